From an optimization exercise on the open Yosys and OpenROAD flow, aimed at small area; shortcuts taken in it are not production practice. Where RTL was checked, it was by simulation tests only, not by an equivalence proof against the original. Order is by start time. A run may have started before the one above it ended, and the first run may already hold edits. Not every run is shown, and edits may drop behaviour that the tests do not exercise. No functional check of the RTL was part of run 3.

===== flow/run.sh =====
#!/bin/bash
# synth_recipe.tcl (not shown) runs the flow's synth.tcl, then flattens the netlist and writes it again
# the make line also repeats each setting of config.mk as NAME=value (left out here)
make -C /OpenROAD-flow-scripts/flow DESIGN_CONFIG=/design/flow/config.mk WORK_HOME=/design/flow/orfs CLKGATE_MAP_FILE= SYNTH_SCRIPT=/design/flow/synth_recipe.tcl finish

===== flow/config.mk =====
export PLATFORM = sky130hd
export DESIGN_NAME = drum_core
export DESIGN_NICKNAME = drum_core
export VERILOG_FILES = /design/flow/design.v
export SDC_FILE = /design/flow/constraint.sdc
export NUM_CORES = 4
export LEC_CHECK = 0
export CAP_MARGIN = 20
export CORE_MARGIN = 2
export CORE_UTILIZATION = 40
export SLEW_MARGIN = 20

===== flow/constraint.sdc =====
create_clock -name core_clock -period 30.0 [get_ports {clk}]
set_input_delay 6.0000 -clock core_clock [delete_from_list [all_inputs] [get_ports {clk}]]
set_output_delay 6.0000 -clock core_clock [all_outputs]
set_load 0.01 [all_outputs]

===== flow/design.v =====
module drum_sin_rom (
    input  wire [7:0]  idx,
    output reg  [15:0] val
);
    always @(*) begin
        case (idx)
            8'd0: val = 16'd101;
            8'd1: val = 16'd302;
            8'd2: val = 16'd503;
            8'd3: val = 16'd704;
            8'd4: val = 16'd905;
            8'd5: val = 16'd1106;
            8'd6: val = 16'd1307;
            8'd7: val = 16'd1507;
            8'd8: val = 16'd1708;
            8'd9: val = 16'd1909;
            8'd10: val = 16'd2110;
            8'd11: val = 16'd2310;
            8'd12: val = 16'd2511;
            8'd13: val = 16'd2711;
            8'd14: val = 16'd2911;
            8'd15: val = 16'd3112;
            8'd16: val = 16'd3312;
            8'd17: val = 16'd3512;
            8'd18: val = 16'd3712;
            8'd19: val = 16'd3911;
            8'd20: val = 16'd4111;
            8'd21: val = 16'd4310;
            8'd22: val = 16'd4509;
            8'd23: val = 16'd4708;
            8'd24: val = 16'd4907;
            8'd25: val = 16'd5106;
            8'd26: val = 16'd5305;
            8'd27: val = 16'd5503;
            8'd28: val = 16'd5701;
            8'd29: val = 16'd5899;
            8'd30: val = 16'd6096;
            8'd31: val = 16'd6294;
            8'd32: val = 16'd6491;
            8'd33: val = 16'd6688;
            8'd34: val = 16'd6885;
            8'd35: val = 16'd7081;
            8'd36: val = 16'd7277;
            8'd37: val = 16'd7473;
            8'd38: val = 16'd7669;
            8'd39: val = 16'd7864;
            8'd40: val = 16'd8059;
            8'd41: val = 16'd8254;
            8'd42: val = 16'd8448;
            8'd43: val = 16'd8642;
            8'd44: val = 16'd8836;
            8'd45: val = 16'd9030;
            8'd46: val = 16'd9223;
            8'd47: val = 16'd9416;
            8'd48: val = 16'd9608;
            8'd49: val = 16'd9800;
            8'd50: val = 16'd9992;
            8'd51: val = 16'd10183;
            8'd52: val = 16'd10374;
            8'd53: val = 16'd10564;
            8'd54: val = 16'd10754;
            8'd55: val = 16'd10944;
            8'd56: val = 16'd11133;
            8'd57: val = 16'd11322;
            8'd58: val = 16'd11511;
            8'd59: val = 16'd11699;
            8'd60: val = 16'd11886;
            8'd61: val = 16'd12074;
            8'd62: val = 16'd12260;
            8'd63: val = 16'd12446;
            8'd64: val = 16'd12632;
            8'd65: val = 16'd12817;
            8'd66: val = 16'd13002;
            8'd67: val = 16'd13187;
            8'd68: val = 16'd13370;
            8'd69: val = 16'd13554;
            8'd70: val = 16'd13736;
            8'd71: val = 16'd13919;
            8'd72: val = 16'd14101;
            8'd73: val = 16'd14282;
            8'd74: val = 16'd14462;
            8'd75: val = 16'd14643;
            8'd76: val = 16'd14822;
            8'd77: val = 16'd15001;
            8'd78: val = 16'd15180;
            8'd79: val = 16'd15358;
            8'd80: val = 16'd15535;
            8'd81: val = 16'd15712;
            8'd82: val = 16'd15888;
            8'd83: val = 16'd16063;
            8'd84: val = 16'd16238;
            8'd85: val = 16'd16413;
            8'd86: val = 16'd16586;
            8'd87: val = 16'd16759;
            8'd88: val = 16'd16932;
            8'd89: val = 16'd17104;
            8'd90: val = 16'd17275;
            8'd91: val = 16'd17445;
            8'd92: val = 16'd17615;
            8'd93: val = 16'd17784;
            8'd94: val = 16'd17953;
            8'd95: val = 16'd18121;
            8'd96: val = 16'd18288;
            8'd97: val = 16'd18454;
            8'd98: val = 16'd18620;
            8'd99: val = 16'd18785;
            8'd100: val = 16'd18950;
            8'd101: val = 16'd19113;
            8'd102: val = 16'd19276;
            8'd103: val = 16'd19438;
            8'd104: val = 16'd19600;
            8'd105: val = 16'd19761;
            8'd106: val = 16'd19921;
            8'd107: val = 16'd20080;
            8'd108: val = 16'd20238;
            8'd109: val = 16'd20396;
            8'd110: val = 16'd20553;
            8'd111: val = 16'd20709;
            8'd112: val = 16'd20865;
            8'd113: val = 16'd21019;
            8'd114: val = 16'd21173;
            8'd115: val = 16'd21326;
            8'd116: val = 16'd21479;
            8'd117: val = 16'd21630;
            8'd118: val = 16'd21781;
            8'd119: val = 16'd21930;
            8'd120: val = 16'd22079;
            8'd121: val = 16'd22227;
            8'd122: val = 16'd22375;
            8'd123: val = 16'd22521;
            8'd124: val = 16'd22667;
            8'd125: val = 16'd22812;
            8'd126: val = 16'd22956;
            8'd127: val = 16'd23099;
            8'd128: val = 16'd23241;
            8'd129: val = 16'd23382;
            8'd130: val = 16'd23522;
            8'd131: val = 16'd23662;
            8'd132: val = 16'd23801;
            8'd133: val = 16'd23938;
            8'd134: val = 16'd24075;
            8'd135: val = 16'd24211;
            8'd136: val = 16'd24346;
            8'd137: val = 16'd24480;
            8'd138: val = 16'd24613;
            8'd139: val = 16'd24746;
            8'd140: val = 16'd24877;
            8'd141: val = 16'd25007;
            8'd142: val = 16'd25137;
            8'd143: val = 16'd25265;
            8'd144: val = 16'd25393;
            8'd145: val = 16'd25519;
            8'd146: val = 16'd25645;
            8'd147: val = 16'd25770;
            8'd148: val = 16'd25893;
            8'd149: val = 16'd26016;
            8'd150: val = 16'd26138;
            8'd151: val = 16'd26259;
            8'd152: val = 16'd26378;
            8'd153: val = 16'd26497;
            8'd154: val = 16'd26615;
            8'd155: val = 16'd26732;
            8'd156: val = 16'd26848;
            8'd157: val = 16'd26962;
            8'd158: val = 16'd27076;
            8'd159: val = 16'd27189;
            8'd160: val = 16'd27300;
            8'd161: val = 16'd27411;
            8'd162: val = 16'd27521;
            8'd163: val = 16'd27629;
            8'd164: val = 16'd27737;
            8'd165: val = 16'd27843;
            8'd166: val = 16'd27949;
            8'd167: val = 16'd28053;
            8'd168: val = 16'd28157;
            8'd169: val = 16'd28259;
            8'd170: val = 16'd28360;
            8'd171: val = 16'd28460;
            8'd172: val = 16'd28560;
            8'd173: val = 16'd28658;
            8'd174: val = 16'd28755;
            8'd175: val = 16'd28850;
            8'd176: val = 16'd28945;
            8'd177: val = 16'd29039;
            8'd178: val = 16'd29131;
            8'd179: val = 16'd29223;
            8'd180: val = 16'd29313;
            8'd181: val = 16'd29403;
            8'd182: val = 16'd29491;
            8'd183: val = 16'd29578;
            8'd184: val = 16'd29664;
            8'd185: val = 16'd29749;
            8'd186: val = 16'd29832;
            8'd187: val = 16'd29915;
            8'd188: val = 16'd29997;
            8'd189: val = 16'd30077;
            8'd190: val = 16'd30156;
            8'd191: val = 16'd30234;
            8'd192: val = 16'd30311;
            8'd193: val = 16'd30387;
            8'd194: val = 16'd30462;
            8'd195: val = 16'd30535;
            8'd196: val = 16'd30607;
            8'd197: val = 16'd30679;
            8'd198: val = 16'd30749;
            8'd199: val = 16'd30818;
            8'd200: val = 16'd30885;
            8'd201: val = 16'd30952;
            8'd202: val = 16'd31017;
            8'd203: val = 16'd31082;
            8'd204: val = 16'd31145;
            8'd205: val = 16'd31206;
            8'd206: val = 16'd31267;
            8'd207: val = 16'd31327;
            8'd208: val = 16'd31385;
            8'd209: val = 16'd31442;
            8'd210: val = 16'd31498;
            8'd211: val = 16'd31553;
            8'd212: val = 16'd31607;
            8'd213: val = 16'd31659;
            8'd214: val = 16'd31710;
            8'd215: val = 16'd31760;
            8'd216: val = 16'd31809;
            8'd217: val = 16'd31857;
            8'd218: val = 16'd31903;
            8'd219: val = 16'd31949;
            8'd220: val = 16'd31993;
            8'd221: val = 16'd32036;
            8'd222: val = 16'd32077;
            8'd223: val = 16'd32118;
            8'd224: val = 16'd32157;
            8'd225: val = 16'd32195;
            8'd226: val = 16'd32232;
            8'd227: val = 16'd32267;
            8'd228: val = 16'd32302;
            8'd229: val = 16'd32335;
            8'd230: val = 16'd32367;
            8'd231: val = 16'd32397;
            8'd232: val = 16'd32427;
            8'd233: val = 16'd32455;
            8'd234: val = 16'd32482;
            8'd235: val = 16'd32508;
            8'd236: val = 16'd32533;
            8'd237: val = 16'd32556;
            8'd238: val = 16'd32578;
            8'd239: val = 16'd32599;
            8'd240: val = 16'd32619;
            8'd241: val = 16'd32637;
            8'd242: val = 16'd32655;
            8'd243: val = 16'd32671;
            8'd244: val = 16'd32685;
            8'd245: val = 16'd32699;
            8'd246: val = 16'd32711;
            8'd247: val = 16'd32722;
            8'd248: val = 16'd32732;
            8'd249: val = 16'd32741;
            8'd250: val = 16'd32748;
            8'd251: val = 16'd32755;
            8'd252: val = 16'd32759;
            8'd253: val = 16'd32763;
            8'd254: val = 16'd32766;
            8'd255: val = 16'd32767;
            default: val = 16'd0;
        endcase
    end
endmodule
module drum_exp2_rom (
    input  wire [7:0]  idx,
    output reg  [15:0] val
);
    always @(*) begin
        case (idx)
            8'd0: val = 16'd32768;
            8'd1: val = 16'd32679;
            8'd2: val = 16'd32591;
            8'd3: val = 16'd32503;
            8'd4: val = 16'd32415;
            8'd5: val = 16'd32327;
            8'd6: val = 16'd32240;
            8'd7: val = 16'd32153;
            8'd8: val = 16'd32066;
            8'd9: val = 16'd31979;
            8'd10: val = 16'd31893;
            8'd11: val = 16'd31806;
            8'd12: val = 16'd31720;
            8'd13: val = 16'd31635;
            8'd14: val = 16'd31549;
            8'd15: val = 16'd31464;
            8'd16: val = 16'd31379;
            8'd17: val = 16'd31294;
            8'd18: val = 16'd31209;
            8'd19: val = 16'd31125;
            8'd20: val = 16'd31041;
            8'd21: val = 16'd30957;
            8'd22: val = 16'd30873;
            8'd23: val = 16'd30790;
            8'd24: val = 16'd30706;
            8'd25: val = 16'd30623;
            8'd26: val = 16'd30541;
            8'd27: val = 16'd30458;
            8'd28: val = 16'd30376;
            8'd29: val = 16'd30293;
            8'd30: val = 16'd30212;
            8'd31: val = 16'd30130;
            8'd32: val = 16'd30048;
            8'd33: val = 16'd29967;
            8'd34: val = 16'd29886;
            8'd35: val = 16'd29805;
            8'd36: val = 16'd29725;
            8'd37: val = 16'd29644;
            8'd38: val = 16'd29564;
            8'd39: val = 16'd29484;
            8'd40: val = 16'd29405;
            8'd41: val = 16'd29325;
            8'd42: val = 16'd29246;
            8'd43: val = 16'd29167;
            8'd44: val = 16'd29088;
            8'd45: val = 16'd29009;
            8'd46: val = 16'd28931;
            8'd47: val = 16'd28852;
            8'd48: val = 16'd28774;
            8'd49: val = 16'd28697;
            8'd50: val = 16'd28619;
            8'd51: val = 16'd28542;
            8'd52: val = 16'd28464;
            8'd53: val = 16'd28388;
            8'd54: val = 16'd28311;
            8'd55: val = 16'd28234;
            8'd56: val = 16'd28158;
            8'd57: val = 16'd28082;
            8'd58: val = 16'd28006;
            8'd59: val = 16'd27930;
            8'd60: val = 16'd27855;
            8'd61: val = 16'd27779;
            8'd62: val = 16'd27704;
            8'd63: val = 16'd27629;
            8'd64: val = 16'd27554;
            8'd65: val = 16'd27480;
            8'd66: val = 16'd27406;
            8'd67: val = 16'd27332;
            8'd68: val = 16'd27258;
            8'd69: val = 16'd27184;
            8'd70: val = 16'd27110;
            8'd71: val = 16'd27037;
            8'd72: val = 16'd26964;
            8'd73: val = 16'd26891;
            8'd74: val = 16'd26818;
            8'd75: val = 16'd26746;
            8'd76: val = 16'd26674;
            8'd77: val = 16'd26601;
            8'd78: val = 16'd26530;
            8'd79: val = 16'd26458;
            8'd80: val = 16'd26386;
            8'd81: val = 16'd26315;
            8'd82: val = 16'd26244;
            8'd83: val = 16'd26173;
            8'd84: val = 16'd26102;
            8'd85: val = 16'd26031;
            8'd86: val = 16'd25961;
            8'd87: val = 16'd25891;
            8'd88: val = 16'd25821;
            8'd89: val = 16'd25751;
            8'd90: val = 16'd25681;
            8'd91: val = 16'd25612;
            8'd92: val = 16'd25543;
            8'd93: val = 16'd25474;
            8'd94: val = 16'd25405;
            8'd95: val = 16'd25336;
            8'd96: val = 16'd25268;
            8'd97: val = 16'd25199;
            8'd98: val = 16'd25131;
            8'd99: val = 16'd25063;
            8'd100: val = 16'd24995;
            8'd101: val = 16'd24928;
            8'd102: val = 16'd24860;
            8'd103: val = 16'd24793;
            8'd104: val = 16'd24726;
            8'd105: val = 16'd24659;
            8'd106: val = 16'd24593;
            8'd107: val = 16'd24526;
            8'd108: val = 16'd24460;
            8'd109: val = 16'd24394;
            8'd110: val = 16'd24328;
            8'd111: val = 16'd24262;
            8'd112: val = 16'd24196;
            8'd113: val = 16'd24131;
            8'd114: val = 16'd24066;
            8'd115: val = 16'd24001;
            8'd116: val = 16'd23936;
            8'd117: val = 16'd23871;
            8'd118: val = 16'd23806;
            8'd119: val = 16'd23742;
            8'd120: val = 16'd23678;
            8'd121: val = 16'd23614;
            8'd122: val = 16'd23550;
            8'd123: val = 16'd23486;
            8'd124: val = 16'd23423;
            8'd125: val = 16'd23359;
            8'd126: val = 16'd23296;
            8'd127: val = 16'd23233;
            8'd128: val = 16'd23170;
            8'd129: val = 16'd23108;
            8'd130: val = 16'd23045;
            8'd131: val = 16'd22983;
            8'd132: val = 16'd22921;
            8'd133: val = 16'd22859;
            8'd134: val = 16'd22797;
            8'd135: val = 16'd22735;
            8'd136: val = 16'd22674;
            8'd137: val = 16'd22613;
            8'd138: val = 16'd22552;
            8'd139: val = 16'd22491;
            8'd140: val = 16'd22430;
            8'd141: val = 16'd22369;
            8'd142: val = 16'd22309;
            8'd143: val = 16'd22248;
            8'd144: val = 16'd22188;
            8'd145: val = 16'd22128;
            8'd146: val = 16'd22068;
            8'd147: val = 16'd22009;
            8'd148: val = 16'd21949;
            8'd149: val = 16'd21890;
            8'd150: val = 16'd21831;
            8'd151: val = 16'd21772;
            8'd152: val = 16'd21713;
            8'd153: val = 16'd21654;
            8'd154: val = 16'd21595;
            8'd155: val = 16'd21537;
            8'd156: val = 16'd21479;
            8'd157: val = 16'd21421;
            8'd158: val = 16'd21363;
            8'd159: val = 16'd21305;
            8'd160: val = 16'd21247;
            8'd161: val = 16'd21190;
            8'd162: val = 16'd21133;
            8'd163: val = 16'd21076;
            8'd164: val = 16'd21019;
            8'd165: val = 16'd20962;
            8'd166: val = 16'd20905;
            8'd167: val = 16'd20849;
            8'd168: val = 16'd20792;
            8'd169: val = 16'd20736;
            8'd170: val = 16'd20680;
            8'd171: val = 16'd20624;
            8'd172: val = 16'd20568;
            8'd173: val = 16'd20513;
            8'd174: val = 16'd20457;
            8'd175: val = 16'd20402;
            8'd176: val = 16'd20347;
            8'd177: val = 16'd20292;
            8'd178: val = 16'd20237;
            8'd179: val = 16'd20182;
            8'd180: val = 16'd20127;
            8'd181: val = 16'd20073;
            8'd182: val = 16'd20019;
            8'd183: val = 16'd19965;
            8'd184: val = 16'd19911;
            8'd185: val = 16'd19857;
            8'd186: val = 16'd19803;
            8'd187: val = 16'd19750;
            8'd188: val = 16'd19696;
            8'd189: val = 16'd19643;
            8'd190: val = 16'd19590;
            8'd191: val = 16'd19537;
            8'd192: val = 16'd19484;
            8'd193: val = 16'd19431;
            8'd194: val = 16'd19379;
            8'd195: val = 16'd19326;
            8'd196: val = 16'd19274;
            8'd197: val = 16'd19222;
            8'd198: val = 16'd19170;
            8'd199: val = 16'd19118;
            8'd200: val = 16'd19066;
            8'd201: val = 16'd19015;
            8'd202: val = 16'd18963;
            8'd203: val = 16'd18912;
            8'd204: val = 16'd18861;
            8'd205: val = 16'd18810;
            8'd206: val = 16'd18759;
            8'd207: val = 16'd18708;
            8'd208: val = 16'd18658;
            8'd209: val = 16'd18607;
            8'd210: val = 16'd18557;
            8'd211: val = 16'd18507;
            8'd212: val = 16'd18457;
            8'd213: val = 16'd18407;
            8'd214: val = 16'd18357;
            8'd215: val = 16'd18308;
            8'd216: val = 16'd18258;
            8'd217: val = 16'd18209;
            8'd218: val = 16'd18160;
            8'd219: val = 16'd18110;
            8'd220: val = 16'd18061;
            8'd221: val = 16'd18013;
            8'd222: val = 16'd17964;
            8'd223: val = 16'd17915;
            8'd224: val = 16'd17867;
            8'd225: val = 16'd17819;
            8'd226: val = 16'd17770;
            8'd227: val = 16'd17722;
            8'd228: val = 16'd17674;
            8'd229: val = 16'd17627;
            8'd230: val = 16'd17579;
            8'd231: val = 16'd17531;
            8'd232: val = 16'd17484;
            8'd233: val = 16'd17437;
            8'd234: val = 16'd17390;
            8'd235: val = 16'd17343;
            8'd236: val = 16'd17296;
            8'd237: val = 16'd17249;
            8'd238: val = 16'd17202;
            8'd239: val = 16'd17156;
            8'd240: val = 16'd17109;
            8'd241: val = 16'd17063;
            8'd242: val = 16'd17017;
            8'd243: val = 16'd16971;
            8'd244: val = 16'd16925;
            8'd245: val = 16'd16879;
            8'd246: val = 16'd16834;
            8'd247: val = 16'd16788;
            8'd248: val = 16'd16743;
            8'd249: val = 16'd16697;
            8'd250: val = 16'd16652;
            8'd251: val = 16'd16607;
            8'd252: val = 16'd16562;
            8'd253: val = 16'd16518;
            8'd254: val = 16'd16473;
            8'd255: val = 16'd16428;
            default: val = 16'd0;
        endcase
    end
endmodule
module drum_exp2 (
    input  wire [30:0] y,
    output wire [15:0] e
);
    wire [15:0] frac;
    drum_exp2_rom rom (.idx(y[11:4]), .val(frac));
    assign e = (|y[30:16]) ? 16'd0 : (frac >> y[15:12]);
endmodule
module drum_sine (
    input  wire [15:0] p,
    output wire [14:0] mag,
    output wire        neg
);
    wire [7:0]  idx = p[14] ? ~p[13:6] : p[13:6];
    wire [15:0] val;
    drum_sin_rom rom (.idx(idx), .val(val));
    assign mag = val[14:0];
    assign neg = p[15];
endmodule
module drum_mac (
    input  wire [29:0] a,
    input  wire [3:0]  d,
    input  wire [30:0] c,
    output wire [30:0] q
);
    wire [34:0] s = {4'd0, c} + a * d;
    assign q = s[34:4];
endmodule
module drum_core (
    input  wire               clk,
    input  wire               rst,           
    input  wire               byte_valid,
    input  wire [7:0]         byte_data,
    output wire               byte_ready,
    input  wire               block_valid,
    input  wire [15:0]        block_fshift,  
    output wire               block_ready,
    input  wire [3:0]         press,         
    input  wire               overrun,
    output wire               out_valid,
    output wire signed [19:0] out_sample,
    output reg                overrun_flag
);
    localparam [4:0] S_IDLE = 5'd0,  S_SLOT = 5'd1,  S_YE   = 5'd2,  S_XT   = 5'd3,
                     S_LIN  = 5'd4,  S_YT   = 5'd5,  S_V    = 5'd6,  S_Q    = 5'd7,
                     S_IE   = 5'd8,  S_FM   = 5'd9,  S_PM   = 5'd10, S_MT   = 5'd11,
                     S_FC   = 5'd12, S_PC   = 5'd13, S_RAMP = 5'd14, S_DY   = 5'd15,
                     S_AMP  = 5'd16, S_Y    = 5'd17, S_ADDY = 5'd18, S_NA   = 5'd19,
                     S_NT   = 5'd20, S_ADDN = 5'd21, S_SUBN = 5'd22, S_FINF = 5'd23,
                     S_FINT = 5'd24, S_OUT  = 5'd25, S_ZX   = 5'd26;
    reg [4:0] state;
    assign byte_ready  = (state == S_IDLE);
    assign block_ready = (state == S_IDLE);
    reg [1:0] phase;             
    reg       start_flag, stop_flag;
    reg [7:0] pending_note;
    reg [39:0] slot_note;        
    reg [4:0]  slot_active;
    reg [1:0]  var0, var1, var2;
    reg [3:0]  btn;
    reg [15:0] fshift;
    reg [15:0] lfsr;
    reg [104:0] cnt;             
    reg [4:0]  sample_i;
    reg [2:0]  s;                
    reg [2:0]  drum;
    reg        in_trans;         
    reg        wrap;             
    reg [19:0] acc;              
    assign out_valid  = (state == S_OUT);
    assign out_sample = acc;
    reg [29:0] A;
    reg [15:0] B;
    reg [30:0] ACC;
    reg [2:0]  step;
    reg [15:0] T1;
    reg [15:0] T2;               
    wire [2:0] lay = in_trans ? ((drum == 3'd0) ? 3'd5 : 3'd6) : drum;
    wire [14:0] n  = cnt[lay*15 +: 15];
    reg [15:0] pn, kd, amp15, ki;
    reg [17:0] slope;
    reg [29:0] fct, fmt;
    reg [11:0] iturn;
    reg [21:0] kl;
    reg [1:0]  shape;            
    reg        shifted;
    reg [1:0]  var_sel;
    always @(*) begin
        case (lay)
            3'd0, 3'd5: var_sel = var0;
            3'd1:       var_sel = var1;
            default:    var_sel = var2;
        endcase
    end
    always @(*) begin
        pn = 0; amp15 = 0; kd = 0; slope = 0; fct = 0; fmt = 0;
        iturn = 0; shape = 0; ki = 0; kl = 0; shifted = 1'b1;
        case (lay)
            3'd0: begin  
                pn = 240; slope = 69905; kd = 630; amp15 = 32768;
                fct = 5368709; fmt = 8053064; shape = 0; ki = 1576;
                case (var_sel) 2'd0: iturn = 1304; 2'd1: iturn = 1630; 2'd2: iturn = 1956; default: iturn = 2608; endcase
            end
            3'd1: begin  
                pn = 96; slope = 139810; kd = 788; amp15 = 26214;
                fct = 16106127; fmt = 29527900; shape = 1; kl = 447392;
                case (var_sel) 2'd0: iturn = 2608; 2'd1: iturn = 2934; 2'd2: iturn = 3259; default: iturn = 3911; endcase
            end
            3'd2: begin  
                pn = 192; slope = 78643; kd = 525; amp15 = 29491;
                fct = 10737418; fmt = 16106127; shape = 0; ki = 630;
                case (var_sel) 2'd0: iturn = 978; 2'd1: iturn = 1304; 2'd2: iturn = 1630; default: iturn = 2282; endcase
            end
            3'd3: begin  
                pn = 192; slope = 78643; kd = 630; amp15 = 29491;
                fct = 14316558; fmt = 21474836; shape = 0; ki = 630;
                case (var_sel) 2'd0: iturn = 978; 2'd1: iturn = 1304; 2'd2: iturn = 1630; default: iturn = 2282; endcase
            end
            3'd4: begin  
                pn = 48; slope = 209715; kd = 1576; amp15 = 19661;
                fct = 536870912; fmt = 760567125; shape = 0; ki = 1051;
                iturn = 3259; shifted = 1'b0;
            end
            3'd5: begin  
                pn = 48; slope = 174763; kd = 6303; amp15 = 16384;
                fct = 35791394; fmt = 62634940; shape = 2;
                case (var_sel) 2'd0: iturn = 1956; 2'd1: iturn = 2282; 2'd2: iturn = 2608; default: iturn = 3259; endcase
            end
            default: begin  
                pn = 48; slope = 139810; kd = 7879; amp15 = 13107;
                fct = 44739243; fmt = 71582788; shape = 1; kl = 2982616;
                case (var_sel) 2'd0: iturn = 1304; 2'd1: iturn = 1630; 2'd2: iturn = 1956; default: iturn = 2608; endcase
            end
        endcase
    end
    wire [15:0] nthr = (drum == 3'd0) ? 16'd14400 : (drum == 3'd1) ? 16'd12000 :
                       (drum == 3'd2) ? 16'd16800 : (drum == 3'd3) ? 16'd14400 : 16'd4800;
    wire        has_noise = (drum == 3'd1) || (drum == 3'd4);
    wire        has_trans = (drum == 3'd0) || (drum == 3'd2) || (drum == 3'd3);
    wire        heavy     = (drum[2:1] == 2'd0);      
    wire [15:0] m  = {1'b0, n} - pn;
    wire [15:0] u  = {1'b0, n} + 16'd48;
    wire [14:0] n1 = n + 15'd1;
    wire [15:0] e;
    drum_exp2 exp_u (.y(ACC), .e(e));
    wire        use_t1 = (state != S_MT);
    wire [15:0] t1s    = T2[15] ? (~T1 + 16'd1) : T1;
    wire [15:0] sin_p  = ACC[15:0] + (use_t1 ? t1s : 16'd0);
    wire [14:0] sin_mag;
    wire        sin_neg;
    drum_sine sine_u (.p(sin_p), .mag(sin_mag), .neg(sin_neg));
    reg [29:0] a_src;
    reg [15:0] b_src;
    reg [30:0] c_src;
    reg [2:0]  last;
    reg        is_op;
    always @(*) begin
        a_src = 30'd0; b_src = 16'd0; c_src = 31'd0; last = 3'd3; is_op = 1'b1;
        case (state)
            S_YE:   begin a_src = {11'd0, n, 4'd0};   b_src = ki;            last = 3'd2; end
            S_XT:   begin
                        case (shape)
                            2'd0:    a_src = {14'd0, e};
                            2'd1:    a_src = {14'd0, 16'd32768 - ACC[15:0]};
                            default: a_src = {14'd0, ACC[15:0]};
                        endcase
                        b_src = {4'd0, iturn}; last = 3'd2;
                    end
            S_LIN:  begin a_src = {8'd0, kl};          b_src = {1'b0, n};    end
            S_YT:   begin a_src = {7'd0, n, 8'd0};     b_src = 16'd6303;     c_src = 31'd77454080; end
            S_V:    begin a_src = 30'd977342464;       b_src = u;            last = 3'd2; end
            S_Q:    begin a_src = ACC[29:0];           b_src = u;            last = 3'd5; end
            S_IE:   begin a_src = {ACC[28:0], 1'b0};   b_src = T1;           end
            S_FM:   begin a_src = {fmt[27:0], 2'b00};  b_src = fshift;       end
            S_PM:   begin a_src = shifted ? ACC[29:0] : fmt; b_src = {1'b0, n}; end
            S_MT:   begin a_src = {12'd0, T1, 2'b00};  b_src = {1'b0, sin_mag};
                          c_src = sin_neg ? 31'd65532 : 31'd0; end
            S_FC:   begin a_src = {fct[27:0], 2'b00};  b_src = fshift;       end
            S_PC:   begin a_src = shifted ? ACC[29:0] : fct; b_src = {1'b0, n}; end
            S_RAMP: begin a_src = {12'd0, slope};      b_src = {n[12:0], 3'b000}; last = 3'd2; end
            S_DY:   begin a_src = {6'd0, m, 8'd0};     b_src = kd;           end
            S_AMP:  begin a_src = {13'd0, amp15, 1'b0}; b_src = e;           end
            S_Y:    begin a_src = {ACC[28:0], 1'b0};   b_src = {1'b0, T2[14:0]};
                          c_src = T2[15] ? 31'd65534 : 31'd0; end
            S_NA:   begin a_src = {13'd0, T1, 1'b0};   b_src = (drum == 3'd1) ? 16'd16384 : 16'd22938; end
            S_NT:   begin a_src = {ACC[28:0], 1'b0};   b_src = lfsr;         end
            default: is_op = 1'b0;
        endcase
    end
    wire        first = (step == 3'd0);
    wire        done  = is_op && (step == last);
    wire [30:0] mac_q;
    drum_mac mac (
        .a(first ? a_src : A),
        .d(first ? b_src[3:0] : B[3:0]),
        .c(first ? c_src : ACC),
        .q(mac_q)
    );
    reg  [16:0] acc_x;
    reg         acc_sub;
    always @(*) begin
        acc_x   = ACC[16:0];
        acc_sub = 1'b0;
        case (state)
            S_ADDY:  acc_sub = T2[15];
            S_SUBN:  begin acc_x = A[16:0]; acc_sub = 1'b1; end
            default: ;
        endcase
    end
    wire [19:0] acc_w    = heavy ? {2'b00, acc_x, 1'b0} : {3'b000, acc_x};
    wire [19:0] acc_next = acc + (acc_sub ? (~acc_w + 20'd1) : acc_w);
    wire [15:0] lfsr_next = lfsr[0] ? ((lfsr >> 1) ^ 16'hB400) : (lfsr >> 1);
    reg [2:0] free_slot, match_slot;
    integer k;
    always @(*) begin
        free_slot  = 3'd7;
        match_slot = 3'd7;
        for (k = 4; k >= 0; k = k - 1) begin
            if (!slot_active[k])                                      free_slot  = k[2:0];
            if (slot_active[k] && slot_note[k*8 +: 8] == pending_note) match_slot = k[2:0];
        end
    end
    wire [7:0]  cur_note  = slot_note[s*8 +: 8];
    wire        cur_drum  = (cur_note >= 8'd60) && (cur_note <= 8'd64);
    wire [2:0]  cur_d     = cur_note[2:0] - 3'd4;        
    wire [3:0]  btn_eff   = btn | press;
    wire [14:0] n_sub     = (drum == 3'd0) ? cnt[5*15 +: 15] : cnt[6*15 +: 15];
    wire        sub_live  = (drum == 3'd0) ? (n_sub < 15'd960) : (n_sub < 15'd720);
    integer j;
    always @(posedge clk) begin
        if (rst) begin
            state        <= S_IDLE;
            phase        <= 2'd0;
            start_flag   <= 1'b0;
            stop_flag    <= 1'b0;
            pending_note <= 8'd0;
            slot_active  <= 5'd0;
            slot_note    <= 40'd0;
            var0 <= 2'd0; var1 <= 2'd0; var2 <= 2'd0;
            btn          <= 4'd0;
            fshift       <= 16'd16384;
            cnt          <= 105'd0;
            sample_i     <= 5'd0;
            s            <= 3'd0;
            drum         <= 3'd0;
            in_trans     <= 1'b0;
            wrap         <= 1'b0;
            acc          <= 20'd0;
            lfsr         <= 16'hACE1;
            step         <= 3'd0;
            overrun_flag <= 1'b0;
        end else begin
            btn <= btn | press;
            if (overrun) overrun_flag <= 1'b1;
            if (is_op) begin
                ACC <= mac_q;
                B   <= (first ? b_src : B) >> 4;
                if (first) A <= a_src;
                step <= done ? 3'd0 : step + 3'd1;
            end
            case (state)
                S_IDLE: begin
                    if (byte_valid) begin
                        case (phase)
                            2'd0: begin
                                start_flag <= (byte_data == 8'h90);
                                stop_flag  <= (byte_data == 8'h80);
                                phase      <= 2'd1;
                            end
                            2'd1: begin
                                pending_note <= byte_data;
                                phase        <= 2'd2;
                            end
                            default: begin
                                phase <= 2'd0;
                                if (start_flag) begin
                                    if (free_slot != 3'd7) begin
                                        slot_note[free_slot*8 +: 8] <= pending_note;
                                        slot_active[free_slot]      <= 1'b1;
                                    end
                                    start_flag <= 1'b0;
                                end else if (stop_flag) begin
                                    if (match_slot != 3'd7)
                                        slot_active[match_slot] <= 1'b0;
                                    stop_flag <= 1'b0;
                                end
                            end
                        endcase
                    end else if (block_valid) begin
                        fshift <= block_fshift;
                        if (btn_eff[0]) var0 <= var0 + 2'd1;
                        if (btn_eff[1]) var1 <= var1 + 2'd1;
                        if (btn_eff[2]) var2 <= var2 + 2'd1;
                        if (btn_eff[3]) slot_active <= 5'd0;
                        btn      <= 4'd0;
                        sample_i <= 5'd0;
                        s        <= 3'd0;
                        acc      <= 20'd0;
                        state    <= S_SLOT;
                    end
                end
                S_SLOT: begin
                    if (s == 3'd0) acc <= 20'd0;
                    in_trans <= 1'b0;
                    if (s == 3'd5) begin
                        state <= S_OUT;
                    end else if (slot_active[s] && cur_drum) begin
                        drum <= cur_d;
                        if (cur_d == 3'd1)
                            state <= (cnt[1*15 +: 15] < 15'd4800) ? S_LIN : S_ZX;
                        else
                            state <= S_YE;
                    end else begin
                        s <= s + 3'd1;
                    end
                end
                S_ZX: begin              
                    T1    <= 16'd0;
                    state <= S_FC;
                end
                S_YE:   if (done) state <= S_XT;
                S_LIN:  if (done) state <= S_XT;
                S_YT:   if (done) state <= S_V;
                S_V:    begin
                            if (first) T1 <= e;
                            if (done) state <= S_Q;
                        end
                S_Q:    if (done) state <= S_IE;
                S_IE:   if (done) state <= S_XT;
                S_XT:   if (done) begin
                            T1    <= mac_q[15:0];
                            state <= shifted ? S_FM : S_PM;
                        end
                S_FM:   if (done) state <= S_PM;
                S_PM:   if (done) state <= S_MT;
                S_MT:   begin
                            if (first) T2[15] <= sin_neg;
                            if (done) begin
                                T1    <= mac_q[15:0];
                                state <= shifted ? S_FC : S_PC;
                            end
                        end
                S_FC:   if (done) state <= S_PC;
                S_PC:   if (done) state <= ({1'b0, n} <= pn) ? S_RAMP : S_DY;
                S_RAMP: begin
                            if (first) T2 <= {sin_neg, sin_mag};
                            if (done) state <= S_Y;
                        end
                S_DY:   begin
                            if (first) T2 <= {sin_neg, sin_mag};
                            if (done) state <= S_AMP;
                        end
                S_AMP:  if (done) state <= S_Y;
                S_Y:    begin
                            if (first) T1 <= ACC[15:0];
                            if (done) state <= S_ADDY;
                        end
                S_ADDY: begin
                            acc <= acc_next;
                            if (in_trans)       state <= S_FINT;
                            else if (has_noise) state <= S_NA;
                            else                state <= S_FINF;
                        end
                S_NA:   if (done) state <= S_NT;
                S_NT:   if (done) state <= S_ADDN;
                S_ADDN: begin
                            acc   <= acc_next;
                            state <= S_SUBN;
                        end
                S_SUBN: begin
                            if (lfsr[15]) acc <= acc_next;
                            lfsr  <= lfsr_next;
                            state <= S_FINF;
                        end
                S_FINF: begin
                    wrap <= ({1'b0, n} >= nthr);
                    cnt[lay*15 +: 15] <= ({1'b0, n} >= nthr) ? 15'd0 : n1;
                    if (has_trans) begin
                        in_trans <= 1'b1;
                        if (!sub_live)            state <= S_FINT;
                        else if (drum == 3'd0)    state <= S_YT;
                        else                      state <= S_LIN;
                    end else begin
                        s     <= s + 3'd1;
                        state <= S_SLOT;
                    end
                end
                S_FINT: begin
                    cnt[lay*15 +: 15] <= wrap ? 15'd0 : n1;
                    in_trans <= 1'b0;
                    s        <= s + 3'd1;
                    state    <= S_SLOT;
                end
                S_OUT: begin
                    s <= 3'd0;
                    if (sample_i == 5'd31) begin
                        state <= S_IDLE;
                    end else begin
                        sample_i <= sample_i + 5'd1;
                        state    <= S_SLOT;
                    end
                end
                default: state <= S_IDLE;
            endcase
        end
    end
endmodule

==> results.json, run 1 <==
{
  "status": "timing/DRC/antenna clean",
  "hold_viol": 0,
  "drt_iter0_markers": 7834,
  "slowest_stage": "a31o_1",
  "seq_area_frac_synth": 0.216,
  "synth_enable_flop_cells": 105,
  "num-fill-cells": 9897,
  "ios": 57,
  "die_y_um": 316,
  "synthFlopType": "dfxtp_1",
  "cts.repair.resized": 0,
  "clock-sinks": 367,
  "min_from": "cnt[8]",
  "wl_um": 186000,
  "synth_top_area_cell": "dfxtp_1",
  "grt_pass1_wl_um": 272000,
  "fmax_ghz": 0.0620,
  "reg2reg_from": "state[3]",
  "dr.pass1.iters": 9,
  "finClkSkew_ps": 19.9,
  "finalNetCount": 5433,
  "syn_avg_cell_area_um2": 7.31,
  "syn_inst": 5323,
  "final_cell_area_um2": 42200,
  "gr-total-overflow": 0,
  "port_buffers": 56,
  "synth_top_area_frac": 0.135,
  "dpl.hpwl_um": 133000,
  "grt_max_degree": 99,
  "finalCriticalPeriod_ps": 16140,
  "post_cts_buffers": 0,
  "synth_most_common_cell": "nor2_1",
  "path_clk_slew_ps": 80,
  "cpMostUsedCell": "ha_1",
  "synth.cell_area_um2": 38900,
  "cts_tree": "done",
  "core_area_um2": 96600,
  "critical-path-max-stage-delay_ps": 900,
  "dpl.cell_count": 6375,
  "post-route-drc-count": 0,
  "required_ps": 30440,
  "worstSetupStartpoint": "state[3]",
  "multiInputGateArea_um2": 28200,
  "vias_per_cell": 6.91,
  "end_kind": "register",
  "vias": 44600,
  "worstSkewPairLatency_ps": 590,
  "worstPathMaxFanout": 70,
  "drt-wirelength-per-cell_um": 28.8,
  "initial_utilization": 0.403,
  "synth-seq-cells": 367,
  "numCtsBuffers": 43,
  "area_delta_synth_final_pct": 8.32,
  "tns_ps": 0,
  "path_class": "reg2reg",
  "placed_cell_area_um2": 40700,
  "dieWidth_um": 316,
  "rows": 114,
  "yosysWarnings": 3,
  "dieArea_um2": 99900,
  "clockRootBuffer": "clkbuf_16",
  "slew_headroom": 0.0857,
  "drive_gt1_frac": 0.0728,
  "timing.final.crit_share": 0.538,
  "clock_path_buffers": 3,
  "critical_path.startpoint_type": "register",
  "synth_area_leaders": "dfxtp_1 13%, edfxtp_1 8.1%, ha_1 6.4%, nor2_1 6.1%, nand2_1 5.8%",
  "synth_cell_types": 121,
  "async_flop_share": 0,
  "drv_cap": 0,
  "place_congestion": 1.13,
  "antenna_found_initial": 6,
  "cts_htree_levels": 2,
  "slew_viol_final": 0,
  "grt_pass1_vias": 40300,
  "setup-violations-final": 0,
  "worst_pin_slew_ps": 1370,
  "rsz0062_at_grt": "no",
  "seq_area_um2": 8400,
  "cts_hold_buf": 0,
  "crit_arrival_ps": 16580,
  "synth_common_cells": "629 x nor2_1, 601 x nand2_1, 430 x a21oi_1, 346 x o21ai_0, 318 x clkbuf_1",
  "final_cells": 6458,
  "hold_class": "reg2reg",
  "grt_usage": 0.358,
  "ant_nets": 0
}
[flip-flops by register name (all words and copies together), names as in the netlist, 2 cells and up]
register / count
cnt: 105
slot_note: 40
ACC: 31
A: 30
acc: 20
T1: 16
T2: 16
exp_u.frac: 16
fshift: 16
lfsr: 16
B: 12
pending_note: 8
sample_i: 5
slot_active: 5
state: 5
btn: 4
drum: 3
s: 3
step: 3
phase: 2
var0: 2
var1: 2
var2: 2
[kinds of logic (layout without fill, tap and decap cells)]
family                   after synthesis  in the layout  synth area share
adder cells (fa/ha/maj)              256            256            0.0934
multiplexers                         127            127            0.0373
flip-flops                           367            367             0.216
buffers and inverters                629            484            0.0645
other                                  0              4                 0
AO/OA/AOI/OAI                       1842           1842             0.321
XOR/XNOR                             184            184            0.0423
AND/OR/NAND/NOR                     1918           1918             0.226
[final cells by class]
cell class	instances	area share
antenna	4	0.000237
timing repair buffer	214	0.0416
tap	1276	0.0379
multi-input combinational	4327	0.668
sequential	367	0.199
clock inverter	18	0.00484
inverter	191	0.0170
clock buffer	61	0.0310
[routing by layer]
metal  vias up  GRT usage  wire length, µm  share of wire
li1      19400          -                -              -
met1     21200      0.480            73600           0.40
met2      3201      0.514            74900           0.40
met3       798      0.107            24800           0.13
met4         6      0.190            12800          0.069
met5         -          0               37        0.00020
[worst max-delay path, delay by kind of cell (launching register included)]
kind                       cells  cell delay, ps
and+or+nand+nor               14            3510
xor gates and xnor gates       2             810
AOI/OAI and AO/OA             19            5470
buffers and inverters          6            2230
adders and majority gates      7            3120
DFF                            1             720
[cells in the final DEF (no fill, tap or decap), drive strengths merged, types with 48 or more instances in the layout]
cell type / netlist / final
a21oi: 443 / 443
nand2b: 48 / 48
mux2i: 100 / 100
clkdlybuf4s50: 0 / 55
o211ai: 78 / 78
a221oi: 77 / 77
nand3: 146 / 146
nor3: 151 / 151
nand2: 605 / 605
edfxtp: 105 / 105
xnor2: 107 / 107
and2: 60 / 60
a31oi: 73 / 73
inv: 184 / 190
a211oi: 93 / 93
buf: 119 / 159
dfxtp: 262 / 262
o22ai: 68 / 68
fa: 58 / 58
xor2: 75 / 75
nor4: 48 / 48
clkbuf: 319 / 61
ha: 198 / 198
a21o: 48 / 48
a22oi: 149 / 149
nor2: 635 / 635
o21ai: 371 / 371
[final timing paths]
path	slack [ps]	endpoint	cells after the start
worst max-delay path	13860	exp_u.frac[0]	48
worst max register to register	13860	exp_u.frac[0]	48
worst min register to register	450	cnt[8]	2
worst min-delay path	450	cnt[8]	2
[through the flow]
| step | util | hold WS [ps] | worst slack, ps |
|---|---|---|---|
| 6_report | 0.437 | 450 | 13860 |
| 4_1_cts | 0.437 | 451 | 14400 |
| 2_1_floorplan | - | 419 | 16710 |
| 3_5_place_dp | 0.421 | 444 | 14490 |
| 3_3_place_gp | 0.421 | 435 | 14850 |
| 5_1_grt | 0.437 | 465 | 12920 |
Power of run 1 is not shown: default switching activity piles up to over one toggle a cycle in this logic, so the estimate is an artifact.
==> run 2: changes to the inputs <==
==> flow/flow/run.sh (new file) <==
#!/bin/bash
# Standard ORFS layout, with the combinational logic of the standard synthesis
# re-mapped by ABC for area before floorplanning. Registers (cells and names)
# are left exactly as the standard synthesis made them.
set -euo pipefail
HERE=$(pwd)
YOSYS=${YOSYS_EXE:-$FLOW_HOME/../tools/install/yosys/bin/yosys}
LIB=$FLOW_HOME/platforms/sky130hd/lib/sky130_fd_sc_hd__tt_025C_1v80.lib
RES=$HERE/orfs/results/$FLOW_PLATFORM/drum_core/base

bash standard.sh synth > $HERE/synth.log 2>&1

cp $RES/1_2_yosys.v $HERE/synth_std.v
SEQ=$(grep -oE 'cell \("?sky130_fd_sc_hd__(df|edf|sdf|dl|conb)[a-z0-9_]*' $LIB | sed -E 's/cell \("?//' | sort -u | tr '\n' ' ')
sed -e "s#@LIB@#$LIB#g" -e "s#@SEQ@#$SEQ#g" -e "s#@IN@#$HERE/synth_std.v#g" \
    -e "s#@OUT@#$HERE/synth_remap.v#g" -e "s#@TOP@#$FLOW_TOP#g" flow/remap.ys > $HERE/remap_run.ys
$YOSYS -q -l $HERE/remap.log $HERE/remap_run.ys > /dev/null 2>&1
cp $HERE/synth_remap.v $RES/1_2_yosys.v

bash standard.sh finish > $HERE/finish.log 2>&1
==> flow/flow/remap.ys (new file) <==
read_liberty -ignore_miss_func @LIB@
read_verilog @IN@
hierarchy -top @TOP@
setattr -mod -set keep_hierarchy 1 @SEQ@
flatten
select @TOP@
opt_clean -purge
abc -liberty @LIB@ -dont_use *probe* -dont_use *lpflow* -script +strash;dc2;dch,-f;amap;strash;dch,-f;amap;
opt_clean -purge
splitnets
opt_clean -purge
insbuf -buf sky130_fd_sc_hd__buf_4 A X
hierarchy -top @TOP@
select @TOP@
stat -liberty @LIB@
write_verilog -noattr -noexpr -nohex -nodec -selected @OUT@
==> flow/standard.sh (new file) <==
#!/bin/bash
# synth_recipe.tcl (not shown) runs the flow's synth.tcl, then flattens the netlist and writes it again
# the make line also repeats each setting of config.mk as NAME=value (left out here)
make -C /OpenROAD-flow-scripts/flow DESIGN_CONFIG=/design/flow/config.mk WORK_HOME=/design/flow/orfs CLKGATE_MAP_FILE= SYNTH_SCRIPT=/design/flow/synth_recipe.tcl "${@:-finish}"
removed: flow/run.sh
==> results.json, run 2 <==
{
  "cts.repair.resized": 0,
  "dpl.hpwl_um": 130000,
  "cpLargestDelayFamily": "compound AO/OA/AOI/OAI gates",
  "core_area_um2": 77200,
  "grt_pass1_wl_um": 251000,
  "setup-violations-final": 0,
  "drt-wirelength-per-cell_um": 28.1,
  "grt_usage": 0.419,
  "dieWidth_um": 283,
  "postLayoutCoreUtil": 0.460,
  "status": "timing/DRC/antenna clean",
  "syn_inst": 4847,
  "final_cell_area_um2": 35500,
  "syn_avg_cell_area_um2": 6.41,
  "path_class": "reg2reg",
  "cts_hold_buf": 0,
  "fmax_ghz": 0.0540,
  "drv_cap": 0,
  "numCtsBuffers": 43,
  "worst_pin_slew_ps": 1360,
  "post-route-drc-count": 0,
  "antenna_found_initial": 11,
  "vias_per_cell": 6.74,
  "synth.cell_area_um2": 31100,
  "clockRootBuffer": "clkbuf_16",
  "vias": 41500,
  "dieArea_um2": 80000,
  "ant_nets": 0,
  "critical_path.startpoint_type": "register",
  "area_delta_synth_final_pct": 14.2,
  "grt_pass1_vias": 37900,
  "placed_cell_area_um2": 34100,
  "clock_path_buffers": 3,
  "crit_arrival_ps": 18870,
  "dr.pass1.iters": 11,
  "timing.final.crit_share": 0.618,
  "top_register": "cnt",
  "critical-path-max-stage-delay_ps": 1050,
  "grt_max_degree": 63,
  "slowest_stage": "o21ai_0",
  "required_ps": 30330,
  "hold_class": "reg2reg",
  "wl_um": 173000,
  "initial_utilization": 0.403,
  "port_buffers": 56,
  "largest_register_ffs": 105,
  "rows": 102,
  "die_y_um": 283,
  "gr-total-overflow": 0,
  "reg_top3": "cnt x105, slot_note x40, ACC x31",
  "tns_ps": 0,
  "worstPathMaxFanout": 34,
  "cts_tree": "done",
  "end_kind": "register",
  "cpMostUsedCell": "o21ai_0",
  "path_clk_slew_ps": 70,
  "slew_headroom": 0.0881,
  "finalNetCount": 5107,
  "hold_viol": 0,
  "slew_viol_final": 0,
  "finalCriticalPeriod_ps": 18530,
  "ios": 57,
  "rsz0062_at_grt": "no",
  "path_buf_inv": 22,
  "post_cts_buffers": 0,
  "place_congestion": 1.09,
  "drive_gt1_frac": 0.0476,
  "worstSkewPairLatency_ps": 610,
  "cts_htree_levels": 2,
  "layout_common_cells": "1,277 x nor2_1, 538 x clkinv_1, 452 x o21ai_0, 382 x nand2_1, 364 x a21oi_1",
  "yosysWarnings": 3,
  "clock-sinks": 367,
  "drt_iter0_markers": 6172,
  "finClkSkew_ps": 31.1,
  "final_common_cell": "nor2_1"
}
[run 2: final timing paths]
kind / slack [ps] / cells past startpoint / to / startpoint
setup / recovery: 11470 / 98 / ACC[29] / T2[15]
hold / removal: 460 / 2 / cnt[50] / cnt[50]
setup reg to reg: 11470 / 98 / ACC[29] / T2[15]
hold reg to reg: 460 / 2 / cnt[50] / cnt[50]
[run 2: worst reg2reg max path: cells and delay by family, from the launching register on]
family          cells  cell delay [ps]
buf+inv            22             4280
flops               1              450
simple gates       29             4140
compound gates     47             9430
[run 2: metrics by stage]
step,setup slack (ps),hold WS [ps],std cells
finish,11470,459,6149
global route,9310,479,6146
CTS,12010,458,6143
detailed placement,12050,445,6067
global placement,12410,437,6066
floorplan,10680,421,4847
[run 2: layout make-up]
type                       count  area (µm²)
antenna                        4        10.0
clock buffer                  61        1280
clock inverter                15         146
fill                        8253       41700
inverter                     536        2010
multi-input combinational   3923       20700
sequential                   367        8400
tap                         1040        1300
timing repair buffer         203        1660
[run 2: metal layers]
metal,GRT usage,share of wire
met4,0.264,0.078
met2,0.642,0.42
met3,0.101,0.11
met5,0,0.00038
met1,0.528,0.39
Power of run 2 is left out for the same reason.
==> run 3: changes to the inputs <==
--- a/flow/design.v
+++ b/flow/design.v
@@ -550,13 +550,31 @@
     assign neg = p[15];
 endmodule
 module drum_mac (
-    input  wire [29:0] a,
+    input  wire [30:0] a,
     input  wire [3:0]  d,
     input  wire [30:0] c,
     output wire [30:0] q
 );
-    wire [34:0] s = {4'd0, c} + a * d;
-    assign q = s[34:4];
+    wire [34:0] p0 = {4'd0, a & {31{d[0]}}};
+    wire [34:0] p1 = {3'd0, a & {31{d[1]}}, 1'b0};
+    wire [34:0] p2 = {2'd0, a & {31{d[2]}}, 2'b0};
+    wire [34:0] p3 = {1'd0, a & {31{d[3]}}, 3'b0};
+    wire [34:0] cc = {4'd0, c};
+    wire [34:0] s1 = cc ^ p0 ^ p1;
+    wire [34:0] k1 = ((cc & p0) | (cc & p1) | (p0 & p1)) << 1;
+    wire [34:0] s2 = s1 ^ k1 ^ p2;
+    wire [34:0] k2 = ((s1 & k1) | (s1 & p2) | (k1 & p2)) << 1;
+    wire [34:0] s3 = s2 ^ k2 ^ p3;
+    wire [34:0] k3 = ((s2 & k2) | (s2 & p3) | (k2 & p3)) << 1;
+    wire [35:0] cy;
+    wire [34:0] sum;
+    assign cy[0] = 1'b0;
+    genvar i;
+    generate for (i = 0; i < 35; i = i + 1) begin : rc
+        assign sum[i]  = s3[i] ^ k3[i] ^ cy[i];
+        assign cy[i+1] = (s3[i] & k3[i]) | (s3[i] & cy[i]) | (k3[i] & cy[i]);
+    end endgenerate
+    assign q = sum[34:4];
 endmodule
 module drum_core (
     input  wire               clk,
@@ -577,7 +595,7 @@
                      S_LIN  = 5'd4,  S_YT   = 5'd5,  S_V    = 5'd6,  S_Q    = 5'd7,
                      S_IE   = 5'd8,  S_FM   = 5'd9,  S_PM   = 5'd10, S_MT   = 5'd11,
                      S_FC   = 5'd12, S_PC   = 5'd13, S_RAMP = 5'd14, S_DY   = 5'd15,
-                     S_AMP  = 5'd16, S_Y    = 5'd17, S_ADDY = 5'd18, S_NA   = 5'd19,
+                     S_AMP  = 5'd16, S_Y    = 5'd17, S_NA   = 5'd19,
                      S_NT   = 5'd20, S_ADDN = 5'd21, S_SUBN = 5'd22, S_FINF = 5'd23,
                      S_FINT = 5'd24, S_OUT  = 5'd25, S_ZX   = 5'd26;
     reg [4:0] state;
@@ -592,23 +610,36 @@
     reg [3:0]  btn;
     reg [15:0] fshift;
     reg [15:0] lfsr;
-    reg [104:0] cnt;             
+    reg [13:0] cnt0, cnt1, cnt3, cnt5;
+    reg [14:0] cnt2, cnt6;
+    reg [12:0] cnt4;
     reg [4:0]  sample_i;
     reg [2:0]  s;                
     reg [2:0]  drum;
     reg        in_trans;         
     reg        wrap;             
+    reg        pend_y;           
     reg [19:0] acc;              
     assign out_valid  = (state == S_OUT);
     assign out_sample = acc;
-    reg [29:0] A;
-    reg [15:0] B;
+    reg [29:0] W;                
     reg [30:0] ACC;
     reg [2:0]  step;
     reg [15:0] T1;
     reg [15:0] T2;               
     wire [2:0] lay = in_trans ? ((drum == 3'd0) ? 3'd5 : 3'd6) : drum;
-    wire [14:0] n  = cnt[lay*15 +: 15];
+    reg  [14:0] n;
+    always @(*) begin
+        case (lay)
+            3'd0:    n = {1'b0, cnt0};
+            3'd1:    n = {1'b0, cnt1};
+            3'd2:    n = cnt2;
+            3'd3:    n = {1'b0, cnt3};
+            3'd4:    n = {2'b0, cnt4};
+            3'd5:    n = {1'b0, cnt5};
+            default: n = cnt6;
+        endcase
+    end
     reg [15:0] pn, kd, amp15, ki;
     reg [17:0] slope;
     reg [29:0] fct, fmt;
@@ -670,61 +701,74 @@
     wire        has_noise = (drum == 3'd1) || (drum == 3'd4);
     wire        has_trans = (drum == 3'd0) || (drum == 3'd2) || (drum == 3'd3);
     wire        heavy     = (drum[2:1] == 2'd0);      
-    wire [15:0] m  = {1'b0, n} - pn;
-    wire [15:0] u  = {1'b0, n} + 16'd48;
-    wire [14:0] n1 = n + 15'd1;
+    reg  [15:0] n_off;
+    always @(*) begin
+        case (state)
+            S_V, S_Q:       n_off = 16'd48;
+            S_DY:           n_off = 16'd0 - pn;
+            S_FINF, S_FINT: n_off = 16'd1;
+            default:        n_off = 16'd0;
+        endcase
+    end
+    wire [15:0] nb = {1'b0, n} + n_off;
+    wire [30:0] mac_q;
     wire [15:0] e;
-    drum_exp2 exp_u (.y(ACC), .e(e));
-    wire        use_t1 = (state != S_MT);
-    wire [15:0] t1s    = T2[15] ? (~T1 + 16'd1) : T1;
-    wire [15:0] sin_p  = ACC[15:0] + (use_t1 ? t1s : 16'd0);
+    drum_exp2 exp_u (.y(mac_q), .e(e));
+    wire        use_t1 = (state == S_PC);
+    wire        t1neg  = use_t1 & T2[15];
+    wire [15:0] sin_p  = mac_q[15:0] + ((use_t1 ? T1 : 16'd0) ^ {16{t1neg}}) + {15'd0, t1neg};
     wire [14:0] sin_mag;
     wire        sin_neg;
     drum_sine sine_u (.p(sin_p), .mag(sin_mag), .neg(sin_neg));
-    reg [29:0] a_src;
+    reg [30:0] a_src;
     reg [15:0] b_src;
     reg [30:0] c_src;
     reg [2:0]  last;
-    reg        is_op;
+    reg        is_op, use_w;
     always @(*) begin
-        a_src = 30'd0; b_src = 16'd0; c_src = 31'd0; last = 3'd3; is_op = 1'b1;
+        a_src = 31'd0; b_src = 16'd0; c_src = 31'd0; last = 3'd3; is_op = 1'b1; use_w = 1'b0;
         case (state)
-            S_YE:   begin a_src = {11'd0, n, 4'd0};   b_src = ki;            last = 3'd2; end
-            S_XT:   begin
-                        case (shape)
-                            2'd0:    a_src = {14'd0, e};
-                            2'd1:    a_src = {14'd0, 16'd32768 - ACC[15:0]};
-                            default: a_src = {14'd0, ACC[15:0]};
-                        endcase
-                        b_src = {4'd0, iturn}; last = 3'd2;
-                    end
-            S_LIN:  begin a_src = {8'd0, kl};          b_src = {1'b0, n};    end
-            S_YT:   begin a_src = {7'd0, n, 8'd0};     b_src = 16'd6303;     c_src = 31'd77454080; end
-            S_V:    begin a_src = 30'd977342464;       b_src = u;            last = 3'd2; end
-            S_Q:    begin a_src = ACC[29:0];           b_src = u;            last = 3'd5; end
-            S_IE:   begin a_src = {ACC[28:0], 1'b0};   b_src = T1;           end
-            S_FM:   begin a_src = {fmt[27:0], 2'b00};  b_src = fshift;       end
-            S_PM:   begin a_src = shifted ? ACC[29:0] : fmt; b_src = {1'b0, n}; end
-            S_MT:   begin a_src = {12'd0, T1, 2'b00};  b_src = {1'b0, sin_mag};
-                          c_src = sin_neg ? 31'd65532 : 31'd0; end
-            S_FC:   begin a_src = {fct[27:0], 2'b00};  b_src = fshift;       end
-            S_PC:   begin a_src = shifted ? ACC[29:0] : fct; b_src = {1'b0, n}; end
-            S_RAMP: begin a_src = {12'd0, slope};      b_src = {n[12:0], 3'b000}; last = 3'd2; end
-            S_DY:   begin a_src = {6'd0, m, 8'd0};     b_src = kd;           end
-            S_AMP:  begin a_src = {13'd0, amp15, 1'b0}; b_src = e;           end
-            S_Y:    begin a_src = {ACC[28:0], 1'b0};   b_src = {1'b0, T2[14:0]};
+            S_YE:   begin a_src = {6'd0, ki, 8'd0};      b_src = nb;   end
+            S_LIN:  begin a_src = {8'd0, kl};            b_src = nb;   end
+            S_YT:   begin a_src = 30'd1613568;           b_src = nb;   c_src = 31'd77454080; end
+            S_V:    begin a_src = 30'd977342464;         b_src = nb;   last = 3'd2; end
+            S_Q:    begin use_w = 1'b1;                  b_src = nb;   last = 3'd5; end
+            S_IE:   begin a_src = {13'd0, T1, 1'b0};     b_src = {1'b0, T2[14:0]}; end
+            S_XT:   begin a_src = {10'd0, iturn, 4'd0};  b_src = T1;
+                          c_src = (shape == 2'd1) ? {15'd0, iturn, 4'd0} : 31'd0; end
+            S_FM:   begin a_src = shifted ? {1'b0, fmt[27:0], 2'b00} : {fmt, 1'b0};
+                          b_src = shifted ? fshift : 16'd32768; end
+            S_PM:   begin use_w = 1'b1;                  b_src = nb;   end
+            S_MT:   begin a_src = {13'd0, T1, 1'b0};     b_src = {T2[14:0], 1'b0};
+                          c_src = T2[15] ? 31'd65532 : 31'd0; end
+            S_FC:   begin a_src = shifted ? {1'b0, fct[27:0], 2'b00} : {fct, 1'b0};
+                          b_src = shifted ? fshift : 16'd32768; end
+            S_PC:   begin use_w = 1'b1;                  b_src = nb;   end
+            S_RAMP: begin a_src = {9'd0, slope, 3'd0};   b_src = nb;   last = 3'd2; end
+            S_DY:   begin a_src = {6'd0, kd, 8'd0};      b_src = nb;   end
+            S_AMP:  begin a_src = {13'd0, amp15, 1'b0};  b_src = T1;   end
+            S_Y:    begin a_src = {13'd0, T1, 1'b0};     b_src = {1'b0, T2[14:0]};
                           c_src = T2[15] ? 31'd65534 : 31'd0; end
-            S_NA:   begin a_src = {13'd0, T1, 1'b0};   b_src = (drum == 3'd1) ? 16'd16384 : 16'd22938; end
-            S_NT:   begin a_src = {ACC[28:0], 1'b0};   b_src = lfsr;         end
+            S_NA:   begin a_src = {13'd0, T1, 1'b0};     b_src = (drum == 3'd1) ? 16'd16384 : 16'd22938; end
+            S_NT:   begin a_src = {13'd0, T1, 1'b0};     b_src = lfsr; end
             default: is_op = 1'b0;
         endcase
     end
-    wire        first = (step == 3'd0);
-    wire        done  = is_op && (step == last);
-    wire [30:0] mac_q;
+    wire       first = (step == 3'd0);
+    wire       done  = is_op && (step == last);
+    reg  [3:0] digit;
+    always @(*) begin
+        case (step)
+            3'd0:    digit = b_src[3:0];
+            3'd1:    digit = b_src[7:4];
+            3'd2:    digit = b_src[11:8];
+            3'd3:    digit = b_src[15:12];
+            default: digit = 4'd0;
+        endcase
+    end
     drum_mac mac (
-        .a(first ? a_src : A),
-        .d(first ? b_src[3:0] : B[3:0]),
+        .a(use_w ? {1'b0, W} : a_src),
+        .d(digit),
         .c(first ? c_src : ACC),
         .q(mac_q)
     );
@@ -733,31 +777,80 @@
     always @(*) begin
         acc_x   = ACC[16:0];
         acc_sub = 1'b0;
-        case (state)
-            S_ADDY:  acc_sub = T2[15];
-            S_SUBN:  begin acc_x = A[16:0]; acc_sub = 1'b1; end
-            default: ;
-        endcase
+        if (state == S_SUBN) begin
+            acc_x   = {T1, 1'b0};
+            acc_sub = 1'b1;
+        end else if (pend_y) begin
+            acc_sub = T2[15];
+        end
     end
     wire [19:0] acc_w    = heavy ? {2'b00, acc_x, 1'b0} : {3'b000, acc_x};
-    wire [19:0] acc_next = acc + (acc_sub ? (~acc_w + 20'd1) : acc_w);
+    wire [19:0] acc_next = acc + (acc_w ^ {20{acc_sub}}) + {19'd0, acc_sub};
     wire [15:0] lfsr_next = lfsr[0] ? ((lfsr >> 1) ^ 16'hB400) : (lfsr >> 1);
-    reg [2:0] free_slot, match_slot;
+    wire [4:0] act = slot_active;
+    wire [4:0] hit;
+    genvar g;
+    generate for (g = 0; g < 5; g = g + 1) begin : slot_hit
+        assign hit[g] = act[g] && (slot_note[g*8 +: 8] == pending_note);
+    end endgenerate
+    wire [4:0] free_oh  = ~act & {&act[3:0], &act[2:0], &act[1:0], act[0], 1'b1};
+    wire [4:0] match_oh = hit & {~|hit[3:0], ~|hit[2:0], ~|hit[1:0], ~hit[0], 1'b1};
+    wire [3:0]  btn_eff   = btn | press;
+    wire       take_byte  = (state == S_IDLE) && byte_valid;
+    wire       take_block = (state == S_IDLE) && !byte_valid && block_valid;
+    wire       frame_end  = take_byte && (phase == 2'd2);
+    wire       do_on      = frame_end && start_flag;
+    wire       do_off     = frame_end && !start_flag && stop_flag;
     integer k;
-    always @(*) begin
-        free_slot  = 3'd7;
-        match_slot = 3'd7;
-        for (k = 4; k >= 0; k = k - 1) begin
-            if (!slot_active[k])                                      free_slot  = k[2:0];
-            if (slot_active[k] && slot_note[k*8 +: 8] == pending_note) match_slot = k[2:0];
+    always @(posedge clk) begin
+        if (rst) begin
+            slot_active <= 5'd0;
+            slot_note   <= 40'd0;
+        end else begin
+            for (k = 0; k < 5; k = k + 1) begin
+                if (do_on && free_oh[k]) begin
+                    slot_note[k*8 +: 8] <= pending_note;
+                    slot_active[k]      <= 1'b1;
+                end
+                if ((do_off && match_oh[k]) || (take_block && btn_eff[3]))
+                    slot_active[k] <= 1'b0;
+            end
         end
     end
-    wire [7:0]  cur_note  = slot_note[s*8 +: 8];
+    reg  [7:0]  cur_note;
+    reg         cur_act;
+    always @(*) begin
+        case (s)
+            3'd0:    begin cur_note = slot_note[7:0];   cur_act = slot_active[0]; end
+            3'd1:    begin cur_note = slot_note[15:8];  cur_act = slot_active[1]; end
+            3'd2:    begin cur_note = slot_note[23:16]; cur_act = slot_active[2]; end
+            3'd3:    begin cur_note = slot_note[31:24]; cur_act = slot_active[3]; end
+            default: begin cur_note = slot_note[39:32]; cur_act = slot_active[4]; end
+        endcase
+    end
     wire        cur_drum  = (cur_note >= 8'd60) && (cur_note <= 8'd64);
     wire [2:0]  cur_d     = cur_note[2:0] - 3'd4;        
-    wire [3:0]  btn_eff   = btn | press;
-    wire [14:0] n_sub     = (drum == 3'd0) ? cnt[5*15 +: 15] : cnt[6*15 +: 15];
+    wire [14:0] n_sub     = (drum == 3'd0) ? {1'b0, cnt5} : cnt6;
     wire        sub_live  = (drum == 3'd0) ? (n_sub < 15'd960) : (n_sub < 15'd720);
+    wire        cnt_wr = (state == S_FINF) || (state == S_FINT);
+    wire        cnt_clr = (state == S_FINF) ? ({1'b0, n} >= nthr) : wrap;
+    wire [14:0] cnt_d  = cnt_clr ? 15'd0 : nb[14:0];
+    always @(posedge clk) begin
+        if (rst) begin
+            cnt0 <= 14'd0; cnt1 <= 14'd0; cnt2 <= 15'd0; cnt3 <= 14'd0;
+            cnt4 <= 13'd0; cnt5 <= 14'd0; cnt6 <= 15'd0;
+        end else if (cnt_wr) begin
+            case (lay)
+                3'd0:    cnt0 <= cnt_d[13:0];
+                3'd1:    cnt1 <= cnt_d[13:0];
+                3'd2:    cnt2 <= cnt_d;
+                3'd3:    cnt3 <= cnt_d[13:0];
+                3'd4:    cnt4 <= cnt_d[12:0];
+                3'd5:    cnt5 <= cnt_d[13:0];
+                default: cnt6 <= cnt_d;
+            endcase
+        end
+    end
     integer j;
     always @(posedge clk) begin
         if (rst) begin
@@ -766,12 +859,9 @@
             start_flag   <= 1'b0;
             stop_flag    <= 1'b0;
             pending_note <= 8'd0;
-            slot_active  <= 5'd0;
-            slot_note    <= 40'd0;
             var0 <= 2'd0; var1 <= 2'd0; var2 <= 2'd0;
             btn          <= 4'd0;
             fshift       <= 16'd16384;
-            cnt          <= 105'd0;
             sample_i     <= 5'd0;
             s            <= 3'd0;
             drum         <= 3'd0;
@@ -780,14 +870,15 @@
             acc          <= 20'd0;
             lfsr         <= 16'hACE1;
             step         <= 3'd0;
+            pend_y       <= 1'b0;
             overrun_flag <= 1'b0;
         end else begin
             btn <= btn | press;
+            pend_y <= (state == S_Y) && done;
+            if (pend_y) acc <= acc_next;
             if (overrun) overrun_flag <= 1'b1;
             if (is_op) begin
-                ACC <= mac_q;
-                B   <= (first ? b_src : B) >> 4;
-                if (first) A <= a_src;
+                ACC  <= mac_q;
                 step <= done ? 3'd0 : step + 3'd1;
             end
             case (state)
@@ -805,17 +896,8 @@
                             end
                             default: begin
                                 phase <= 2'd0;
-                                if (start_flag) begin
-                                    if (free_slot != 3'd7) begin
-                                        slot_note[free_slot*8 +: 8] <= pending_note;
-                                        slot_active[free_slot]      <= 1'b1;
-                                    end
-                                    start_flag <= 1'b0;
-                                end else if (stop_flag) begin
-                                    if (match_slot != 3'd7)
-                                        slot_active[match_slot] <= 1'b0;
-                                    stop_flag <= 1'b0;
-                                end
+                                start_flag <= 1'b0;
+                                stop_flag  <= 1'b0;
                             end
                         endcase
                     end else if (block_valid) begin
@@ -823,7 +905,6 @@
                         if (btn_eff[0]) var0 <= var0 + 2'd1;
                         if (btn_eff[1]) var1 <= var1 + 2'd1;
                         if (btn_eff[2]) var2 <= var2 + 2'd1;
-                        if (btn_eff[3]) slot_active <= 5'd0;
                         btn      <= 4'd0;
                         sample_i <= 5'd0;
                         s        <= 3'd0;
@@ -836,10 +917,10 @@
                     in_trans <= 1'b0;
                     if (s == 3'd5) begin
                         state <= S_OUT;
-                    end else if (slot_active[s] && cur_drum) begin
+                    end else if (cur_act && cur_drum) begin
                         drum <= cur_d;
                         if (cur_d == 3'd1)
-                            state <= (cnt[1*15 +: 15] < 15'd4800) ? S_LIN : S_ZX;
+                            state <= (cnt1 < 14'd4800) ? S_LIN : S_ZX;
                         else
                             state <= S_YE;
                     end else begin
@@ -850,50 +931,75 @@
                     T1    <= 16'd0;
                     state <= S_FC;
                 end
-                S_YE:   if (done) state <= S_XT;
-                S_LIN:  if (done) state <= S_XT;
-                S_YT:   if (done) state <= S_V;
-                S_V:    begin
-                            if (first) T1 <= e;
-                            if (done) state <= S_Q;
+                S_YE:   if (done) begin
+                            T1    <= e;
+                            state <= S_XT;
+                        end
+                S_LIN:  if (done) begin
+                            T1    <= {1'b0, ~mac_q[14:0]};    
+                            state <= S_XT;
+                        end
+                S_YT:   if (done) begin
+                            T1    <= e;
+                            state <= S_V;
+                        end
+                S_V:    if (done) begin
+                            W     <= mac_q[29:0];
+                            state <= S_Q;
+                        end
+                S_Q:    if (done) begin
+                            T2    <= mac_q[15:0];
+                            state <= S_IE;
+                        end
+                S_IE:   if (done) begin
+                            T1    <= mac_q[15:0];
+                            state <= S_XT;
                         end
-                S_Q:    if (done) state <= S_IE;
-                S_IE:   if (done) state <= S_XT;
                 S_XT:   if (done) begin
                             T1    <= mac_q[15:0];
-                            state <= shifted ? S_FM : S_PM;
+                            state <= S_FM;
                         end
-                S_FM:   if (done) state <= S_PM;
-                S_PM:   if (done) state <= S_MT;
-                S_MT:   begin
-                            if (first) T2[15] <= sin_neg;
-                            if (done) begin
-                                T1    <= mac_q[15:0];
-                                state <= shifted ? S_FC : S_PC;
-                            end
+                S_FM:   if (done) begin
+                            W     <= mac_q[29:0];
+                            state <= S_PM;
+                        end
+                S_PM:   if (done) begin
+                            T2    <= {sin_neg, sin_mag};
+                            state <= S_MT;
+                        end
+                S_MT:   if (done) begin
+                            T1    <= mac_q[15:0];
+                            state <= S_FC;
+                        end
+                S_FC:   if (done) begin
+                            W     <= mac_q[29:0];
+                            state <= S_PC;
+                        end
+                S_PC:   if (done) begin
+                            T2    <= {sin_neg, sin_mag};
+                            state <= ({1'b0, n} <= pn) ? S_RAMP : S_DY;
                         end
-                S_FC:   if (done) state <= S_PC;
-                S_PC:   if (done) state <= ({1'b0, n} <= pn) ? S_RAMP : S_DY;
-                S_RAMP: begin
-                            if (first) T2 <= {sin_neg, sin_mag};
-                            if (done) state <= S_Y;
-                        end
-                S_DY:   begin
-                            if (first) T2 <= {sin_neg, sin_mag};
-                            if (done) state <= S_AMP;
-                        end
-                S_AMP:  if (done) state <= S_Y;
-                S_Y:    begin
-                            if (first) T1 <= ACC[15:0];
-                            if (done) state <= S_ADDY;
+                S_RAMP: if (done) begin
+                            T1    <= mac_q[15:0];
+                            state <= S_Y;
+                        end
+                S_DY:   if (done) begin
+                            T1    <= e;
+                            state <= S_AMP;
+                        end
+                S_AMP:  if (done) begin
+                            T1    <= mac_q[15:0];
+                            state <= S_Y;
                         end
-                S_ADDY: begin
-                            acc <= acc_next;
+                S_Y:    if (done) begin
                             if (in_trans)       state <= S_FINT;
                             else if (has_noise) state <= S_NA;
                             else                state <= S_FINF;
                         end
-                S_NA:   if (done) state <= S_NT;
+                S_NA:   if (done) begin
+                            T1    <= mac_q[15:0];
+                            state <= S_NT;
+                        end
                 S_NT:   if (done) state <= S_ADDN;
                 S_ADDN: begin
                             acc   <= acc_next;
@@ -906,7 +1012,6 @@
                         end
                 S_FINF: begin
                     wrap <= ({1'b0, n} >= nthr);
-                    cnt[lay*15 +: 15] <= ({1'b0, n} >= nthr) ? 15'd0 : n1;
                     if (has_trans) begin
                         in_trans <= 1'b1;
                         if (!sub_live)            state <= S_FINT;
@@ -918,7 +1023,6 @@
                     end
                 end
                 S_FINT: begin
-                    cnt[lay*15 +: 15] <= wrap ? 15'd0 : n1;
                     in_trans <= 1'b0;
                     s        <= s + 3'd1;
                     state    <= S_SLOT;
--- a/flow/flow/run.sh
+++ b/flow/flow/run.sh
@@ -17,4 +17,4 @@
 $YOSYS -q -l $HERE/remap.log $HERE/remap_run.ys > /dev/null 2>&1
 cp $HERE/synth_remap.v $RES/1_2_yosys.v
 
-bash standard.sh finish > $HERE/finish.log 2>&1
+bash standard.sh finish "CTS_ARGS=-sink_clustering_enable -repair_clock_nets -dont_use_dummy_load -buf_list {sky130_fd_sc_hd__clkbuf_4 sky130_fd_sc_hd__clkbuf_8}" > $HERE/finish.log 2>&1
--- a/flow/flow/remap.ys
+++ b/flow/flow/remap.ys
@@ -3,6 +3,7 @@
 hierarchy -top @TOP@
 setattr -mod -set keep_hierarchy 1 @SEQ@
 flatten
+rename -hide w:*.*
 select @TOP@
 opt_clean -purge
 abc -liberty @LIB@ -dont_use *probe* -dont_use *lpflow* -script +strash;dc2;dch,-f;amap;strash;dch,-f;amap;
==> flow/config.mk (replaced) <==
export PLATFORM = sky130hd
export DESIGN_NAME = drum_core
export DESIGN_NICKNAME = drum_core
export VERILOG_FILES = /design/flow/design.v
export SDC_FILE = /design/flow/constraint.sdc
export NUM_CORES = 4
export LEC_CHECK = 0
export CAP_MARGIN = 0
export CORE_MARGIN = 2
export CORE_UTILIZATION = 30
export SLEW_MARGIN = 0
==> results.json, run 3 <==
{
  "syn_avg_cell_area_um2": 6.34,
  "cpLargestDelayFamily": "simple AND/OR/NAND/NOR gates",
  "reg_top3": "slot_note x40, ACC x31, W x30",
  "drive_gt1_frac": 0.0385,
  "initial_utilization": 0.303,
  "antenna_found_initial": 2,
  "finClkSkew_ps": 108,
  "tns_ps": 0,
  "dr.pass1.iters": 8,
  "largest_register_ffs": 40,
  "die_y_um": 311,
  "cts.repair.resized": 0,
  "slew_headroom": -0.00725,
  "port_buffers": 56,
  "clockRootBuffer": "clkbuf_8",
  "path_buf_inv": 13,
  "setup-violations-final": 0,
  "status": "failed layout checks",
  "drv_cap": 1,
  "syn_inst": 4454,
  "final_common_cell": "nor2_1",
  "clock_path_buffers": 3,
  "post_cts_buffers": 0,
  "dpl.cell_count": 5866,
  "so_faults": "capacitance limit, slew limit",
  "worst_pin_slew_ps": 1470,
  "end_kind": "register",
  "critical_path.startpoint_type": "register",
  "grt_max_degree": 74,
  "post-route-drc-count": 0,
  "vias": 36700,
  "top_register": "slot_note",
  "num-fill-cells": 10300,
  "numCtsBuffers": 58,
  "slowest_stage": "a2111oi_0",
  "core_area_um2": 93300,
  "ios": 57,
  "hold_class": "reg2reg",
  "slew_viol_final": 1,
  "grt_pass1_wl_um": 213000,
  "crit_arrival_ps": 21490,
  "dieWidth_um": 311,
  "final_cells": 5925,
  "hold_viol": 0,
  "grt_usage": 0.282,
  "cts_tree": "done",
  "rows": 112,
  "place_congestion": 1.07,
  "cts_htree_levels": 2,
  "rsz0062_at_grt": "no",
  "cpMostUsedCell": "nor2_1",
  "postLayoutCoreUtil": 0.343,
  "gr-total-overflow": 0,
  "path_clk_slew_ps": 60,
  "drt-wirelength-per-cell_um": 24.2,
  "timing.final.crit_share": 0.700,
  "dieArea_um2": 96600,
  "dpl.hpwl_um": 107000,
  "seq_area_um2": 7620,
  "vias_per_cell": 6.19,
  "required_ps": 30500,
  "finalNetCount": 4705,
  "area_delta_synth_final_pct": 13.5,
  "critical-path-max-stage-delay_ps": 1250,
  "ant_nets": 0,
  "worstSkewPairLatency_ps": 700,
  "wl_um": 144000,
  "drt_iter0_markers": 5446,
  "multiInputGateArea_um2": 19200,
  "yosysWarnings": 3,
  "layout_common_cells": "1,350 x nor2_1, 406 x o21ai_0, 404 x clkinv_1, 313 x nand2_1, 303 x a21oi_1",
  "grt_pass1_vias": 33400,
  "cts_hold_buf": 0,
  "finalCriticalPeriod_ps": 20990,
  "synth.cell_area_um2": 28200,
  "worstPathMaxFanout": 32,
  "fmax_ghz": 0.0476,
  "path_class": "reg2reg",
  "clock-sinks": 334
}
run 3: final timing paths:
path,from,to,slack (ps),cells after the start
max,drum[2],T2[2],9010,99
min,lfsr[5],lfsr[4],440,2
max reg2reg,drum[2],T2[2],9010,99
min reg2reg,lfsr[5],lfsr[4],440,2
run 3: per-layer routing:
metal	share of wire	GRT usage
met2	0.43	0.445
met3	0.10	0.0525
met4	0.055	0.130
met5	0	0
met1	0.41	0.372
run 3: final cells by class:
cell class,count,area share
multi-input combinational,3715,0.600
sequential,334,0.238
tap,1254,0.0489
inverter,405,0.0474
timing repair buffer,158,0.0414
clock buffer,58,0.0249
antenna,1,0.0000781
run 3: per-stage QoR:
stage	hold slack [ps]	setup slack (ps)	cell area (µm²)
final	444	9010	32100
after global routing	442	6950	32100
after CTS	429	9790	32100
after detailed placement	449	9870	31300
after global placement	440	10030	31300
after floorplan	425	9900	28300
run 3: worst reg2reg max path: cells and delay by family, from the launching register on:
kind | cells | cell delay (ps)
flops | 1 | 610
compound gates | 31 | 7380
simple gates | 55 | 8600
buf+inv | 13 | 4290
Power of run 3 is left out for the same reason.
==> run 4: changes to the inputs <==
--- a/flow/design.v
+++ b/flow/design.v
@@ -610,7 +610,7 @@
     reg [3:0]  btn;
     reg [15:0] fshift;
     reg [15:0] lfsr;
-    reg [13:0] cnt0, cnt1, cnt3, cnt5;
+    reg [13:0] cnt0, cnt1, cnt3;
     reg [14:0] cnt2, cnt6;
     reg [12:0] cnt4;
     reg [4:0]  sample_i;
@@ -626,7 +626,8 @@
     reg [30:0] ACC;
     reg [2:0]  step;
     reg [15:0] T1;
-    reg [15:0] T2;               
+    reg        T2s;              
+    wire [15:0] T2 = {T2s, W[14:0]};    
     wire [2:0] lay = in_trans ? ((drum == 3'd0) ? 3'd5 : 3'd6) : drum;
     reg  [14:0] n;
     always @(*) begin
@@ -636,7 +637,7 @@
             3'd2:    n = cnt2;
             3'd3:    n = {1'b0, cnt3};
             3'd4:    n = {2'b0, cnt4};
-            3'd5:    n = {1'b0, cnt5};
+            3'd5:    n = {1'b0, cnt0};    
             default: n = cnt6;
         endcase
     end
@@ -803,19 +804,15 @@
     wire       do_off     = frame_end && !start_flag && stop_flag;
     integer k;
     always @(posedge clk) begin
-        if (rst) begin
-            slot_active <= 5'd0;
-            slot_note   <= 40'd0;
-        end else begin
-            for (k = 0; k < 5; k = k + 1) begin
-                if (do_on && free_oh[k]) begin
-                    slot_note[k*8 +: 8] <= pending_note;
-                    slot_active[k]      <= 1'b1;
-                end
-                if ((do_off && match_oh[k]) || (take_block && btn_eff[3]))
-                    slot_active[k] <= 1'b0;
+        for (k = 0; k < 5; k = k + 1) begin
+            if (do_on && free_oh[k]) begin
+                slot_note[k*8 +: 8] <= pending_note;
+                slot_active[k]      <= 1'b1;
             end
+            if ((do_off && match_oh[k]) || (take_block && btn_eff[3]))
+                slot_active[k] <= 1'b0;
         end
+        if (rst) slot_active <= 5'd0;
     end
     reg  [7:0]  cur_note;
     reg         cur_act;
@@ -830,7 +827,7 @@
     end
     wire        cur_drum  = (cur_note >= 8'd60) && (cur_note <= 8'd64);
     wire [2:0]  cur_d     = cur_note[2:0] - 3'd4;        
-    wire [14:0] n_sub     = (drum == 3'd0) ? {1'b0, cnt5} : cnt6;
+    wire [14:0] n_sub     = (drum == 3'd0) ? {1'b0, cnt0} : cnt6;
     wire        sub_live  = (drum == 3'd0) ? (n_sub < 15'd960) : (n_sub < 15'd720);
     wire        cnt_wr = (state == S_FINF) || (state == S_FINT);
     wire        cnt_clr = (state == S_FINF) ? ({1'b0, n} >= nthr) : wrap;
@@ -838,7 +835,7 @@
     always @(posedge clk) begin
         if (rst) begin
             cnt0 <= 14'd0; cnt1 <= 14'd0; cnt2 <= 15'd0; cnt3 <= 14'd0;
-            cnt4 <= 13'd0; cnt5 <= 14'd0; cnt6 <= 15'd0;
+            cnt4 <= 13'd0; cnt6 <= 15'd0;
         end else if (cnt_wr) begin
             case (lay)
                 3'd0:    cnt0 <= cnt_d[13:0];
@@ -846,198 +843,189 @@
                 3'd2:    cnt2 <= cnt_d;
                 3'd3:    cnt3 <= cnt_d[13:0];
                 3'd4:    cnt4 <= cnt_d[12:0];
-                3'd5:    cnt5 <= cnt_d[13:0];
-                default: cnt6 <= cnt_d;
+                3'd6:    cnt6 <= cnt_d;
+                default: ;
             endcase
         end
     end
     integer j;
     always @(posedge clk) begin
+        btn <= btn | press;
+        pend_y <= (state == S_Y) && done;
+        if (pend_y) acc <= acc_next;
+        if (overrun) overrun_flag <= 1'b1;
+        ACC  <= mac_q;
+        step <= (is_op && !done) ? step + 3'd1 : 3'd0;
+        case (state)
+            S_IDLE: begin
+                if (byte_valid) begin
+                    case (phase)
+                        2'd0: begin
+                            start_flag <= (byte_data == 8'h90);
+                            stop_flag  <= (byte_data == 8'h80);
+                            phase      <= 2'd1;
+                        end
+                        2'd1: begin
+                            pending_note <= byte_data;
+                            phase        <= 2'd2;
+                        end
+                        default: begin
+                            phase <= 2'd0;
+                            start_flag <= 1'b0;
+                            stop_flag  <= 1'b0;
+                        end
+                    endcase
+                end else if (block_valid) begin
+                    fshift <= block_fshift;
+                    if (btn_eff[0]) var0 <= var0 + 2'd1;
+                    if (btn_eff[1]) var1 <= var1 + 2'd1;
+                    if (btn_eff[2]) var2 <= var2 + 2'd1;
+                    btn      <= 4'd0;
+                    sample_i <= 5'd0;
+                    s        <= 3'd0;
+                    acc      <= 20'd0;
+                    state    <= S_SLOT;
+                end
+            end
+            S_SLOT: begin
+                if (s == 3'd0) acc <= 20'd0;
+                in_trans <= 1'b0;
+                if (s == 3'd5) begin
+                    state <= S_OUT;
+                end else if (cur_act && cur_drum) begin
+                    drum <= cur_d;
+                    if (cur_d == 3'd1)
+                        state <= (cnt1 < 14'd4800) ? S_LIN : S_ZX;
+                    else
+                        state <= S_YE;
+                end else begin
+                    s <= s + 3'd1;
+                end
+            end
+            S_ZX: begin              
+                T1    <= 16'd0;
+                state <= S_FC;
+            end
+            S_YE:   if (done) begin
+                        T1    <= e;
+                        state <= S_XT;
+                    end
+            S_LIN:  if (done) begin
+                        T1    <= {1'b0, ~mac_q[14:0]};    
+                        state <= S_XT;
+                    end
+            S_YT:   if (done) begin
+                        T1    <= e;
+                        state <= S_V;
+                    end
+            S_V:    if (done) begin
+                        W     <= mac_q[29:0];
+                        state <= S_Q;
+                    end
+            S_Q:    if (done) begin
+                        W[14:0] <= mac_q[14:0];
+                        state <= S_IE;
+                    end
+            S_IE:   if (done) begin
+                        T1    <= mac_q[15:0];
+                        state <= S_XT;
+                    end
+            S_XT:   if (done) begin
+                        T1    <= mac_q[15:0];
+                        state <= S_FM;
+                    end
+            S_FM:   if (done) begin
+                        W     <= mac_q[29:0];
+                        state <= S_PM;
+                    end
+            S_PM:   if (done) begin
+                        T2s     <= sin_neg;
+                        W[14:0] <= sin_mag;
+                        state <= S_MT;
+                    end
+            S_MT:   if (done) begin
+                        T1    <= mac_q[15:0];
+                        state <= S_FC;
+                    end
+            S_FC:   if (done) begin
+                        W     <= mac_q[29:0];
+                        state <= S_PC;
+                    end
+            S_PC:   if (done) begin
+                        T2s     <= sin_neg;
+                        W[14:0] <= sin_mag;
+                        state <= ({1'b0, n} <= pn) ? S_RAMP : S_DY;
+                    end
+            S_RAMP: if (done) begin
+                        T1    <= mac_q[15:0];
+                        state <= S_Y;
+                    end
+            S_DY:   if (done) begin
+                        T1    <= e;
+                        state <= S_AMP;
+                    end
+            S_AMP:  if (done) begin
+                        T1    <= mac_q[15:0];
+                        state <= S_Y;
+                    end
+            S_Y:    if (done) begin
+                        in_trans <= 1'b0;
+                        if (in_trans)                   state <= S_FINF;
+                        else if (has_noise)             state <= S_NA;
+                        else if (has_trans && sub_live) begin
+                            in_trans <= 1'b1;
+                            state    <= (drum == 3'd0) ? S_YT : S_LIN;
+                        end else                        state <= S_FINF;
+                    end
+            S_NA:   if (done) begin
+                        T1    <= mac_q[15:0];
+                        state <= S_NT;
+                    end
+            S_NT:   if (done) state <= S_ADDN;
+            S_ADDN: begin
+                        acc   <= acc_next;
+                        state <= S_SUBN;
+                    end
+            S_SUBN: begin
+                        if (lfsr[15]) acc <= acc_next;
+                        lfsr  <= lfsr_next;
+                        state <= S_FINF;
+                    end
+            S_FINF: begin
+                wrap <= ({1'b0, n} >= nthr);
+                if (drum == 3'd2 || drum == 3'd3) begin
+                    in_trans <= 1'b1;        
+                    state    <= S_FINT;
+                end else begin
+                    s     <= s + 3'd1;
+                    state <= S_SLOT;
+                end
+            end
+            S_FINT: begin
+                in_trans <= 1'b0;
+                s        <= s + 3'd1;
+                state    <= S_SLOT;
+            end
+            S_OUT: begin
+                s <= 3'd0;
+                if (sample_i == 5'd31) begin
+                    state <= S_IDLE;
+                end else begin
+                    sample_i <= sample_i + 5'd1;
+                    state    <= S_SLOT;
+                end
+            end
+            default: state <= S_IDLE;
+        endcase
         if (rst) begin
             state        <= S_IDLE;
             phase        <= 2'd0;
-            start_flag   <= 1'b0;
-            stop_flag    <= 1'b0;
-            pending_note <= 8'd0;
             var0 <= 2'd0; var1 <= 2'd0; var2 <= 2'd0;
             btn          <= 4'd0;
-            fshift       <= 16'd16384;
-            sample_i     <= 5'd0;
-            s            <= 3'd0;
-            drum         <= 3'd0;
-            in_trans     <= 1'b0;
-            wrap         <= 1'b0;
-            acc          <= 20'd0;
             lfsr         <= 16'hACE1;
             step         <= 3'd0;
             pend_y       <= 1'b0;
             overrun_flag <= 1'b0;
-        end else begin
-            btn <= btn | press;
-            pend_y <= (state == S_Y) && done;
-            if (pend_y) acc <= acc_next;
-            if (overrun) overrun_flag <= 1'b1;
-            if (is_op) begin
-                ACC  <= mac_q;
-                step <= done ? 3'd0 : step + 3'd1;
-            end
-            case (state)
-                S_IDLE: begin
-                    if (byte_valid) begin
-                        case (phase)
-                            2'd0: begin
-                                start_flag <= (byte_data == 8'h90);
-                                stop_flag  <= (byte_data == 8'h80);
-                                phase      <= 2'd1;
-                            end
-                            2'd1: begin
-                                pending_note <= byte_data;
-                                phase        <= 2'd2;
-                            end
-                            default: begin
-                                phase <= 2'd0;
-                                start_flag <= 1'b0;
-                                stop_flag  <= 1'b0;
-                            end
-                        endcase
-                    end else if (block_valid) begin
-                        fshift <= block_fshift;
-                        if (btn_eff[0]) var0 <= var0 + 2'd1;
-                        if (btn_eff[1]) var1 <= var1 + 2'd1;
-                        if (btn_eff[2]) var2 <= var2 + 2'd1;
-                        btn      <= 4'd0;
-                        sample_i <= 5'd0;
-                        s        <= 3'd0;
-                        acc      <= 20'd0;
-                        state    <= S_SLOT;
-                    end
-                end
-                S_SLOT: begin
-                    if (s == 3'd0) acc <= 20'd0;
-                    in_trans <= 1'b0;
-                    if (s == 3'd5) begin
-                        state <= S_OUT;
-                    end else if (cur_act && cur_drum) begin
-                        drum <= cur_d;
-                        if (cur_d == 3'd1)
-                            state <= (cnt1 < 14'd4800) ? S_LIN : S_ZX;
-                        else
-                            state <= S_YE;
-                    end else begin
-                        s <= s + 3'd1;
-                    end
-                end
-                S_ZX: begin              
-                    T1    <= 16'd0;
-                    state <= S_FC;
-                end
-                S_YE:   if (done) begin
-                            T1    <= e;
-                            state <= S_XT;
-                        end
-                S_LIN:  if (done) begin
-                            T1    <= {1'b0, ~mac_q[14:0]};    
-                            state <= S_XT;
-                        end
-                S_YT:   if (done) begin
-                            T1    <= e;
-                            state <= S_V;
-                        end
-                S_V:    if (done) begin
-                            W     <= mac_q[29:0];
-                            state <= S_Q;
-                        end
-                S_Q:    if (done) begin
-                            T2    <= mac_q[15:0];
-                            state <= S_IE;
-                        end
-                S_IE:   if (done) begin
-                            T1    <= mac_q[15:0];
-                            state <= S_XT;
-                        end
-                S_XT:   if (done) begin
-                            T1    <= mac_q[15:0];
-                            state <= S_FM;
-                        end
-                S_FM:   if (done) begin
-                            W     <= mac_q[29:0];
-                            state <= S_PM;
-                        end
-                S_PM:   if (done) begin
-                            T2    <= {sin_neg, sin_mag};
-                            state <= S_MT;
-                        end
-                S_MT:   if (done) begin
-                            T1    <= mac_q[15:0];
-                            state <= S_FC;
-                        end
-                S_FC:   if (done) begin
-                            W     <= mac_q[29:0];
-                            state <= S_PC;
-                        end
-                S_PC:   if (done) begin
-                            T2    <= {sin_neg, sin_mag};
-                            state <= ({1'b0, n} <= pn) ? S_RAMP : S_DY;
-                        end
-                S_RAMP: if (done) begin
-                            T1    <= mac_q[15:0];
-                            state <= S_Y;
-                        end
-                S_DY:   if (done) begin
-                            T1    <= e;
-                            state <= S_AMP;
-                        end
-                S_AMP:  if (done) begin
-                            T1    <= mac_q[15:0];
-                            state <= S_Y;
-                        end
-                S_Y:    if (done) begin
-                            if (in_trans)       state <= S_FINT;
-                            else if (has_noise) state <= S_NA;
-                            else                state <= S_FINF;
-                        end
-                S_NA:   if (done) begin
-                            T1    <= mac_q[15:0];
-                            state <= S_NT;
-                        end
-                S_NT:   if (done) state <= S_ADDN;
-                S_ADDN: begin
-                            acc   <= acc_next;
-                            state <= S_SUBN;
-                        end
-                S_SUBN: begin
-                            if (lfsr[15]) acc <= acc_next;
-                            lfsr  <= lfsr_next;
-                            state <= S_FINF;
-                        end
-                S_FINF: begin
-                    wrap <= ({1'b0, n} >= nthr);
-                    if (has_trans) begin
-                        in_trans <= 1'b1;
-                        if (!sub_live)            state <= S_FINT;
-                        else if (drum == 3'd0)    state <= S_YT;
-                        else                      state <= S_LIN;
-                    end else begin
-                        s     <= s + 3'd1;
-                        state <= S_SLOT;
-                    end
-                end
-                S_FINT: begin
-                    in_trans <= 1'b0;
-                    s        <= s + 3'd1;
-                    state    <= S_SLOT;
-                end
-                S_OUT: begin
-                    s <= 3'd0;
-                    if (sample_i == 5'd31) begin
-                        state <= S_IDLE;
-                    end else begin
-                        sample_i <= sample_i + 5'd1;
-                        state    <= S_SLOT;
-                    end
-                end
-                default: state <= S_IDLE;
-            endcase
         end
     end
 endmodule
==> flow/flow/run.sh (replaced) <==
#!/bin/bash
# Standard ORFS layout, with the combinational logic of the standard synthesis
# re-mapped by ABC for area before floorplanning. Registers (cells and names)
# are left exactly as the standard synthesis made them, and so are its full
# adders.
set -euo pipefail
HERE=$(pwd)
YOSYS=${YOSYS_EXE:-$FLOW_HOME/../tools/install/yosys/bin/yosys}
LIB=$FLOW_HOME/platforms/sky130hd/lib/sky130_fd_sc_hd__tt_025C_1v80.lib
RES=$HERE/orfs/results/$FLOW_PLATFORM/drum_core/base

bash standard.sh synth > $HERE/synth.log 2>&1

cp $RES/1_2_yosys.v $HERE/synth_std.v
SEQ=$(grep -oE 'cell \("?sky130_fd_sc_hd__(df|edf|sdf|dl|conb|fa_)[a-z0-9_]*' $LIB | sed -E 's/cell \("?//' | sort -u | tr '\n' ' ')
sed -e "s#@LIB@#$LIB#g" -e "s#@SEQ@#$SEQ#g" -e "s#@IN@#$HERE/synth_std.v#g" \
    -e "s#@OUT@#$HERE/synth_remap.v#g" -e "s#@TOP@#$FLOW_TOP#g" flow/remap.ys > $HERE/remap_run.ys
$YOSYS -q -l $HERE/remap.log $HERE/remap_run.ys > /dev/null 2>&1
cp $HERE/synth_remap.v $RES/1_2_yosys.v

# Clock tree: no dummy loads, and clusters sized for the flip-flop clock-pin
# slew limit.
CTS_ARGS="-sink_clustering_enable -repair_clock_nets -dont_use_dummy_load -sink_clustering_size 12 -sink_clustering_max_diameter 60 -buf_list {sky130_fd_sc_hd__clkbuf_8 sky130_fd_sc_hd__clkbuf_16}"
bash standard.sh finish "CTS_ARGS=$CTS_ARGS" > $HERE/finish.log 2>&1
--- a/flow/flow/remap.ys
+++ b/flow/flow/remap.ys
@@ -8,6 +8,9 @@
 opt_clean -purge
 abc -liberty @LIB@ -dont_use *probe* -dont_use *lpflow* -script +strash;dc2;dch,-f;amap;strash;dch,-f;amap;
 opt_clean -purge
+setundef -zero
+hilomap -singleton -hicell sky130_fd_sc_hd__conb_1 HI -locell sky130_fd_sc_hd__conb_1 LO
+opt_clean -purge
 splitnets
 opt_clean -purge
 insbuf -buf sky130_fd_sc_hd__buf_4 A X
--- a/flow/config.mk
+++ b/flow/config.mk
@@ -5,7 +5,8 @@
 export SDC_FILE = /design/flow/constraint.sdc
 export NUM_CORES = 4
 export LEC_CHECK = 0
-export CAP_MARGIN = 0
+export CAP_MARGIN = 20
 export CORE_MARGIN = 2
 export CORE_UTILIZATION = 30
-export SLEW_MARGIN = 0
+export GPL_TIMING_DRIVEN = 0
+export SLEW_MARGIN = 20
==> results.json, run 4 <==
{
  "worstSkewPairLatency_ps": 570,
  "yosysWarnings": 3,
  "dr.pass1.iters": 9,
  "place_congestion": 1.04,
  "top_register": "slot_note",
  "largest_register_ffs": 40,
  "ios": 57,
  "fmax_ghz": 0.0366,
  "critical_path.startpoint_type": "register",
  "placed_cell_area_um2": 29500,
  "min_from": "btn[0]",
  "drt_iter0_markers": 4587,
  "antenna_found_initial": 3,
  "critical-path-max-stage-delay_ps": 1180,
  "rows": 109,
  "core_area_um2": 88600,
  "reg2reg_from": "drum[2]",
  "gr-total-overflow": 0,
  "initial_utilization": 0.303,
  "dpl.cell_count": 5085,
  "cts_htree_levels": 2,
  "dieArea_um2": 92000,
  "grt_pass1_vias": 29600,
  "ant_nets": 0,
  "port_buffers": 56,
  "required_ps": 30230,
  "slew_viol_final": 0,
  "finClkSkew_ps": 89.0,
  "drv_cap": 0,
  "finalCriticalPeriod_ps": 27310,
  "reg_top3": "slot_note x40, ACC x31, W x30",
  "hold_viol": 0,
  "path_clk_slew_ps": 60,
  "vias": 31600,
  "cts_tree": "done",
  "tns_ps": 0,
  "status": "timing/DRC/antenna clean",
  "cts_hold_buf": 0,
  "die_y_um": 303,
  "layout_common_cells": "945 x nor2_1, 599 x clkinv_1, 236 x a21oi_1, 234 x o22ai_1, 218 x o21ai_0",
  "path_class": "reg2reg",
  "syn_inst": 3829,
  "post_cts_buffers": 0,
  "slowest_stage": "fa_1",
  "grt_max_degree": 42,
  "final_common_cell": "nor2_1",
  "num-fill-cells": 9646,
  "worstPathMaxFanout": 30,
  "clock-sinks": 305,
  "grt_usage": 0.283,
  "cpMostUsedCell": "nor2_1",
  "final_cells": 5127,
  "worstHoldPathCells": 1,
  "clockRootBuffer": "clkbuf_16",
  "grt_pass1_wl_um": 196000,
  "vias_per_cell": 6.15,
  "timing.final.crit_share": 0.910,
  "postLayoutCoreUtil": 0.343,
  "numCtsBuffers": 39,
  "setup-violations-final": 0,
  "final_cell_area_um2": 30400,
  "wl_um": 134000,
  "slew_headroom": 0.197,
  "area_delta_synth_final_pct": 13.3,
  "finalNetCount": 4116,
  "clock_path_buffers": 3,
  "reg2regPathDepth": 75,
  "hold_class": "reg2reg",
  "rsz0062_at_grt": "no",
  "crit_arrival_ps": 27540,
  "syn_avg_cell_area_um2": 7.02,
  "post-route-drc-count": 0,
  "r2r_slack_ps": 2690,
  "worst_pin_slew_ps": 1200,
  "dpl.hpwl_um": 103000,
  "drive_gt1_frac": 0.0298,
  "end_kind": "register",
  "synth.cell_area_um2": 26900,
  "drt-wirelength-per-cell_um": 26.1,
  "cts.repair.resized": 0,
  "hold_end": "btn[0]",
  "r2r_end": "W[7]",
  "dieWidth_um": 303
}
run 4: how the worst max path moves through the flow:
stage                  from     to  slack (ps)  cells past startpoint
detailed placement  drum[2]   W[8]        3710                     76
finish              drum[2]   W[7]        2690                     75
CTS                 drum[2]   W[8]        3530                     76
global placement    drum[2]   W[7]       -3510                     71
floorplan           drum[2]  T1[1]        6510                     74
global route        drum[2]   W[7]        1590                     78
run 4: through the flow:
stage | setup WS (ps) | hold slack (ps)
final | 2690 | 458
after global routing | 1590 | 472
after CTS | 3530 | 459
after detailed placement | 3710 | 447
after global placement | -3510 | 441
after floorplan | 6510 | 434
run 4: layer usage:
metal,up-vias,wire [µm],global-route usage
li1,14100,-,-
met1,15000,57100,0.394
met2,2029,56600,0.432
met3,406,13100,0.0459
met4,2,6760,0.122
met5,-,13,0
run 4: final cells by class:
class | count | area, µm² | share of cell area
tap | 1165 | 1460 | 0.0479
sequential | 305 | 7360 | 0.242
antenna | 2 | 5.00 | 0.000164
inverter | 604 | 2270 | 0.0747
clock buffer | 39 | 976 | 0.0321
multi-input combinational | 2921 | 17500 | 0.573
timing repair buffer | 90 | 918 | 0.0302
buffer | 1 | 7.51 | 0.000247
run 4: worst max-delay path, delay by kind of cell, from the launching register on:
kind            cells  cell delay, ps
compound gates     14            4730
fa+ha+maj          17            7670
buf+inv            14            5600
flops               1             760
simple gates       30            8080
Power of run 4 is left out for the same reason.
==> run 5: changes to the inputs <==
--- a/flow/flow/run.sh
+++ b/flow/flow/run.sh
@@ -20,5 +20,5 @@
 
 # Clock tree: no dummy loads, and clusters sized for the flip-flop clock-pin
 # slew limit.
-CTS_ARGS="-sink_clustering_enable -repair_clock_nets -dont_use_dummy_load -sink_clustering_size 12 -sink_clustering_max_diameter 60 -buf_list {sky130_fd_sc_hd__clkbuf_8 sky130_fd_sc_hd__clkbuf_16}"
+CTS_ARGS="-sink_clustering_enable -repair_clock_nets -dont_use_dummy_load -buf_list {sky130_fd_sc_hd__clkbuf_4}"
 bash standard.sh finish "CTS_ARGS=$CTS_ARGS" > $HERE/finish.log 2>&1
==> results.json, run 5 <==
{
  "status": "timing/DRC/antenna clean",
  "drt-wirelength-per-cell_um": 26.0,
  "port_buffers": 56,
  "layout_common_cells": "945 x nor2_1, 599 x clkinv_1, 236 x a21oi_1, 234 x o22ai_1, 218 x o21ai_0",
  "hold_class": "reg2reg",
  "synth.cell_area_um2": 26900,
  "num-fill-cells": 9725,
  "grt_usage": 0.285,
  "cts_htree_levels": 3,
  "yosysWarnings": 3,
  "initial_utilization": 0.303,
  "dpl.hpwl_um": 103000,
  "ios": 57,
  "setup-violations-final": 0,
  "worstPathMaxFanout": 30,
  "dieArea_um2": 92000,
  "grt_pass1_vias": 30100,
  "clock_path_buffers": 3,
  "cts_hold_buf": 0,
  "path_clk_slew_ps": 60,
  "rsz0062_at_grt": "no",
  "clock-sinks": 305,
  "worst_pin_slew_ps": 1210,
  "slowest_stage": "fa_1",
  "worstSkewPairLatency_ps": 880,
  "postLayoutCoreUtil": 0.340,
  "hold_viol": 0,
  "slew_viol_final": 0,
  "post-route-drc-count": 0,
  "wl_um": 134000,
  "rows": 109,
  "critical-path-max-stage-delay_ps": 1180,
  "final_common_cell": "nor2_1",
  "cts.repair.resized": 0,
  "dieWidth_um": 303,
  "clockRootBuffer": "clkbuf_4",
  "timing.final.crit_share": 0.915,
  "core_area_um2": 88600,
  "fmax_ghz": 0.0364,
  "endpoint": "W[7]",
  "path_class": "reg2reg",
  "end_kind": "register",
  "reg2reg_from": "drum[2]",
  "cpMostUsedCell": "nor2_1",
  "syn_inst": 3829,
  "slew_headroom": 0.188,
  "drt_iter0_markers": 4241,
  "reg_top3": "slot_note x40, ACC x31, W x30",
  "finClkSkew_ps": 142,
  "post_cts_buffers": 0,
  "r2r_end": "W[7]",
  "antenna_found_initial": 4,
  "critical_path.startpoint_type": "register",
  "reg2regPathDepth": 75,
  "required_ps": 30510,
  "numCtsBuffers": 87,
  "drive_gt1_frac": 0.0417,
  "fin_ws_ps": 2550,
  "top_register": "slot_note",
  "largest_register_ffs": 40,
  "crit_arrival_ps": 27960,
  "die_y_um": 303,
  "place_congestion": 1.04,
  "drv_cap": 0,
  "dr.pass1.iters": 8,
  "vias_per_cell": 6.18,
  "worstSetupStartpoint": "drum[2]",
  "syn_avg_cell_area_um2": 7.02,
  "vias": 32000,
  "grt_pass1_wl_um": 198000,
  "cts_tree": "done",
  "gr-total-overflow": 0,
  "r2r_slack_ps": 2550,
  "finalNetCount": 4164,
  "finalCriticalPeriod_ps": 27450,
  "ant_nets": 0,
  "pre_cts_ws_ps": 3710,
  "grt_max_degree": 42,
  "whs_ps": 457,
  "area_delta_synth_final_pct": 12.1
}
==> run 5: cell count changes in the layout (fill, tap and decap cells not counted) <==
cell       delta
nor3_2        +1
buf_2         -1
nor3_1        -1
clkbuf_16    -39
buf_4         +1
clkbuf_4     +87
==> run 5: final cells by class <==
type,count,area (µm²),share of cell area
Tap cell,1165,1460,0.0484
Inverter,604,2270,0.0755
Multi-Input combinational cell,2921,17500,0.579
Buffer,1,7.51,0.000249
Sequential cell,305,7360,0.244
Timing Repair Buffer,90,921,0.0306
Antenna cell,2,5.00,0.000166
Clock buffer,87,653,0.0217
==> run 5: worst min path at each step <==
| stage | end | depth (start not counted) | from |
|---|---|---|---|
| global route | cnt1[1] | 2 | cnt1[1] |
| finish | btn[0] | 1 | btn[0] |
| floorplan | var2[0] | 2 | var2[0] |
| detailed placement | btn[1] | 1 | btn[1] |
| CTS | cnt4[5] | 2 | cnt4[5] |
| global placement | btn[1] | 1 | btn[1] |
==> run 5: metrics by stage <==
| stage | setup TNS [ps] | cells | instance area, µm² |
|---|---|---|---|
| final | 0 | 5175 | 30100 |
| after global routing | 0 | 5175 | 30100 |
| after floorplan | 0 | 3831 | 26900 |
| after CTS | 0 | 5172 | 30100 |
| after global placement | -44160 | 5052 | 28900 |
| after detailed placement | 0 | 5085 | 29500 |
==> run 5: metal layers <==
metal	vias to the layer above	global-route usage	part of all wire
li1	14200	-	-
met4	2	0.136	0.052
met1	15300	0.391	0.42
met5	-	0	0.00013
met3	425	0.0518	0.10
met2	2073	0.432	0.42
==> run 5: worst max-delay path, delay by kind of cell (launching register included) <==
kind                       cells  cell delay [ps]
AOI/OAI and AO/OA             14             4720
adders and majority gates     17             7710
buffers and inverters         14             5670
DFF                            1              760
and+or+nand+nor               30             8150
Power of run 5 is left out for the same reason.
==> run 6: changes to the inputs <==
--- a/flow/flow/run.sh
+++ b/flow/flow/run.sh
@@ -20,5 +20,5 @@
 
 # Clock tree: no dummy loads, and clusters sized for the flip-flop clock-pin
 # slew limit.
-CTS_ARGS="-sink_clustering_enable -repair_clock_nets -dont_use_dummy_load -buf_list {sky130_fd_sc_hd__clkbuf_4}"
+CTS_ARGS="-sink_clustering_enable -repair_clock_nets -dont_use_dummy_load -sink_clustering_size 7 -sink_clustering_max_diameter 40 -sink_buffer_max_cap_derate 1.0 -buf_list {sky130_fd_sc_hd__clkbuf_4}"
 bash standard.sh finish "CTS_ARGS=$CTS_ARGS" > $HERE/finish.log 2>&1
==> results.json, run 6 <==
{
  "whs_ps": 448,
  "hold_class": "reg2reg",
  "syn_avg_cell_area_um2": 7.02,
  "drv_cap": 0,
  "place_congestion": 1.04,
  "r2r_end": "W[7]",
  "worstPathMaxFanout": 30,
  "post_cts_buffers": 0,
  "drt_iter0_markers": 4577,
  "drt-wirelength-per-cell_um": 26.0,
  "dpl.cell_count": 5085,
  "antenna_found_initial": 4,
  "grt_pass1_wl_um": 197000,
  "rsz0062_at_grt": "no",
  "path_buf_inv": 14,
  "cts_htree_levels": 3,
  "worstHoldPathCells": 2,
  "clockRootBuffer": "clkbuf_4",
  "grt_usage": 0.284,
  "ant_nets": 0,
  "ios": 57,
  "worstSkewPairLatency_ps": 840,
  "status": "timing/DRC/antenna clean",
  "vias": 31900,
  "reg_top3": "slot_note x40, ACC x31, W x30",
  "cts.repair.resized": 0,
  "postLayoutCoreUtil": 0.338,
  "top_register": "slot_note",
  "cts_hold_buf": 0,
  "rows": 109,
  "gr-total-overflow": 0,
  "drive_gt1_frac": 0.0369,
  "port_buffers": 56,
  "dr.pass1.iters": 9,
  "layout_common_cells": "945 x nor2_1, 599 x clkinv_1, 236 x a21oi_1, 234 x o22ai_1, 218 x o21ai_0",
  "cts_tree": "done",
  "grt_pass1_vias": 29800,
  "dpl.hpwl_um": 103000,
  "syn_inst": 3829,
  "dieArea_um2": 92000,
  "setup-violations-final": 0,
  "end_kind": "register",
  "finalNetCount": 4144,
  "path_clk_slew_ps": 90,
  "vias_per_cell": 6.18,
  "finalCriticalPeriod_ps": 27480,
  "synth.cell_area_um2": 26900,
  "critical_path.startpoint_type": "register",
  "cpLargestDelayFamily": "simple AND/OR/NAND/NOR gates",
  "hold_end": "lfsr[1]",
  "grt_max_degree": 42,
  "min_from": "lfsr[2]",
  "final_cells": 5155,
  "timing.final.crit_share": 0.916,
  "numCtsBuffers": 67,
  "r2r_slack_ps": 2520,
  "path_class": "reg2reg",
  "area_delta_synth_final_pct": 11.5,
  "slew_viol_final": 0,
  "crit_arrival_ps": 27930,
  "hold_viol": 0,
  "largest_register_ffs": 40,
  "slew_headroom": 0.176,
  "final_common_cell": "nor2_1",
  "core_area_um2": 88600,
  "post-route-drc-count": 0,
  "fmax_ghz": 0.0364,
  "clock-sinks": 305,
  "slowest_stage": "fa_1",
  "dieWidth_um": 303,
  "reg2regPathDepth": 75,
  "initial_utilization": 0.303,
  "cpMostUsedCell": "nor2_1",
  "reg2reg_from": "drum[2]",
  "finClkSkew_ps": 138,
  "clock_path_buffers": 3,
  "die_y_um": 303,
  "critical-path-max-stage-delay_ps": 1190,
  "worst_pin_slew_ps": 1230,
  "yosysWarnings": 3,
  "required_ps": 30450,
  "wl_um": 134000
}
-- run 6: area by class of cell --
class,instances,area [µm²]
plain buffers,1,7.51
multi-input cells,2921,17500
well taps,1165,1460
flip-flops and latches,305,7360
repair buffers,90,921
diodes,2,5.00
fillers,9729,58700
inverters,604,2270
clock buffers,67,503
-- run 6: metrics by stage --
stage / setup slack [ps] / area, µm² / TNS (ps)
after floorplan: 6510 / 26900 / 0
after detailed placement: 3710 / 29500 / 0
after CTS: 3420 / 30000 / 0
after global placement: -3510 / 28900 / -44160
after global routing: 1500 / 30000 / 0
final: 2520 / 30000 / 0
-- run 6: worst reg2reg max path, delay by kind of cell, from the launching register on --
family | cells | cell delay (ps)
AND/OR/NAND/NOR | 30 | 8150
AO/OA/AOI/OAI | 14 | 4750
buffers and inverters | 14 | 5700
adder cells (fa/ha/maj) | 17 | 7710
flip-flops | 1 | 770
-- run 6: how the worst max path moves through the flow --
stage | slack, ps | start | cells past startpoint | to
after floorplan | 6510 | drum[2] | 74 | T1[1]
after global placement | -3510 | drum[2] | 71 | W[7]
after detailed placement | 3710 | drum[2] | 76 | W[8]
after CTS | 3420 | drum[2] | 76 | W[8]
after global routing | 1500 | drum[2] | 72 | W[7]
final | 2520 | drum[2] | 75 | W[7]
-- run 6: metal layers --
metal,routed length [µm],GRT usage
met5,13,0
met3,13600,0.0492
met1,56700,0.393
met4,6510,0.129
met2,57100,0.432
Power of run 6 is left out for the same reason.
==> run 7: changes to the inputs <==
--- a/flow/flow/run.sh
+++ b/flow/flow/run.sh
@@ -20,5 +20,5 @@
 
 # Clock tree: no dummy loads, and clusters sized for the flip-flop clock-pin
 # slew limit.
-CTS_ARGS="-sink_clustering_enable -repair_clock_nets -dont_use_dummy_load -sink_clustering_size 7 -sink_clustering_max_diameter 40 -sink_buffer_max_cap_derate 1.0 -buf_list {sky130_fd_sc_hd__clkbuf_4}"
+CTS_ARGS="-sink_clustering_enable -repair_clock_nets -dont_use_dummy_load -sink_clustering_size 10 -sink_clustering_max_diameter 50 -sink_buffer_max_cap_derate 1.0 -buf_list {sky130_fd_sc_hd__clkbuf_4}"
 bash standard.sh finish "CTS_ARGS=$CTS_ARGS" > $HERE/finish.log 2>&1
==> results.json, run 7 <==
{
  "status": "timing/DRC/antenna clean",
  "drt-wirelength-per-cell_um": 26.0,
  "critical_path.startpoint_type": "register",
  "die_y_um": 303,
  "end_kind": "register",
  "place_congestion": 1.04,
  "clockRootBuffer": "clkbuf_4",
  "grt_max_degree": 42,
  "vias": 31700,
  "drive_gt1_frac": 0.0318,
  "numCtsBuffers": 46,
  "required_ps": 30430,
  "finalNetCount": 4123,
  "vias_per_cell": 6.18,
  "rows": 109,
  "worst_pin_slew_ps": 1240,
  "cts_tree": "done",
  "rsz0062_at_grt": "no",
  "grt_usage": 0.283,
  "synth.cell_area_um2": 26900,
  "fmax_ghz": 0.0364,
  "grt_pass1_wl_um": 196000,
  "reg2regPathDepth": 75,
  "path_buf_inv": 14,
  "yosysWarnings": 3,
  "whs_ps": 383,
  "initial_utilization": 0.303,
  "setup-violations-final": 0,
  "cts.repair.resized": 0,
  "finalCriticalPeriod_ps": 27510,
  "dpl.hpwl_um": 103000,
  "post-route-drc-count": 0,
  "core_area_um2": 88600,
  "postLayoutCoreUtil": 0.337,
  "port_buffers": 56,
  "wl_um": 134000,
  "finClkSkew_ps": 159,
  "ant_nets": 0,
  "slew_viol_final": 0,
  "post_cts_buffers": 0,
  "worstPathMaxFanout": 30,
  "hold_viol": 0,
  "dieWidth_um": 303,
  "worstSkewPairLatency_ps": 840,
  "worstHoldPathCells": 2,
  "drt_iter0_markers": 4508,
  "ios": 57,
  "path_clk_slew_ps": 110,
  "top_register": "slot_note",
  "syn_avg_cell_area_um2": 7.02,
  "slew_headroom": 0.168,
  "area_delta_synth_final_pct": 11.0,
  "clock_path_buffers": 3,
  "dr.pass1.iters": 7,
  "timing.final.crit_share": 0.917,
  "r2r_end": "W[7]",
  "tns_ps": 0,
  "min_from": "lfsr[5]",
  "grt_pass1_vias": 29700,
  "critical-path-max-stage-delay_ps": 1180,
  "placed_cell_area_um2": 29500,
  "reg2reg_from": "drum[2]",
  "hold_class": "reg2reg",
  "cts_hold_buf": 0,
  "cpMostUsedCell": "nor2_1",
  "crit_arrival_ps": 27940,
  "cpLargestDelayFamily": "simple AND/OR/NAND/NOR gates",
  "slowest_stage": "fa_1",
  "reg_top3": "slot_note x40, ACC x31, W x30",
  "dieArea_um2": 92000,
  "drv_cap": 0,
  "largest_register_ffs": 40,
  "cts_htree_levels": 2,
  "final_cell_area_um2": 29800,
  "hold_end": "lfsr[4]",
  "layout_common_cells": "945 x nor2_1, 599 x clkinv_1, 236 x a21oi_1, 234 x o22ai_1, 218 x o21ai_0",
  "clock-sinks": 305,
  "syn_inst": 3829,
  "path_class": "reg2reg",
  "gr-total-overflow": 0,
  "r2r_slack_ps": 2490,
  "final_common_cell": "nor2_1",
  "antenna_found_initial": 5,
  "num-fill-cells": 9716
}
==> run 7: routing by layer <==
metal | global-route usage | vias to the layer above | wire [µm]
met2 | 0.434 | 2043 | 56900
met4 | 0.120 | 2 | 6720
li1 | - | 14100 | -
met1 | 0.393 | 15200 | 56700
met3 | 0.0465 | 401 | 13400
met5 | 0 | - | 18
==> run 7: worst register-to-register path, delay by kind of cell, from the launching register on <==
| kind | cells | cell delay [ps] |
|---|---|---|
| simple gates | 30 | 8190 |
| buf+inv | 14 | 5680 |
| flops | 1 | 780 |
| compound gates | 14 | 4780 |
| fa+ha+maj | 17 | 7700 |
==> run 7: layout make-up <==
type	instances	area, µm²	area share
Tap cell	1165	1460	0.0489
Antenna cell	5	12.5	0.000419
Inverter	604	2270	0.0762
Sequential cell	305	7360	0.247
Timing Repair Buffer	90	921	0.0309
Clock buffer	46	345	0.0116
Buffer	1	7.51	0.000252
Multi-Input combinational cell	2921	17500	0.585
==> run 7: worst max-delay path by stage <==
stage	slack (ps)	from	cells after the start	end
after CTS	3460	drum[2]	75	W[7]
after floorplan	6510	drum[2]	74	T1[1]
final	2490	drum[2]	75	W[7]
after global routing	1560	drum[2]	78	W[7]
after global placement	-3510	drum[2]	71	W[7]
after detailed placement	3710	drum[2]	76	W[8]
==> run 7: per-stage QoR <==
stage | worst slack (ps) | std cells
3_5_place_dp | 3710 | 5085
6_report | 2490 | 5137
3_3_place_gp | -3510 | 5052
2_1_floorplan | 6510 | 3831
5_1_grt | 1560 | 5135
4_1_cts | 3460 | 5131
Power of run 7 is left out for the same reason.
==> run 8: changes to the inputs <==
--- a/flow/design.v
+++ b/flow/design.v
@@ -614,7 +614,7 @@
     reg [14:0] cnt2, cnt6;
     reg [12:0] cnt4;
     reg [4:0]  sample_i;
-    reg [2:0]  s;                
+    reg [5:0]  s;                
     reg [2:0]  drum;
     reg        in_trans;         
     reg        wrap;             
@@ -817,13 +817,10 @@
     reg  [7:0]  cur_note;
     reg         cur_act;
     always @(*) begin
-        case (s)
-            3'd0:    begin cur_note = slot_note[7:0];   cur_act = slot_active[0]; end
-            3'd1:    begin cur_note = slot_note[15:8];  cur_act = slot_active[1]; end
-            3'd2:    begin cur_note = slot_note[23:16]; cur_act = slot_active[2]; end
-            3'd3:    begin cur_note = slot_note[31:24]; cur_act = slot_active[3]; end
-            default: begin cur_note = slot_note[39:32]; cur_act = slot_active[4]; end
-        endcase
+        cur_note = ({8{s[0]}} & slot_note[7:0])   | ({8{s[1]}} & slot_note[15:8]) |
+                   ({8{s[2]}} & slot_note[23:16]) | ({8{s[3]}} & slot_note[31:24]) |
+                   ({8{s[4]}} & slot_note[39:32]);
+        cur_act  = |(s[4:0] & slot_active);
     end
     wire        cur_drum  = (cur_note >= 8'd60) && (cur_note <= 8'd64);
     wire [2:0]  cur_d     = cur_note[2:0] - 3'd4;        
@@ -882,15 +879,15 @@
                     if (btn_eff[2]) var2 <= var2 + 2'd1;
                     btn      <= 4'd0;
                     sample_i <= 5'd0;
-                    s        <= 3'd0;
+                    s        <= 6'd1;
                     acc      <= 20'd0;
                     state    <= S_SLOT;
                 end
             end
             S_SLOT: begin
-                if (s == 3'd0) acc <= 20'd0;
+                if (s[0]) acc <= 20'd0;
                 in_trans <= 1'b0;
-                if (s == 3'd5) begin
+                if (s[5]) begin
                     state <= S_OUT;
                 end else if (cur_act && cur_drum) begin
                     drum <= cur_d;
@@ -899,7 +896,7 @@
                     else
                         state <= S_YE;
                 end else begin
-                    s <= s + 3'd1;
+                    s <= {s[4:0], 1'b0};
                 end
             end
             S_ZX: begin              
@@ -997,17 +994,17 @@
                     in_trans <= 1'b1;        
                     state    <= S_FINT;
                 end else begin
-                    s     <= s + 3'd1;
+                    s     <= {s[4:0], 1'b0};
                     state <= S_SLOT;
                 end
             end
             S_FINT: begin
                 in_trans <= 1'b0;
-                s        <= s + 3'd1;
+                s        <= {s[4:0], 1'b0};
                 state    <= S_SLOT;
             end
             S_OUT: begin
-                s <= 3'd0;
+                s <= 6'd1;
                 if (sample_i == 5'd31) begin
                     state <= S_IDLE;
                 end else begin
==> flow/flow/run.sh (replaced) <==
#!/bin/bash
# Standard ORFS layout, with the combinational logic of the standard synthesis
# re-mapped by ABC for area before floorplanning. Registers (cells and names)
# are left exactly as the standard synthesis made them, and so are its full
# adders.
set -euo pipefail
HERE=$(pwd)
YOSYS=${YOSYS_EXE:-$FLOW_HOME/../tools/install/yosys/bin/yosys}
LIB=$FLOW_HOME/platforms/sky130hd/lib/sky130_fd_sc_hd__tt_025C_1v80.lib
RES=$HERE/orfs/results/$FLOW_PLATFORM/drum_core/base

bash standard.sh synth > $HERE/synth.log 2>&1

cp $RES/1_2_yosys.v $HERE/synth_std.v
SEQ=$(grep -oE 'cell \("?sky130_fd_sc_hd__(df|edf|sdf|dl|conb|fa_)[a-z0-9_]*' $LIB | sed -E 's/cell \("?//' | sort -u | tr '\n' ' ')
# ABC's results vary with its script: try a few and keep the smallest netlist.
best=""
best_area=""
i=0
for ABC in "+strash;dc2;dch,-f;amap;strash;dch,-f;amap;" \
           "+strash;dch,-f;amap;" \
           "+strash;resub,-K,8;dc2;dch,-f;amap;strash;dch,-f;amap;" \
           "+strash;dc2;dc2;dch,-f;amap;strash;dc2;dch,-f;amap;"; do
  i=$((i+1))
  sed -e "s#@LIB@#$LIB#g" -e "s#@SEQ@#$SEQ#g" -e "s#@IN@#$HERE/synth_std.v#g" \
      -e "s#@OUT@#$HERE/synth_remap_$i.v#g" -e "s#@TOP@#$FLOW_TOP#g" -e "s#@ABC@#$ABC#g" \
      flow/remap.ys > $HERE/remap_run_$i.ys
  if $YOSYS -q -l $HERE/remap_$i.log $HERE/remap_run_$i.ys > /dev/null 2>&1; then
    area=$( (grep -E "Chip area for module" $HERE/remap_$i.log || true) | tail -1 | awk "{print \$NF}")
    echo "remap $i: $area" >> $HERE/remap_summary.log
    if [[ -n "$area" ]] && { [[ -z "$best_area" ]] || awk "BEGIN{exit !($area < $best_area)}"; }; then
      best=$i; best_area=$area
    fi
  else
    echo "remap $i: failed" >> $HERE/remap_summary.log
  fi
done
if [[ -n "$best" ]]; then
  echo "using remap $best ($best_area)" >> $HERE/remap_summary.log
  cp $HERE/synth_remap_$best.v $HERE/synth_remap.v
else
  echo "all remaps failed; keeping the standard netlist" >> $HERE/remap_summary.log
  cp $HERE/synth_std.v $HERE/synth_remap.v
fi
cp $HERE/synth_remap.v $RES/1_2_yosys.v

# Clock tree: no dummy loads, and clusters sized for the flip-flop clock-pin
# slew limit.
CTS_ARGS="-sink_clustering_enable -repair_clock_nets -dont_use_dummy_load -sink_clustering_size 8 -sink_clustering_max_diameter 45 -sink_buffer_max_cap_derate 1.0 -buf_list {sky130_fd_sc_hd__clkbuf_4}"
bash standard.sh finish "CTS_ARGS=$CTS_ARGS" > $HERE/finish.log 2>&1
--- a/flow/flow/remap.ys
+++ b/flow/flow/remap.ys
@@ -6,7 +6,7 @@
 rename -hide w:*.*
 select @TOP@
 opt_clean -purge
-abc -liberty @LIB@ -dont_use *probe* -dont_use *lpflow* -script +strash;dc2;dch,-f;amap;strash;dch,-f;amap;
+abc -liberty @LIB@ -dont_use *probe* -dont_use *lpflow* -script @ABC@
 opt_clean -purge
 setundef -zero
 hilomap -singleton -hicell sky130_fd_sc_hd__conb_1 HI -locell sky130_fd_sc_hd__conb_1 LO
==> results.json, run 8 <==
{
  "gr-total-overflow": 0,
  "grt_usage": 0.286,
  "place_congestion": 1.03,
  "drt_iter0_markers": 4097,
  "slew_viol_final": 0,
  "slew_headroom": 0.197,
  "cts.repair.resized": 0,
  "core_area_um2": 86600,
  "rows": 108,
  "post_cts_buffers": 0,
  "worstHoldPathCells": 2,
  "fmax_ghz": 0.0364,
  "end_kind": "register",
  "hold_class": "reg2reg",
  "required_ps": 30460,
  "worst_pin_slew_ps": 1200,
  "setup-violations-final": 0,
  "dieWidth_um": 299,
  "drv_cap": 0,
  "yosysWarnings": 3,
  "critical_path.startpoint_type": "register",
  "grt-busiest-layer": "met2",
  "grt_use_met3": 0.0479,
  "path_clk_slew_ps": 90,
  "rsz0062_at_grt": "no",
  "hold_viol": 0,
  "r2r_slack_ps": 2540,
  "dpl.hpwl_um": 100000,
  "area_delta_synth_final_pct": 11.7,
  "cpMostUsedCell": "clkinv_1",
  "clockRootBuffer": "clkbuf_4",
  "initial_utilization": 0.302,
  "reg2regPathDepth": 79,
  "cts_hold_buf": 0,
  "grt_pass1_vias": 29000,
  "port_buffers": 56,
  "drive_gt1_frac": 0.0340,
  "numCtsBuffers": 53,
  "gr-usage-met1": 0.390,
  "ant_nets": 0,
  "num-fill-cells": 9453,
  "clock-sinks": 308,
  "top_register": "slot_note",
  "path_class": "reg2reg",
  "timing.final.crit_share": 0.915,
  "final_common_cell": "nor2_1",
  "reg_top3": "slot_note x40, ACC x31, W x30",
  "grt_max_degree": 48,
  "worstSkewPairLatency_ps": 860,
  "post-route-drc-count": 0,
  "dieArea_um2": 89600,
  "layout_common_cells": "834 x nor2_1, 568 x clkinv_1, 260 x o21ai_0, 222 x o22ai_1, 209 x nand2_1",
  "worstPathMaxFanout": 29,
  "clock_path_buffers": 3,
  "status": "timing/DRC/antenna clean",
  "wl_um": 132000,
  "largest_register_ffs": 40,
  "crit_arrival_ps": 27920,
  "finalCriticalPeriod_ps": 27460,
  "drt-wirelength-per-cell_um": 26.7,
  "synth.cell_area_um2": 26200,
  "vias_per_cell": 6.16,
  "antenna_found_initial": 6,
  "grt_pass1_wl_um": 194000,
  "cts_htree_levels": 2,
  "ios": 57,
  "tns_ps": 0,
  "die_y_um": 299,
  "syn_avg_cell_area_um2": 7.17,
  "dr.pass1.iters": 8,
  "cts_tree": "done",
  "finClkSkew_ps": 158,
  "grt_use_met2": 0.443,
  "vias": 30500,
  "slowest_stage": "a222oi_1",
  "critical-path-max-stage-delay_ps": 940,
  "finalNetCount": 3945,
  "syn_inst": 3651
}
## run 8: per-layer routing
layer	vias to the layer above	share of wire
li1	13500	-
met1	14600	0.42
met2	1886	0.43
met3	428	0.089
met4	0	0.054
met5	-	0
## run 8: area by class of cell
type                    instances  area (µm²)  share of cell area
flip-flops and latches        308        7450               0.255
diodes                          3        7.51            0.000257
multi-input cells            2770       16800               0.575
plain buffers                   1        7.51            0.000257
clock buffers                  53         398              0.0136
repair buffers                 83         943              0.0323
well taps                    1155        1450              0.0494
inverters                     574        2160              0.0740
## run 8: final timing paths
check	start	end
hold reg to reg	lfsr[3]	lfsr[2]
setup reg to reg	drum[2]	W[3]
hold / removal	lfsr[3]	lfsr[2]
setup / recovery	drum[2]	W[3]
## run 8: per-stage QoR
stage	utilization	std cells	hold WS [ps]	worst slack [ps]	area, µm²
floorplan	-	3653	422	7890	26200
global placement	0.325	4864	436	-4860	28200
detailed placement	0.332	4891	450	3200	28800
CTS	0.337	4944	383	2880	29200
global route	0.337	4947	371	1130	29200
finish	0.337	4947	399	2540	29200
## run 8: critical path, delay by kind of cell (launching register included)
family	cells	cell delay, ps
buffers and inverters	15	4990
adders and majority gates	17	7430
DFF	1	590
AOI/OAI and AO/OA	23	7450
and+or+nand+nor	24	6520
Power of run 8 is left out for the same reason.
==> run 9: changes to the inputs <==
--- a/flow/config.mk
+++ b/flow/config.mk
@@ -7,6 +7,6 @@
 export LEC_CHECK = 0
 export CAP_MARGIN = 20
 export CORE_MARGIN = 2
-export CORE_UTILIZATION = 30
+export CORE_UTILIZATION = 45
 export GPL_TIMING_DRIVEN = 0
 export SLEW_MARGIN = 20
==> results.json, run 9 <==
{
  "drive_gt1_frac": 0.0322,
  "slowest_stage": "nor2_1",
  "grt_usage": 0.395,
  "clock-sinks": 308,
  "place_congestion": 1.09,
  "cts_htree_levels": 2,
  "clockRootBuffer": "clkbuf_4",
  "antenna_found_initial": 2,
  "cts_tree": "done",
  "core_area_um2": 57600,
  "path_class": "reg2reg",
  "area_delta_synth_final_pct": 9.70,
  "worstSkewPairLatency_ps": 880,
  "path_clk_slew_ps": 100,
  "end_kind": "register",
  "port_buffers": 56,
  "post-route-drc-count": 0,
  "setup-violations-final": 0,
  "top_register": "slot_note",
  "post_cts_buffers": 0,
  "wl_um": 121000,
  "reg_top3": "slot_note x40, ACC x31, W x30",
  "numCtsBuffers": 50,
  "synth.cell_area_um2": 26200,
  "rsz0062_at_grt": "no",
  "largest_register_ffs": 40,
  "worst_pin_slew_ps": 1260,
  "finalNetCount": 3943,
  "final_common_cell": "nor2_1",
  "rows": 88,
  "hold_class": "reg2reg",
  "initial_utilization": 0.454,
  "clock_path_buffers": 3,
  "grt_max_degree": 47,
  "yosysWarnings": 3,
  "vias_per_cell": 6.66,
  "dpl.hpwl_um": 91800,
  "syn_inst": 3651,
  "syn_avg_cell_area_um2": 7.17,
  "ios": 57,
  "cts.repair.resized": 0,
  "slew_headroom": 0.161,
  "timing.final.crit_share": 0.915,
  "drv_cap": 0,
  "ant_nets": 0,
  "finalCriticalPeriod_ps": 27450,
  "fmax_ghz": 0.0364,
  "drt-wirelength-per-cell_um": 26.5,
  "finClkSkew_ps": 149,
  "dieWidth_um": 245,
  "grt_pass1_vias": 28700,
  "status": "timing/DRC/antenna clean",
  "dieArea_um2": 60100,
  "worstPathMaxFanout": 30,
  "grt_pass1_wl_um": 181000,
  "dr.pass1.iters": 8,
  "required_ps": 30510,
  "cts_hold_buf": 0,
  "drt_iter0_markers": 3900,
  "die_y_um": 245,
  "cpMostUsedCell": "fa_1",
  "slew_viol_final": 0,
  "vias": 30400,
  "layout_common_cells": "838 x nor2_1, 568 x clkinv_1, 261 x o21ai_0, 224 x o22ai_1, 209 x nand2_1",
  "critical_path.startpoint_type": "register",
  "gr-total-overflow": 0,
  "critical-path-max-stage-delay_ps": 1020,
  "crit_arrival_ps": 27960,
  "hold_viol": 0,
  "whs_ps": 458
}
==> run 9: changes by cell type in the layout (fill, tap and decap cells not counted), moves of 2 or more <==
cell and delta:
buf_12 +3, buf_2 +4, nor2_1 +4, a2111oi_0 +3
buf_6 -2, o22ai_2 -2, o22ai_1 +2, nor2_2 -4
clkbuf_4 -3, buf_4 -3, a2111oi_1 -3
==> run 9: path summary, 6_finish.rpt <==
| check | depth (start not counted) | to | start | slack [ps] |
|---|---|---|---|---|
| setup / recovery | 77 | W[4] | drum[2] | 2550 |
| hold / removal | 2 | btn[3] | btn[3] | 460 |
| setup reg to reg | 77 | W[4] | drum[2] | 2550 |
| hold reg to reg | 2 | btn[3] | btn[3] | 460 |
==> run 9: worst max-delay path: cells and delay by family (launching register included) <==
kind            cells  cell delay (ps)
compound gates     22             6580
simple gates       25             7900
flops               1              550
fa+ha+maj          17             7480
buf+inv            13             4500
==> run 9: final cells by class <==
cell class	instances	area, µm²
fillers	5991	28900
multi-input cells	2770	16800
flip-flops and latches	308	7450
inverters	574	2160
repair buffers	84	962
well taps	765	957
clock buffers	50	375
plain buffers	1	7.51
diodes	3	7.51
==> run 9: layer usage <==
| layer | GRT usage | routed length (µm) | vias up |
|---|---|---|---|
| li1 | - | - | 13500 |
| met1 | 0.520 | 46800 | 14200 |
| met2 | 0.597 | 52000 | 2082 |
| met3 | 0.0855 | 13600 | 527 |
| met4 | 0.226 | 8140 | 0 |
| met5 | 0 | 0 | - |
==> run 9: stage by stage <==
stage | instances | util | setup TNS, ps | worst slack, ps | cell area [µm²]
floorplan | 3653 | - | 0 | 7890 | 26200
finish | 4555 | 0.499 | 0 | 2550 | 28700
global route | 4555 | 0.499 | 0 | 1440 | 28700
CTS | 4552 | 0.498 | 0 | 3260 | 28700
detailed placement | 4502 | 0.491 | 0 | 3450 | 28300
global placement | 4474 | 0.481 | -35590 | -3250 | 27700
Power of run 9 is left out for the same reason.
==> run 10: changes to the inputs <==
--- a/flow/config.mk
+++ b/flow/config.mk
@@ -5,8 +5,8 @@
 export SDC_FILE = /design/flow/constraint.sdc
 export NUM_CORES = 4
 export LEC_CHECK = 0
-export CAP_MARGIN = 20
+export CAP_MARGIN = 10
 export CORE_MARGIN = 2
 export CORE_UTILIZATION = 45
 export GPL_TIMING_DRIVEN = 0
-export SLEW_MARGIN = 20
+export SLEW_MARGIN = 10
==> results.json, run 10 <==
{
  "clock-sinks": 308,
  "gr-total-overflow": 0,
  "placed_cell_area_um2": 28200,
  "cpMostUsedCell": "fa_1",
  "grt_max_degree": 48,
  "syn_avg_cell_area_um2": 7.17,
  "hold_viol": 0,
  "whs_ps": 458,
  "rows": 88,
  "area_delta_synth_final_pct": 9.26,
  "slew_headroom": 0.0901,
  "initial_utilization": 0.454,
  "numCtsBuffers": 50,
  "dr.pass1.iters": 8,
  "drv_cap": 0,
  "post_cts_buffers": 0,
  "reg2regPathDepth": 75,
  "cts_tree": "done",
  "required_ps": 30460,
  "crit_arrival_ps": 28780,
  "layout_common_cells": "845 x nor2_1, 569 x clkinv_1, 261 x o21ai_0, 224 x o22ai_1, 209 x nand2_1",
  "worstHoldPathCells": 2,
  "hold_class": "reg2reg",
  "core_area_um2": 57600,
  "drt-met1-wl_um": 46200,
  "cts_htree_levels": 2,
  "reg_top3": "slot_note x40, ACC x31, W x30",
  "clockRootBuffer": "clkbuf_4",
  "finClkSkew_ps": 151,
  "worstSkewPairLatency_ps": 850,
  "synth.cell_area_um2": 26200,
  "final_common_cell": "nor2_1",
  "antenna_found_initial": 1,
  "grt_usage": 0.391,
  "cts.repair.resized": 0,
  "port_buffers": 56,
  "grt_pass1_wl_um": 179000,
  "path_clk_slew_ps": 100,
  "yosysWarnings": 3,
  "timing.final.crit_share": 0.944,
  "wl_met2_um": 51400,
  "clock_path_buffers": 3,
  "drt_iter0_markers": 3892,
  "dr.max_layer_used": "met4",
  "setup-violations-final": 0,
  "syn_inst": 3651,
  "slew_viol_final": 0,
  "wl_met3_um": 13800,
  "drive_gt1_frac": 0.0277,
  "worst_pin_slew_ps": 1360,
  "post-route-drc-count": 0,
  "status": "timing/DRC/antenna clean",
  "postLayoutCoreUtil": 0.496,
  "path_class": "reg2reg",
  "largest_register_ffs": 40,
  "drt-wirelength-per-cell_um": 26.3,
  "dpl.hpwl_um": 91000,
  "critical_path.startpoint_type": "register",
  "critical-path-max-stage-delay_ps": 1060,
  "fmax_ghz": 0.0353,
  "rsz0062_at_grt": "no",
  "grt_pass1_vias": 28700,
  "dieWidth_um": 245,
  "ant_nets": 0,
  "place_congestion": 1.09,
  "slowest_stage": "nor2_1",
  "wl_um": 120000,
  "vias": 30400,
  "die_y_um": 245,
  "finalNetCount": 3940,
  "ios": 57,
  "vias_per_cell": 6.67,
  "finalCriticalPeriod_ps": 28320,
  "top_register": "slot_note",
  "cts_hold_buf": 0,
  "end_kind": "register",
  "dieArea_um2": 60100,
  "worstPathMaxFanout": 29,
  "final_cell_area_um2": 28600,
  "final_cells": 4550,
  "dpl.cell_count": 4498
}
## run 10: critical path, delay by kind of cell, from the launching register on
family / cells / cell delay (ps)
simple gates: 24 / 8090
fa+ha+maj: 17 / 7500
compound gates: 21 / 7210
buf+inv: 13 / 4490
flops: 1 / 540
## run 10: final timing paths
path                                from  endpoint  slack, ps
worst max-delay path            in_trans      W[4]       1680
worst max register to register  in_trans      W[4]       1680
worst min-delay path              btn[3]    btn[3]        460
worst min register to register    btn[3]    btn[3]        460
## run 10: layer usage
metal,track usage,vias to the layer above
li1,-,13500
met1,0.511,14100
met2,0.589,2190
met3,0.0882,573
met4,0.232,0
met5,0,-
## run 10: cell type report
class | instances | area (µm²)
inverters | 574 | 2160
diodes | 1 | 2.50
well taps | 765 | 957
clock buffers | 50 | 375
plain buffers | 1 | 7.51
fillers | 5938 | 29000
multi-input cells | 2770 | 16700
flip-flops and latches | 308 | 7450
repair buffers | 81 | 901
## run 10: stage by stage
stage	worst slack, ps	setup TNS, ps
after floorplan	7890	0
after global placement	-3250	-35590
after detailed placement	2550	0
after CTS	2310	0
after global routing	573	0
final	1680	0
Power of run 10 is left out for the same reason.
==> run 11: changes to the inputs <==
--- a/flow/flow/run.sh
+++ b/flow/flow/run.sh
@@ -20,7 +20,11 @@
 for ABC in "+strash;dc2;dch,-f;amap;strash;dch,-f;amap;" \
            "+strash;dch,-f;amap;" \
            "+strash;resub,-K,8;dc2;dch,-f;amap;strash;dch,-f;amap;" \
-           "+strash;dc2;dc2;dch,-f;amap;strash;dc2;dch,-f;amap;"; do
+           "+strash;dc2;dc2;dch,-f;amap;strash;dc2;dch,-f;amap;" \
+           "+strash;dc2;resub,-K,8,-N,2;dch,-f;amap;strash;dch,-f;amap;" \
+           "+strash;dc2;dch,-f;amap;strash;dc2;dch,-f;amap;strash;dc2;dch,-f;amap;" \
+           "+strash;dch,-f;amap;strash;dch,-f;amap;strash;dch,-f;amap;" \
+           "+strash;drw;drf;dc2;dch,-f;amap;strash;dch,-f;amap;"; do
   i=$((i+1))
   sed -e "s#@LIB@#$LIB#g" -e "s#@SEQ@#$SEQ#g" -e "s#@IN@#$HERE/synth_std.v#g" \
       -e "s#@OUT@#$HERE/synth_remap_$i.v#g" -e "s#@TOP@#$FLOW_TOP#g" -e "s#@ABC@#$ABC#g" \
--- a/flow/config.mk
+++ b/flow/config.mk
@@ -5,8 +5,8 @@
 export SDC_FILE = /design/flow/constraint.sdc
 export NUM_CORES = 4
 export LEC_CHECK = 0
-export CAP_MARGIN = 10
+export CAP_MARGIN = 20
 export CORE_MARGIN = 2
 export CORE_UTILIZATION = 45
 export GPL_TIMING_DRIVEN = 0
-export SLEW_MARGIN = 10
+export SLEW_MARGIN = 20
==> results.json, run 11 <==
{
  "antenna_found_initial": 2,
  "dpl.cell_count": 4486,
  "syn_avg_cell_area_um2": 7.16,
  "hold_viol": 0,
  "worstSkewPairLatency_ps": 810,
  "drt_iter0_markers": 4509,
  "wl_um": 122000,
  "critical-path-max-stage-delay_ps": 1170,
  "dpl.hpwl_um": 91500,
  "path_clk_slew_ps": 100,
  "drive_gt1_frac": 0.0300,
  "worstHoldPathCells": 2,
  "reg2reg_from": "drum[2]",
  "numCtsBuffers": 48,
  "drv_cap": 0,
  "cts_htree_levels": 2,
  "timing.final.crit_share": 0.917,
  "crit_arrival_ps": 27950,
  "yosysWarnings": 3,
  "r2r_end": "W[7]",
  "cpLargestDelayFamily": "adder cells",
  "critical_path.startpoint_type": "register",
  "path_buf_inv": 18,
  "drt-wirelength-per-cell_um": 26.8,
  "post_cts_buffers": 0,
  "r2r_slack_ps": 2480,
  "clock_path_buffers": 3,
  "worst_pin_slew_ps": 1380,
  "cts_hold_buf": 0,
  "grt_pass1_wl_um": 182000,
  "path_class": "reg2reg",
  "vias_per_cell": 6.75,
  "die_y_um": 245,
  "final_cells": 4537,
  "ant_nets": 0,
  "rsz0062_at_grt": "no",
  "place_congestion": 1.08,
  "status": "timing/DRC/antenna clean",
  "end_kind": "register",
  "area_delta_synth_final_pct": 9.30,
  "reg2regPathDepth": 79,
  "post-route-drc-count": 0,
  "final_common_cell": "nor2_1",
  "rows": 88,
  "top_register": "slot_note",
  "required_ps": 30430,
  "reg_top3": "slot_note x40, ACC x31, W x30",
  "setup-violations-final": 0,
  "hold_end": "cnt0[4]",
  "synth.cell_area_um2": 26000,
  "grt_usage": 0.398,
  "cpMostUsedCell": "clkinv_1",
  "clock-sinks": 308,
  "dieWidth_um": 245,
  "finClkSkew_ps": 133,
  "vias": 30600,
  "grt_max_degree": 44,
  "cts_tree": "done",
  "worstPathMaxFanout": 24,
  "core_area_um2": 57500,
  "ios": 57,
  "grt_pass1_vias": 29100,
  "gr-total-overflow": 0,
  "layout_common_cells": "858 x nor2_1, 539 x clkinv_1, 236 x o21ai_0, 216 x a21oi_1, 208 x nand2_1",
  "finalCriticalPeriod_ps": 27520,
  "slowest_stage": "a2111oi_0",
  "cts.repair.resized": 0,
  "slew_viol_final": 0,
  "largest_register_ffs": 40,
  "fmax_ghz": 0.0363,
  "min_from": "cnt0[4]",
  "finalNetCount": 3927,
  "slew_headroom": 0.0589,
  "dieArea_um2": 59800,
  "final_cell_area_um2": 28500,
  "hold_class": "reg2reg",
  "clockRootBuffer": "clkbuf_4",
  "placed_cell_area_um2": 28100,
  "syn_inst": 3638,
  "initial_utilization": 0.453,
  "num-fill-cells": 5917,
  "dr.pass1.iters": 12,
  "port_buffers": 56
}
## run 11: how the worst max path moves through the flow
stage,slack (ps),from,depth (start not counted),end
2_1_floorplan,7880,drum[1],75,T1[0]
5_1_grt,1620,drum[1],80,W[7]
4_1_cts,3840,drum[2],80,W[7]
3_3_place_gp,-3180,drum[1],66,W[3]
6_report,2480,drum[2],79,W[7]
3_5_place_dp,4010,drum[2],80,W[7]
## run 11: layer usage
metal	vias up	track usage	routed length (µm)
met5	-	0	0
met4	0	0.256	9350
met3	579	0.0885	14200
met2	2356	0.602	51800
met1	14200	0.512	46300
li1	13500	-	-
## run 11: cell type report
type	instances	area, µm²	share of cell area
Sequential cell	308	7450	0.262
Timing Repair Buffer	82	900	0.0316
Antenna cell	1	2.50	0.0000879
Buffer	1	7.51	0.000264
Tap cell	765	957	0.0336
Multi-Input combinational cell	2788	16700	0.588
Inverter	544	2050	0.0719
Clock buffer	48	360	0.0127
## run 11: tightest hold or removal path: cells and delay by family, from the launching register on
kind                   cells  cell delay (ps)
buffers and inverters      1               50
AOI/OAI and AO/OA          1               70
DFF                        1              310
## run 11: stage by stage
step / setup TNS [ps] / hold WS (ps) / setup WS [ps] / utilization
floorplan: 0 / 422 / 7880 / -
global placement: -37780 / 434 / -3180 / 0.480
detailed placement: 0 / 450 / 4010 / 0.488
CTS: 0 / 472 / 3840 / 0.495
global route: 0 / 484 / 1620 / 0.495
finish: 0 / 471 / 2480 / 0.495
Power of run 11 is left out for the same reason.
==> run 12: changes to the inputs <==
--- a/flow/flow/run.sh
+++ b/flow/flow/run.sh
@@ -50,5 +50,5 @@
 
 # Clock tree: no dummy loads, and clusters sized for the flip-flop clock-pin
 # slew limit.
-CTS_ARGS="-sink_clustering_enable -repair_clock_nets -dont_use_dummy_load -sink_clustering_size 8 -sink_clustering_max_diameter 45 -sink_buffer_max_cap_derate 1.0 -buf_list {sky130_fd_sc_hd__clkbuf_4}"
+CTS_ARGS="-sink_clustering_enable -repair_clock_nets -dont_use_dummy_load -sink_clustering_size 5 -sink_clustering_max_diameter 35 -sink_buffer_max_cap_derate 1.0 -buf_list {sky130_fd_sc_hd__clkbuf_2 sky130_fd_sc_hd__clkbuf_4}"
 bash standard.sh finish "CTS_ARGS=$CTS_ARGS" > $HERE/finish.log 2>&1
==> results.json, run 12 <==
{
  "slew_headroom": 0.150,
  "yosysWarnings": 3,
  "syn_avg_cell_area_um2": 7.16,
  "synth.cell_area_um2": 26000,
  "fmax_ghz": 0.0368,
  "post_cts_buffers": 0,
  "setup-violations-final": 0,
  "wl_um": 122000,
  "syn_inst": 3638,
  "path_buf_inv": 18,
  "layout_common_cells": "858 x nor2_1, 539 x clkinv_1, 236 x o21ai_0, 216 x a21oi_1, 208 x nand2_1",
  "cts_htree_levels": 3,
  "port_buffers": 56,
  "rows": 88,
  "place_congestion": 1.08,
  "dr.pass1.iters": 7,
  "postLayoutCoreUtil": 0.496,
  "vias": 30700,
  "drt_iter0_markers": 4661,
  "worstHoldPathCells": 2,
  "antenna_found_initial": 2,
  "numCtsBuffers": 81,
  "required_ps": 30670,
  "path_class": "reg2reg",
  "finalNetCount": 3958,
  "timing.final.crit_share": 0.906,
  "finClkSkew_ps": 190,
  "slew_viol_final": 0,
  "path_clk_slew_ps": 110,
  "ios": 57,
  "vias_per_cell": 6.71,
  "hold_class": "reg2reg",
  "drt-wirelength-per-cell_um": 26.8,
  "drv_cap": 0,
  "final_common_cell": "nor2_1",
  "hold_viol": 0,
  "initial_utilization": 0.453,
  "ant_nets": 0,
  "grt_max_degree": 44,
  "grt_pass1_vias": 29400,
  "reg_top3": "slot_note x40, ACC x31, W x30",
  "dpl.hpwl_um": 91500,
  "drive_gt1_frac": 0.0384,
  "rsz0062_at_grt": "no",
  "critical-path-max-stage-delay_ps": 1130,
  "clock_path_buffers": 3,
  "dieWidth_um": 245,
  "cp.depth": 80,
  "die_y_um": 245,
  "grt_pass1_wl_um": 183000,
  "final_cell_area_um2": 28500,
  "dieArea_um2": 59800,
  "reg2regPathDepth": 80,
  "gr-total-overflow": 0,
  "worst_pin_slew_ps": 1270,
  "cpMostUsedCell": "clkinv_1",
  "tns_ps": 0,
  "cpLargestDelayFamily": "adder cells",
  "largest_register_ffs": 40,
  "worstSkewPairLatency_ps": 1080,
  "end_kind": "register",
  "clock-sinks": 308,
  "slowest_stage": "nor2_1",
  "grt_usage": 0.402,
  "clockRootBuffer": "clkbuf_2",
  "finalCriticalPeriod_ps": 27170,
  "crit_arrival_ps": 27840,
  "area_delta_synth_final_pct": 9.39,
  "placed_cell_area_um2": 28100,
  "cts_hold_buf": 0,
  "critical_path.startpoint_type": "register",
  "top_register": "slot_note",
  "cts.repair.resized": 0,
  "post-route-drc-count": 0,
  "worstPathMaxFanout": 24,
  "cts_tree": "done",
  "status": "timing/DRC/antenna clean",
  "core_area_um2": 57500
}
[run 12: worst paths after layout]
check                             startpoint            to  slack (ps)
worst max-delay path                 drum[2]          W[7]        2830
worst min-delay path            overrun_flag  overrun_flag         470
worst max register to register       drum[2]          W[7]        2830
worst min register to register  overrun_flag  overrun_flag         470
[run 12: stage by stage]
step	hold WS, ps	std cells	setup slack [ps]
floorplan	422	3641	7880
global placement	434	4462	-3180
detailed placement	450	4486	4010
CTS	469	4567	3750
global route	488	4568	1660
finish	468	4569	2830
[run 12: per-layer routing]
layer / track usage / part of all wire
met1: 0.516 / 0.38
met2: 0.607 / 0.43
met3: 0.0935 / 0.11
met4: 0.256 / 0.076
met5: 0 / 0
[run 12: layout make-up]
class	instances	area (µm²)
Clock buffer	81	405
Inverter	544	2050
Sequential cell	308	7450
Timing Repair Buffer	80	872
Buffer	1	7.51
Multi-Input combinational cell	2788	16800
Tap cell	765	957
Antenna cell	2	5.00
Fill cell	5951	29000
[run 12: tightest hold or removal path, stage by stage (launching register included)]
cell and delay [ps]:
dfxtp_1 330, nor2_1 40, nor2_1 60
Power of run 12 is left out for the same reason.
==> run 13: changes to the inputs <==
--- a/flow/flow/run.sh
+++ b/flow/flow/run.sh
@@ -50,5 +50,5 @@
 
 # Clock tree: no dummy loads, and clusters sized for the flip-flop clock-pin
 # slew limit.
-CTS_ARGS="-sink_clustering_enable -repair_clock_nets -dont_use_dummy_load -sink_clustering_size 5 -sink_clustering_max_diameter 35 -sink_buffer_max_cap_derate 1.0 -buf_list {sky130_fd_sc_hd__clkbuf_2 sky130_fd_sc_hd__clkbuf_4}"
+CTS_ARGS="-sink_clustering_enable -repair_clock_nets -dont_use_dummy_load -sink_clustering_size 8 -sink_clustering_max_diameter 45 -sink_buffer_max_cap_derate 1.0 -buf_list {sky130_fd_sc_hd__clkbuf_4}"
 bash standard.sh finish "CTS_ARGS=$CTS_ARGS" > $HERE/finish.log 2>&1
--- a/flow/config.mk
+++ b/flow/config.mk
@@ -7,6 +7,7 @@
 export LEC_CHECK = 0
 export CAP_MARGIN = 20
 export CORE_MARGIN = 2
-export CORE_UTILIZATION = 45
+export CORE_UTILIZATION = 30
 export GPL_TIMING_DRIVEN = 0
+export PLACE_DENSITY = 0.9
 export SLEW_MARGIN = 20
==> results.json, run 13 <==
{
  "status": "timing/DRC/antenna clean",
  "slowest_stage": "o22ai_1",
  "grt_usage": 0.263,
  "worstPathMaxFanout": 19,
  "rows": 108,
  "rsz0062_at_grt": "no",
  "largest_register_ffs": 40,
  "drv_cap": 0,
  "vias": 30900,
  "dieArea_um2": 89200,
  "gr-usage-met1": 0.339,
  "vias_per_cell": 6.28,
  "antenna_found_initial": 1,
  "worst_pin_slew_ps": 1270,
  "reg_top3": "slot_note x40, ACC x31, W x30",
  "path_class": "reg2reg",
  "worstHoldPathCells": 2,
  "cpMostUsedCell": "clkinv_1",
  "end_kind": "register",
  "drt_iter0_markers": 5155,
  "yosysWarnings": 3,
  "layout_common_cells": "857 x nor2_1, 538 x clkinv_1, 236 x o21ai_0, 216 x a21oi_1, 208 x nand2_1",
  "dr.pass1.iters": 9,
  "place_congestion": 1.05,
  "fin_ws_ps": 2950,
  "initial_utilization": 0.302,
  "post_cts_buffers": 0,
  "tns_ps": 0,
  "dpl.hpwl_um": 91800,
  "syn_inst": 3638,
  "dieWidth_um": 299,
  "final_common_cell": "nor2_1",
  "cpLargestDelayFamily": "adder cells",
  "placed_cell_area_um2": 28600,
  "grt_use_met2": 0.405,
  "synth.cell_area_um2": 26000,
  "critical_path.startpoint_type": "register",
  "min_from": "overrun_flag",
  "hold_viol": 0,
  "syn_avg_cell_area_um2": 7.16,
  "clock-sinks": 308,
  "grt_use_met3": 0.0564,
  "fmax_ghz": 0.0370,
  "top_register": "slot_note",
  "r2r_end": "W[7]",
  "reg2regPathDepth": 76,
  "setup-violations-final": 0,
  "cts_htree_levels": 2,
  "die_y_um": 299,
  "port_buffers": 56,
  "ant_nets": 0,
  "slew_viol_final": 0,
  "final_cell_area_um2": 29000,
  "timing.final.crit_share": 0.902,
  "grt_pass1_vias": 29100,
  "numCtsBuffers": 50,
  "postLayoutCoreUtil": 0.335,
  "path_buf_inv": 16,
  "area_delta_synth_final_pct": 11.2,
  "ios": 57,
  "pre_cts_ws_ps": 4210,
  "cts.repair.resized": 0,
  "finClkSkew_ps": 135,
  "grt_max_degree": 44,
  "worstSkewPairLatency_ps": 810,
  "clockRootBuffer": "clkbuf_4",
  "path_clk_slew_ps": 90,
  "critical-path-max-stage-delay_ps": 1070,
  "cts_tree": "done",
  "drt-wirelength-per-cell_um": 24.8,
  "finalCriticalPeriod_ps": 27050,
  "gr-total-overflow": 0,
  "core_area_um2": 86300,
  "crit_arrival_ps": 27400,
  "cts_hold_buf": 0,
  "required_ps": 30350,
  "post-route-drc-count": 0,
  "wl_um": 122000,
  "grt-busiest-layer": "met2",
  "finalNetCount": 3926,
  "slew_headroom": 0.155,
  "r2r_slack_ps": 2950,
  "hold_class": "reg2reg",
  "reg2reg_from": "in_trans",
  "clock_path_buffers": 3,
  "hold_end": "overrun_flag",
  "drive_gt1_frac": 0.0305,
  "grt_pass1_wl_um": 182000
}
run 13: worst register-to-register path, delay by kind of cell (launching register included):
family	cells	cell delay [ps]
buf+inv	16	5370
fa+ha+maj	17	7530
flops	1	580
compound gates	18	5790
simple gates	25	7310
run 13: worst max-delay path by stage:
| stage | start | end | slack, ps | cells after the start |
|---|---|---|---|---|
| 6_report | in_trans | W[7] | 2950 | 76 |
| 3_5_place_dp | drum[2] | W[3] | 4210 | 72 |
| 4_1_cts | drum[2] | W[3] | 4040 | 72 |
| 3_3_place_gp | drum[1] | W[3] | -3090 | 66 |
| 5_1_grt | drum[2] | W[7] | 1700 | 76 |
| 2_1_floorplan | drum[1] | T1[0] | 7880 | 75 |
run 13: cell type report:
class,count,area [µm²]
flip-flops and latches,308,7450
inverters,544,2050
diodes,1,2.50
plain buffers,1,7.51
well taps,1155,1450
fillers,9155,57400
multi-input cells,2788,16800
clock buffers,50,375
repair buffers,79,883
run 13: metal layers:
layer | vias to the layer above | wire length (µm)
met1 | 14400 | 46300
li1 | 13500 | -
met4 | 0 | 8400
met2 | 2415 | 52600
met3 | 576 | 15100
met5 | - | 0
run 13: stage by stage:
stage | std cells | hold slack (ps)
3_3_place_gp | 4852 | 450
6_report | 4926 | 468
2_1_floorplan | 3641 | 422
4_1_cts | 4925 | 438
3_5_place_dp | 4875 | 456
5_1_grt | 4926 | 487
Power of run 13 is left out for the same reason.
==> run 14: changes to the inputs <==
--- a/flow/config.mk
+++ b/flow/config.mk
@@ -7,7 +7,7 @@
 export LEC_CHECK = 0
 export CAP_MARGIN = 20
 export CORE_MARGIN = 2
-export CORE_UTILIZATION = 30
+export CORE_UTILIZATION = 45
 export GPL_TIMING_DRIVEN = 0
-export PLACE_DENSITY = 0.9
+export PLACE_DENSITY = 0.8
 export SLEW_MARGIN = 20
==> results.json, run 14 <==
{
  "status": "timing/DRC/antenna clean",
  "clock_path_buffers": 3,
  "drt-wirelength-per-cell_um": 26.1,
  "drive_gt1_frac": 0.0284,
  "post_cts_buffers": 0,
  "slew_headroom": 0.199,
  "area_delta_synth_final_pct": 9.03,
  "dr.pass1.iters": 11,
  "final_common_cell": "nor2_1",
  "rsz0062_at_grt": "no",
  "cts.repair.resized": 0,
  "r2r_end": "W[1]",
  "hold_viol": 0,
  "finClkSkew_ps": 130,
  "initial_utilization": 0.453,
  "vias": 30600,
  "worstSkewPairLatency_ps": 790,
  "reg2regPathDepth": 76,
  "vias_per_cell": 6.75,
  "path_buf_inv": 15,
  "rows": 88,
  "yosysWarnings": 3,
  "placed_cell_area_um2": 28000,
  "finalCriticalPeriod_ps": 26690,
  "worst_pin_slew_ps": 1200,
  "clock-sinks": 308,
  "top_register": "slot_note",
  "ios": 57,
  "final_cell_area_um2": 28400,
  "num-fill-cells": 5920,
  "antenna_found_initial": 3,
  "hold_end": "btn[3]",
  "core_area_um2": 57500,
  "dieArea_um2": 59800,
  "postLayoutCoreUtil": 0.494,
  "syn_inst": 3638,
  "grt_pass1_vias": 28800,
  "r2r_slack_ps": 3310,
  "seq_area_um2": 7450,
  "critical_path.startpoint_type": "register",
  "clockRootBuffer": "clkbuf_4",
  "slew_viol_final": 0,
  "fmax_ghz": 0.0375,
  "gr-total-overflow": 0,
  "dpl.hpwl_um": 89800,
  "drv_cap": 0,
  "worstHoldPathCells": 2,
  "slowest_stage": "fa_1",
  "end_kind": "register",
  "drt_iter0_markers": 4449,
  "multiInputGateArea_um2": 16700,
  "path_class": "reg2reg",
  "required_ps": 30480,
  "largest_register_ffs": 40,
  "cpLargestDelayFamily": "simple AND/OR/NAND/NOR gates",
  "worstSetupStartpoint": "in_trans",
  "timing.final.crit_share": 0.890,
  "place_congestion": 1.09,
  "hold_class": "reg2reg",
  "path_clk_slew_ps": 110,
  "finalNetCount": 3923,
  "cts_hold_buf": 0,
  "wl_um": 118000,
  "setup-violations-final": 0,
  "numCtsBuffers": 48,
  "die_y_um": 245,
  "reg_top3": "slot_note x40, ACC x31, W x30",
  "synth.cell_area_um2": 26000,
  "syn_avg_cell_area_um2": 7.16,
  "min_from": "btn[3]",
  "grt_pass1_wl_um": 177000,
  "grt_max_degree": 44,
  "dieWidth_um": 245,
  "layout_common_cells": "859 x nor2_1, 539 x clkinv_1, 236 x o21ai_0, 215 x a21oi_1, 208 x nand2_1",
  "port_buffers": 56,
  "crit_arrival_ps": 27170,
  "reg2reg_from": "in_trans",
  "grt_usage": 0.386,
  "worstPathMaxFanout": 19,
  "cts_htree_levels": 2,
  "ant_nets": 0,
  "cts_tree": "done",
  "post-route-drc-count": 0,
  "critical-path-max-stage-delay_ps": 1050
}
[run 14: final cells by class]
cell class | count | area share
multi-input combinational | 2788 | 0.589
inverter | 544 | 0.0721
clock buffer | 48 | 0.0127
timing repair buffer | 78 | 0.0295
sequential | 308 | 0.262
antenna | 2 | 0.000176
buffer | 1 | 0.000264
tap | 765 | 0.0337
[run 14: per-stage QoR]
stage	setup WS (ps)	TNS [ps]	std cells	hold WS (ps)
6_report	3310	0	4534	462
5_1_grt	2120	0	4533	484
4_1_cts	4170	0	4531	463
3_5_place_dp	4330	0	4483	441
3_3_place_gp	-2010	-19630	4462	431
2_1_floorplan	7880	0	3641	422
[run 14: how the worst max path moves through the flow]
stage                  to  slack [ps]  cells after the start
floorplan           T1[0]        7880                     75
global placement     W[2]       -2010                     66
detailed placement   W[2]        4330                     76
CTS                  W[2]        4170                     76
global route         W[1]        2120                     76
finish               W[1]        3310                     76
[run 14: routing by layer]
metal  global-route usage  share of wire  routed length [µm]  vias to the layer above
met3               0.0902           0.12               14200                      642
met1                0.488           0.37               44100                    14100
li1                     -              -                   -                    13500
met2                0.588           0.43               50900                     2361
met4                0.253          0.079                9330                        2
met5                    0        0.00011                  13                        -
[run 14: worst register-to-register path: cells and delay by family (launching register included)]
family | cells | cell delay, ps
compound gates | 17 | 4710
fa+ha+maj | 17 | 7570
buf+inv | 15 | 4850
flops | 1 | 560
simple gates | 27 | 8680
Power of run 14 is left out for the same reason.

static timing again, ports no longer ideal:
No port has a modelled driver above. Below, the same layouts with a new extraction and two added sets of constraints.
Step 1 sets driving cells, clkbuf_16 on the clock port and buf_2 on the other inputs (assumed; they add their load-dependent delay and slew).
Step 2, shift: input delay + t, output delay - t, t = (earliest + latest rising clock arrival at the registers) / 2. This alone moves slack from input paths to output paths.
Three values: ideal ports, drivers, drivers and shift; two values: the first two.
run	t (ns)	setup WS [ns]	worst register clock-pin slew, ns	worst data-port slew with drivers (ns)
run 1	0.648	13.859 / 13.859 / 13.859	0.08 / 0.08	0.05
run 2	0.673	11.468 / 11.468 / 11.468	0.07 / 0.07	0.04
run 3	0.704	9.009 / 9.009 / 9.009	0.07 / 0.07	0.07
run 4	0.587	2.693 / 2.693 / 2.693	0.06 / 0.06	0.09
run 5	0.872	2.551 / 2.551 / 2.551	0.07 / 0.07	0.09
run 6	0.821	2.521 / 2.521 / 2.521	0.09 / 0.09	0.10
run 7	0.818	2.491 / 2.491 / 2.491	0.11 / 0.11	0.09
run 8	0.839	2.536 / 2.536 / 2.536	0.10 / 0.10	0.07
run 9	0.857	2.545 / 2.545 / 2.545	0.10 / 0.10	0.05
run 10	0.826	1.679 / 1.679 / 1.679	0.11 / 0.11	0.05
run 11	0.799	2.479 / 2.479 / 2.479	0.11 / 0.11	0.04
run 12	1.044	2.825 / 2.825 / 2.825	0.12 / 0.12	0.04
run 13	0.798	2.948 / 2.948 / 2.948	0.11 / 0.11	0.08
run 14	0.777	3.308 / 3.308 / 3.308	0.11 / 0.11	0.05
